Context: an optimization exercise on an open-source flow, tuned for small area, a short achievable clock period and few clock cycles. The choices shown serve that exercise and are no tape-out recipe.
At most, simulation tests tie the RTL to the original design; equivalence was not proved.
Runs are listed by start time; runs that overlapped did not see each other's results, and the first one shown may already differ from the original design.
Not every run is shown, and edits may drop behaviour that the tests do not exercise.
Only the layout flow was run in run 2; the RTL was not checked for function there.
Power is estimated from default activity; no workload was simulated.

==> design/flow/design.v <==
module lm92_lcd (
    input  wire        clk,
    input  wire        rst,           
    input  wire        cmd_valid,
    input  wire [31:0] cmd_word,
    output reg         busy,
    output reg         disp_init,
    output reg         rs,
    output reg  [3:0]  err,
    output reg  [3:0]  viol,
    output reg         ev_valid,
    input  wire        ev_ready,
    output reg         ev_kind,       
    output reg         ev_rs,
    output reg  [3:0]  ev_nib,
    output reg  [13:0] ev_us,
    output reg         mem_req,
    output reg  [15:0] mem_addr,
    input  wire        mem_ack,
    input  wire [7:0]  mem_rdata
);
    localparam [3:0] E_OK = 4'd0, E_RANGE = 4'd3, E_FMT = 4'd4;
    localparam [3:0] V_OVERRUN = 4'd1, V_ILLEGAL = 4'd2, V_NOTINIT = 4'd4;
    localparam [7:0] OP_INIT = 8'h20, OP_CMD = 8'h21, OP_CHAR = 8'h22,
                     OP_CLEAR = 8'h23, OP_HOME = 8'h24, OP_GOTO = 8'h25,
                     OP_TEXT = 8'h30, OP_HEX = 8'h31, OP_INT = 8'h32;
    localparam [3:0] S_IDLE     = 4'd0,
                     S_INIT     = 4'd1,    
                     S_BYTE_HI  = 4'd2,    
                     S_BYTE_LO  = 4'd3,    
                     S_WAIT_EV  = 4'd4,    
                     S_TXT_REQ  = 4'd5,    
                     S_CONV     = 4'd6,    
                     S_SKIP     = 4'd7,    
                     S_DIGIT    = 4'd8,    
                     S_FINISH   = 4'd9;
    wire [7:0] opc = cmd_word[31:24];
    reg        legal;
    always @(*) begin
        case (opc)
            OP_INIT, OP_CLEAR, OP_HOME: legal = (cmd_word[23:0] == 24'd0);
            OP_CMD, OP_CHAR:            legal = (cmd_word[23:8] == 16'd0);
            OP_GOTO, OP_TEXT:           legal = (cmd_word[23:16] == 8'd0);
            OP_HEX, OP_INT:             legal = 1'b1;
            default:                    legal = 1'b0;
        endcase
    end
    wire needs_init = (opc != OP_INIT);
    reg [3:0]  state;
    reg [3:0]  ret_state;     
    reg [7:0]  opq;           
    reg [4:0]  step;          
    reg [7:0]  byte_q;        
    reg        byte_rs;       
    reg [23:0] bin;           
    reg [27:0] bcd;           
    reg [2:0]  didx;          
    reg        neg;           
    reg        sign_sent;
    reg        t_kind;
    reg [3:0]  t_nib;
    reg [13:0] t_us;
    always @(*) begin
        t_kind = 1'b0; t_nib = 4'h0; t_us = 14'd0;
        case (step)
            5'd0:  begin t_kind = 1'b1; t_us = 14'd15000; end
            5'd1:  t_nib = 4'h3;
            5'd2:  begin t_kind = 1'b1; t_us = 14'd5000; end
            5'd3:  t_nib = 4'h3;
            5'd4:  begin t_kind = 1'b1; t_us = 14'd150; end
            5'd5:  t_nib = 4'h3;
            5'd6:  begin t_kind = 1'b1; t_us = 14'd50; end
            5'd7:  t_nib = 4'h2;
            5'd8:  t_nib = 4'h2;
            5'd9:  t_nib = 4'h8;
            5'd10: t_nib = 4'h0;
            5'd11: t_nib = 4'hE;
            5'd12: t_nib = 4'h0;
            5'd13: t_nib = 4'h6;
            5'd14: t_nib = 4'h0;
            5'd15: t_nib = 4'h1;
            default: begin t_kind = 1'b1; t_us = 14'd3000; end
        endcase
    end
    wire [3:0] cur_digit = bcd[didx*4 +: 4];
    wire [7:0] digit_char = (opq == OP_HEX && cur_digit >= 4'd10)
                            ? (8'h57 + {4'd0, cur_digit})
                            : (8'h30 + {4'd0, cur_digit});
    reg [27:0] bcd_adj;
    integer k;
    always @(*) begin
        for (k = 0; k < 7; k = k + 1)
            bcd_adj[k*4 +: 4] = (bcd[k*4 +: 4] >= 4'd5) ? bcd[k*4 +: 4] + 4'd3
                                                        : bcd[k*4 +: 4];
    end
    reg [7:0] row_base;
    always @(*) begin
        case (cmd_word[9:8])
            2'd0: row_base = 8'h00;
            2'd1: row_base = 8'h40;
            2'd2: row_base = 8'h14;
            default: row_base = 8'h54;
        endcase
    end
    wire ev_done = ev_valid & ev_ready;
    wire [23:0] int_mag = cmd_word[23] ? (~cmd_word[23:0] + 24'd1) : cmd_word[23:0];
    always @(posedge clk) begin
        if (rst) begin
            state     <= S_IDLE;
            ret_state <= S_IDLE;
            busy      <= 1'b0;
            disp_init <= 1'b0;
            rs        <= 1'b0;
            err       <= E_OK;
            viol      <= 4'd0;
            ev_valid  <= 1'b0;
            ev_kind   <= 1'b0;
            ev_rs     <= 1'b0;
            ev_nib    <= 4'h0;
            ev_us     <= 14'd0;
            mem_req   <= 1'b0;
            mem_addr  <= 16'd0;
            opq       <= 8'd0;
            step      <= 5'd0;
            byte_q    <= 8'd0;
            byte_rs   <= 1'b0;
            bin       <= 24'd0;
            bcd       <= 28'd0;
            didx      <= 3'd0;
            neg       <= 1'b0;
            sign_sent <= 1'b0;
        end else begin
            if (cmd_valid) begin
                if (busy) begin
                    if (viol == 4'd0) viol <= V_OVERRUN;
                end else if (!legal) begin
                    if (viol == 4'd0) viol <= V_ILLEGAL;
                end else if (needs_init && !disp_init) begin
                    if (viol == 4'd0) viol <= V_NOTINIT;
                end else begin
                    busy <= 1'b1;
                    opq  <= opc;
                    case (opc)
                        OP_INIT: begin
                            step  <= 5'd0;
                            state <= S_INIT;
                        end
                        OP_CMD, OP_CHAR, OP_CLEAR, OP_HOME: begin
                            byte_q    <= (opc == OP_CLEAR) ? 8'h01 :
                                         (opc == OP_HOME)  ? 8'h02 : cmd_word[7:0];
                            byte_rs   <= (opc == OP_CHAR);
                            ret_state <= (opc == OP_CLEAR) ? S_WAIT_EV : S_FINISH;
                            state     <= S_BYTE_HI;
                        end
                        OP_GOTO: begin
                            if (cmd_word[15:8] > 8'd3 || cmd_word[7:0] >= 8'd20) begin
                                err   <= E_RANGE;
                                state <= S_FINISH;
                                busy  <= 1'b1;
                            end else begin
                                byte_q    <= 8'h80 | (row_base + cmd_word[7:0]);
                                byte_rs   <= 1'b0;
                                ret_state <= S_FINISH;
                                state     <= S_BYTE_HI;
                            end
                        end
                        OP_TEXT: begin
                            mem_addr <= cmd_word[15:0];
                            state    <= S_TXT_REQ;
                        end
                        OP_HEX: begin
                            bcd   <= {4'd0, cmd_word[23:0]};
                            didx  <= 3'd5;
                            neg   <= 1'b0;
                            state <= S_SKIP;
                        end
                        default: begin  
                            neg   <= cmd_word[23];
                            bin   <= int_mag;
                            bcd   <= 28'd0;
                            step  <= 5'd0;
                            state <= S_CONV;
                        end
                    endcase
                    if (!(opc == OP_GOTO && (cmd_word[15:8] > 8'd3 || cmd_word[7:0] >= 8'd20)))
                        err <= E_OK;
                    sign_sent <= 1'b0;
                end
            end
            case (state)
                S_IDLE: ;
                S_INIT: begin
                    if (!ev_valid) begin
                        ev_valid <= 1'b1;
                        ev_kind  <= t_kind;
                        ev_rs    <= 1'b0;
                        ev_nib   <= t_nib;
                        ev_us    <= t_us;
                    end else if (ev_done) begin
                        ev_valid <= 1'b0;
                        if (!ev_kind) rs <= ev_rs;
                        if (step == 5'd16) begin
                            disp_init <= 1'b1;
                            state     <= S_FINISH;
                        end
                        step <= step + 5'd1;
                    end
                end
                S_BYTE_HI: begin
                    if (!ev_valid) begin
                        ev_valid <= 1'b1;
                        ev_kind  <= 1'b0;
                        ev_rs    <= byte_rs;
                        ev_nib   <= byte_q[7:4];
                    end else if (ev_done) begin
                        ev_valid <= 1'b0;
                        rs       <= ev_rs;
                        state    <= S_BYTE_LO;
                    end
                end
                S_BYTE_LO: begin
                    if (!ev_valid) begin
                        ev_valid <= 1'b1;
                        ev_kind  <= 1'b0;
                        ev_rs    <= byte_rs;
                        ev_nib   <= byte_q[3:0];
                    end else if (ev_done) begin
                        ev_valid <= 1'b0;
                        rs       <= ev_rs;
                        state    <= ret_state;
                    end
                end
                S_WAIT_EV: begin
                    if (!ev_valid) begin
                        ev_valid <= 1'b1;
                        ev_kind  <= 1'b1;
                        ev_us    <= 14'd3000;
                    end else if (ev_done) begin
                        ev_valid <= 1'b0;
                        state    <= S_FINISH;
                    end
                end
                S_TXT_REQ: begin
                    if (!mem_req) begin
                        mem_req <= 1'b1;
                    end else if (mem_ack) begin
                        mem_req <= 1'b0;
                        if (mem_rdata == 8'h00) begin
                            state <= S_FINISH;
                        end else begin
                            byte_q    <= mem_rdata;
                            byte_rs   <= 1'b1;
                            mem_addr  <= mem_addr + 16'd1;
                            ret_state <= S_TXT_REQ;
                            state     <= S_BYTE_HI;
                        end
                    end
                end
                S_CONV: begin
                    if (step == 5'd0 && neg && bin >= 24'd1000000) begin
                        err   <= E_FMT;
                        state <= S_FINISH;
                    end else begin
                        bcd  <= {bcd_adj[26:0], bin[23]};
                        bin  <= {bin[22:0], 1'b0};
                        step <= step + 5'd1;
                        if (step == 5'd23) begin
                            didx  <= 3'd6;
                            state <= S_SKIP;
                        end
                    end
                end
                S_SKIP: begin
                    if (cur_digit == 4'd0 && didx != 3'd0)
                        didx <= didx - 3'd1;
                    else
                        state <= S_DIGIT;
                end
                S_DIGIT: begin
                    byte_rs <= 1'b1;
                    state   <= S_BYTE_HI;
                    if (neg && !sign_sent) begin
                        byte_q    <= 8'h2D;
                        sign_sent <= 1'b1;
                        ret_state <= S_DIGIT;
                    end else begin
                        byte_q    <= digit_char;
                        didx      <= didx - 3'd1;
                        ret_state <= (didx == 3'd0) ? S_FINISH : S_DIGIT;
                    end
                end
                S_FINISH: begin
                    busy  <= 1'b0;
                    state <= S_IDLE;
                end
                default: state <= S_IDLE;
            endcase
        end
    end
endmodule
==> design/flow/run.sh <==
#!/bin/bash
# synth_recipe.tcl (not shown) runs the flow's synth.tcl, then flattens the netlist and writes it again
# the make line also repeats each setting of config.mk as NAME=value (left out here)
make -C /OpenROAD-flow-scripts/flow DESIGN_CONFIG=/design/flow/config.mk WORK_HOME=/design/flow/orfs CLKGATE_MAP_FILE= SYNTH_SCRIPT=/design/flow/synth_recipe.tcl finish
==> design/flow/config.mk <==
export PLATFORM = sky130hd
export DESIGN_NAME = lm92_lcd
export DESIGN_NICKNAME = lm92_lcd
export VERILOG_FILES = /design/flow/design.v
export SDC_FILE = /design/flow/constraint.sdc
export NUM_CORES = 4
export LEC_CHECK = 0
export CAP_MARGIN = 20
export CORE_MARGIN = 2
export CORE_UTILIZATION = 40
export SLEW_MARGIN = 20
==> design/flow/constraint.sdc <==
create_clock -name core_clock -period 10.0 [get_ports {clk}]
set_input_delay 2.0000 -clock core_clock [delete_from_list [all_inputs] [get_ports {clk}]]
set_output_delay 2.0000 -clock core_clock [all_outputs]
set_load 0.01 [all_outputs]
==> metrics.sh, run 1 <==
FINCLKSKEW_NS=0.00982
STATUS='timing/DRC/antenna clean'
INITIAL_CORE_UTILIZATION_PCT=40.7
SYNTHFLOPTYPE='dfxtp_1'
SYNTH-SEQ-AREA-SHARE_PCT=32.6
CTS.HTREE.LEVELS=4
POST_CTS_REPAIR_RESIZE_COUNT=0
TIMING_WORST_SLEW_PIN_VALUE_NS=0.999
CLOCK_SINKS=144
SYNTH_TOP_AREA_SHARE_PCT=32.6
IO-PIN-COUNT=94
CLOCK.FMAX_MHz=157
AREA_GROWTH_SYN_TO_LAYOUT_PCT=18.2
HOLD_CLASS='flip-flop to flip-flop'
POWER_LEAKAGE_nW=3.58
CP-START-KIND='input pin'
SYNTH_REGISTER_BITS=144
MAX_CAP_VIOLATIONS=0
RSZ0062_AT_GRT='no'
MET2_USAGE_PCT=36.9
CLOCK_INSERTION_DELAY_WORST_SKEW_NS=0.43
GRT_MAX_DEGREE=60
N_ANTENNA_CELL=0
YOSYS.CELL_COUNT.TOP_TYPE='dfxtp_1'
PORT_BUFFERS=89
DRIVE_GT1_SHARE_PCT=6.83
DIE_Y_UM=153
MAPPEDNETLISTAREA_UM2=8850
FINISH.NET_COUNT=1218
GLOBALROUTETOTALUTIL_PCT=23.6
YOSYSWARNINGCOUNT=1
CRIT_FANOUT=7
POSTROUTEANTENNANETS=0
YOSYS-TOP-CELLS-AREA='dfxtp_1 33%, a21oi_1 4.6%, nand2_1 4.3%, nor2_1 4.2%, ha_1 4.0%'
TIMING.FINAL.HOLD_VIOLATIONS=0
GRT-OVFL-TOTAL=0
INITIAL_ANTENNA_VIOLATION_COUNT=0
TIMING.CRITICAL_PATH.TO_TYPE='flip-flop'
PWR_DENSITY_CELL_nW_PER_UM2=124
POST_SYNTH_NUM_CELL_TYPES=81
DETAIL_ROUTE.FIRST_PASS.ITERATIONS=5
WIRELENGTH_MM=28.0
WORST_SETUP_HOLD_PATH_CLK_SLEW_NS=0.06
CTS.PATH.MAX_BUFFERS=2
DIE_AREA_UM2=23300
GR-USAGE-MET3_PCT=3.87
PLACEMENT_ROWS=54
SYNTH_LARGEST_AREA_CELL='dfxtp_1'
ASYNC_FLOP_SHARE_PCT=0
GR-MAX-USAGE-LAYER='met2'
TOTALPOWERFINAL_W=0.00130
ROUTED-VIA-COUNT=8672
PATH_CLASS='input pin to flip-flop'
CRIT_ARRIVAL_NS=6.69
CTSHOLDBUFFERS=0
DRT_FIRST_ITER_VIOLATIONS=642
DRT-VIAS-PER-INSTANCE=6.03
CTS_TREE='done'
FIRST_GLOBAL_VIAS=8151
CLK_ROOT_BUFFER_CELL='clkbuf_16'
SETUP_VIOL=0
DIE_WIDTH_UM=153
POST_CTS.REPAIR.SETUP_BUFFERS=0
FIN_SETUP_TNS_NS=0
WORST_IR_DROP_VDD_mV=0.106
CLOCK_BUFFER_COUNT_FROM_CTS=17
CORE_AREA_UM2=21800
WIRE_PER_INST_UM=19.5
PLACE.GP.CONGESTION=0.945
DRC=0
MAX-SLEW-MARGIN-REL_PCT=32.9
GRT_FIRST_PASS_WIRELENGTH_MM=45.0
DP_HPWL_MM=20.2
CRIT_REQUIRED_NS=10.31
GLOBAL_ROUTE.USAGE.MET1_PCT=33.2
PERIOD_SHARE_PCT=63.8
FIN_CRIT_NS=6.38
NUMBER_OF_ENABLE_FLIP_FLOP_CELLS_AFTER_SYNTHESIS=0
SYNTH.CELLS.MOST_FREQUENT='144 x dfxtp_1, 101 x nand2_1, 100 x nor2_1'
SYN-MEAN-INSTANCE-AREA_UM2=8.03
DRV_SLEW=0
POST_SYNTHESIS_INSTANCE_TOTAL=1101
[cells by family after synthesis]
kind of cell    share of synthesized area [%]
fa+ha+maj                                3.96
compound gates                           27.2
xor+xnor                                 3.56
buf+inv                                  5.50
other cells                            0.0424
mux                                      3.85
simple gates                             23.3
flops                                    32.6
[cell usage in the layout (no fill, tap or decap), types with 18 or more instances in the layout]
cell type / n
nand2_1: 101
nor2_1: 100
a31oi_1: 18
o21ai_0: 54
inv_1: 41
and3_1: 20
ha_1: 28
dfxtp_1: 144
nor3_1: 29
nand2b_1: 18
o211ai_1: 20
mux2i_1: 25
nand3_1: 30
a21oi_1: 82
xnor2_1: 24
clkdlybuf4s50_1: 88
[state kept, by name (all words and copies together) (netlist names), 5 cells and up, named ones only]
| signal | flops |
|---|---|
| bin | 24 |
| mem_addr | 16 |
| opq | 8 |
| byte_q | 8 |
| bcd | 28 |
| step | 5 |
| ev_us | 10 |
[stage by stage]
stage	hold slack, ns	instances	instance area (um2)	util (%)	worst slack, ns
after floorplan	0.431	1104	8860	-	4.46
after global placement	0.440	1405	9860	45.3	3.35
after detailed placement	0.445	1406	9870	45.4	3.25
after CTS	0.453	1437	10400	48.0	3.67
after global routing	0.493	1437	10500	48.1	3.20
final	0.454	1437	10500	48.1	3.62
[critical path, cell delays in order]
cell,delay [ns]
clkdlybuf4s50_1,0.59
inv_1,0.16
ha_1,0.20
nor4b_1,0.64
a31oi_1,0.19
or4_1,0.68
a211oi_2,0.64
nor2_1,0.15
a21oi_1,0.25
nor2_1,0.09
ha_1,0.30
inv_1,0.07
mux2i_1,0.06
nand2_1,0.07
o21ai_0,0.07
a32o_1,0.21
o31a_1,0.29
[routing by layer]
metal	part of all wire, %	routed length (um)
met1	46	12900
met4	2.4	670
met5	0	0
met3	6.5	1830
met2	45	12600
[report_power, final]
group	internal (W)	total (W)	switching (W)
Sequential	0.000574	0.000575	0.000000956
Combinational	0.0000319	0.0000819	0.0000500
Clock	0.000372	0.000640	0.000267
Total	0.000979	0.00130	0.000318
[area by class of cell]
class / instances / area, um2
Tap cell: 280 / 350
Clock inverter: 13 / 139
Timing Repair Buffer: 101 / 976
Clock buffer: 18 / 439
Sequential cell: 144 / 2880
Fill cell: 2167 / 11300
Inverter: 41 / 154
Multi-Input combinational cell: 840 / 5520
[worst paths after layout]
kind                             startpoint   endpoint  slack [ns]  cells past startpoint
worst max-delay path            cmd_word[1]  flip-flop        3.62                     17
worst min-delay path                 opq[4]     opq[4]        0.45                      2
worst max register to register     state[0]  flip-flop        6.18                     14
worst min register to register       opq[4]     opq[4]        0.45                      2
Testbench counts, summed over its fixed seeds: cycles 27,586.
==> run 2: changes to the inputs <==
==> design/flow/design.v (replaced) <==
module lm92_lcd (
    input  wire        clk,
    input  wire        rst,           
    input  wire        cmd_valid,
    input  wire [31:0] cmd_word,
    output reg         busy,
    output reg         disp_init,
    output reg         rs,
    output wire [3:0]  err,
    output wire [3:0]  viol,
    output reg         ev_valid,
    input  wire        ev_ready,
    output reg         ev_kind,       
    output reg         ev_rs,
    output reg  [3:0]  ev_nib,
    output wire [13:0] ev_us,
    output reg         mem_req,
    output wire [15:0] mem_addr,
    input  wire        mem_ack,
    input  wire [7:0]  mem_rdata
);
    localparam K = 3;                  
    localparam [3:0] NSTEP = 24 / K;   
    localparam [3:0] W15000 = 4'b1100, W5000 = 4'b1000, W150 = 4'b0010,
                     W50 = 4'b0001, W3000 = 4'b0101;
    wire c12 = ev_nib[3], c11 = ev_nib[2], c2 = ev_nib[1], c5 = ev_nib[0];
    assign ev_us = {c12 & c11, c12, c11, 1'b0, c12 | c11, c12 ^ c11,
                    ~c5 | c11, 1'b0, c5, ~c12 | c11, c12 | c11, c2,
                    c2 | (c5 & ~c11), 1'b0};
    reg       e_rng, e_fmt;
    reg [2:0] vl;                      
    assign err  = {1'b0, e_fmt, e_rng, e_rng};
    assign viol = {1'b0, vl};
    wire [7:0] opc = cmd_word[31:24];
    wire z23_16 = (cmd_word[23:16] == 8'd0);
    wire z15_8  = (cmd_word[15:8] == 8'd0);
    wire z7_0   = (cmd_word[7:0] == 8'd0);
    wire o_init = (opc == 8'h20), o_cmd = (opc == 8'h21), o_char = (opc == 8'h22),
         o_clr  = (opc == 8'h23), o_home = (opc == 8'h24), o_goto = (opc == 8'h25),
         o_text = (opc == 8'h30), o_hex = (opc == 8'h31), o_int = (opc == 8'h32);
    wire legal = ((o_init | o_clr | o_home) & z23_16 & z15_8 & z7_0) |
                 ((o_cmd | o_char) & z23_16 & z15_8) |
                 ((o_goto | o_text) & z23_16) | o_hex | o_int;
    wire acc = cmd_valid & ~busy & legal & (disp_init | o_init);
    wire [4:0] g_lo = cmd_word[4:0] + {2'b00, cmd_word[9], 2'b00};
    wire [2:0] g_hi = {cmd_word[8], 1'b0, cmd_word[9]} + {2'b00, g_lo[4]};
    wire g_bad = (cmd_word[15:10] != 6'd0) | (cmd_word[7:0] >= 8'd20);
    wire negv  = cmd_word[23];
    wire f_bad = negv & (cmd_word[23:0] <= 24'hF0BDC0);
    wire a12   = o_int & (cmd_word[23:12] == {12{negv}});
    wire [3:0] b_hi = o_goto ? {1'b1, g_hi} : (o_clr | o_home) ? 4'h0 : cmd_word[7:4];
    wire [3:0] b_lo = o_goto ? g_lo[3:0]
                             : {cmd_word[3:2], cmd_word[1] | o_home, cmd_word[0] | o_clr};
    reg [27:0] S;         
    reg [4:0]  cnt;       
    reg        m_init, m_byte, m_text, m_num, m_fin;
    reg        ph;        
    reg        clr;       
    reg        hx;        
    reg        neg;       
    reg        nd;        
    reg        nlo;       
    reg        nend;      
    reg        conv;      
    reg        rdy;       
    assign mem_addr = S[19:4];
    wire fire = ev_valid & ev_ready;
    wire adv  = ~ev_valid | ev_ready;
    reg        t_kind;
    reg [3:0]  t_nib;
    always @(*) begin
        t_kind = 1'b0; t_nib = 4'h0;
        case (cnt)
            5'd1:  t_nib = 4'h3;
            5'd2:  begin t_kind = 1'b1; t_nib = W5000; end
            5'd3:  t_nib = 4'h3;
            5'd4:  begin t_kind = 1'b1; t_nib = W150; end
            5'd5:  t_nib = 4'h3;
            5'd6:  begin t_kind = 1'b1; t_nib = W50; end
            5'd7:  t_nib = 4'h2;
            5'd8:  t_nib = 4'h2;
            5'd9:  t_nib = 4'h8;
            5'd10: t_nib = 4'h0;
            5'd11: t_nib = 4'hE;
            5'd12: t_nib = 4'h0;
            5'd13: t_nib = 4'h6;
            5'd14: t_nib = 4'h0;
            5'd15: t_nib = 4'h1;
            default: begin t_kind = 1'b1; t_nib = W3000; end
        endcase
    end
    function [3:0] add3(input [3:0] d);
        add3 = {d[3] | (d[2] & (d[1] | d[0])),
                (d[2] & ~d[1] & ~d[0]) | (d[3] & d[0]),
                (d[1] & ~d[2]) | (d[1] & d[0]) | (d[3] & ~d[0]),
                (d[0] & ~d[2] & ~d[3]) | (~d[0] & d[2] & d[1]) | (~d[0] & d[3])};
    endfunction
    reg [27:0] s_step, t;
    integer l, j;
    always @(*) begin
        s_step = S;
        for (l = 0; l < K; l = l + 1) begin
            t = s_step;
            t[3:0] = add3(s_step[3:0]);
            for (j = 1; j < 6; j = j + 1)
                if (cnt[3:0] >= (4 * j - l + K - 1) / K)
                    t[4*j +: 4] = add3(s_step[4*j +: 4]);
            s_step = {t[26:0], t[27] ^ neg};
        end
    end
    wire [6:0] nz9;        
    wire [6:0] fl;         
    genvar g;
    assign nz9[0] = 1'b1;
    generate
        for (g = 1; g < 7; g = g + 1) begin : g_nz
            assign nz9[g] = nz9[g-1] & S[4*g-1] & S[4*g-4];
        end
        for (g = 0; g < 7; g = g + 1) begin : g_fl
            assign fl[g] = (S[4*g +: 4] != 4'd0) | (neg & nz9[g]);
        end
    endgenerate
    reg [2:0] top;
    always @(*) begin
        if      (fl[6]) top = 3'd6;
        else if (fl[5]) top = 3'd5;
        else if (fl[4]) top = 3'd4;
        else if (fl[3]) top = 3'd3;
        else if (fl[2]) top = 3'd2;
        else if (fl[1] || hx) top = 3'd1;
        else top = 3'd0;
    end
    wire [2:0] lastp = {2'b00, hx};
    wire [2:0] ptr = rdy ? cnt[2:0] : top;
    reg  [3:0] dsel;
    reg        csel;
    always @(*) begin
        case (ptr)
            3'd0: begin dsel = S[3:0];   csel = nz9[0]; end
            3'd1: begin dsel = S[7:4];   csel = nz9[1]; end
            3'd2: begin dsel = S[11:8];  csel = nz9[2]; end
            3'd3: begin dsel = S[15:12]; csel = nz9[3]; end
            3'd4: begin dsel = S[19:16]; csel = nz9[4]; end
            3'd5: begin dsel = S[23:20]; csel = nz9[5]; end
            default: begin dsel = S[27:24]; csel = nz9[6]; end
        endcase
    end
    wire [3:0] dig  = (neg & csel) ? ((dsel[3] & dsel[0]) ? 4'd0 : dsel + 4'd1) : dsel;
    wire       dbig = dig[3] & (dig[2] | dig[1]);
    wire [3:0] c_hi = dbig ? 4'h6 : 4'h3;
    wire [3:0] c_lo = dbig ? {1'b0, dig[2:0] - 3'd1} : dig;
    wire [15:0] a_inc = S[19:4] + 16'd1;
    always @(posedge clk) begin
        if (rst) begin
            busy      <= 1'b0;
            disp_init <= 1'b0;
            rs        <= 1'b0;
            e_rng     <= 1'b0;
            e_fmt     <= 1'b0;
            vl        <= 3'd0;
            ev_valid  <= 1'b0;
            mem_req   <= 1'b0;
        end else begin
            if (cmd_valid && vl == 3'd0) begin
                if (busy) vl <= 3'b001;
                else if (!legal) vl <= 3'b010;
                else if (!disp_init && !o_init) vl <= 3'b100;
            end
            if (fire) rs <= ev_rs;
            if (!busy) begin
                S[27:16] <= a12 ? cmd_word[11:0] : cmd_word[23:12];
                S[15:4]  <= a12 ? 12'd0 : cmd_word[11:0];
                S[3:0]   <= opc[4] ? 4'h0 : b_lo;
                m_init <= 1'b0; m_byte <= 1'b0; m_text <= 1'b0; m_num <= 1'b0; m_fin <= 1'b0;
                if (acc) begin
                    busy    <= 1'b1;
                    e_rng   <= o_goto & g_bad;
                    e_fmt   <= o_int & f_bad;
                    ev_rs   <= o_char | o_text | o_hex | o_int;
                    ph      <= 1'b0;
                    clr     <= o_clr;
                    hx      <= o_hex;
                    neg     <= o_int & negv;
                    rdy     <= 1'b0;
                    nend    <= 1'b0;
                    cnt     <= 5'd1;
                    if (o_init) begin
                        disp_init <= 1'b1;
                        m_init    <= 1'b1;
                        ev_valid  <= 1'b1;
                        ev_kind   <= 1'b1;
                        ev_nib    <= W15000;
                    end else if ((o_goto & g_bad) | (o_int & f_bad)) begin
                        m_fin     <= 1'b1;
                    end else if (o_text) begin
                        m_text    <= 1'b1;
                        mem_req   <= 1'b1;
                        ph        <= 1'b1;
                    end else if (o_hex | o_int) begin
                        m_num     <= 1'b1;
                        conv      <= o_int;
                        nd        <= o_int & negv;
                        nlo       <= o_int & ~negv;
                        cnt       <= a12 ? 5'd12 / K : 5'd0;
                        ev_valid  <= o_int;
                        ev_kind   <= 1'b0;
                        ev_nib    <= negv ? 4'h2 : 4'h3;
                    end else begin
                        m_byte    <= 1'b1;
                        ev_valid  <= 1'b1;
                        ev_kind   <= 1'b0;
                        ev_nib    <= b_hi;
                    end
                end
            end else begin
                if (m_fin) begin
                    busy  <= 1'b0;
                    m_fin <= 1'b0;
                end
                if (m_init && fire) begin
                    if (cnt == 5'd17) begin
                        ev_valid <= 1'b0;
                        busy     <= 1'b0;
                        m_init   <= 1'b0;
                    end else begin
                        ev_kind <= t_kind;
                        ev_nib  <= t_nib;
                        cnt     <= cnt + 5'd1;
                    end
                end
                if (m_byte && fire) begin
                    if (!ph) begin
                        ev_nib <= S[3:0];
                        ph     <= 1'b1;
                    end else if (clr) begin
                        ev_kind <= 1'b1;
                        ev_nib  <= W3000;
                        clr     <= 1'b0;
                    end else begin
                        ev_valid <= 1'b0;
                        busy     <= 1'b0;
                        m_byte   <= 1'b0;
                    end
                end
                if (m_text) begin
                    if (mem_ack && (!ev_valid || (ev_ready && ph))) begin
                        if (mem_rdata == 8'h00) begin
                            ev_valid <= 1'b0;
                            busy     <= 1'b0;
                            mem_req  <= 1'b0;
                            m_text   <= 1'b0;
                        end else begin
                            ev_valid <= 1'b1;
                            ev_kind  <= 1'b0;
                            ev_nib   <= mem_rdata[7:4];
                            S[3:0]   <= mem_rdata[3:0];
                            S[19:4]  <= a_inc;
                            ph       <= 1'b0;
                        end
                    end else if (fire) begin
                        if (!ph) begin
                            ev_nib <= S[3:0];
                            ph     <= 1'b1;
                        end else begin
                            ev_valid <= 1'b0;
                        end
                    end
                end
                if (m_num) begin
                    if (conv) begin
                        S        <= s_step;
                        cnt[3:0] <= cnt[3:0] + 4'd1;
                        if (cnt[3:0] == NSTEP - 1) conv <= 1'b0;
                    end
                    if (adv) begin
                        if (nend) begin
                            ev_valid <= 1'b0;
                            busy     <= 1'b0;
                            m_num    <= 1'b0;
                        end else if (nd) begin
                            ev_valid <= 1'b1;
                            ev_nib   <= 4'hD;
                            nd       <= 1'b0;
                        end else if (!nlo) begin
                            if (!hx || !conv) begin
                                ev_valid <= 1'b1;
                                ev_nib   <= hx ? c_hi : 4'h3;
                                nlo      <= 1'b1;
                                if (hx) begin
                                    cnt[2:0] <= ptr;
                                    rdy      <= 1'b1;
                                end
                            end else
                                ev_valid <= 1'b0;
                        end else begin
                            if (!conv) begin
                                ev_valid <= 1'b1;
                                ev_nib   <= c_lo;
                                nlo      <= 1'b0;
                                cnt[2:0] <= ptr - 3'd1;
                                rdy      <= 1'b1;
                                if (ptr == lastp) nend <= 1'b1;
                            end else
                                ev_valid <= 1'b0;
                        end
                    end
                end
            end
        end
    end
endmodule
==> metrics.sh, run 2 <==
STATUS='timing/DRC/antenna clean'
CRITICAL_PATH.REG2REG.ENDPOINT='ev_nib[2]'
YOSYS.CELL_COUNT.TOP_TYPE='nand2_1'
MOSTFREQUENTLAYOUTCELLS='116 x nand2_1, 91 x nor2_1, 88 x clkdlybuf4s50_1, 81 x o21ai_0, 81 x a21oi_1'
AREA_GROWTH_SYN_TO_LAYOUT_PCT=13.2
DRT-VIAS-PER-INSTANCE=6.34
NUMBER_OF_ENABLE_FLIP_FLOP_CELLS_AFTER_SYNTHESIS=53
MAX-SLEW-MARGIN-REL_PCT=26.0
CLOCK.FMAX_MHz=178
INITIAL_ANTENNA_VIOLATION_COUNT=1
FINISH.NET_COUNT=1166
POST_SYNTHESIS_INSTANCE_TOTAL=1088
GRT_MAX_DEGREE=43
CRITICAL-PATH-TOP-CELL-BY-COUNT='ha_1'
PORT_BUFFERS=88
DRC=0
CRITICAL_PATH.N_BUFFERS_INVERTERS=2
MAX_CAP_VIOLATIONS=0
DRIVE_GT1_SHARE_PCT=7.27
R2R_SETUP_SLACK_NS=4.39
PLACEMENT_ROWS=52
DRV_SLEW=0
CRITPATHTOPFAMILY='compound AO/OA/AOI/OAI gates'
RSZ0062_AT_GRT='no'
SYNTH_LARGEST_AREA_CELL='edfxtp_1'
PLACE.GP.CONGESTION=0.937
WIRELENGTH_MM=28.5
MAPPEDNETLISTAREA_UM2=8150
R2R_CELLS=20
CRIT_ARRIVAL_NS=5.80
MOST_FREQUENT_STANDARD_CELL_IN_THE_LAYOUT_EXCLUDING_FILL_AND_TAP_CELLS='nand2_1'
CLOCK_SINKS=68
CTS.HTREE.LEVELS=3
GRT-OVFL-TOTAL=0
IO-PIN-COUNT=94
CRIT_PATH_MAX_INCR_DELAY_NS=0.78
TIMING_WORST_SLEW_PIN_VALUE_NS=1.10
TIMING.FINAL.HOLD_VIOLATIONS=0
FINAL.FILL_COUNT=2041
YOSYS-TOP-CELLS-AREA='edfxtp_1 20%, nand2_1 5.3%, o21ai_0 5.0%, a21oi_1 5.0%, nor2_1 4.2%'
SYNTH-SEQ-AREA-SHARE_PCT=23.2
PATH_CLASS='flip-flop to flip-flop'
CP-START-KIND='flip-flop'
POST_CTS_REPAIR_RESIZE_COUNT=0
INITIAL_CORE_UTILIZATION_PCT=40.6
WORST_SLACK_NS=4.39
DIE_Y_UM=147
PERIOD_SHARE_PCT=56.1
WORSTPATHCELLLIST='nand4_1 > or2_2 > o221ai_1 > a221oi_1 > o21ai_0 > inv_1 > ha_1 > ha_1 > nor3_1 > o21ai_4 > mux2_4 > ha_1 > inv_1 > a211oi_1 > mux2i_2 > ha_1 > a31oi_1 > o21a_1 > o2111ai_1 > a21oi_1'
SETUP_VIOL=0
LARGEST_REGISTER_FF_COUNT=28
FIN_CRIT_NS=5.61
LARGEST-REGISTER='S'
SYNTH.CELLS.MOST_FREQUENT='116 x nand2_1, 92 x nor2_1, 82 x o21ai_0'
WORST_SETUP_HOLD_PATH_CLK_SLEW_NS=0.06
TIMING.CRITICAL_PATH.TO_TYPE='flip-flop'
YOSYSWARNINGCOUNT=1
DP_HPWL_MM=21.1
INSTANCES_NO_FILL=1371
FIRST_GLOBAL_VIAS=7840
ASYNC_FLOP_SHARE_PCT=0
CLK_ROOT_BUFFER_CELL='clkbuf_16'
SYNTH_REGISTER_BITS=68
DETAIL_ROUTE.FIRST_PASS.ITERATIONS=9
FINALCOREUTILIZATION_PCT=45.9
SYNTH_TOP_AREA_SHARE_PCT=19.5
HOLD-PATH-ENDPOINT='rs'
SYNTHFLOPTYPE='edfxtp_1'
CTSHOLDBUFFERS=0
CORE_AREA_UM2=20100
CTS_TREE='done'
MIN_FROM='rs'
WORST_IR_DROP_VDD_mV=0.0839
GRT_FIRST_PASS_WIRELENGTH_MM=44.6
CLOCK_BUFFER_COUNT_FROM_CTS=9
WORST_R2R_STARTPOINT='S[0]'
POSTROUTEANTENNANETS=0
SYN-MEAN-INSTANCE-AREA_UM2=7.49
CRIT_REQUIRED_NS=10.19
PWR_DENSITY_CELL_nW_PER_UM2=96.5
POWER_LEAKAGE_nW=3.18
WORST_PATH_SLOWEST_CELL='edfxtp_1'
DIE_WIDTH_UM=147
NUMPLACEDINSTANCES=1354
POST_SYNTH_NUM_CELL_TYPES=98
CRIT_FANOUT=20
HOLD_CLASS='flip-flop to flip-flop'
FIN_SETUP_TNS_NS=0
CTS.PATH.MAX_BUFFERS=2
POST_CTS.REPAIR.SETUP_BUFFERS=0
GLOBALROUTETOTALUTIL_PCT=25.9
DIE_AREA_UM2=21500
PRE_CTS_WS_NS=4.37
TOP_REGS='S x28, cnt x5, ev_nib x4'
WIRE_PER_INST_UM=20.8
DRT_FIRST_ITER_VIOLATIONS=1028
ROUTED-VIA-COUNT=8698
CLOCK_INSERTION_DELAY_WORST_SKEW_NS=0.35
FINCLKSKEW_NS=0.00622
HOLD_DEPTH=2
## run 2: worst max-delay path by stage
| stage | from | end | slack [ns] | cells after the start |
|---|---|---|---|---|
| after floorplan | S[7] | ev_nib[2] | 5.16 | 20 |
| after global routing | S[11] | ev_nib[2] | 3.95 | 20 |
| after global placement | cmd_word[25] | flip-flop | 4.49 | 13 |
| after detailed placement | cmd_word[25] | flip-flop | 4.37 | 13 |
| after CTS | S[0] | ev_nib[2] | 4.43 | 20 |
| final | S[0] | ev_nib[2] | 4.39 | 20 |
## run 2: cells by family after synthesis
logic type	share of synthesized area, %
compound gates	33.6
simple gates	23.6
buf+inv	8.59
flops	23.2
mux	3.93
fa+ha+maj	4.11
xor+xnor	2.90
other cells	0.0460
## run 2: power by group
part	switching (W)	internal, W
Combinational	0.000122	0.0000904
Sequential	0.0000331	0.000314
Clock	0.000145	0.000187
Total	0.000299	0.000592
## run 2: area by class of cell
type | instances | area [um2] | share of cell area [%]
Inverter | 42 | 158 | 1.71
Sequential cell | 68 | 1890 | 20.5
Clock buffer | 10 | 250 | 2.71
Clock inverter | 6 | 47.5 | 0.515
Tap cell | 270 | 338 | 3.66
Multi-Input combinational cell | 875 | 5580 | 60.5
Antenna cell | 1 | 2.50 | 0.0271
Timing Repair Buffer | 99 | 961 | 10.4
## run 2: routing by layer
metal  up-vias  global-route usage (%)  routed length [um]
li1       4125                       -                   -
met1      4141                    37.8               13000
met2       405                    38.5               12300
met3        27                    6.27                2660
met4         0                    5.97                 462
met5         -                       0                   0
## run 2: worst register-to-register path, cell delays in order (launching register included)
cell,delay [ns]
edfxtp_1,0.78
nand4_1,0.33
or2_2,0.39
o221ai_1,0.18
a221oi_1,0.13
o21ai_0,0.45
inv_1,0.12
ha_1,0.22
ha_1,0.25
nor3_1,0.51
o21ai_4,0.18
mux2_4,0.37
ha_1,0.28
inv_1,0.03
a211oi_1,0.21
mux2i_2,0.13
ha_1,0.25
a31oi_1,0.19
o21a_1,0.15
o2111ai_1,0.09
a21oi_1,0.18
## run 2: stage by stage
stage          power [W]  instance area (um2)  hold slack (ns)
6_report        0.000891                 9230            0.456
5_1_grt         0.000928                 9230            0.491
4_1_cts         0.000889                 9230            0.459
3_5_place_dp    0.000560                 8930            0.450
3_3_place_gp    0.000559                 8930            0.448
2_1_floorplan   0.000489                 8170            0.437
==> run 3: changes to the inputs <==
==> design/flow/design.v (replaced) <==
module lm92_lcd (
    input  wire        clk,
    input  wire        rst,           
    input  wire        cmd_valid,
    input  wire [31:0] cmd_word,
    output reg         busy,
    output reg         disp_init,
    output reg         rs,
    output wire [3:0]  err,
    output wire [3:0]  viol,
    output reg         ev_valid,
    input  wire        ev_ready,
    output reg         ev_kind,       
    output reg         ev_rs,
    output reg  [3:0]  ev_nib,
    output wire [13:0] ev_us,
    output reg         mem_req,
    output wire [15:0] mem_addr,
    input  wire        mem_ack,
    input  wire [7:0]  mem_rdata
);
    localparam K = 3;                  
    localparam [3:0] NSTEP = 24 / K;   
    localparam [3:0] W15000 = 4'b1100, W5000 = 4'b1000, W150 = 4'b0010,
                     W50 = 4'b0001, W3000 = 4'b0101;
    wire c12 = ev_nib[3], c11 = ev_nib[2], c2 = ev_nib[1], c5 = ev_nib[0];
    assign ev_us = {c12 & c11, c12, c11, 1'b0, c12 | c11, c12 ^ c11,
                    ~c5 | c11, 1'b0, c5, ~c12 | c11, c12 | c11, c2,
                    c2 | (c5 & ~c11), 1'b0};
    function gt_const(input [23:0] x, input [23:0] c, input integer n);
        integer i;
        reg gt, eq;
        begin
            gt = 1'b0; eq = 1'b1;
            for (i = n - 1; i >= 0; i = i - 1) begin
                if (!c[i]) gt = gt | (eq & x[i]);
                eq = eq & (x[i] == c[i]);
            end
            gt_const = gt;
        end
    endfunction
    reg       e_rng, e_fmt;            
    reg       p_rng, p_fmt;            
    reg [2:0] vl;                      
    assign err  = {1'b0, e_fmt, e_rng, e_rng};
    assign viol = {1'b0, vl};
    wire [7:0] opc = cmd_word[31:24];
    wire z23_16 = (cmd_word[23:16] == 8'd0);
    wire z15_8  = (cmd_word[15:8] == 8'd0);
    wire z7_0   = (cmd_word[7:0] == 8'd0);
    wire o_init = (opc == 8'h20), o_cmd = (opc == 8'h21), o_char = (opc == 8'h22),
         o_clr  = (opc == 8'h23), o_home = (opc == 8'h24), o_goto = (opc == 8'h25),
         o_text = (opc == 8'h30), o_hex = (opc == 8'h31), o_int = (opc == 8'h32);
    wire legal = ((o_init | o_clr | o_home) & z23_16 & z15_8 & z7_0) |
                 ((o_cmd | o_char) & z23_16 & z15_8) |
                 ((o_goto | o_text) & z23_16) | o_hex | o_int;
    wire acc = cmd_valid & ~busy & legal & (disp_init | o_init);
    wire [1:0] g_row = cmd_word[9:8];
    wire [7:0] g_col = cmd_word[7:0];
    wire g_cy = g_col[4] | (g_row[1] & g_col[3] & g_col[2]);
    wire [3:0] g_lo = {g_col[3] ^ (g_col[2] & g_row[1]), g_col[2] ^ g_row[1], g_col[1:0]};
    wire [2:0] g_hi = {g_row[0], g_row[1] & g_cy, g_row[1] ^ g_cy};
    wire g_bad = (cmd_word[15:10] != 6'd0) | (g_col[7:5] != 3'd0) |
                 (g_col[4] & (g_col[3] | g_col[2]));
    wire negv  = cmd_word[23];
    wire f_bad = negv & ~gt_const({1'b0, cmd_word[22:0]}, 24'h70BDC0, 23);
    wire a12   = negv ? ((cmd_word[22:12] == 11'h7FF) & (cmd_word[11:0] != 12'd0))
                      : (cmd_word[22:12] == 11'h000);
    wire [3:0] b_hi = o_goto ? {1'b1, g_hi} : (o_clr | o_home) ? 4'h0 : cmd_word[7:4];
    wire [3:0] b_lo = o_goto ? g_lo
                             : {cmd_word[3:2], cmd_word[1] | o_home, cmd_word[0] | o_clr};
    reg [27:0] S;         
    reg [4:0]  cnt;       
    reg        m_init, m_byte, m_text, m_num, m_fin;
    reg        ph;        
    reg        clr;       
    reg        hx;        
    reg        a12f;      
    reg        ninc;      
    reg        nd;        
    reg        nlo;       
    reg        nend;      
    reg        conv;      
    reg        rdy;       
    assign mem_addr = S[19:4];
    wire fire = ev_valid & ev_ready;
    wire adv  = ~ev_valid | ev_ready;
    reg        t_kind;
    reg [3:0]  t_nib;
    always @(*) begin
        t_kind = 1'b0; t_nib = 4'h0;
        case (cnt)
            5'd1:  t_nib = 4'h3;
            5'd2:  begin t_kind = 1'b1; t_nib = W5000; end
            5'd3:  t_nib = 4'h3;
            5'd4:  begin t_kind = 1'b1; t_nib = W150; end
            5'd5:  t_nib = 4'h3;
            5'd6:  begin t_kind = 1'b1; t_nib = W50; end
            5'd7:  t_nib = 4'h2;
            5'd8:  t_nib = 4'h2;
            5'd9:  t_nib = 4'h8;
            5'd10: t_nib = 4'h0;
            5'd11: t_nib = 4'hE;
            5'd12: t_nib = 4'h0;
            5'd13: t_nib = 4'h6;
            5'd14: t_nib = 4'h0;
            5'd15: t_nib = 4'h1;
            default: begin t_kind = 1'b1; t_nib = W3000; end
        endcase
    end
    function [3:0] add3(input [3:0] d, input en);
        reg c;
        begin
            c = en & (d[3] | (d[2] & (d[1] | d[0])));
            add3 = {d[3] | c, c ? d[3] & d[0] : d[2],
                    c ? (d[1] & d[0]) | (d[3] & ~d[0]) : d[1], d[0] ^ c};
        end
    endfunction
    wire [3:0]  ce   = {cnt[3], cnt[2] | a12f, cnt[1:0]};    
    wire [27:0] s_in = a12f ? {S[15:0], S[27:16]} : S;
    reg [27:0] s_step, t;
    integer l, j;
    always @(*) begin
        s_step = s_in;
        for (l = 0; l < K; l = l + 1) begin
            t = s_step;
            for (j = 0; j < 6; j = j + 1)
                t[4*j +: 4] = add3(s_step[4*j +: 4], ((4 * j - l + K - 1) / K <= 0) ? 1'b1 :
                                   gt_const({20'd0, ce}, (4 * j - l + K - 1) / K - 1, 4));
            s_step = {t[26:0], t[27]};
        end
    end
    wire [3:0] ce1 = ce + 4'd1;
    wire [23:0] x_in = S[27:4] ^ {24{m_num}};
    wire [24:0] pa;                    
    genvar g;
    assign pa[0] = 1'b1;
    generate
        for (g = 1; g <= 24; g = g + 1) begin : g_pa
            assign pa[g] = &x_in[g-1:0];
        end
    endgenerate
    wire [23:0] s_inc = x_in ^ pa[23:0];
    reg [2:0] top;
    always @(*) begin
        if      (S[27:24] != 4'd0) top = 3'd6;
        else if (S[23:20] != 4'd0) top = 3'd5;
        else if (S[19:16] != 4'd0) top = 3'd4;
        else if (S[15:12] != 4'd0) top = 3'd3;
        else if (S[11:8]  != 4'd0) top = 3'd2;
        else if (S[7:4]   != 4'd0 || hx) top = 3'd1;
        else top = 3'd0;
    end
    wire [2:0] ptr = rdy ? cnt[2:0] : top;
    reg  [3:0] dig;
    always @(*) begin
        case (ptr)
            3'd0: dig = S[3:0];
            3'd1: dig = S[7:4];
            3'd2: dig = S[11:8];
            3'd3: dig = S[15:12];
            3'd4: dig = S[19:16];
            3'd5: dig = S[23:20];
            default: dig = S[27:24];
        endcase
    end
    wire       dbig = dig[3] & (dig[2] | dig[1]);
    wire [3:0] c_hi = dbig ? 4'h6 : 4'h3;
    wire [3:0] c_lo = dbig ? {1'b0, dig[2:0] - 3'd1} : dig;
    wire       plast = (ptr[2:1] == 2'b00) & (ptr[0] == hx);
    wire take = mem_ack & (~ev_valid | (ev_ready & ph));
    wire rz   = (mem_rdata == 8'h00);
    always @(posedge clk) begin
        if (rst) begin
            busy      <= 1'b0;
            disp_init <= 1'b0;
            rs        <= 1'b0;
            e_rng     <= 1'b0;
            e_fmt     <= 1'b0;
            vl        <= 3'd0;
            ev_valid  <= 1'b0;
            mem_req   <= 1'b0;
        end else begin
            if (cmd_valid && vl == 3'd0) begin
                if (busy) vl <= 3'b001;
                else if (!legal) vl <= 3'b010;
                else if (!disp_init && !o_init) vl <= 3'b100;
            end
            if (fire) rs <= ev_rs;
            if (!busy) begin
                S[27:4]  <= cmd_word[23:0];
                S[3:0]   <= opc[4] ? 4'h0 : b_lo;
                p_rng    <= o_goto & g_bad;
                p_fmt    <= o_int & f_bad;
                ev_rs    <= o_char | o_text | o_hex | o_int;
                ph       <= o_text;
                clr      <= o_clr;
                hx       <= o_hex;
                a12f     <= a12;
                ninc     <= negv;
                nd       <= o_int & negv;
                nlo      <= o_int & ~negv;
                conv     <= o_int;
                rdy      <= 1'b0;
                nend     <= 1'b0;
                cnt      <= {4'd0, o_init};
                ev_kind  <= o_init;
                ev_nib   <= o_init ? W15000 : o_int ? (negv ? 4'h2 : 4'h3) : b_hi;
                m_init   <= o_init;
                m_byte   <= ~opc[4] & ~o_init;
                m_text   <= o_text;
                m_num    <= o_hex | o_int;
                m_fin    <= (o_goto & g_bad) | (o_int & f_bad);
                if (acc) begin
                    busy      <= 1'b1;
                    ev_valid  <= ~o_text & ~o_hex & ~(o_goto & g_bad) & ~(o_int & f_bad);
                    mem_req   <= o_text;
                    if (o_init) disp_init <= 1'b1;
                end
            end else begin
                e_rng <= p_rng;
                e_fmt <= p_fmt;
                if (m_fin) busy <= 1'b0;
                if (!m_fin && m_init && adv) begin
                    ev_kind <= t_kind;
                    ev_nib  <= t_nib;
                    cnt     <= cnt + 5'd1;
                    if (cnt == 5'd17) begin
                        ev_valid <= 1'b0;
                        busy     <= 1'b0;
                    end
                end
                if (!m_fin && m_byte && adv) begin
                    ev_kind <= ph;
                    ev_nib  <= ph ? W3000 : S[3:0];
                    ph      <= 1'b1;
                    if (ph) clr <= 1'b0;
                    if (ph && !clr) begin
                        ev_valid <= 1'b0;
                        busy     <= 1'b0;
                    end
                end
                if (!m_fin && m_text) begin
                    if (adv) begin
                        ev_nib <= ph ? mem_rdata[7:4] : S[3:0];
                        ph     <= ~(ph & take);
                        if (ph) ev_valid <= take & ~rz;
                    end
                    if (take) begin
                        S[3:0]  <= mem_rdata[3:0];
                        S[27:4] <= s_inc;
                        ph      <= 1'b0;
                        if (rz) begin
                            busy    <= 1'b0;
                            mem_req <= 1'b0;
                        end
                    end
                end
                if (!m_fin && m_num) begin
                    if (conv) begin
                        if (ninc) begin
                            S[27:4] <= s_inc;
                            ninc    <= 1'b0;
                        end else begin
                            S        <= s_step;
                            a12f     <= 1'b0;
                            cnt[3:0] <= ce1;
                            if (ce == NSTEP - 1) conv <= 1'b0;
                        end
                    end
                    if (adv) begin
                        if (nend) begin
                            ev_valid <= 1'b0;
                            busy     <= 1'b0;
                        end else if (nd) begin
                            ev_valid <= 1'b1;
                            ev_nib   <= 4'hD;
                            nd       <= 1'b0;
                        end else if (!nlo) begin
                            ev_valid <= !hx || !conv;
                            ev_nib   <= hx ? c_hi : 4'h3;
                            if (!hx || !conv) nlo <= 1'b1;
                            if (hx) begin
                                cnt[2:0] <= ptr;
                                rdy      <= 1'b1;
                            end
                        end else begin
                            ev_valid <= !conv;
                            ev_nib   <= c_lo;
                            if (!conv) begin
                                nlo      <= 1'b0;
                                cnt[2:0] <= ptr - 3'd1;
                                rdy      <= 1'b1;
                                nend     <= plast;
                            end
                        end
                    end
                end
            end
        end
    end
endmodule
==> design/flow/flow/run.sh (new file) <==
#!/bin/bash
# Standard ORFS layout (standard.sh) with a tighter setup repair
# target and small port buffers; all logs stay in this folder.
set -euo pipefail
bash standard.sh \
  SETUP_SLACK_MARGIN=6.5 \
  "BUFFER_PORTS_ARGS=-buffer_cell sky130_fd_sc_hd__buf_2" \
  finish > flow_make.log 2>&1
==> design/flow/standard.sh (new file) <==
#!/bin/bash
# synth_recipe.tcl (not shown) runs the flow's synth.tcl, then flattens the netlist and writes it again
# the make line also repeats each setting of config.mk as NAME=value (left out here)
make -C /OpenROAD-flow-scripts/flow DESIGN_CONFIG=/design/flow/config.mk WORK_HOME=/design/flow/orfs CLKGATE_MAP_FILE= SYNTH_SCRIPT=/design/flow/synth_recipe.tcl "${@:-finish}"
--- a/design/flow/config.mk
+++ b/design/flow/config.mk
@@ -6,4 +6,5 @@
 export NUM_CORES = 4
 export LEC_CHECK = 0
+export ABC_AREA = 1
 export CAP_MARGIN = 20
 export CORE_MARGIN = 2
removed: design/flow/run.sh
==> metrics.sh, run 3 <==
MAX-SLEW-MARGIN-REL_PCT=50.6
YOSYS.CELL_COUNT.TOP_TYPE='nand2_1'
PWR_DENSITY_CELL_nW_PER_UM2=112
GLOBAL_ROUTE.USAGE.MET1_PCT=39.5
FIN_SETUP_TNS_NS=0
INITIAL_ANTENNA_VIOLATION_COUNT=0
TOP_REGS='S x28, cnt x5, ev_nib x4'
SYN-MEAN-INSTANCE-AREA_UM2=6.15
RSZ0062_AT_GRT='no'
WORST_SETUP_HOLD_PATH_CLK_SLEW_NS=0.07
FINAL.HOLD.WORST_SLACK_NS=0.471
DP_HPWL_MM=22.2
GRT_MAX_DEGREE=57
GRT_FIRST_PASS_WIRELENGTH_MM=44.0
PERIOD_SHARE_PCT=34.2
DIE_Y_UM=145
POWER_LEAKAGE_nW=4.35
SWITCHING_POWER_W=0.000395
CTS.HTREE.LEVELS=3
POSTROUTEANTENNANETS=0
PORT_BUFFERS=88
GLOBALROUTETOTALUTIL_PCT=27.7
NUMBER_OF_ENABLE_FLIP_FLOP_CELLS_AFTER_SYNTHESIS=56
CLOCK_INSERTION_DELAY_WORST_SKEW_NS=0.35
YOSYSWARNINGCOUNT=1
PLACEMENT_ROWS=51
POST_SYNTHESIS_INSTANCE_TOTAL=1290
N_ANTENNA_CELL=0
AREA_GROWTH_SYN_TO_LAYOUT_PCT=15.4
MAPPEDNETLISTAREA_UM2=7930
MOSTFREQUENTLAYOUTCELLS='363 x nand2_1, 159 x inv_1, 105 x nor2_1, 98 x nand3_1, 88 x buf_2'
MAX_CAP_VIOLATIONS=0
SYNTH.CELLS.MOST_FREQUENT='370 x nand2_1, 173 x inv_1, 117 x nor2_1'
PLACEDINSTANCEAREA_UM2=8380
MET2_USAGE_PCT=41.6
WIRELENGTH_MM=28.6
HOLD_CLASS='flip-flop to flip-flop'
WORST_R2R_STARTPOINT='m_num'
TIMING_WORST_SLEW_PIN_VALUE_NS=0.740
LARGEST-REGISTER='S'
SWITCHING_SHARE_PCT=38.6
SYNTHFLOPTYPE='edfxtp_1'
CTSHOLDBUFFERS=0
POWER.SHARE.SEQUENTIAL_PCT=32.6
CLOCK_SINKS=66
DRC=0
DIE_WIDTH_UM=145
PATH_CLASS='input pin to flip-flop'
P_INT_W=0.000628
CLOCK.FMAX_MHz=292
COMBPWRFRAC_PCT=33.3
CORE_AREA_UM2=19500
DETAIL_ROUTE.FIRST_PASS.ITERATIONS=5
SYNTH_TOP_AREA_SHARE_PCT=21.2
SYNTH-SEQ-AREA-SHARE_PCT=23.7
CRIT_REQUIRED_NS=10.08
CP-START-KIND='input pin'
POST_SYNTH_NUM_CELL_TYPES=58
MOST_FREQUENT_STANDARD_CELL_IN_THE_LAYOUT_EXCLUDING_FILL_AND_TAP_CELLS='nand2_1'
FIN_CRIT_NS=3.42
SYNTH_REGISTER_BITS=66
ASYNC_FLOP_SHARE_PCT=0
PLACE.GP.CONGESTION=0.963
TIMING.FINAL.HOLD_VIOLATIONS=0
CTS.PATH.MAX_BUFFERS=2
CLK_ROOT_BUFFER_CELL='clkbuf_16'
YOSYS-TOP-CELLS-AREA='edfxtp_1 21%, nand2_1 18%, inv_1 8.2%, nand3_1 6.4%, nor2_1 5.5%'
FINAL.FILL_COUNT=2070
GR-MAX-USAGE-LAYER='met2'
TIMING.CRITICAL_PATH.TO_TYPE='flip-flop'
TOTALPOWERFINAL_W=0.00102
WORST_IR_DROP_VDD_mV=0.0898
CTS_TREE='done'
DRIVE_GT1_SHARE_PCT=18.9
CLOCK_BUFFER_COUNT_FROM_CTS=9
CRIT_FANOUT=44
LARGEST_REGISTER_FF_COUNT=28
MIN_FROM='disp_init'
DRT-VIAS-PER-INSTANCE=5.41
ROUTED-VIA-COUNT=8873
GRT-OVFL-TOTAL=0
TIMING.CRITICAL_PATH.FROM='rst'
INITIAL_CORE_UTILIZATION_PCT=40.7
FINISH.NET_COUNT=1436
STATUS='timing/DRC/antenna clean'
SYNTH_LARGEST_AREA_CELL='edfxtp_1'
FIRST_GLOBAL_VIAS=7970
FINCLKSKEW_NS=0.00628
IO-PIN-COUNT=94
CRIT_ARRIVAL_NS=3.50
POST-ROUTE-CELL-AREA_UM2=9150
POWER.SHARE.CLOCK_PCT=34.1
DIE_AREA_UM2=21000
WIRE_PER_INST_UM=17.5
DRV_SLEW=0
DRT_FIRST_ITER_VIOLATIONS=882
SETUP_VIOL=0
GR-USAGE-MET3_PCT=5.46
## run 3: cell type report
| type | instances | area [um2] | area share, % |
|---|---|---|---|
| inverter | 189 | 726 | 7.93 |
| tap | 265 | 332 | 3.62 |
| timing repair buffer | 128 | 761 | 8.32 |
| clock inverter | 5 | 48.8 | 0.533 |
| clock buffer | 11 | 275 | 3.01 |
| multi-input combinational | 975 | 5120 | 56.0 |
| sequential | 66 | 1880 | 20.6 |
## run 3: timing repair
action | in CTS | in global routing
gates resized for setup | 26 | 39
pin swaps | 4 | 15
setup buffers | 8 | 25
endpoints found under the setup margin | 33 | 26
## run 3: per-layer routing
| metal | part of all wire (%) | vias up | routed length [um] |
|---|---|---|---|
| met5 | 0 | - | 0 |
| met4 | 2.8 | 0 | 814 |
| met3 | 9.6 | 58 | 2750 |
| met2 | 43 | 419 | 12200 |
| met1 | 45 | 4016 | 12800 |
| li1 | - | 4380 | - |
## run 3: power by group through the flow
stage               Sequential [W]  Combinational [W]  Clock (W)
floorplan                 0.000329           0.000241          0
global placement          0.000339           0.000313          0
detailed placement        0.000339           0.000314          0
CTS                       0.000333           0.000322   0.000354
global route              0.000335           0.000381   0.000362
finish                    0.000334           0.000340   0.000349
## run 3: worst paths after layout
kind                to  slack [ns]  cells past startpoint
max                rdy        6.58                      6
min          disp_init        0.47                      2
max reg2reg      S[11]        6.64                     11
min reg2reg  disp_init        0.47                      2
## run 3: logic make-up (layout without fill, tap and decap cells)
logic type / count (synthesis) / count (layout) / share of synthesized area (%)
AND/OR/NAND/NOR: 670 / 670 / 36.2
buffers and inverters: 253 / 333 / 14.3
AO/OA/AOI/OAI: 241 / 241 / 18.1
flip-flops: 66 / 66 / 23.7
XOR/XNOR: 37 / 37 / 4.09
adder cells (fa/ha/maj): 22 / 22 / 3.47
other: 1 / 5 / 0.0473
## run 3: per-stage QoR
stage	instances	worst slack [ns]	utilization, %
2_1_floorplan	1294	6.47	-
3_3_place_gp	1590	5.34	43.1
3_5_place_dp	1590	5.26	43.1
4_1_cts	1614	6.51	45.5
5_1_grt	1639	6.50	47.0
6_report	1639	6.58	47.0
## run 3: worst max-delay path, stage by stage
cell and delay (ns):
buf_2 0.21, clkinvlp_4 0.11, buf_6 0.39, nand2_1 0.15
o21ai_0 0.43, o21a_1 0.20
Testbench counts for the RTL of run 3, summed over its fixed seeds: cycles 9,198.
==> run 4: changes to the inputs <==
--- a/design/flow/design.v
+++ b/design/flow/design.v
@@ -117,6 +117,6 @@
         end
     endfunction
-    wire [3:0]  ce   = {cnt[3], cnt[2] | a12f, cnt[1:0]};    
-    wire [27:0] s_in = a12f ? {S[15:0], S[27:16]} : S;
+    wire [3:0]  ce   = {cnt[3], cnt[2] | a12f, cnt[1], cnt[0] | a12f};    
+    wire [27:0] s_in = a12f ? {S[12:0], S[27:13]} : S;
     reg [27:0] s_step, t;
     integer l, j;
==> metrics.sh, run 4 <==
STATUS='timing/DRC/antenna clean'
TIMING_WORST_SLEW_PIN_VALUE_NS=0.864
ASYNC_FLOP_SHARE_PCT=0
CP-START-KIND='input pin'
NUMBER_OF_ENABLE_FLIP_FLOP_CELLS_AFTER_SYNTHESIS=56
PWR_DENSITY_CELL_nW_PER_UM2=109
SYNTH_REGISTER_BITS=66
DIE_Y_UM=148
POST-ROUTE-CELL-AREA_UM2=9520
PLACEMENT_ROWS=52
WORST_IR_DROP_VDD_mV=0.0771
GRT_MAX_DEGREE=65
FINCLKSKEW_NS=0.0103
WORST_PATH_SLOWEST_CELL='a221oi_1'
DETAIL_ROUTE.FIRST_PASS.ITERATIONS=5
FIN_CRIT_NS=3.43
POST_SYNTH_NUM_CELL_TYPES=64
CLOCK_SINKS=66
INITIAL_ANTENNA_VIOLATION_COUNT=0
CRIT_REQUIRED_NS=10.21
CRIT_PATH_MAX_INCR_DELAY_NS=0.36
CTS.PATH.MAX_BUFFERS=2
INITIAL_CORE_UTILIZATION_PCT=40.8
FIRST_GLOBAL_VIAS=8338
FINISH.NET_COUNT=1469
POSTROUTEANTENNANETS=0
MAPPEDNETLISTAREA_UM2=8280
CTS.HTREE.LEVELS=3
WIRE_PER_INST_UM=19.1
GRT_FIRST_PASS_WIRELENGTH_MM=48.4
DRIVE_GT1_SHARE_PCT=22.4
SYNTHFLOPTYPE='edfxtp_1'
AREA_GROWTH_SYN_TO_LAYOUT_PCT=15.0
GRT-OVFL-TOTAL=0
N_ANTENNA_CELL=0
MOST_FREQUENT_STANDARD_CELL_IN_THE_LAYOUT_EXCLUDING_FILL_AND_TAP_CELLS='nand2_1'
WIRELENGTH_MM=32.1
WORST_SETUP_HOLD_PATH_CLK_SLEW_NS=0.07
MOSTFREQUENTLAYOUTCELLS='341 x nand2_1, 150 x inv_1, 115 x nor2_1, 91 x nand3_1, 88 x buf_2'
CLOCK_BUFFER_COUNT_FROM_CTS=9
SETUP_VIOL=0
MAX-SLEW-MARGIN-REL_PCT=42.2
DIE_WIDTH_UM=148
FINAL.HOLD.WORST_SLACK_NS=0.456
POST_SYNTHESIS_INSTANCE_TOTAL=1315
MAX_CAP_VIOLATIONS=0
PATH_CLASS='input pin to flip-flop'
PERIOD_SHARE_PCT=34.3
RSZ0062_AT_GRT='yes'
CORE_AREA_UM2=20300
INSTANCES_NO_FILL=1675
CLOCK_INSERTION_DELAY_WORST_SKEW_NS=0.36
YOSYS.CELL_COUNT.TOP_TYPE='nand2_1'
PLACE.GP.CONGESTION=1.00
DIE_AREA_UM2=21900
ROUTED-VIA-COUNT=9248
SYN-MEAN-INSTANCE-AREA_UM2=6.30
TIMING.FINAL.HOLD_VIOLATIONS=0
NUMPLACEDINSTANCES=1617
CTS_TREE='done'
DRV_SLEW=0
POWER_LEAKAGE_nW=4.41
SYNTH_LARGEST_AREA_CELL='edfxtp_1'
CLOCK.FMAX_MHz=292
DP_HPWL_MM=24.1
PORT_BUFFERS=88
SYNTH.CELLS.MOST_FREQUENT='345 x nand2_1, 161 x inv_1, 127 x nor2_1'
TIMING.CRITICAL_PATH.TO_TYPE='flip-flop'
DRC=0
SYNTH_TOP_AREA_SHARE_PCT=20.3
GLOBALROUTETOTALUTIL_PCT=28.9
HOLD_CLASS='flip-flop to flip-flop'
CRIT_ARRIVAL_NS=3.64
WORSTPATHCELLLIST='buf_2 > nor2_4 > nor2_1 > nand2_1 > buf_4 > nand2_4 > clkinvlp_4 > buf_4 > a221oi_1 > nand2_1 > o21ai_1'
CLK_ROOT_BUFFER_CELL='clkbuf_16'
LARGEST_REGISTER_FF_COUNT=28
LARGEST-REGISTER='S'
FINALCOREUTILIZATION_PCT=46.9
IO-PIN-COUNT=94
TOP_REGS='S x28, cnt x5, ev_nib x4'
YOSYS-TOP-CELLS-AREA='edfxtp_1 20%, nand2_1 16%, inv_1 7.3%, nor2_1 5.8%, nand3_1 5.6%'
YOSYSWARNINGCOUNT=1
PLACEDINSTANCEAREA_UM2=8680
DRT-VIAS-PER-INSTANCE=5.52
SYNTH-SEQ-AREA-SHARE_PCT=22.7
FIN_SETUP_TNS_NS=0
CRIT_FANOUT=14
DRT_FIRST_ITER_VIOLATIONS=884
[run 4: cell count changes after synthesis, moves of 11 or more]
cell and change:
inv_2 +13, a21oi_1 +11, nand2_2 +13, inv_1 -12, nand2_1 -25, o21ai_2 +12
[run 4: what timing repair did]
item	CTS	global route
pin swaps	0	6
setup buffers	5	37
setup endpoints to repair	33	25
gates resized for setup	19	45
hold buffers	0	0
[run 4: worst max-delay path, delay by kind of cell]
family	cells	cell delay, ns
buffers and inverters	4	0.68
AO/OA/AOI/OAI	2	0.45
AND/OR/NAND/NOR	5	0.50
[run 4: path summary, 6_finish.rpt]
| check | startpoint | cells after the start | slack, ns | to |
|---|---|---|---|---|
| setup / recovery | ev_ready | 11 | 6.57 | S[7] |
| hold / removal | rs | 2 | 0.46 | rs |
| setup reg to reg | S[5] | 21 | 6.60 | ev_nib[2] |
| hold reg to reg | rs | 2 | 0.46 | rs |
[run 4: cell type report]
cell class / instances / area (um2)
clock buffers: 10 / 250
clock inverters: 6 / 47.5
fillers: 2175 / 10800
inverters: 190 / 737
multi-input cells: 996 / 5440
flip-flops and latches: 66 / 1880
well taps: 270 / 338
repair buffers: 137 / 822
[run 4: metal layers]
metal  GRT usage [%]  wire [um]  vias to the layer above
met1            40.0      14100                     4224
met4            11.9       1300                        0
met3            6.57       2980                       87
li1                -          -                     4468
met2            43.6      13700                      469
met5               0          0                        -
[run 4: cells by family after synthesis]
| family | count (synthesis) | synth area share, % |
|---|---|---|
| adders and majority gates | 24 | 3.63 |
| xor gates and xnor gates | 39 | 4.31 |
| buffers and inverters | 257 | 14.2 |
| AOI/OAI and AO/OA | 261 | 19.6 |
| DFF | 66 | 22.7 |
| and+or+nand+nor | 667 | 35.5 |
| other | 1 | 0.0453 |
[run 4: stage by stage]
step / setup WS, ns / total power [W]
global route: 6.39 / 0.00109
CTS: 6.48 / 0.00101
finish: 6.57 / 0.00104
detailed placement: 5.68 / 0.000677
global placement: 5.74 / 0.000676
floorplan: 6.51 / 0.000591
[run 4: report_power, final]
group	internal, W	switching [W]	total [W]	leakage (nW)
Clock	0.000186	0.000151	0.000337	0.150
Combinational	0.000121	0.000245	0.000366	3.63
Sequential	0.000313	0.0000211	0.000334	0.634
Total	0.000620	0.000417	0.00104	4.41
Testbench counts for the RTL of run 4, summed over its fixed seeds: cycles 9,002.
==> run 5: changes to the inputs <==
--- a/design/flow/design.v
+++ b/design/flow/design.v
@@ -131,44 +131,72 @@
         end
     end
-    wire [3:0] ce1 = ce + 4'd1;
-    wire [23:0] x_in = S[27:4] ^ {24{m_num}};
-    wire [24:0] pa;                    
+    wire [19:0] x_in = S[23:4] ^ {20{m_num}};
+    wire [19:0] pa;                    
     genvar g;
     assign pa[0] = 1'b1;
     generate
-        for (g = 1; g <= 24; g = g + 1) begin : g_pa
+        for (g = 1; g < 20; g = g + 1) begin : g_pa
             assign pa[g] = &x_in[g-1:0];
         end
     endgenerate
-    wire [23:0] s_inc = x_in ^ pa[23:0];
-    reg [2:0] top;
-    always @(*) begin
-        if      (S[27:24] != 4'd0) top = 3'd6;
-        else if (S[23:20] != 4'd0) top = 3'd5;
-        else if (S[19:16] != 4'd0) top = 3'd4;
-        else if (S[15:12] != 4'd0) top = 3'd3;
-        else if (S[11:8]  != 4'd0) top = 3'd2;
-        else if (S[7:4]   != 4'd0 || hx) top = 3'd1;
-        else top = 3'd0;
-    end
-    wire [2:0] ptr = rdy ? cnt[2:0] : top;
+    wire [19:0] s_inc = x_in ^ pa;
+    wire [6:0] nz;
+    generate
+        for (g = 0; g < 7; g = g + 1) begin : g_nz
+            assign nz[g] = |S[4*g +: 4];
+        end
+    endgenerate
+    wire [6:0] tp;                     
+    assign tp[6] = nz[6];
+    assign tp[5] = ~nz[6] & nz[5];
+    assign tp[4] = ~nz[6] & ~nz[5] & nz[4];
+    assign tp[3] = ~nz[6] & ~nz[5] & ~nz[4] & nz[3];
+    assign tp[2] = ~nz[6] & ~nz[5] & ~nz[4] & ~nz[3] & nz[2];
+    assign tp[1] = ~nz[6] & ~nz[5] & ~nz[4] & ~nz[3] & ~nz[2] & (nz[1] | hx);
+    assign tp[0] = ~nz[6] & ~nz[5] & ~nz[4] & ~nz[3] & ~nz[2] & ~nz[1] & ~hx;
+    wire [2:0] tpb = {tp[6] | tp[5] | tp[4], tp[6] | tp[3] | tp[2], tp[5] | tp[3] | tp[1]};
+    wire [6:0] sel;
+    generate
+        for (g = 0; g < 7; g = g + 1) begin : g_sel
+            assign sel[g] = rdy ? (cnt[2:0] == g) : tp[g];
+        end
+    endgenerate
+    wire [2:0] ptr = rdy ? cnt[2:0] : tpb;
+    wire [2:0] ptr_m1 = {ptr[2] ^ (~ptr[1] & ~ptr[0]), ~(ptr[1] ^ ptr[0]), ~ptr[0]};
     reg  [3:0] dig;
+    integer k;
     always @(*) begin
-        case (ptr)
-            3'd0: dig = S[3:0];
-            3'd1: dig = S[7:4];
-            3'd2: dig = S[11:8];
-            3'd3: dig = S[15:12];
-            3'd4: dig = S[19:16];
-            3'd5: dig = S[23:20];
-            default: dig = S[27:24];
-        endcase
+        dig = 4'd0;
+        for (k = 0; k < 7; k = k + 1)
+            dig = dig | ({4{sel[k]}} & S[4*k +: 4]);
     end
     wire       dbig = dig[3] & (dig[2] | dig[1]);
-    wire [3:0] c_hi = dbig ? 4'h6 : 4'h3;
-    wire [3:0] c_lo = dbig ? {1'b0, dig[2:0] - 3'd1} : dig;
-    wire       plast = (ptr[2:1] == 2'b00) & (ptr[0] == hx);
+    wire [3:0] c_hi = {1'b0, dbig, 1'b1, ~dbig};           
+    wire [3:0] c_lo = dbig ? {1'b0, dig[2] ^ (~dig[1] & ~dig[0]), ~(dig[1] ^ dig[0]), ~dig[0]}
+                           : dig;
+    wire       plast = hx ? sel[1] : sel[0];
     wire take = mem_ack & (~ev_valid | (ev_ready & ph));
     wire rz   = (mem_rdata == 8'h00);
+    reg [3:0] nib_n;
+    reg       kind_n;
+    always @(*) begin
+        kind_n = 1'b0;
+        if (m_init) begin
+            nib_n = t_nib; kind_n = t_kind;
+        end else if (m_byte) begin
+            nib_n = ph ? W3000 : S[3:0]; kind_n = ph;
+        end else if (m_text) begin
+            nib_n = ph ? mem_rdata[7:4] : S[3:0];
+        end else if (nd) begin
+            nib_n = 4'hD;
+        end else if (!nlo) begin
+            nib_n = hx ? c_hi : 4'h3;
+        end else begin
+            nib_n = c_lo;
+        end
+    end
+    wire init_last = (cnt == 5'd17);
+    wire n_step = ~nd & ~nend & (nlo ? ~conv : hx);
+    wire [3:0] ce1 = {ce[3] ^ (ce[2] & ce[1] & ce[0]), ce[2] ^ (ce[1] & ce[0]), ce[1] ^ ce[0], ~ce[0]};
     always @(posedge clk) begin
         if (rst) begin
@@ -189,112 +217,94 @@
             if (fire) rs <= ev_rs;
             if (!busy) begin
-                S[27:4]  <= cmd_word[23:0];
-                S[3:0]   <= opc[4] ? 4'h0 : b_lo;
-                p_rng    <= o_goto & g_bad;
-                p_fmt    <= o_int & f_bad;
-                ev_rs    <= o_char | o_text | o_hex | o_int;
-                ph       <= o_text;
-                clr      <= o_clr;
-                hx       <= o_hex;
-                a12f     <= a12;
-                ninc     <= negv;
-                nd       <= o_int & negv;
-                nlo      <= o_int & ~negv;
-                conv     <= o_int;
-                rdy      <= 1'b0;
-                nend     <= 1'b0;
-                cnt      <= {4'd0, o_init};
-                ev_kind  <= o_init;
-                ev_nib   <= o_init ? W15000 : o_int ? (negv ? 4'h2 : 4'h3) : b_hi;
-                m_init   <= o_init;
-                m_byte   <= ~opc[4] & ~o_init;
-                m_text   <= o_text;
-                m_num    <= o_hex | o_int;
-                m_fin    <= (o_goto & g_bad) | (o_int & f_bad);
-                if (acc) begin
-                    busy      <= 1'b1;
-                    ev_valid  <= ~o_text & ~o_hex & ~(o_goto & g_bad) & ~(o_int & f_bad);
-                    mem_req   <= o_text;
-                    if (o_init) disp_init <= 1'b1;
-                end
+                busy     <= acc;
+                ev_valid <= acc & ~o_text & ~o_hex & ~(o_goto & g_bad) & ~(o_int & f_bad);
+                mem_req  <= acc & o_text;
             end else begin
                 e_rng <= p_rng;
                 e_fmt <= p_fmt;
                 if (m_fin) busy <= 1'b0;
-                if (!m_fin && m_init && adv) begin
-                    ev_kind <= t_kind;
-                    ev_nib  <= t_nib;
-                    cnt     <= cnt + 5'd1;
-                    if (cnt == 5'd17) begin
-                        ev_valid <= 1'b0;
-                        busy     <= 1'b0;
-                    end
+                else begin
+                if (m_init && adv && init_last) begin
+                    ev_valid  <= 1'b0;
+                    busy      <= 1'b0;
+                    disp_init <= 1'b1;
                 end
-                if (!m_fin && m_byte && adv) begin
-                    ev_kind <= ph;
-                    ev_nib  <= ph ? W3000 : S[3:0];
-                    ph      <= 1'b1;
-                    if (ph) clr <= 1'b0;
-                    if (ph && !clr) begin
-                        ev_valid <= 1'b0;
-                        busy     <= 1'b0;
-                    end
+                if (m_byte && adv && ph && !clr) begin
+                    ev_valid <= 1'b0;
+                    busy     <= 1'b0;
                 end
-                if (!m_fin && m_text) begin
-                    if (adv) begin
-                        ev_nib <= ph ? mem_rdata[7:4] : S[3:0];
-                        ph     <= ~(ph & take);
-                        if (ph) ev_valid <= take & ~rz;
-                    end
-                    if (take) begin
-                        S[3:0]  <= mem_rdata[3:0];
-                        S[27:4] <= s_inc;
-                        ph      <= 1'b0;
-                        if (rz) begin
-                            busy    <= 1'b0;
-                            mem_req <= 1'b0;
-                        end
+                if (m_text) begin
+                    if (adv && ph) ev_valid <= take & ~rz;
+                    if (take && rz) begin
+                        busy    <= 1'b0;
+                        mem_req <= 1'b0;
                     end
                 end
-                if (!m_fin && m_num) begin
-                    if (conv) begin
-                        if (ninc) begin
-                            S[27:4] <= s_inc;
-                            ninc    <= 1'b0;
-                        end else begin
-                            S        <= s_step;
-                            a12f     <= 1'b0;
-                            cnt[3:0] <= ce1;
-                            if (ce == NSTEP - 1) conv <= 1'b0;
-                        end
-                    end
-                    if (adv) begin
-                        if (nend) begin
-                            ev_valid <= 1'b0;
-                            busy     <= 1'b0;
-                        end else if (nd) begin
-                            ev_valid <= 1'b1;
-                            ev_nib   <= 4'hD;
-                            nd       <= 1'b0;
-                        end else if (!nlo) begin
-                            ev_valid <= !hx || !conv;
-                            ev_nib   <= hx ? c_hi : 4'h3;
-                            if (!hx || !conv) nlo <= 1'b1;
-                            if (hx) begin
-                                cnt[2:0] <= ptr;
-                                rdy      <= 1'b1;
-                            end
-                        end else begin
-                            ev_valid <= !conv;
-                            ev_nib   <= c_lo;
-                            if (!conv) begin
-                                nlo      <= 1'b0;
-                                cnt[2:0] <= ptr - 3'd1;
-                                rdy      <= 1'b1;
-                                nend     <= plast;
-                            end
-                        end
-                    end
+                if (m_num && adv) begin
+                    ev_valid <= ~nend & (nd | ~nlo | ~conv);
+                    if (nend) busy <= 1'b0;
+                end
+                end
+            end
+        end
+    end
+    wire s_en = ~busy | (m_text & take) | (m_num & conv);
+    wire [27:0] s_n = ~busy  ? {cmd_word[23:0], opc[4] ? 4'h0 : b_lo} :
+                      m_text ? {S[27:24], s_inc, mem_rdata[3:0]} :
+                      ninc   ? {4'd0, s_inc, S[3:0]} : s_step;
+    wire c_en = ~busy | (m_init & adv) | (m_num & conv & ~ninc) | (m_num & adv & n_step);
+    wire [4:0] c_n = ~busy  ? {4'd0, o_init} :
+                     m_init ? cnt + 5'd1 :
+                     conv   ? {cnt[4], ce1} :
+                     {cnt[4:3], nlo ? ptr_m1 : ptr};
+    always @(posedge clk) begin
+        if (s_en) S <= s_n;
+        if (c_en) cnt <= c_n;
+        if (!busy) begin
+            p_rng    <= o_goto & g_bad;
+            p_fmt    <= o_int & f_bad;
+            ev_rs    <= o_char | o_text | o_hex | o_int;
+            ph       <= o_text;
+            clr      <= o_clr;
+            hx       <= o_hex;
+            a12f     <= a12;
+            ninc     <= negv;
+            nd       <= o_int & negv;
+            nlo      <= o_int & ~negv;
+            conv     <= o_int;
+            rdy      <= 1'b0;
+            nend     <= 1'b0;
+            ev_kind  <= o_init;
+            ev_nib   <= o_init ? W15000 : o_int ? (negv ? 4'h2 : 4'h3) : b_hi;
+            m_init   <= o_init;
+            m_byte   <= ~opc[4] & ~o_init;
+            m_text   <= o_text;
+            m_num    <= o_hex | o_int;
+            m_fin    <= (o_goto & g_bad) | (o_int & f_bad);
+        end else begin
+            if (adv) begin
+                ev_nib  <= nib_n;
+                ev_kind <= kind_n;
+            end
+            if (m_byte && adv) begin
+                ph <= 1'b1;
+                if (ph) clr <= 1'b0;
+            end
+            if (m_text && adv) ph <= ~(ph & take);
+            if (m_num && conv) begin
+                if (ninc) ninc <= 1'b0;
+                else begin
+                    a12f <= 1'b0;
+                    if (ce == NSTEP - 1) conv <= 1'b0;
+                end
+            end
+            if (m_num && adv && !nend) begin
+                if (nd) nd <= 1'b0;
+                else if (!nlo) nlo <= 1'b1;
+                else if (!conv) begin
+                    nlo  <= 1'b0;
+                    nend <= plast;
                 end
+                if (n_step) rdy <= 1'b1;
             end
         end
--- a/design/flow/flow/run.sh
+++ b/design/flow/flow/run.sh
@@ -4,5 +4,5 @@
 set -euo pipefail
 bash standard.sh \
-  SETUP_SLACK_MARGIN=6.5 \
+  SETUP_SLACK_MARGIN=6.8 \
   "BUFFER_PORTS_ARGS=-buffer_cell sky130_fd_sc_hd__buf_2" \
   finish > flow_make.log 2>&1
==> metrics.sh, run 5 <==
DIE_AREA_UM2=19600
WORST_IR_DROP_VDD_mV=0.0781
GRT_FIRST_PASS_WIRELENGTH_MM=40.2
LARGEST_REGISTER_FF_COUNT=28
SYNTH-COMPOUND-AREA-SHARE_PCT=16.3
SYNTH_TOP_AREA_SHARE_PCT=22.0
N_ANTENNA_CELL=0
GLOBALROUTETOTALUTIL_PCT=26.4
DP_HPWL_MM=20.4
PORT_BUFFERS=88
FIN_CRIT_NS=3.30
CTSHOLDBUFFERS=0
CP-START-KIND='flip-flop'
CRITPATHTOPFAMILY='flip-flops'
FINAL.FILL_COUNT=1905
PERIOD_SHARE_PCT=33.0
TIMING.CRITICAL_PATH.TO_TYPE='output port'
FINISH.NET_COUNT=1343
ROUTED-VIA-COUNT=8194
MAX_CAP_VIOLATIONS=0
SYN-MEAN-INSTANCE-AREA_UM2=6.24
CRITICAL-PATH-TOP-CELL-BY-COUNT='buf_6'
FIN_SETUP_TNS_NS=0
YOSYS.CELL_COUNT.TOP_TYPE='nand2_1'
DRT_FIRST_ITER_VIOLATIONS=808
SYNTH_REGISTER_BITS=66
CLOCK_SINKS=66
FINAL-SEQ-AREA_UM2=1860
DRT-VIAS-PER-INSTANCE=5.42
WORST_PATH_SLOWEST_CELL='edfxtp_1'
SYNTHFLOPTYPE='edfxtp_1'
LARGEST_FAMILY_OF_LOGIC_CELLS_BY_SYNTHESIZED_AREA='simple AND/OR/NAND/NOR gates'
DRIVE_GT1_SHARE_PCT=21.9
AREA_GROWTH_SYN_TO_LAYOUT_PCT=19.3
CLK_ROOT_BUFFER_CELL='clkbuf_16'
WORSTPATHCELLLIST='buf_6 > ha_4 > inv_2 > buf_6'
YOSYS-TOP-CELLS-AREA='edfxtp_1 22%, nand2_1 17%, inv_1 8.3%, nand3_1 6.2%, nor2_1 6.1%'
CRIT_REQUIRED_NS=8.00
WORST_R2R_STARTPOINT='cnt[1]'
PLACE.GP.CONGESTION=0.916
SYNTH_SIMPLE_GATE_AREA_SHARE_PCT=37.4
TIMING_WORST_SLEW_PIN_VALUE_NS=0.695
GRT_MAX_DEGREE=53
DETAIL_ROUTE.FIRST_PASS.ITERATIONS=5
POSTROUTEANTENNANETS=0
POST_SYNTH_NUM_CELL_TYPES=53
MIN_FROM='rs'
CTS.HTREE.LEVELS=3
MOSTFREQUENTLAYOUTCELLS='325 x nand2_1, 148 x inv_1, 105 x nor2_1, 90 x nand3_1, 81 x buf_2'
TOP_REGS='S x28, cnt x5, ev_nib x4'
PATH_CLASS='flip-flop to output port'
CLOCK.FMAX_MHz=303
SYNTH.CELLS.MOST_FREQUENT='337 x nand2_1, 164 x inv_1, 119 x nor2_1'
FINCLKSKEW_NS=0.00771
R2R_CELLS=19
R2R_SETUP_SLACK_NS=6.97
WORST_SETUP_HOLD_PATH_CLK_SLEW_NS=0.06
PRE_CTS_WS_NS=6.09
CRITICAL_PATH.REG2REG.ENDPOINT='ev_nib[2]'
MOST_FREQUENT_STANDARD_CELL_IN_THE_LAYOUT_EXCLUDING_FILL_AND_TAP_CELLS='nand2_1'
YOSYSWARNINGCOUNT=1
SYNTH-XOR-AREA-SHARE_PCT=3.44
GRT-OVFL-TOTAL=0
HOLD_DEPTH=2
DIE_WIDTH_UM=140
CLOCK_INSERTION_DELAY_WORST_SKEW_NS=0.34
MAX-SLEW-MARGIN-REL_PCT=53.7
INITIAL_CORE_UTILIZATION_PCT=40.9
ASYNC_FLOP_SHARE_PCT=0
INITIAL_ANTENNA_VIOLATION_COUNT=0
HOLD_CLASS='flip-flop to flip-flop'
SYNTH.AREA.MUX_SHARE_PCT=0
CRITICAL_PATH.N_BUFFERS_INVERTERS=3
SYNTH_FA_HA_AREA_SHARE_PCT=3.39
SETUP_VIOL=0
DRC=0
HOLD-PATH-ENDPOINT='rs'
WORST_SLACK_NS=6.70
CRIT_ARRIVAL_NS=1.30
POWER_LEAKAGE_nW=4.15
DRV_SLEW=0
CLOCK_BUFFER_COUNT_FROM_CTS=9
LARGEST-REGISTER='S'
SYNTH-SEQ-AREA-SHARE_PCT=25.2
WIRE_PER_INST_UM=17.5
CORE_AREA_UM2=18000
PLACEMENT_ROWS=49
CRIT_FANOUT=3
CTS.PATH.MAX_BUFFERS=2
MULTI_INPUT_AREA_UM2=4750
MAPPEDNETLISTAREA_UM2=7380
CRIT_PATH_MAX_INCR_DELAY_NS=0.50
TIMING.FINAL.HOLD_VIOLATIONS=0
STATUS='timing/DRC/antenna clean'
PWR_DENSITY_CELL_nW_PER_UM2=88.3
IO-PIN-COUNT=94
RSZ0062_AT_GRT='yes'
NUMBER_OF_ENABLE_FLIP_FLOP_CELLS_AFTER_SYNTHESIS=54
POST_SYNTHESIS_INSTANCE_TOTAL=1183
DIE_Y_UM=140
CTS_TREE='done'
SYNTH_LARGEST_AREA_CELL='edfxtp_1'
FIRST_GLOBAL_VIAS=7332
WIRELENGTH_MM=26.5
## run 5: changes by cell type in the layout (fill, tap and decap cells not counted), moves of 8 or more
cell / previous run / this run
o21ai_0: 82 / 46
nand2_1: 341 / 325
nand4_1: 12 / 24
inv_2: 32 / 22
nor2_1: 115 / 105
nand2_2: 30 / 22
o211ai_1: 13 / 5
## run 5: cell type report
type / instances / area share (%)
flip-flops and latches: 66 / 21.2
inverters: 177 / 7.91
repair buffers: 138 / 10.5
clock inverters: 6 / 0.455
multi-input cells: 886 / 54.0
well taps: 229 / 3.25
clock buffers: 10 / 2.71
## run 5: worst register-to-register path, stage by stage, from the launching register on
cell      delay [ns]
edfxtp_1        0.43
inv_1           0.22
ha_1            0.28
nand2_1         0.12
nand2_1         0.15
nand3_1         0.14
o22ai_1         0.09
nor3_1          0.28
nand4_1         0.23
inv_1           0.13
ha_1            0.17
nand2_1         0.06
nand2_1         0.07
nand3_1         0.06
nand3_1         0.07
nand2_1         0.05
nand2_1         0.05
nand2_1         0.06
nand2_1         0.08
nand2_1         0.06
## run 5: logic make-up (layout without fill, tap and decap cells)
| kind of cell | after synthesis | count (layout) |
|---|---|---|
| buffers and inverters | 235 | 331 |
| adders and majority gates | 20 | 20 |
| other | 1 | 5 |
| and+or+nand+nor | 632 | 632 |
| DFF | 66 | 66 |
| xor gates and xnor gates | 29 | 29 |
| AOI/OAI and AO/OA | 200 | 200 |
## run 5: worst max-delay path by stage
| stage | start | to | depth (start not counted) |
|---|---|---|---|
| after floorplan | cmd_word[27] | ev_nib[0] | 7 |
| after CTS | ev_nib[3] | ev_us[8] | 3 |
| final | ev_nib[3] | ev_us[4] | 4 |
| after global routing | ev_nib[2] | ev_us[8] | 3 |
| after global placement | cmd_word[30] | ev_nib[2] | 11 |
| after detailed placement | cmd_word[30] | mem_req | 12 |
## run 5: per-layer routing
layer  global-route usage [%]  routed length (um)
met4                     7.26                 538
met3                     4.06                2210
met2                     40.7               11700
met1                     38.3               12000
met5                        0                   0
## run 5: per-stage QoR
| step | utilization (%) | instances | instance area, um2 | hold slack, ns | power, W |
|---|---|---|---|---|---|
| floorplan | - | 1187 | 7450 | 0.441 | 0.000419 |
| global placement | 43.5 | 1451 | 7840 | 0.445 | 0.000466 |
| detailed placement | 43.5 | 1451 | 7840 | 0.451 | 0.000467 |
| CTS | 46.2 | 1482 | 8330 | 0.460 | 0.000767 |
| global route | 48.9 | 1512 | 8810 | 0.507 | 0.000806 |
| finish | 48.9 | 1512 | 8810 | 0.459 | 0.000778 |
## run 5: power breakdown
part,internal [W],switching (W)
logic,0.0000552,0.0000985
registers,0.000304,0.0000179
clock network,0.000175,0.000127
total,0.000534,0.000243
## run 5: repair_timing
item,4_1_cts,5_1_grt
pin swaps,13,19
setup endpoints to repair,29,63
setup buffers,15,29
gates resized for setup,29,70
gates cloned,0,1
Testbench counts for the RTL of run 5, summed over its fixed seeds: cycles 9,002.
==> run 6: changes to the inputs <==
--- a/design/flow/design.v
+++ b/design/flow/design.v
@@ -55,5 +55,12 @@
                  ((o_cmd | o_char) & z23_16 & z15_8) |
                  ((o_goto | o_text) & z23_16) | o_hex | o_int;
-    wire acc = cmd_valid & ~busy & legal & (disp_init | o_init);
+    wire q4 = opc[4];
+    wire [2:0] q = opc[2:0];
+    wire d_init = ~q4 & ~q[2] & ~q[1] & ~q[0], d_cmd  = ~q4 & ~q[2] & ~q[1] & q[0],
+         d_char = ~q4 & ~q[2] & q[1] & ~q[0],  d_clr  = ~q4 & ~q[2] & q[1] & q[0],
+         d_home = ~q4 & q[2] & ~q[0],          d_goto = ~q4 & q[2] & q[0],
+         d_text = q4 & ~q[1] & ~q[0],          d_hex  = q4 & q[0],
+         d_int  = q4 & q[1];
+    wire acc = cmd_valid & ~busy & legal & (disp_init | d_init);
     wire [1:0] g_row = cmd_word[9:8];
     wire [7:0] g_col = cmd_word[7:0];
@@ -67,7 +74,7 @@
     wire a12   = negv ? ((cmd_word[22:12] == 11'h7FF) & (cmd_word[11:0] != 12'd0))
                       : (cmd_word[22:12] == 11'h000);
-    wire [3:0] b_hi = o_goto ? {1'b1, g_hi} : (o_clr | o_home) ? 4'h0 : cmd_word[7:4];
-    wire [3:0] b_lo = o_goto ? g_lo
-                             : {cmd_word[3:2], cmd_word[1] | o_home, cmd_word[0] | o_clr};
+    wire [3:0] b_hi = d_goto ? {1'b1, g_hi} : (d_clr | d_home) ? 4'h0 : cmd_word[7:4];
+    wire [3:0] b_lo = d_goto ? g_lo
+                             : {cmd_word[3:2], cmd_word[1] | d_home, cmd_word[0] | d_clr};
     reg [27:0] S;         
     reg [4:0]  cnt;       
@@ -213,11 +220,11 @@
                 if (busy) vl <= 3'b001;
                 else if (!legal) vl <= 3'b010;
-                else if (!disp_init && !o_init) vl <= 3'b100;
+                else if (!disp_init && !d_init) vl <= 3'b100;
             end
             if (fire) rs <= ev_rs;
             if (!busy) begin
                 busy     <= acc;
-                ev_valid <= acc & ~o_text & ~o_hex & ~(o_goto & g_bad) & ~(o_int & f_bad);
-                mem_req  <= acc & o_text;
+                ev_valid <= acc & ~d_text & ~d_hex & ~(d_goto & g_bad) & ~(d_int & f_bad);
+                mem_req  <= acc & d_text;
             end else begin
                 e_rng <= p_rng;
@@ -250,9 +257,9 @@
     end
     wire s_en = ~busy | (m_text & take) | (m_num & conv);
-    wire [27:0] s_n = ~busy  ? {cmd_word[23:0], opc[4] ? 4'h0 : b_lo} :
+    wire [27:0] s_n = ~busy  ? {cmd_word[23:0], q4 ? 4'h0 : b_lo} :
                       m_text ? {S[27:24], s_inc, mem_rdata[3:0]} :
                       ninc   ? {4'd0, s_inc, S[3:0]} : s_step;
     wire c_en = ~busy | (m_init & adv) | (m_num & conv & ~ninc) | (m_num & adv & n_step);
-    wire [4:0] c_n = ~busy  ? {4'd0, o_init} :
+    wire [4:0] c_n = ~busy  ? {4'd0, d_init} :
                      m_init ? cnt + 5'd1 :
                      conv   ? {cnt[4], ce1} :
@@ -262,24 +269,24 @@
         if (c_en) cnt <= c_n;
         if (!busy) begin
-            p_rng    <= o_goto & g_bad;
-            p_fmt    <= o_int & f_bad;
-            ev_rs    <= o_char | o_text | o_hex | o_int;
-            ph       <= o_text;
-            clr      <= o_clr;
-            hx       <= o_hex;
+            p_rng    <= d_goto & g_bad;
+            p_fmt    <= d_int & f_bad;
+            ev_rs    <= d_char | d_text | d_hex | d_int;
+            ph       <= d_text;
+            clr      <= d_clr;
+            hx       <= d_hex;
             a12f     <= a12;
             ninc     <= negv;
-            nd       <= o_int & negv;
-            nlo      <= o_int & ~negv;
-            conv     <= o_int;
+            nd       <= d_int & negv;
+            nlo      <= d_int & ~negv;
+            conv     <= d_int;
             rdy      <= 1'b0;
             nend     <= 1'b0;
-            ev_kind  <= o_init;
-            ev_nib   <= o_init ? W15000 : o_int ? (negv ? 4'h2 : 4'h3) : b_hi;
-            m_init   <= o_init;
-            m_byte   <= ~opc[4] & ~o_init;
-            m_text   <= o_text;
-            m_num    <= o_hex | o_int;
-            m_fin    <= (o_goto & g_bad) | (o_int & f_bad);
+            ev_kind  <= d_init;
+            ev_nib   <= d_init ? W15000 : d_int ? (negv ? 4'h2 : 4'h3) : b_hi;
+            m_init   <= d_init;
+            m_byte   <= ~q4 & ~d_init;
+            m_text   <= d_text;
+            m_num    <= d_hex | d_int;
+            m_fin    <= (d_goto & g_bad) | (d_int & f_bad);
         end else begin
             if (adv) begin
--- a/design/flow/config.mk
+++ b/design/flow/config.mk
@@ -9,4 +9,4 @@
 export CAP_MARGIN = 20
 export CORE_MARGIN = 2
-export CORE_UTILIZATION = 40
+export CORE_UTILIZATION = 65
 export SLEW_MARGIN = 20
==> metrics.sh, run 6 <==
STATUS='timing/DRC/antenna clean'
POST_SYNTH_NUM_CELL_TYPES=50
R2R_CELLS=8
CLK_ROOT_BUFFER_CELL='clkbuf_16'
HOLD_CLASS='flip-flop to flip-flop'
POST_SYNTHESIS_INSTANCE_TOTAL=1204
SYNTH_LARGEST_AREA_CELL='edfxtp_1'
INITIAL_CORE_UTILIZATION_PCT=65.8
INSTANCES_NO_FILL=1407
MAPPEDNETLISTAREA_UM2=7450
AREA_GROWTH_SYN_TO_LAYOUT_PCT=10.8
WORST_IR_DROP_VDD_mV=0.0824
WL_MET1_MM=9.91
TOP_SIGNAL_LAYER_USED='met4'
CRIT_FANOUT=4
N_ANTENNA_CELL=0
SETUP_VIOL=0
PWR_DENSITY_CELL_nW_PER_UM2=105
WIRELENGTH_MM=24.4
PLACEMENT_ROWS=39
DP_HPWL_MM=18.6
RSZ0062_AT_GRT='yes'
YOSYS.CELL_COUNT.TOP_TYPE='nand2_1'
MOSTFREQUENTLAYOUTCELLS='349 x nand2_1, 165 x inv_1, 98 x nor2_1, 98 x nand3_1, 88 x buf_2'
POWER_LEAKAGE_nW=4.06
CLOCK_BUFFER_COUNT_FROM_CTS=9
CTS.HTREE.LEVELS=3
CRIT_REQUIRED_NS=8.00
CORE_AREA_UM2=11300
PATH_CLASS='flip-flop to output port'
SYNTH-SEQ-AREA-SHARE_PCT=25.0
DRT_FIRST_ITER_VIOLATIONS=1083
TOP_REGS='S x28, cnt x5, ev_nib x4'
MAX_CAP_VIOLATIONS=0
POSTROUTEANTENNANETS=0
DRV_SLEW=0
GRT-OVFL-TOTAL=0
DETAIL_ROUTE.FIRST_PASS.ITERATIONS=8
MET3ROUTEDLENGTH_MM=3.08
SYNTHFLOPTYPE='edfxtp_1'
FINAL-SEQ-AREA_UM2=1860
ROUTE.MET2.WL_MM=10.5
INITIAL_ANTENNA_VIOLATION_COUNT=0
LARGEST-REGISTER='S'
HOLD_DEPTH=2
ROUTED-VIA-COUNT=8411
CTSHOLDBUFFERS=0
SYNTH.CELLS.MOST_FREQUENT='353 x nand2_1, 170 x inv_1, 109 x nor2_1'
CP-START-KIND='flip-flop'
SYNTH_TOP_AREA_SHARE_PCT=21.8
CRITICAL_PATH.REG2REG.ENDPOINT='S[7]'
POST-ROUTE-CELL-AREA_UM2=8260
FIN_CRIT_NS=3.21
WORST_R2R_STARTPOINT='busy'
PORT_BUFFERS=88
WORST_SETUP_HOLD_PATH_CLK_SLEW_NS=0.06
DIE_Y_UM=111
YOSYS-TOP-CELLS-AREA='edfxtp_1 22%, nand2_1 18%, inv_1 8.6%, nand3_1 6.6%, nor2_1 5.5%'
IO-PIN-COUNT=94
CTS_TREE='done'
PLACE.GP.CONGESTION=1.03
DRT-VIAS-PER-INSTANCE=5.98
DIE_WIDTH_UM=111
FIRST_GLOBAL_VIAS=7336
TIMING.FINAL.HOLD_VIOLATIONS=0
CLOCK_INSERTION_DELAY_WORST_SKEW_NS=0.33
PLACEDINSTANCEAREA_UM2=7720
LARGEST_REGISTER_FF_COUNT=28
GLOBALROUTETOTALUTIL_PCT=38.6
MAX-SLEW-MARGIN-REL_PCT=51.8
CTS.PATH.MAX_BUFFERS=2
PERIOD_SHARE_PCT=32.1
ASYNC_FLOP_SHARE_PCT=0
CLOCK_SINKS=66
FINISH.NET_COUNT=1324
CLOCK.FMAX_MHz=312
FINCLKSKEW_NS=0.00752
GRT_MAX_DEGREE=55
MIN_FROM='e_fmt'
YOSYSWARNINGCOUNT=1
SYNTH_REGISTER_BITS=66
MULTI_INPUT_AREA_UM2=4650
DIE_AREA_UM2=12300
DRIVE_GT1_SHARE_PCT=17.2
MOST_FREQUENT_STANDARD_CELL_IN_THE_LAYOUT_EXCLUDING_FILL_AND_TAP_CELLS='nand2_1'
TIMING_WORST_SLEW_PIN_VALUE_NS=0.720
DRC=0
FIN_SETUP_TNS_NS=0
FINAL.FILL_COUNT=1003
CRIT_ARRIVAL_NS=1.21
WIRE_PER_INST_UM=17.3
HOLD-PATH-ENDPOINT='e_fmt'
SYN-MEAN-INSTANCE-AREA_UM2=6.19
TIMING.CRITICAL_PATH.TO_TYPE='output port'
NUMPLACEDINSTANCES=1381
NUMBER_OF_ENABLE_FLIP_FLOP_CELLS_AFTER_SYNTHESIS=54
R2R_SETUP_SLACK_NS=6.93
GRT_FIRST_PASS_WIRELENGTH_MM=37.9
[run 6: worst max-delay path by stage]
| stage | startpoint | end | slack [ns] | cells after the start |
|---|---|---|---|---|
| after detailed placement | m_num | S[21] | 6.51 | 16 |
| after CTS | ev_ready | cnt[1] | 6.80 | 13 |
| final | ev_nib[3] | ev_us[8] | 6.79 | 3 |
| after global routing | cmd_word[25] | ev_valid | 6.66 | 13 |
| after global placement | ev_ready | cnt[0] | 6.56 | 13 |
| after floorplan | ev_ready | cnt[3] | 6.80 | 12 |
[run 6: per-layer routing]
| layer | vias to the layer above | GRT usage (%) |
|---|---|---|
| li1 | 4030 | - |
| met1 | 3742 | 53.9 |
| met2 | 557 | 59.3 |
| met3 | 82 | 9.08 |
| met4 | 0 | 12.8 |
| met5 | - | 0 |
[run 6: timing repair]
item | 4_1_cts | 5_1_grt
setup buffers | 4 | 6
cloned | 0 | 0
setup endpoints to repair | 11 | 41
gates resized for setup | 1 | 41
pin swaps | 1 | 5
[run 6: through the flow]
| step | hold slack [ns] | total power, W | util [%] | worst slack (ns) |
|---|---|---|---|---|
| 2_1_floorplan | 0.441 | 0.000466 | - | 6.80 |
| 3_3_place_gp | 0.451 | 0.000517 | 68.2 | 6.56 |
| 3_5_place_dp | 0.452 | 0.000519 | 68.2 | 6.51 |
| 4_1_cts | 0.465 | 0.000850 | 71.2 | 6.80 |
| 5_1_grt | 0.483 | 0.000896 | 72.9 | 6.66 |
| 6_report | 0.465 | 0.000868 | 72.9 | 6.79 |
[run 6: cell families (layout without fill, tap and decap cells)]
logic type | count (synthesis) | count (layout) | synth area share, %
AND/OR/NAND/NOR | 650 | 650 | 37.6
buffers and inverters | 244 | 300 | 14.6
AO/OA/AOI/OAI | 199 | 199 | 16.6
flip-flops | 66 | 66 | 25.0
XOR/XNOR | 24 | 24 | 2.82
adder cells (fa/ha/maj) | 20 | 20 | 3.36
other | 1 | 5 | 0.0503
[run 6: power breakdown]
group,switching [W],total (W),leakage (nW),internal [W]
clock,0.000119,0.000337,0.153,0.000218
combinational,0.000132,0.000201,3.20,0.0000695
sequential,0.0000200,0.000329,0.701,0.000309
[run 6: cell type report]
type                    count  share of cell area, %
clock buffers              11                   2.82
clock inverters             5                  0.955
inverters                 182                   8.32
multi-input cells         898                   56.4
flip-flops and latches     66                   22.6
well taps                 143                   2.17
repair buffers            102                   6.81
[run 6: critical path, stage by stage (launching register included)]
cell and delay, ns:
edfxtp_1 0.44, inv_1 0.09, ha_1 0.22, buf_2 0.14
Testbench counts for the RTL of run 6, summed over its fixed seeds: cycles 9,002.
==> run 7: changes to the inputs <==
--- a/design/flow/design.v
+++ b/design/flow/design.v
@@ -24,8 +24,11 @@
     localparam [3:0] W15000 = 4'b1100, W5000 = 4'b1000, W150 = 4'b0010,
                      W50 = 4'b0001, W3000 = 4'b0101;
-    wire c12 = ev_nib[3], c11 = ev_nib[2], c2 = ev_nib[1], c5 = ev_nib[0];
-    assign ev_us = {c12 & c11, c12, c11, 1'b0, c12 | c11, c12 ^ c11,
-                    ~c5 | c11, 1'b0, c5, ~c12 | c11, c12 | c11, c2,
-                    c2 | (c5 & ~c11), 1'b0};
+    function [5:0] wdec(input [3:0] c);    
+        wdec = {c[3] & c[2], c[3] | c[2], c[3] ^ c[2], ~c[0] | c[2], ~c[3] | c[2],
+                c[1] | (c[0] & ~c[2])};
+    endfunction
+    reg [5:0] usx;
+    assign ev_us = {usx[5], ev_nib[3], ev_nib[2], 1'b0, usx[4], usx[3], usx[2], 1'b0,
+                    ev_nib[0], usx[1], usx[4], ev_nib[1], usx[0], 1'b0};
     function gt_const(input [23:0] x, input [23:0] c, input integer n);
         integer i;
@@ -283,4 +286,5 @@
             nend     <= 1'b0;
             ev_kind  <= d_init;
+            usx      <= wdec(W15000);
             ev_nib   <= d_init ? W15000 : d_int ? (negv ? 4'h2 : 4'h3) : b_hi;
             m_init   <= d_init;
@@ -293,4 +297,5 @@
                 ev_nib  <= nib_n;
                 ev_kind <= kind_n;
+                usx     <= m_init ? wdec(t_nib) : wdec(W3000);
             end
             if (m_byte && adv) begin
==> metrics.sh, run 7 <==
POWER_LEAKAGE_nW=4.19
POST_SYNTH_NUM_CELL_TYPES=55
GR-USAGE-MET3_PCT=10.1
POST_SYNTHESIS_INSTANCE_TOTAL=1206
FINCLKSKEW_NS=0.00794
GRT_MAX_DEGREE=51
PATH_CLASS='input pin to flip-flop'
IO-PIN-COUNT=94
WIRE_PER_INST_UM=17.0
PWR_DENSITY_CELL_nW_PER_UM2=103
FIN_CRIT_NS=3.25
FIN_SETUP_TNS_NS=0
CRIT_FANOUT=3
LARGEST_REGISTER_FF_COUNT=28
CRIT_PATH_MAX_INCR_DELAY_NS=0.17
CLK_ROOT_BUFFER_CELL='clkbuf_16'
INITIAL_CORE_UTILIZATION_PCT=66.0
CRIT_REQUIRED_NS=10.28
N_ANTENNA_CELL=0
SYNTH.CELLS.MOST_FREQUENT='352 x nand2_1, 172 x inv_1, 119 x nor2_1'
PORT_BUFFERS=88
POSTROUTEANTENNANETS=0
SYNTH_REGISTER_BITS=72
DRV_SLEW=0
WIRELENGTH_MM=24.3
CP-START-KIND='input pin'
DIE_WIDTH_UM=111
WORSTPATHCELLLIST='buf_8 > nor2_4 > nand4_1 > nor2_1 > nor2_1 > nor4_1 > o211ai_1 > nand2_1 > nand2_2 > nand2_2 > nand3b_1 > nor2_2 > nand2_1 > a21oi_2'
YOSYSWARNINGCOUNT=1
DIE_AREA_UM2=12400
DRT_FIRST_ITER_VIOLATIONS=1077
WORST_PATH_SLOWEST_CELL='nor2_1'
CLOCK_SINKS=72
LARGEST-REGISTER='S'
SYN-MEAN-INSTANCE-AREA_UM2=6.20
CLOCK_INSERTION_DELAY_WORST_SKEW_NS=0.34
AREA_GROWTH_SYN_TO_LAYOUT_PCT=12.9
WORST_IR_DROP_VDD_mV=0.0871
ASYNC_FLOP_SHARE_PCT=0
TOP_REGS='S x28, usx x6, cnt x5'
STATUS='timing/DRC/antenna clean'
CTS.HTREE.LEVELS=3
FIRST_GLOBAL_VIAS=7466
GR-MAX-USAGE-LAYER='met2'
GRT_FIRST_PASS_WIRELENGTH_MM=37.7
SETUP_VIOL=0
SYNTH_TOP_AREA_SHARE_PCT=21.7
TIMING_WORST_SLEW_PIN_VALUE_NS=0.545
MOST_FREQUENT_STANDARD_CELL_IN_THE_LAYOUT_EXCLUDING_FILL_AND_TAP_CELLS='nand2_1'
TIMING.FINAL.HOLD_VIOLATIONS=0
PLACEMENT_ROWS=39
PLACE.GP.CONGESTION=1.02
MET2_USAGE_PCT=60.1
CTS.PATH.MAX_BUFFERS=2
MOSTFREQUENTLAYOUTCELLS='349 x nand2_1, 165 x inv_1, 105 x nor2_1, 99 x nand3_1, 84 x buf_2'
WORST_SETUP_HOLD_PATH_CLK_SLEW_NS=0.06
YOSYS-TOP-CELLS-AREA='edfxtp_1 22%, nand2_1 18%, inv_1 8.6%, nand3_1 6.7%, nor2_1 6.0%'
GLOBALROUTETOTALUTIL_PCT=38.4
DRIVE_GT1_SHARE_PCT=17.4
DIE_Y_UM=111
YOSYS.CELL_COUNT.TOP_TYPE='nand2_1'
GLOBAL_ROUTE.USAGE.MET1_PCT=52.5
FINAL.HOLD.WORST_SLACK_NS=0.464
SYNTH_LARGEST_AREA_CELL='edfxtp_1'
DRT-VIAS-PER-INSTANCE=5.90
SYNTH-SEQ-AREA-SHARE_PCT=26.5
SYNTHFLOPTYPE='edfxtp_1'
ROUTED-VIA-COUNT=8442
MAX-SLEW-MARGIN-REL_PCT=63.5
DP_HPWL_MM=18.2
DETAIL_ROUTE.FIRST_PASS.ITERATIONS=8
DRC=0
CORE_AREA_UM2=11300
GRT-OVFL-TOTAL=0
RSZ0062_AT_GRT='yes'
TIMING.CRITICAL_PATH.TO_TYPE='flip-flop'
HOLD_CLASS='flip-flop to flip-flop'
CTS_TREE='done'
FINISH.NET_COUNT=1347
PERIOD_SHARE_PCT=32.5
CRIT_ARRIVAL_NS=3.53
INITIAL_ANTENNA_VIOLATION_COUNT=0
MAX_CAP_VIOLATIONS=0
CLOCK_BUFFER_COUNT_FROM_CTS=9
MAPPEDNETLISTAREA_UM2=7470
CLOCK.FMAX_MHz=308
NUMBER_OF_ENABLE_FLIP_FLOP_CELLS_AFTER_SYNTHESIS=54
-- run 7: changes by cell type in the layout (fill, tap and decap cells not counted), moves of 5 or more --
| cell | before | now |
|---|---|---|
| o21ai_1 | 13 | 24 |
| o21ai_0 | 55 | 60 |
| xor2_1 | 12 | 7 |
| dfxtp_1 | 11 | 18 |
| nor2_1 | 98 | 105 |
| nand2_2 | 23 | 14 |
| o22ai_1 | 10 | 3 |
| inv_2 | 12 | 18 |
| buf_4 | 12 | 27 |
| nor3_1 | 16 | 11 |
-- run 7: stage by stage --
stage                     instances  power, W  setup slack [ns]  instance area [um2]  utilization (%)
after floorplan                1210  0.000482              6.79                 7500                -
after global placement         1390  0.000528              6.35                 7790             68.8
after detailed placement       1390  0.000530              6.33                 7790             68.8
after CTS                      1410  0.000852              6.81                 8140             71.9
after global routing           1430  0.000901              6.59                 8440             74.6
final                          1430  0.000866              6.75                 8440             74.6
-- run 7: cell type report --
type / count / area [um2]
Timing Repair Buffer: 117 / 703
Tap cell: 143 / 179
Clock buffer: 9 / 225
Clock inverter: 7 / 70.1
Sequential cell: 72 / 1980
Inverter: 186 / 702
Fill cell: 1023 / 2880
Multi-Input combinational cell: 896 / 4580
-- run 7: logic make-up after synthesis --
logic type	Yosys count	synth area share [%]
simple gates	646	36.7
buf+inv	242	14.2
compound gates	201	16.3
flops	72	26.5
xor+xnor	24	2.91
fa+ha+maj	20	3.35
other cells	1	0.0502
-- run 7: path summary, 6_finish.rpt --
path,startpoint,to,slack [ns],cells after the start
worst min register to register,usx[2],usx[2],0.46,1
worst max register to register,cnt[0],ev_nib[2],6.98,20
worst max-delay path,cmd_word[3],ev_valid,6.75,14
worst min-delay path,usx[2],usx[2],0.46,1
-- run 7: worst max-delay path, delay by kind of cell --
family	cells	cell delay (ns)
and+or+nand+nor	11	1.22
AOI/OAI and AO/OA	2	0.22
buffers and inverters	1	0.10
-- run 7: routing by layer --
metal / share of wire (%) / vias to the layer above / routed length, um
li1: - / 4078 / -
met4: 3.1 / 0 / 748
met1: 39 / 3765 / 9600
met5: 0 / - / 0
met2: 45 / 529 / 10900
met3: 13 / 70 / 3080
-- run 7: what timing repair did --
action                     4_1_cts  5_1_grt
pin swaps                        0        7
resized for setup                4       52
setup endpoints to repair       32       55
hold buffers                     0        0
setup buffers                    4       20
-- run 7: where the power goes --
group	internal, W	leakage (nW)	switching [W]
clock	0.000193	0.146	0.000131
sequential	0.000333	0.749	0.0000206
combinational	0.0000670	3.30	0.000121
Testbench counts for the RTL of run 7, summed over its fixed seeds: cycles 9,002.
==> run 8: changes to the inputs <==
--- a/design/flow/design.v
+++ b/design/flow/design.v
@@ -20,6 +20,6 @@
     input  wire [7:0]  mem_rdata
 );
-    localparam K = 3;                  
-    localparam [3:0] NSTEP = 24 / K;   
+    localparam K = 2;                  
+    localparam [3:0] NSTEP = 12;       
     localparam [3:0] W15000 = 4'b1100, W5000 = 4'b1000, W150 = 4'b0010,
                      W50 = 4'b0001, W3000 = 4'b0101;
@@ -127,6 +127,6 @@
         end
     endfunction
-    wire [3:0]  ce   = {cnt[3], cnt[2] | a12f, cnt[1], cnt[0] | a12f};    
-    wire [27:0] s_in = a12f ? {S[12:0], S[27:13]} : S;
+    wire [3:0]  ce   = {cnt[3], cnt[2] | a12f, cnt[1] | a12f, cnt[0] | a12f};    
+    wire [27:0] s_in = a12f ? {S[13:0], S[27:14]} : S;
     reg [27:0] s_step, t;
     integer l, j;
--- a/design/flow/flow/run.sh
+++ b/design/flow/flow/run.sh
@@ -4,5 +4,5 @@
 set -euo pipefail
 bash standard.sh \
-  SETUP_SLACK_MARGIN=6.8 \
+  SETUP_SLACK_MARGIN=7.0 \
   "BUFFER_PORTS_ARGS=-buffer_cell sky130_fd_sc_hd__buf_2" \
   finish > flow_make.log 2>&1
==> metrics.sh, run 8 <==
LARGEST_FAMILY_OF_LOGIC_CELLS_BY_SYNTHESIZED_AREA='simple AND/OR/NAND/NOR gates'
GR-MAX-USAGE-LAYER='met2'
STATUS='timing/DRC/antenna clean'
HOLD_DEPTH=2
CLOCK_SINKS=72
GLOBALROUTETOTALUTIL_PCT=40.8
SYNTH-XOR-AREA-SHARE_PCT=4.15
P_INT_W=0.000518
AREA_GROWTH_SYN_TO_LAYOUT_PCT=21.9
DRT-VIAS-PER-INSTANCE=6.20
CRIT_REQUIRED_NS=10.29
MAPPEDNETLISTAREA_UM2=6760
POWER.SHARE.SEQUENTIAL_PCT=44.0
SYNTH_FA_HA_AREA_SHARE_PCT=3.70
SWITCHING_POWER_W=0.000268
COMBPWRFRAC_PCT=25.2
CTS.PATH.MAX_BUFFERS=2
FIRST_GLOBAL_VIAS=6790
INITIAL_CORE_UTILIZATION_PCT=66.1
SYNTH.CELLS.MOST_FREQUENT='229 x nand2_1, 143 x inv_1, 105 x nor2_1'
DRV_SLEW=0
FINISH.NET_COUNT=1197
DRC=0
WORST_IR_DROP_VDD_mV=0.0860
GRT_FIRST_PASS_WIRELENGTH_MM=35.4
WORST_R2R_STARTPOINT='S[5]'
MOSTFREQUENTLAYOUTCELLS='218 x nand2_1, 123 x inv_1, 91 x nor2_1, 79 x o21ai_0, 72 x buf_2'
TIMING_WORST_SLEW_PIN_VALUE_NS=0.643
POSTROUTEANTENNANETS=0
ASYNC_FLOP_SHARE_PCT=0
DIE_AREA_UM2=11200
GRT_MAX_DEGREE=61
MAX_CAP_VIOLATIONS=0
WORST_SETUP_HOLD_PATH_CLK_SLEW_NS=0.08
DRIVE_GT1_SHARE_PCT=25.1
CORE_AREA_UM2=10200
WIRE_PER_INST_UM=18.8
SYNTH_LARGEST_AREA_CELL='edfxtp_1'
CP-START-KIND='input pin'
CLOCK_BUFFER_COUNT_FROM_CTS=9
PERIOD_SHARE_PCT=31.6
TOP_REGS='S x28, usx x6, cnt x5'
CLK_ROOT_BUFFER_CELL='clkbuf_8'
FINAL.FILL_COUNT=735
POWER.SHARE.CLOCK_PCT=30.8
TIMING.CRITICAL_PATH.TO_TYPE='flip-flop'
POST_SYNTHESIS_INSTANCE_TOTAL=1016
PATH_CLASS='input pin to flip-flop'
MOST_FREQUENT_STANDARD_CELL_IN_THE_LAYOUT_EXCLUDING_FILL_AND_TAP_CELLS='nand2_1'
GR-USAGE-MET3_PCT=9.01
CRIT_FANOUT=4
HOLD-PATH-ENDPOINT='e_fmt'
INITIAL_ANTENNA_VIOLATION_COUNT=1
CTS_TREE='done'
N_ANTENNA_CELL=0
R2R_CELLS=19
SYNTHFLOPTYPE='edfxtp_1'
POST_SYNTH_NUM_CELL_TYPES=60
PWR_DENSITY_CELL_nW_PER_UM2=95.4
PLACEMENT_ROWS=37
DP_HPWL_MM=16.5
CRITICAL_PATH.REG2REG.ENDPOINT='S[21]'
HOLD_CLASS='flip-flop to flip-flop'
POWER_LEAKAGE_nW=3.78
CLOCK.FMAX_MHz=317
MET2_USAGE_PCT=61.8
DIE_WIDTH_UM=106
SYNTH-SEQ-AREA-SHARE_PCT=29.3
LARGEST_REGISTER_FF_COUNT=28
DRT_FIRST_ITER_VIOLATIONS=1066
PLACE.GP.CONGESTION=0.985
SYNTH-COMPOUND-AREA-SHARE_PCT=19.8
SWITCHING_SHARE_PCT=34.1
SYNTH.AREA.MUX_SHARE_PCT=0
FIN_CRIT_NS=3.16
CLOCK_INSERTION_DELAY_WORST_SKEW_NS=0.38
IO-PIN-COUNT=94
SYNTH_REGISTER_BITS=72
R2R_SETUP_SLACK_NS=6.89
YOSYS-TOP-CELLS-AREA='edfxtp_1 24%, nand2_1 13%, inv_1 7.9%, o21ai_0 6.4%, nor2_1 5.8%'
GRT-OVFL-TOTAL=0
MAX-SLEW-MARGIN-REL_PCT=57.1
NUMBER_OF_ENABLE_FLIP_FLOP_CELLS_AFTER_SYNTHESIS=54
RSZ0062_AT_GRT='yes'
FINCLKSKEW_NS=0.0169
TIMING.FINAL.HOLD_VIOLATIONS=0
MIN_FROM='e_fmt'
ROUTED-VIA-COUNT=7894
DIE_Y_UM=106
YOSYSWARNINGCOUNT=1
CTS.HTREE.LEVELS=3
PORT_BUFFERS=88
SYNTH_TOP_AREA_SHARE_PCT=24.0
DETAIL_ROUTE.FIRST_PASS.ITERATIONS=7
SYNTH_SIMPLE_GATE_AREA_SHARE_PCT=28.9
SETUP_VIOL=0
CRIT_ARRIVAL_NS=3.45
YOSYS.CELL_COUNT.TOP_TYPE='nand2_1'
FINAL.HOLD.WORST_SLACK_NS=0.481
WIRELENGTH_MM=24.0
LARGEST-REGISTER='S'
FIN_SETUP_TNS_NS=0
SYN-MEAN-INSTANCE-AREA_UM2=6.65
GLOBAL_ROUTE.USAGE.MET1_PCT=57.3
==> run 8: cell types whose count changed after synthesis, sizes merged, moves of 7 or more <==
cell | previous run | this run
o21ai | 95 | 103
nand4 | 22 | 9
nand3 | 101 | 60
nand2 | 365 | 236
xnor2 | 16 | 23
nor2 | 126 | 113
o22ai | 3 | 20
inv | 183 | 147
==> run 8: final cells by class <==
class	instances	area (um2)	share of cell area, %
repair buffers	159	1140	13.9
inverters	150	579	7.03
flip-flops and latches	72	1980	24.1
clock inverters	6	46.3	0.562
clock buffers	10	149	1.81
multi-input cells	740	4170	50.6
well taps	136	170	2.07
==> run 8: cell families (layout without fill, tap and decap cells) <==
logic type      after synthesis  count (layout)
simple gates                456             456
compound gates              230             230
buf+inv                     208             325
flops                        72              72
xor+xnor                     29              29
fa+ha+maj                    20              20
other cells                   1               5
==> run 8: power groups by stage <==
stage,logic [W],registers [W],clock network (W)
after detailed placement,0.000146,0.000358,0
after floorplan,0.000113,0.000349,0
after global routing,0.000214,0.000347,0.000250
after global placement,0.000142,0.000360,0
after CTS,0.000165,0.000346,0.000238
final,0.000198,0.000346,0.000242
==> run 8: through the flow <==
| step | total power, W | instance area, um2 | setup WS (ns) | utilization (%) | instances |
|---|---|---|---|---|---|
| final | 0.000786 | 8240 | 6.84 | 80.5 | 1273 |
| after global placement | 0.000502 | 7110 | 6.23 | 69.5 | 1191 |
| after CTS | 0.000748 | 7590 | 6.93 | 74.2 | 1235 |
| after detailed placement | 0.000504 | 7130 | 6.48 | 69.6 | 1192 |
| after global routing | 0.000811 | 8240 | 6.64 | 80.5 | 1273 |
| after floorplan | 0.000462 | 6880 | 6.76 | - | 1020 |
==> run 8: routing by layer <==
layer | wire length [um] | share of wire (%)
met5 | 0 | 0
met4 | 1080 | 4.5
met3 | 3420 | 14
met2 | 10400 | 44
met1 | 9020 | 38
==> run 8: how the worst max path moves through the flow <==
stage	startpoint	endpoint	slack [ns]	cells past startpoint
after floorplan	ev_ready	cnt[3]	6.76	12
after global placement	m_num	S[21]	6.23	18
after detailed placement	cmd_word[9]	ev_nib[0]	6.48	8
after CTS	S[4]	mem_addr[0]	6.93	1
after global routing	cmd_word[0]	ev_valid	6.64	12
final	cmd_word[0]	ev_valid	6.84	12
==> run 8: timing repair <==
item | CTS | global route
resized for setup | 22 | 98
hold buffers | 0 | 0
gates cloned | 0 | 0
endpoints found under the hold margin | 0 | 0
endpoints found under the setup margin | 27 | 71
setup buffers | 27 | 38
pin swaps | 5 | 32
==> run 8: critical path, cell delays in order <==
cell	delay [ns]
buf_2	0.11
inv_1	0.10
nand4_1	0.18
nor2_2	0.16
a21oi_1	0.05
o32ai_1	0.21
nand3_1	0.11
nand2_1	0.10
nand2_2	0.08
nand2_4	0.11
nand3_2	0.08
a31oi_1	0.15
Testbench counts for the RTL of run 8, summed over its fixed seeds: cycles 9,602.
==> run 9: changes to the inputs <==
--- a/design/flow/flow/run.sh
+++ b/design/flow/flow/run.sh
@@ -4,5 +4,5 @@
 set -euo pipefail
 bash standard.sh \
-  SETUP_SLACK_MARGIN=7.0 \
+  SETUP_SLACK_MARGIN=6.8 \
   "BUFFER_PORTS_ARGS=-buffer_cell sky130_fd_sc_hd__buf_2" \
   finish > flow_make.log 2>&1
==> metrics.sh, run 9 <==
STATUS='timing/DRC/antenna clean'
CRIT_FANOUT=6
TIMING_WORST_SLEW_PIN_VALUE_NS=0.574
SYNTH-COMPOUND-AREA-SHARE_PCT=19.8
WORST_IR_DROP_VDD_mV=0.0741
TOP_REGS='S x28, usx x6, cnt x5'
CP-START-KIND='flip-flop'
ROUTED-VIA-COUNT=7425
MAX-SLEW-MARGIN-REL_PCT=61.3
TIMING.FINAL.HOLD_VIOLATIONS=0
INITIAL_ANTENNA_VIOLATION_COUNT=0
WIRE_PER_INST_UM=17.9
GRT_FIRST_PASS_WIRELENGTH_MM=33.7
SYNTH_REGISTER_BITS=72
ASYNC_FLOP_SHARE_PCT=0
SYNTH.AREA.MUX_SHARE_PCT=0
WIRELENGTH_MM=22.0
CTS.PATH.MAX_BUFFERS=2
WORST_PATH_SLOWEST_CELL='edfxtp_1'
POWER.SHARE.SEQUENTIAL_PCT=46.7
YOSYS-TOP-CELLS-AREA='edfxtp_1 24%, nand2_1 13%, inv_1 7.9%, o21ai_0 6.4%, nor2_1 5.8%'
MAPPEDNETLISTAREA_UM2=6760
POST_SYNTH_NUM_CELL_TYPES=60
DRIVE_GT1_SHARE_PCT=17.6
POWER.SHARE.CLOCK_PCT=32.2
CTS.HTREE.LEVELS=3
SYNTH-XOR-AREA-SHARE_PCT=4.15
CLK_ROOT_BUFFER_CELL='clkbuf_8'
YOSYSWARNINGCOUNT=1
FINAL.FILL_COUNT=894
N_ANTENNA_CELL=0
NUMBER_OF_ENABLE_FLIP_FLOP_CELLS_AFTER_SYNTHESIS=54
CRITICAL_PATH.ENDPOINT='mem_addr[12]'
SYNTH_SIMPLE_GATE_AREA_SHARE_PCT=28.9
TIMING.CRITICAL_PATH.FROM='S[16]'
MOST_FREQUENT_STANDARD_CELL_IN_THE_LAYOUT_EXCLUDING_FILL_AND_TAP_CELLS='nand2_1'
SYNTH-SEQ-AREA-SHARE_PCT=29.3
FIN_CRIT_NS=3.19
HOLD_CLASS='flip-flop to flip-flop'
SYNTH.CELLS.MOST_FREQUENT='229 x nand2_1, 143 x inv_1, 105 x nor2_1'
DIE_WIDTH_UM=106
PATH_CLASS='flip-flop to output port'
SYNTH_LARGEST_AREA_CELL='edfxtp_1'
CLOCK_BUFFER_COUNT_FROM_CTS=9
CTSHOLDBUFFERS=0
DRV_SLEW=0
PLACEDINSTANCEAREA_UM2=7070
PORT_BUFFERS=88
CRITPATHTOPFAMILY='flip-flops'
R2R_CELLS=20
CRITICAL_PATH.REG2REG.ENDPOINT='ev_nib[2]'
AREA_GROWTH_SYN_TO_LAYOUT_PCT=11.8
CLOCK_SINKS=72
DIE_AREA_UM2=11200
SYN-MEAN-INSTANCE-AREA_UM2=6.65
PLACE.GP.CONGESTION=1.01
GRT-OVFL-TOTAL=0
MOSTFREQUENTLAYOUTCELLS='226 x nand2_1, 136 x inv_1, 98 x nor2_1, 86 x buf_2, 85 x o21ai_0'
PLACEMENT_ROWS=37
PERIOD_SHARE_PCT=31.9
TIMING.CRITICAL_PATH.TO_TYPE='output port'
YOSYS.CELL_COUNT.TOP_TYPE='nand2_1'
COMBPWRFRAC_PCT=21.1
SYNTH_FA_HA_AREA_SHARE_PCT=3.70
DIE_Y_UM=106
DRT_FIRST_ITER_VIOLATIONS=984
CRIT_CELLS=1
DRC=0
PWR_DENSITY_CELL_nW_PER_UM2=99.2
CRIT_PATH_MAX_INCR_DELAY_NS=0.61
SWITCHING_POWER_W=0.000240
DP_HPWL_MM=16.2
DRT-VIAS-PER-INSTANCE=6.07
WORST_SETUP_HOLD_PATH_CLK_SLEW_NS=0.08
SWITCHING_SHARE_PCT=32.0
CTS_TREE='done'
GLOBALROUTETOTALUTIL_PCT=38.8
SETUP_VIOL=0
IO-PIN-COUNT=94
LARGEST-REGISTER='S'
CRIT_ARRIVAL_NS=1.19
CLOCK_INSERTION_DELAY_WORST_SKEW_NS=0.37
FIN_SETUP_TNS_NS=0
CLOCK.FMAX_MHz=314
INITIAL_CORE_UTILIZATION_PCT=66.1
CRIT_REQUIRED_NS=8.00
P_INT_W=0.000509
WORSTPATHCELLLIST='buf_2'
MAX_CAP_VIOLATIONS=0
FIRST_GLOBAL_VIAS=6720
POSTROUTEANTENNANETS=0
LARGEST_FAMILY_OF_LOGIC_CELLS_BY_SYNTHESIZED_AREA='simple AND/OR/NAND/NOR gates'
LARGEST_REGISTER_FF_COUNT=28
DETAIL_ROUTE.FIRST_PASS.ITERATIONS=6
CRITICAL_PATH.N_BUFFERS_INVERTERS=1
FINISH.NET_COUNT=1148
POST-ROUTE-CELL-AREA_UM2=7550
CORE_AREA_UM2=10200
POST_SYNTHESIS_INSTANCE_TOTAL=1016
SYNTH_TOP_AREA_SHARE_PCT=24.0
SYNTHFLOPTYPE='edfxtp_1'
R2R_SETUP_SLACK_NS=7.02
FINCLKSKEW_NS=0.0123
POWER_LEAKAGE_nW=3.49
GRT_MAX_DEGREE=49
RSZ0062_AT_GRT='yes'
WORST_R2R_STARTPOINT='cnt[1]'
==> run 9: logic make-up after synthesis <==
family / count (synthesis)
buffers and inverters: 208
AO/OA/AOI/OAI: 230
other: 1
adder cells (fa/ha/maj): 20
AND/OR/NAND/NOR: 456
flip-flops: 72
XOR/XNOR: 29
==> run 9: final cells by class <==
class	instances	area, um2	area share [%]
Clock inverter	3	20.0	0.265
Sequential cell	72	1990	26.3
Inverter	150	563	7.45
Timing Repair Buffer	110	677	8.96
Tap cell	136	170	2.25
Clock buffer	13	180	2.39
Multi-Input combinational cell	740	3960	52.4
==> run 9: worst min path at each step <==
stage,from,end,slack (ns),cells past startpoint
4_1_cts,rs,rs,0.48,2
6_report,rs,rs,0.47,2
2_1_floorplan,e_fmt,e_fmt,0.44,2
3_3_place_gp,usx[2],usx[2],0.44,1
3_5_place_dp,usx[0],usx[0],0.46,2
5_1_grt,usx[0],usx[0],0.50,2
==> run 9: repair_timing <==
item | CTS | global route
pin swaps | 0 | 10
setup endpoints to repair | 10 | 13
setup buffers | 5 | 11
gates cloned | 1 | 1
resized for setup | 3 | 27
==> run 9: power by group through the flow <==
| stage | combinational, W | sequential [W] | clock (W) |
|---|---|---|---|
| global route | 0.000175 | 0.000350 | 0.000252 |
| global placement | 0.000141 | 0.000360 | 0 |
| detailed placement | 0.000142 | 0.000360 | 0 |
| floorplan | 0.000112 | 0.000349 | 0 |
| CTS | 0.000150 | 0.000349 | 0.000240 |
| finish | 0.000158 | 0.000350 | 0.000241 |
==> run 9: metrics by stage <==
step	power, W	utilization, %	setup WS [ns]	hold slack (ns)	cells
3_5_place_dp	0.000502	69.1	6.25	0.463	1190
2_1_floorplan	0.000460	-	6.76	0.441	1020
5_1_grt	0.000778	73.8	6.72	0.501	1224
4_1_cts	0.000738	71.9	6.81	0.481	1212
3_3_place_gp	0.000501	69.1	6.32	0.443	1190
6_report	0.000749	73.8	6.81	0.473	1224
==> run 9: layer usage <==
metal	global-route usage, %	vias to the layer above	wire, um
li1	-	3494	-
met1	52.2	3380	8680
met2	59.1	473	9570
met3	11.3	78	2890
met4	14.9	0	821
met5	0	-	0
==> run 9: worst reg2reg max path: stages (launching register included) <==
cell and delay [ns]:
edfxtp_1 0.47, ha_1 0.29, ha_1 0.21, or2_2 0.31, nand2_1 0.12, o221ai_1 0.11
nor2_1 0.17, nand3b_1 0.13, inv_1 0.09, ha_1 0.17, inv_1 0.05, nand2_1 0.05
nand2_1 0.05, nand3_1 0.06, nand2_1 0.07, nand2_1 0.05, nand3_1 0.10, nand2_1 0.08
nand2_1 0.06, nand2_1 0.05, nand2_1 0.04
==> run 10: changes to the inputs <==
--- a/design/flow/flow/run.sh
+++ b/design/flow/flow/run.sh
@@ -5,4 +5,4 @@
 bash standard.sh \
   SETUP_SLACK_MARGIN=6.8 \
-  "BUFFER_PORTS_ARGS=-buffer_cell sky130_fd_sc_hd__buf_2" \
+  "BUFFER_PORTS_ARGS=-buffer_cell sky130_fd_sc_hd__buf_1" \
   finish > flow_make.log 2>&1
==> metrics.sh, run 10 <==
STATUS='timing/DRC/antenna clean'
WIRE_PER_INST_UM=17.4
DRT-VIAS-PER-INSTANCE=5.95
R2R_CELLS=12
WORST_SLACK_NS=6.81
POSTROUTEANTENNANETS=0
DIE_Y_UM=106
PATH_CLASS='input pin to flip-flop'
PERIOD_SHARE_PCT=31.9
TOP_SIGNAL_LAYER_USED='met4'
MET3ROUTEDLENGTH_MM=2.79
DRV_SLEW=0
POST_SYNTHESIS_INSTANCE_TOTAL=1016
SYN-MEAN-INSTANCE-AREA_UM2=6.65
TIMING.FINAL.HOLD_VIOLATIONS=0
CLOCK_INSERTION_DELAY_WORST_SKEW_NS=0.37
CRITICAL-PATH-TOP-CELL-BY-COUNT='nand2_2'
CTS.HTREE.LEVELS=3
MOST_FREQUENT_STANDARD_CELL_IN_THE_LAYOUT_EXCLUDING_FILL_AND_TAP_CELLS='nand2_1'
WORSTPATHCELLLIST='buf_8 > nor2_4 > nand4_1 > nor2_2 > a21oi_2 > o32ai_2 > nand3_1 > nand2_1 > nand2_2 > nand2_2 > nand3_2 > a31oi_1'
YOSYS.CELL_COUNT.TOP_TYPE='nand2_1'
SYNTH_TOP_AREA_SHARE_PCT=24.0
INSTANCES_NO_FILL=1220
CTSHOLDBUFFERS=0
FINISH.NET_COUNT=1144
FINAL.FILL_COUNT=894
CRIT_FANOUT=4
WORST_R2R_STARTPOINT='a12f'
DRC=0
POST_SYNTH_NUM_CELL_TYPES=60
CLOCK.FMAX_MHz=314
DP_HPWL_MM=16.3
CRITPATHTOPFAMILY='simple AND/OR/NAND/NOR gates'
SYNTH-SEQ-AREA-SHARE_PCT=29.3
POWER_LEAKAGE_nW=3.21
ROUTED-VIA-COUNT=7263
FIN_SETUP_TNS_NS=0
PLACEMENT_ROWS=37
MAX_CAP_VIOLATIONS=0
SETUP_VIOL=0
DIE_WIDTH_UM=106
PWR_DENSITY_CELL_nW_PER_UM2=100
CTS.PATH.MAX_BUFFERS=2
CLOCK_BUFFER_COUNT_FROM_CTS=9
WL_MET1_MM=8.63
MAX-SLEW-MARGIN-REL_PCT=56.4
CLK_ROOT_BUFFER_CELL='clkbuf_8'
YOSYSWARNINGCOUNT=1
CTS_TREE='done'
FIRST_GLOBAL_VIAS=6185
INITIAL_ANTENNA_VIOLATION_COUNT=0
PRE_CTS_WS_NS=6.37
TIMING.CRITICAL_PATH.TO_TYPE='flip-flop'
DIE_AREA_UM2=11200
PLACE.GP.CONGESTION=0.963
AREA_GROWTH_SYN_TO_LAYOUT_PCT=9.63
TOP_REGS='S x28, usx x6, cnt x5'
CLOCK_SINKS=72
TIMING_WORST_SLEW_PIN_VALUE_NS=0.647
CORE_AREA_UM2=10200
WIRELENGTH_MM=21.2
NUMPLACEDINSTANCES=1191
GRT-OVFL-TOTAL=0
HOLD_CLASS='flip-flop to flip-flop'
LARGEST-REGISTER='S'
GRT_FIRST_PASS_WIRELENGTH_MM=32.5
CRITICAL_PATH.N_BUFFERS_INVERTERS=1
RSZ0062_AT_GRT='yes'
FIN_CRIT_NS=3.19
YOSYS-TOP-CELLS-AREA='edfxtp_1 24%, nand2_1 13%, inv_1 7.9%, o21ai_0 6.4%, nor2_1 5.8%'
TIMING.CRITICAL_PATH.FROM='cmd_word[2]'
SYNTH.CELLS.MOST_FREQUENT='229 x nand2_1, 143 x inv_1, 105 x nor2_1'
CRITICAL_PATH.REG2REG.ENDPOINT='S[16]'
MOSTFREQUENTLAYOUTCELLS='225 x nand2_1, 135 x inv_1, 98 x nor2_1, 83 x o21ai_0, 83 x buf_1'
CRITICAL_PATH.ENDPOINT='ev_valid'
WORST_PATH_SLOWEST_CELL='o32ai_2'
CRIT_CELLS=12
INITIAL_CORE_UTILIZATION_PCT=66.1
SYNTH_REGISTER_BITS=72
MAPPEDNETLISTAREA_UM2=6760
N_ANTENNA_CELL=0
DRIVE_GT1_SHARE_PCT=10.1
WORST_SETUP_HOLD_PATH_CLK_SLEW_NS=0.08
CRIT_ARRIVAL_NS=3.48
IO-PIN-COUNT=94
CRIT_PATH_MAX_INCR_DELAY_NS=0.25
DETAIL_ROUTE.FIRST_PASS.ITERATIONS=6
LARGEST_REGISTER_FF_COUNT=28
SYNTHFLOPTYPE='edfxtp_1'
ASYNC_FLOP_SHARE_PCT=0
TOTALPOWERFINAL_W=0.000744
SYNTH_LARGEST_AREA_CELL='edfxtp_1'
NUMBER_OF_ENABLE_FLIP_FLOP_CELLS_AFTER_SYNTHESIS=54
R2R_SETUP_SLACK_NS=7.06
GRT_MAX_DEGREE=49
GLOBALROUTETOTALUTIL_PCT=37.7
PORT_BUFFERS=88
FINCLKSKEW_NS=0.0139
DRT_FIRST_ITER_VIOLATIONS=797
CRIT_REQUIRED_NS=10.29
WORST_IR_DROP_VDD_mV=0.0696
ROUTE.MET2.WL_MM=9.13
CP-START-KIND='input pin'
-- run 10: cell types whose count changed in the layout (fill, tap and decap cells not counted), sizes merged --
| cell | delta |
|---|---|
| buf | -3 |
| clkbuf | -2 |
| clkinv | +2 |
| bufbuf | -1 |
-- run 10: metal layers --
metal,vias up,GRT usage (%)
li1,3479,-
met1,3277,53.7
met2,452,56.3
met3,55,9.63
met4,0,12.2
met5,-,0
-- run 10: how the worst min path moves through the flow --
| stage | startpoint | to | slack, ns | depth (start not counted) |
|---|---|---|---|---|
| 2_1_floorplan | e_fmt | e_fmt | 0.44 | 2 |
| 3_3_place_gp | usx[2] | usx[2] | 0.45 | 1 |
| 3_5_place_dp | usx[2] | usx[2] | 0.46 | 1 |
| 4_1_cts | rs | rs | 0.47 | 2 |
| 5_1_grt | rs | rs | 0.50 | 2 |
| 6_report | usx[2] | usx[2] | 0.47 | 1 |
-- run 10: through the flow --
stage / instance area, um2 / util, % / hold slack, ns
floorplan: 6830 / - / 0.441
global placement: 6970 / 68.1 / 0.448
detailed placement: 6970 / 68.1 / 0.459
CTS: 7180 / 70.1 / 0.473
global route: 7410 / 72.4 / 0.503
finish: 7410 / 72.4 / 0.471
-- run 10: what timing repair did --
item | in CTS | in global routing
endpoints found under the setup margin | 2 | 18
pin swaps | 0 | 12
setup buffers | 1 | 12
gates resized for setup | 1 | 50
-- run 10: kinds of logic after synthesis --
group / after synthesis / synth area share (%)
flip-flops: 72 / 29.3
AND/OR/NAND/NOR: 456 / 28.9
buffers and inverters: 208 / 14.1
AO/OA/AOI/OAI: 230 / 19.8
other: 1 / 0.0555
XOR/XNOR: 29 / 4.15
adder cells (fa/ha/maj): 20 / 3.70
-- run 10: report_power, final --
part | switching [W] | leakage (nW) | total, W | internal, W
Clock | 0.000127 | 0.107 | 0.000241 | 0.000114
Sequential | 0.0000189 | 0.750 | 0.000351 | 0.000332
Combinational | 0.0000992 | 2.36 | 0.000153 | 0.0000537
-- run 10: area by class of cell --
cell class / count / area, um2 / share of cell area, %
tap: 136 / 170 / 2.30
sequential: 72 / 1990 / 26.8
multi-input combinational: 740 / 3980 / 53.7
clock buffer: 11 / 163 / 2.20
timing repair buffer: 106 / 513 / 6.92
inverter: 150 / 563 / 7.60
clock inverter: 5 / 36.3 / 0.490
==> run 11: changes to the inputs <==
--- a/design/flow/design.v
+++ b/design/flow/design.v
@@ -44,5 +44,4 @@
     endfunction
     reg       e_rng, e_fmt;            
-    reg       p_rng, p_fmt;            
     reg [2:0] vl;                      
     assign err  = {1'b0, e_fmt, e_rng, e_rng};
@@ -231,6 +230,6 @@
                 mem_req  <= acc & d_text;
             end else begin
-                e_rng <= p_rng;
-                e_fmt <= p_fmt;
+                e_rng <= m_fin & m_byte;
+                e_fmt <= m_fin & m_num;
                 if (m_fin) busy <= 1'b0;
                 else begin
@@ -272,6 +271,4 @@
         if (c_en) cnt <= c_n;
         if (!busy) begin
-            p_rng    <= d_goto & g_bad;
-            p_fmt    <= d_int & f_bad;
             ev_rs    <= d_char | d_text | d_hex | d_int;
             ph       <= d_text;
==> metrics.sh, run 11 <==
STATUS='timing/DRC/antenna clean'
R2R_SETUP_SLACK_NS=7.06
WORSTPATHCELLLIST='clkbuf_2 > or2_4 > nand2_1 > nor3_2 > nor2_1 > nand2_1 > o21ai_0 > o311ai_0 > o21ai_1 > nand2_1 > a31oi_1'
FIN_SETUP_TNS_NS=0
FIN_CRIT_NS=3.15
DRIVE_GT1_SHARE_PCT=8.50
MAPPEDNETLISTAREA_UM2=6700
YOSYS-TOP-CELLS-AREA='edfxtp_1 23%, nand2_1 13%, inv_1 7.7%, o21ai_0 6.1%, nor2_1 5.7%'
LARGEST-REGISTER='S'
POST_SYNTHESIS_INSTANCE_TOTAL=1004
FIRST_GLOBAL_VIAS=6315
LARGEST_REGISTER_FF_COUNT=28
CLOCK_BUFFER_COUNT_FROM_CTS=9
CRITICAL_PATH.N_BUFFERS_INVERTERS=1
GRT-OVFL-TOTAL=0
R2R_CELLS=16
MIN_FROM='usx[2]'
HOLD_DEPTH=1
INITIAL_ANTENNA_VIOLATION_COUNT=1
PERIOD_SHARE_PCT=31.5
PRE_CTS_WS_NS=6.36
SYNTH_REGISTER_BITS=70
DRT_FIRST_ITER_VIOLATIONS=981
WORST_PATH_SLOWEST_CELL='or2_4'
FINALCOREUTILIZATION_PCT=70.9
IO-PIN-COUNT=94
CRIT_REQUIRED_NS=10.29
WORST_R2R_STARTPOINT='m_num'
PLACEDINSTANCEAREA_UM2=6880
PATH_CLASS='input pin to flip-flop'
ROUTED-VIA-COUNT=7214
CRIT_FANOUT=7
SYN-MEAN-INSTANCE-AREA_UM2=6.67
DIE_Y_UM=106
CRIT_PATH_MAX_INCR_DELAY_NS=0.27
TOP_REGS='S x28, usx x6, cnt x5'
WORST_IR_DROP_VDD_mV=0.0730
SYNTH-SEQ-AREA-SHARE_PCT=28.7
GRT_MAX_DEGREE=52
RSZ0062_AT_GRT='yes'
POSTROUTEANTENNANETS=0
AREA_GROWTH_SYN_TO_LAYOUT_PCT=7.79
CTSHOLDBUFFERS=0
SYNTH_LARGEST_AREA_CELL='edfxtp_1'
TIMING.CRITICAL_PATH.TO_TYPE='flip-flop'
GLOBALROUTETOTALUTIL_PCT=37.8
DIE_AREA_UM2=11100
MOST_FREQUENT_STANDARD_CELL_IN_THE_LAYOUT_EXCLUDING_FILL_AND_TAP_CELLS='nand2_1'
DRV_SLEW=0
FINISH.NET_COUNT=1130
CRIT_ARRIVAL_NS=3.44
CTS.HTREE.LEVELS=3
WIRELENGTH_MM=21.2
WORST_SETUP_HOLD_PATH_CLK_SLEW_NS=0.09
WIRE_PER_INST_UM=17.6
INITIAL_CORE_UTILIZATION_PCT=65.7
CLK_ROOT_BUFFER_CELL='clkbuf_8'
TIMING_WORST_SLEW_PIN_VALUE_NS=0.730
CLOCK_INSERTION_DELAY_WORST_SKEW_NS=0.36
CLOCK.FMAX_MHz=317
CTS_TREE='done'
PLACEMENT_ROWS=37
SYNTH_TOP_AREA_SHARE_PCT=23.3
DIE_WIDTH_UM=106
DETAIL_ROUTE.FIRST_PASS.ITERATIONS=5
CRITICAL-PATH-TOP-CELL-BY-COUNT='nand2_1'
CLOCK_SINKS=70
POWER_LEAKAGE_nW=3.10
CRITPATHTOPFAMILY='simple AND/OR/NAND/NOR gates'
SYNTH.CELLS.MOST_FREQUENT='236 x nand2_1, 138 x inv_1, 101 x nor2_1'
ASYNC_FLOP_SHARE_PCT=0
PLACE.GP.CONGESTION=0.980
HOLD-PATH-ENDPOINT='usx[2]'
WORST_SLACK_NS=6.85
PORT_BUFFERS=88
POST-ROUTE-CELL-AREA_UM2=7220
DRC=0
SETUP_VIOL=0
MAX_CAP_VIOLATIONS=0
HOLD_CLASS='flip-flop to flip-flop'
CORE_AREA_UM2=10200
YOSYS.CELL_COUNT.TOP_TYPE='nand2_1'
DP_HPWL_MM=16.3
FINCLKSKEW_NS=0.0117
SYNTHFLOPTYPE='edfxtp_1'
POST_SYNTH_NUM_CELL_TYPES=63
DRT-VIAS-PER-INSTANCE=5.98
CTS.PATH.MAX_BUFFERS=2
MOSTFREQUENTLAYOUTCELLS='233 x nand2_1, 133 x inv_1, 94 x nor2_1, 84 x buf_1, 78 x o21ai_0'
FINAL.FILL_COUNT=944
N_ANTENNA_CELL=0
YOSYSWARNINGCOUNT=1
TIMING.FINAL.HOLD_VIOLATIONS=0
CP-START-KIND='input pin'
GRT_FIRST_PASS_WIRELENGTH_MM=32.7
CRITICAL_PATH.REG2REG.ENDPOINT='S[21]'
NUMBER_OF_ENABLE_FLIP_FLOP_CELLS_AFTER_SYNTHESIS=52
MAX-SLEW-MARGIN-REL_PCT=51.2
PWR_DENSITY_CELL_nW_PER_UM2=96.5
## run 11: cell count changes after synthesis, sizes merged, moves of 4 or more
| cell | previous run | this run |
|---|---|---|
| nand4 | 9 | 22 |
| o211ai | 9 | 20 |
| o22ai | 20 | 9 |
| a21oi | 56 | 49 |
| nand3 | 60 | 67 |
| o21ai | 103 | 96 |
| nor2 | 113 | 107 |
| inv | 147 | 142 |
| nand2 | 236 | 240 |
## run 11: worst max path at each step
| stage | from | to | slack, ns | cells after the start |
|---|---|---|---|---|
| 6_report | ev_ready | ev_valid | 6.85 | 11 |
| 5_1_grt | ev_ready | ev_valid | 6.71 | 11 |
| 4_1_cts | ev_ready | cnt[3] | 6.80 | 12 |
| 3_5_place_dp | ev_ready | cnt[3] | 6.36 | 12 |
| 3_3_place_gp | ev_ready | cnt[3] | 6.44 | 12 |
| 2_1_floorplan | ev_ready | cnt[3] | 6.63 | 12 |
## run 11: final cells by class
class | instances | area [um2] | area share (%)
multi-input combinational | 735 | 3940 | 54.6
sequential | 70 | 1920 | 26.6
inverter | 144 | 547 | 7.57
timing repair buffer | 105 | 473 | 6.55
tap | 136 | 170 | 2.36
clock buffer | 10 | 128 | 1.77
clock inverter | 6 | 38.8 | 0.537
## run 11: worst reg2reg max path, cell delays in order, from the launching register on
cell      delay (ns)
edfxtp_1        0.44
inv_1           0.15
nand2_1         0.10
mux2i_2         0.21
nand2_1         0.10
nor2_2          0.11
nand2_1         0.08
or2_4           0.25
nor2_4          0.17
nand3_4         0.12
nor2_4          0.15
nand4_4         0.11
nor2_2          0.14
ha_1            0.17
xnor2_1         0.08
o21ai_0         0.15
o221ai_1        0.14
## run 11: metal layers
layer / up-vias / wire (um) / track usage [%]
met5: - / 40 / 0
met4: 2 / 408 / 11.4
met3: 39 / 2690 / 10.8
met2: 443 / 9150 / 56.0
met1: 3269 / 8930 / 53.7
li1: 3461 / - / -
## run 11: power breakdown
group          internal [W]  switching, W  leakage, nW
sequential         0.000323     0.0000177        0.725
combinational     0.0000503     0.0000982         2.28
clock             0.0000898      0.000118       0.0903
## run 11: metrics by stage
| step | hold slack [ns] | total power, W | std cells |
|---|---|---|---|
| 2_1_floorplan | 0.446 | 0.000448 | 1008 |
| 3_3_place_gp | 0.446 | 0.000483 | 1177 |
| 3_5_place_dp | 0.451 | 0.000484 | 1177 |
| 4_1_cts | 0.469 | 0.000687 | 1196 |
| 5_1_grt | 0.480 | 0.000724 | 1206 |
| 6_report | 0.469 | 0.000697 | 1206 |
## run 11: cells by family after synthesis
family / count (synthesis) / share of synthesized area, %
buffers and inverters: 203 / 13.9
adder cells (fa/ha/maj): 20 / 3.74
XOR/XNOR: 29 / 3.91
multiplexers: 1 / 0.205
flip-flops: 70 / 28.7
AND/OR/NAND/NOR: 465 / 30.1
other: 1 / 0.0560
AO/OA/AOI/OAI: 215 / 19.4
## run 11: repair_timing
| action | in CTS | in global routing |
|---|---|---|
| setup buffers | 3 | 10 |
| pin swaps | 0 | 6 |
| gates resized for setup | 2 | 25 |
| endpoints found under the setup margin | 5 | 33 |
Testbench counts for the RTL of run 11, summed over its fixed seeds: cycles 9,602.
==> run 12: changes to the inputs <==
--- a/design/flow/design.v
+++ b/design/flow/design.v
@@ -88,6 +88,4 @@
     reg        ninc;      
     reg        nd;        
-    reg        nlo;       
-    reg        nend;      
     reg        conv;      
     reg        rdy;       
@@ -199,5 +197,5 @@
         end else if (nd) begin
             nib_n = 4'hD;
-        end else if (!nlo) begin
+        end else if (!ph) begin
             nib_n = hx ? c_hi : 4'h3;
         end else begin
@@ -206,5 +204,5 @@
     end
     wire init_last = (cnt == 5'd17);
-    wire n_step = ~nd & ~nend & (nlo ? ~conv : hx);
+    wire n_step = ~nd & ~clr & (ph ? ~conv : hx);
     wire [3:0] ce1 = {ce[3] ^ (ce[2] & ce[1] & ce[0]), ce[2] ^ (ce[1] & ce[0]), ce[1] ^ ce[0], ~ce[0]};
     always @(posedge clk) begin
@@ -251,6 +249,6 @@
                 end
                 if (m_num && adv) begin
-                    ev_valid <= ~nend & (nd | ~nlo | ~conv);
-                    if (nend) busy <= 1'b0;
+                    ev_valid <= ~clr & (nd | ~ph | ~conv);
+                    if (clr) busy <= 1'b0;
                 end
                 end
@@ -266,5 +264,5 @@
                      m_init ? cnt + 5'd1 :
                      conv   ? {cnt[4], ce1} :
-                     {cnt[4:3], nlo ? ptr_m1 : ptr};
+                     {cnt[4:3], ph ? ptr_m1 : ptr};
     always @(posedge clk) begin
         if (s_en) S <= s_n;
@@ -272,5 +270,5 @@
         if (!busy) begin
             ev_rs    <= d_char | d_text | d_hex | d_int;
-            ph       <= d_text;
+            ph       <= d_text | (d_int & ~negv);
             clr      <= d_clr;
             hx       <= d_hex;
@@ -278,8 +276,6 @@
             ninc     <= negv;
             nd       <= d_int & negv;
-            nlo      <= d_int & ~negv;
             conv     <= d_int;
             rdy      <= 1'b0;
-            nend     <= 1'b0;
             ev_kind  <= d_init;
             usx      <= wdec(W15000);
@@ -308,10 +304,10 @@
                 end
             end
-            if (m_num && adv && !nend) begin
+            if (m_num && adv && !clr) begin
                 if (nd) nd <= 1'b0;
-                else if (!nlo) nlo <= 1'b1;
+                else if (!ph) ph <= 1'b1;
                 else if (!conv) begin
-                    nlo  <= 1'b0;
-                    nend <= plast;
+                    ph  <= 1'b0;
+                    clr <= plast;
                 end
                 if (n_step) rdy <= 1'b1;
==> metrics.sh, run 12 <==
CTS.HTREE.LEVELS=3
FIN_SETUP_TNS_NS=0
FIN_CRIT_NS=3.18
ASYNC_FLOP_SHARE_PCT=0
MAX_CAP_VIOLATIONS=0
MIN_FROM='rs'
POSTROUTEANTENNANETS=0
SYNTH_LARGEST_AREA_CELL='edfxtp_1'
CLOCK_BUFFER_COUNT_FROM_CTS=9
FINAL.FILL_COUNT=871
CTS.PATH.MAX_BUFFERS=2
MOST_FREQUENT_STANDARD_CELL_IN_THE_LAYOUT_EXCLUDING_FILL_AND_TAP_CELLS='nand2_1'
FINALCOREUTILIZATION_PCT=73.2
GRT_FIRST_PASS_WIRELENGTH_MM=33.4
WORSTPATHCELLLIST='buf_1 > nor2_1 > inv_1 > nor2_2 > nor2_1 > inv_1 > a311oi_1 > a21oi_1 > nand2_1'
CRIT_REQUIRED_NS=10.22
HOLD_DEPTH=2
FIRST_GLOBAL_VIAS=6352
WORST_SETUP_HOLD_PATH_CLK_SLEW_NS=0.08
PWR_DENSITY_CELL_nW_PER_UM2=101
PLACEMENT_ROWS=36
CLOCK.FMAX_MHz=314
R2R_SETUP_SLACK_NS=7.02
CLOCK_SINKS=68
INITIAL_CORE_UTILIZATION_PCT=67.6
IO-PIN-COUNT=94
SYNTH-SEQ-AREA-SHARE_PCT=27.8
LARGEST-REGISTER='S'
CTS_TREE='done'
N_ANTENNA_CELL=0
DETAIL_ROUTE.FIRST_PASS.ITERATIONS=6
STATUS='timing/DRC/antenna clean'
INITIAL_ANTENNA_VIOLATION_COUNT=0
YOSYS-TOP-CELLS-AREA='edfxtp_1 22%, nand2_1 12%, inv_1 7.8%, nor2_1 6.1%, dfxtp_1 5.7%'
WORST_R2R_STARTPOINT='a12f'
CRITPATHTOPFAMILY='simple AND/OR/NAND/NOR gates'
YOSYSWARNINGCOUNT=1
SYNTH_TOP_AREA_SHARE_PCT=22.1
WORST_IR_DROP_VDD_mV=0.0742
CLK_ROOT_BUFFER_CELL='clkbuf_8'
WORST_PATH_SLOWEST_CELL='a311oi_1'
RSZ0062_AT_GRT='yes'
TIMING_WORST_SLEW_PIN_VALUE_NS=0.677
CRITICAL_PATH.N_BUFFERS_INVERTERS=3
MAX-SLEW-MARGIN-REL_PCT=54.8
DRT_FIRST_ITER_VIOLATIONS=864
GRT_MAX_DEGREE=53
CRITICAL_PATH.REG2REG.ENDPOINT='S[5]'
SYNTH_REGISTER_BITS=68
CRIT_ARRIVAL_NS=3.40
POST_SYNTH_NUM_CELL_TYPES=61
DIE_WIDTH_UM=105
TOP_REGS='S x28, usx x6, cnt x5'
GLOBALROUTETOTALUTIL_PCT=38.3
MAPPEDNETLISTAREA_UM2=6670
AREA_GROWTH_SYN_TO_LAYOUT_PCT=8.28
SYNTHFLOPTYPE='edfxtp_1'
PORT_BUFFERS=88
DRV_SLEW=0
TIMING.CRITICAL_PATH.FROM='cmd_word[26]'
CTSHOLDBUFFERS=0
HOLD_CLASS='flip-flop to flip-flop'
CRIT_PATH_MAX_INCR_DELAY_NS=0.36
DIE_Y_UM=105
NUMBER_OF_ENABLE_FLIP_FLOP_CELLS_AFTER_SYNTHESIS=49
TIMING.FINAL.HOLD_VIOLATIONS=0
POWER_LEAKAGE_nW=3.05
CORE_AREA_UM2=9860
PLACE.GP.CONGESTION=1.01
CRIT_FANOUT=5
PERIOD_SHARE_PCT=31.8
SYN-MEAN-INSTANCE-AREA_UM2=6.63
PATH_CLASS='input pin to flip-flop'
DRC=0
WIRELENGTH_MM=21.0
DP_HPWL_MM=16.2
DRT-VIAS-PER-INSTANCE=6.00
MULTI_INPUT_AREA_UM2=3990
SETUP_VIOL=0
DIE_AREA_UM2=11100
MOSTFREQUENTLAYOUTCELLS='219 x nand2_1, 132 x inv_1, 101 x nor2_1, 81 x buf_1, 65 x nand3_1'
GRT-OVFL-TOTAL=0
R2R_CELLS=13
DRIVE_GT1_SHARE_PCT=10.6
ROUTED-VIA-COUNT=7184
SYNTH.CELLS.MOST_FREQUENT='221 x nand2_1, 138 x inv_1, 109 x nor2_1'
WIRE_PER_INST_UM=17.6
FINISH.NET_COUNT=1125
FINCLKSKEW_NS=0.0213
TIMING.CRITICAL_PATH.TO_TYPE='flip-flop'
CP-START-KIND='input pin'
CLOCK_INSERTION_DELAY_WORST_SKEW_NS=0.36
FINAL-SEQ-AREA_UM2=1850
POST_SYNTHESIS_INSTANCE_TOTAL=1006
HOLD-PATH-ENDPOINT='rs'
LARGEST_REGISTER_FF_COUNT=28
YOSYS.CELL_COUNT.TOP_TYPE='nand2_1'
==> run 12: changes by cell type in the layout (fill, tap and decap cells not counted), sizes merged, moves of 3 or more <==
cell / change
nor2: +18
nand4: -5
edfxtp: -3
buf: -9
a21oi: -5
o221ai: +5
nand2: -11
o211ai: -6
inv: +8
==> run 12: how the worst max path moves through the flow <==
stage / endpoint / slack, ns / cells past startpoint
2_1_floorplan: mem_req / 6.80 / 10
3_3_place_gp: ev_nib[0] / 6.42 / 9
3_5_place_dp: cnt[3] / 6.38 / 11
4_1_cts: busy / 6.75 / 2
5_1_grt: ev_valid / 6.75 / 12
6_report: ev_nib[0] / 6.82 / 9
==> run 12: stage by stage <==
stage | instance area [um2] | setup WS (ns) | total power, W | cells | hold slack [ns]
6_report | 7220 | 6.82 | 0.000730 | 1198 | 0.467
2_1_floorplan | 6690 | 6.80 | 0.000439 | 1010 | 0.446
4_1_cts | 7070 | 6.75 | 0.000718 | 1195 | 0.468
3_5_place_dp | 6850 | 6.38 | 0.000477 | 1179 | 0.456
5_1_grt | 7220 | 6.75 | 0.000755 | 1198 | 0.499
3_3_place_gp | 6850 | 6.42 | 0.000476 | 1179 | 0.448
==> run 12: power by group <==
group | total, W | internal (W) | switching (W)
clock network | 0.000247 | 0.000124 | 0.000123
logic | 0.000151 | 0.0000514 | 0.0000992
registers | 0.000332 | 0.000313 | 0.0000194
==> run 12: layout make-up <==
cell class                 count  area share, %
multi-input combinational    734           55.2
sequential                    68           25.7
inverter                     150           7.84
timing repair buffer          97           6.09
tap                          133           2.31
clock buffer                  10           1.91
clock inverter                 6          0.971
==> run 12: cell families (layout without fill, tap and decap cells) <==
kind of cell	Yosys count	in the layout	synth area share, %
flip-flops	68	68	27.8
AO/OA/AOI/OAI	212	212	19.2
buffers and inverters	208	263	14.3
XOR/XNOR	30	30	4.22
other	1	5	0.0563
adder cells (fa/ha/maj)	20	20	3.75
AND/OR/NAND/NOR	467	467	30.7
==> run 12: metal layers <==
metal	vias up	wire length (um)	global-route usage, %
met5	-	0	0
met3	72	3000	9.77
met4	0	649	11.1
li1	3428	-	-
met1	3188	8430	54.9
met2	496	8940	57.1
==> run 12: what timing repair did <==
item                                    in CTS  in global routing
pin swaps                                    0                 12
setup buffers                                0                  3
resized for setup                            5                 43
endpoints found under the setup margin       7                 41
==> run 12: tightest hold or removal path, cell delays in order, from the launching register on <==
cell     delay, ns
dfxtp_1       0.31
nand2_1       0.06
a21oi_1       0.05
Testbench counts for the RTL of run 12, summed over its fixed seeds: cycles 9,602.

afterwards: timing with drivers on the ports:
How much do the figures lean on ideal ports? The routed layouts below were timed once more, with nothing changed but the port constraints.
Step 1 sets driving cells, clkbuf_16 on the clock port and buf_2 on the other inputs (assumed; they add their load-dependent delay and slew).
Step 2 also shifts input and output timing later by t, the mid clock arrival at the registers, as if the neighbouring blocks saw the same clock.
Three values: ideal ports, drivers, drivers and shift; two values: the first two.
run	t (ns)	setup WS [ns]	clock arrival spread, ns	worst register clock-pin slew, ns
run 1	0.470	3.622 / 3.651 / 3.181	0.010 / 0.010	0.07 / 0.07
run 2	0.389	4.386 / 4.386 / 4.338	0.007 / 0.006	0.07 / 0.07
run 3	0.392	6.576 / 6.557 / 6.207	0.006 / 0.006	0.07 / 0.07
run 4	0.397	6.572 / 6.594 / 6.197	0.010 / 0.010	0.07 / 0.07
run 5	0.378	6.700 / 6.658 / 6.350	0.008 / 0.007	0.06 / 0.06
run 6	0.365	6.793 / 6.758 / 6.448	0.008 / 0.008	0.06 / 0.06
run 7	0.382	6.751 / 6.754 / 6.372	0.007 / 0.008	0.06 / 0.06
run 8	0.407	6.843 / 6.824 / 6.437	0.017 / 0.017	0.09 / 0.09
run 9	0.399	6.811 / 6.775 / 6.447	0.012 / 0.012	0.09 / 0.09
run 10	0.403	6.813 / 6.787 / 6.407	0.014 / 0.014	0.09 / 0.09
run 11	0.390	6.850 / 6.840 / 6.474	0.012 / 0.012	0.09 / 0.09
run 12	0.387	6.819 / 6.811 / 6.442	0.022 / 0.022	0.10 / 0.10
After both steps every run listed still meets setup and hold. The setup slack of run 1, which loses most, moves by +0.029 ns with the drivers and by -0.441 ns with both steps.
